From an optimization exercise on the open Yosys and OpenROAD flow, aimed at small area and few clock cycles; shortcuts taken in it are not production practice. At most, simulation tests tie the RTL to the original design; equivalence was not proved. Runs are listed by start time; runs that overlapped did not see each other's results, and the first one shown may already differ from the original design. Not every run is shown, and edits may drop behaviour that the tests do not exercise. For runs 5 to 9, only the layout was checked, not whether the RTL still works. No activity file was given, so power comes from the tool's default toggle rates.

==> flow/design.v <==
module mode_engine (
    input  wire         clk,
    input  wire         rst,           
    input  wire         cmd_valid,
    output wire         cmd_ready,
    input  wire [31:0]  cmd_word,
    input  wire [31:0]  len,
    input  wire [31:0]  aad_len,
    input  wire [127:0] iv,
    input  wire [127:0] tag_in,
    input  wire [7:0]   ksd,
    input  wire [7:0]   kst,
    input  wire [7:0]   ght,
    output wire         done,
    output wire [3:0]   result,
    output wire [127:0] tag_out,
    output wire         in_ready,
    input  wire         in_valid,
    input  wire [127:0] in_data,
    output wire         out_valid,
    output wire [127:0] out_data,
    output wire         bc_req,
    output wire         bc_dec,
    output wire [7:0]   bc_key,
    output wire [127:0] bc_in,
    input  wire         bc_ack,
    input  wire [127:0] bc_out,
    output wire         gh_req,
    output wire [7:0]   gh_key,
    output wire [127:0] gh_acc,
    output wire [127:0] gh_data,
    input  wire         gh_ack,
    input  wire [127:0] gh_out
);
    localparam [3:0] R_NONE     = 4'h0;
    localparam [3:0] R_OK       = 4'h1;
    localparam [3:0] R_TAGGED   = 4'h2;
    localparam [3:0] R_VERIFIED = 4'h3;
    localparam [3:0] R_ERR_LEN  = 4'h8;
    localparam [3:0] R_ERR_AUTH = 4'h9;
    localparam [3:0] R_ERR_ILL  = 4'hA;
    localparam [4:0] S_IDLE      = 5'd0;
    localparam [4:0] S_VALIDATE  = 5'd1;
    localparam [4:0] S_TWEAK     = 5'd2;    
    localparam [4:0] S_EK0       = 5'd3;    
    localparam [4:0] S_AAD_FETCH = 5'd4;
    localparam [4:0] S_AAD_GH    = 5'd5;
    localparam [4:0] S_FETCH     = 5'd6;
    localparam [4:0] S_BC        = 5'd7;
    localparam [4:0] S_STORE     = 5'd8;
    localparam [4:0] S_DATA_GH   = 5'd9;
    localparam [4:0] S_LEN_GH    = 5'd10;
    localparam [4:0] S_TAGC      = 5'd11;
    localparam [4:0] S_COMPARE   = 5'd12;
    localparam [4:0] S_CLEANUP   = 5'd13;
    localparam [4:0] S_DONE      = 5'd14;
    reg [4:0]   state;
    reg [3:0]   res_r;        
    reg [3:0]   res_next;     
    reg         pass;         
    reg [127:0] cv;           
    reg [127:0] tw;           
    reg [31:0]  ctr;          
    reg [127:0] ek0;          
    reg [127:0] acc;          
    reg [127:0] tagc;         
    reg [127:0] sb;           
    reg [127:0] kb;           
    reg [31:0]  pos;          
    reg [31:0]  apos;         
    reg [127:0] tag_r;        
    wire [1:0] mode = cmd_word[1:0];
    wire       dir  = cmd_word[2];
    wire       legal = (cmd_word == 32'h1) || (cmd_word == 32'h5) ||
                       (cmd_word == 32'h2) || (cmd_word == 32'h6) ||
                       (cmd_word == 32'h3) || (cmd_word == 32'h7);
    wire       is_cbc = (mode == 2'd1);
    wire       is_xts = (mode == 2'd2);
    wire       is_gcm = (mode == 2'd3);
    wire [31:0] rem_data = len - pos;
    wire [31:0] rem_aad  = aad_len - apos;
    wire [4:0]  n_data   = (rem_data >= 32'd16) ? 5'd16 : {1'b0, rem_data[3:0]};
    wire [4:0]  n_aad    = (rem_aad  >= 32'd16) ? 5'd16 : {1'b0, rem_aad[3:0]};
    function [127:0] byte_mask;
        input [4:0] n;
        integer i;
        begin
            for (i = 0; i < 16; i = i + 1)
                byte_mask[127 - 8*i -: 8] = (i < n) ? 8'hff : 8'h00;
        end
    endfunction
    function [127:0] dbl;
        input [127:0] t;
        reg   [127:0] v;
        integer i;
        begin
            for (i = 0; i < 16; i = i + 1)
                v[8*i +: 8] = t[127 - 8*i -: 8];
            v = {v[126:0], 1'b0} ^ (v[127] ? 128'h87 : 128'h0);
            for (i = 0; i < 16; i = i + 1)
                dbl[127 - 8*i -: 8] = v[8*i +: 8];
        end
    endfunction
    wire [127:0] mask_data = byte_mask(n_data);
    wire [127:0] mask_aad  = byte_mask(n_aad);
    wire [127:0] ctrblk    = {iv[127:32], ctr};
    wire [127:0] tin       = {iv[127:64], 64'h0};
    wire [127:0] lenblk    = {29'h0, aad_len, 3'h0, 29'h0, len, 3'h0};
    assign cmd_ready = (state == S_IDLE) || (state == S_DONE);
    assign done      = (state == S_DONE);
    assign result    = res_r;
    assign tag_out   = tag_r;
    assign in_ready  = (state == S_AAD_FETCH) || (state == S_FETCH);
    assign out_valid = (state == S_STORE) && !(is_gcm && dir && !pass);
    assign out_data  = sb;
    assign bc_req = (state == S_TWEAK) || (state == S_EK0) || (state == S_BC);
    assign bc_dec = (state == S_BC) && !is_gcm && dir;
    assign bc_key = (state == S_TWEAK) ? kst : ksd;
    assign bc_in  = (state == S_TWEAK) ? tin :
                    (state == S_EK0)   ? ctrblk :
                    (state == S_BC && is_gcm) ? ctrblk :
                    (state == S_BC)    ? sb : 128'h0;
    assign gh_req  = (state == S_AAD_GH) || (state == S_DATA_GH) || (state == S_LEN_GH);
    assign gh_key  = ght;
    assign gh_acc  = acc;
    assign gh_data = (state == S_LEN_GH) ? lenblk : sb;
    always @(posedge clk) begin
        if (rst) begin
            state    <= S_IDLE;
            res_r    <= R_NONE;
            res_next <= R_NONE;
            pass     <= 1'b0;
            cv       <= 128'h0;
            tw       <= 128'h0;
            ctr      <= 32'h0;
            ek0      <= 128'h0;
            acc      <= 128'h0;
            tagc     <= 128'h0;
            sb       <= 128'h0;
            kb       <= 128'h0;
            pos      <= 32'h0;
            apos     <= 32'h0;
            tag_r    <= 128'h0;
        end else begin
            case (state)
            S_IDLE, S_DONE: begin
                if (cmd_valid) begin
                    state <= S_VALIDATE;
                    res_r <= R_NONE;
                end
            end
            S_VALIDATE: begin
                pos  <= 32'h0;
                apos <= 32'h0;
                pass <= 1'b0;
                if (!legal) begin
                    res_next <= R_ERR_ILL;
                    state    <= S_CLEANUP;
                end else if (!is_gcm && (len == 32'h0 || len[3:0] != 4'h0)) begin
                    res_next <= R_ERR_LEN;
                    state    <= S_CLEANUP;
                end else if (is_cbc) begin
                    cv    <= iv;
                    state <= S_FETCH;
                end else if (is_xts) begin
                    state <= S_TWEAK;
                end else begin
                    ctr   <= 32'h1;
                    acc   <= 128'h0;
                    state <= S_EK0;
                end
            end
            S_TWEAK: begin
                if (bc_ack) begin
                    tw    <= bc_out;
                    state <= S_FETCH;
                end
            end
            S_EK0: begin
                if (bc_ack) begin
                    ek0   <= bc_out;
                    ctr   <= ctr + 32'h1;
                    state <= (aad_len != 32'h0) ? S_AAD_FETCH :
                             (len != 32'h0)     ? S_FETCH : S_LEN_GH;
                end
            end
            S_AAD_FETCH: begin
                if (in_valid) begin
                    sb    <= in_data & mask_aad;
                    apos  <= apos + {27'h0, n_aad};
                    state <= S_AAD_GH;
                end
            end
            S_AAD_GH: begin
                if (gh_ack) begin
                    acc   <= gh_out;
                    state <= (apos != aad_len) ? S_AAD_FETCH :
                             (len != 32'h0)    ? S_FETCH : S_LEN_GH;
                end
            end
            S_FETCH: begin
                if (in_valid) begin
                    if (is_cbc && !dir) begin
                        sb <= in_data ^ cv;
                    end else if (is_cbc) begin
                        sb <= in_data;
                        kb <= in_data;
                    end else if (is_xts) begin
                        sb <= in_data ^ tw;
                    end else begin
                        sb <= in_data & mask_data;
                    end
                    state <= (is_gcm && dir && !pass) ? S_DATA_GH : S_BC;
                    if (is_gcm && dir && !pass)
                        pos <= pos + {27'h0, n_data};
                end
            end
            S_BC: begin
                if (bc_ack) begin
                    if (is_cbc && !dir) begin
                        sb <= bc_out;
                    end else if (is_cbc) begin
                        sb <= bc_out ^ cv;
                    end else if (is_xts) begin
                        sb <= bc_out ^ tw;
                    end else begin
                        kb  <= bc_out;
                        sb  <= (sb ^ bc_out) & mask_data;
                        ctr <= ctr + 32'h1;
                    end
                    state <= S_STORE;
                end
            end
            S_STORE: begin
                pos <= pos + {27'h0, n_data};
                if (is_cbc) begin
                    cv <= dir ? kb : sb;
                end
                if (is_xts) begin
                    tw <= dbl(tw);
                end
                if (is_gcm && !dir) begin
                    state <= S_DATA_GH;
                end else if (pos + {27'h0, n_data} != len) begin
                    state <= S_FETCH;
                end else begin
                    res_next <= is_gcm ? R_VERIFIED : R_OK;
                    state    <= S_CLEANUP;
                end
            end
            S_DATA_GH: begin
                if (gh_ack) begin
                    acc   <= gh_out;
                    state <= (pos != len) ? S_FETCH : S_LEN_GH;
                end
            end
            S_LEN_GH: begin
                if (gh_ack) begin
                    acc   <= gh_out;
                    state <= S_TAGC;
                end
            end
            S_TAGC: begin
                tagc  <= acc ^ ek0;
                state <= S_COMPARE;
            end
            S_COMPARE: begin
                if (!dir) begin
                    tag_r    <= tagc;
                    res_next <= R_TAGGED;
                    state    <= S_CLEANUP;
                end else if (tagc != tag_in) begin
                    res_next <= R_ERR_AUTH;
                    state    <= S_CLEANUP;
                end else if (len == 32'h0) begin
                    res_next <= R_VERIFIED;
                    state    <= S_CLEANUP;
                end else begin
                    pass  <= 1'b1;
                    pos   <= 32'h0;
                    state <= S_FETCH;
                end
            end
            S_CLEANUP: begin
                cv    <= 128'h0;
                tw    <= 128'h0;
                ctr   <= 32'h0;
                ek0   <= 128'h0;
                acc   <= 128'h0;
                tagc  <= 128'h0;
                sb    <= 128'h0;
                kb    <= 128'h0;
                pos   <= 32'h0;
                apos  <= 32'h0;
                pass  <= 1'b0;
                res_r <= res_next;
                state <= S_DONE;
            end
            default: state <= S_IDLE;
            endcase
        end
    end
endmodule
==> flow/run.sh <==
#!/bin/bash
# synth_recipe.tcl (not shown) runs the flow's synth.tcl, then flattens the netlist and writes it again
# the make line also repeats each setting of config.mk as NAME=value (left out here)
make -C /OpenROAD-flow-scripts/flow DESIGN_CONFIG=/design/flow/config.mk WORK_HOME=/design/flow/orfs CLKGATE_MAP_FILE= SYNTH_SCRIPT=/design/flow/synth_recipe.tcl finish
==> flow/config.mk <==
export PLATFORM = sky130hd
export DESIGN_NAME = mode_engine
export DESIGN_NICKNAME = mode_engine
export VERILOG_FILES = /design/flow/design.v
export SDC_FILE = /design/flow/constraint.sdc
export NUM_CORES = 4
export LEC_CHECK = 0
export CAP_MARGIN = 20
export CORE_AREA = 10 10 510 510
export DIE_AREA = 0 0 520 520
export SLEW_MARGIN = 20
==> flow/constraint.sdc <==
create_clock -name core_clock -period 10.0 [get_ports {clk}]
set_input_delay 2.0000 -clock core_clock [delete_from_list [all_inputs] [get_ports {clk}]]
set_output_delay 2.0000 -clock core_clock [all_outputs]
set_load 0.01 [all_outputs]
==> results of run 1 <==
sequential cells by signal (all words and copies together), names as in the netlist:
signal    flops
kb          128
state         4
ek0         128
pos          32
pass          1
apos         32
tw          128
res_r         3
sb          128
res_next      3
tagc        128
acc         128
tag_r       128
cv          128
ctr          32
metal layers:
metal	wire length [µm]	part of all wire [%]
met5	325	0.073
met4	30800	6.9
met3	44200	9.9
met2	197000	44
met1	172000	39
worst max-delay path by stage:
stage	from	to	slack [ns]	depth (start not counted)
after global routing	len[0]	res_next[3]	0.34	36
after global placement	len[0]	res_next[3]	-0.12	36
after floorplan	len[0]	res_next[3]	1.79	29
after detailed placement	len[0]	res_next[3]	0.07	32
final	len[0]	res_next[3]	0.75	32
after CTS	len[0]	res_next[3]	0.89	32
cell families after synthesis:
group                    synth area share (%)
AO/OA/AOI/OAI                            28.9
XOR/XNOR                                 7.31
adder cells (fa/ha/maj)                  1.49
buffers and inverters                    5.13
flip-flops                               33.6
multiplexers                             3.26
other                                 0.00557
AND/OR/NAND/NOR                          20.3
worst min-delay path, stage by stage (launching register included):
cell and delay (ns):
dfxtp_1 0.31, nand2_1 0.05, a21oi_1 0.05
power groups by stage:
stage / clock network, mW / registers [mW] / logic (mW)
global placement: 0 / 5.63 / 5.13
floorplan: 0 / 5.34 / 2.60
global route: 5.84 / 5.60 / 5.57
CTS: 5.68 / 5.55 / 5.20
finish: 5.63 / 5.57 / 5.24
detailed placement: 0 / 5.65 / 5.17
layout make-up:
cell class                      instances  area, µm²
Fill cell                           25800     158000
Multi-Input combinational cell       6845      41700
Sequential cell                      1131      22600
Timing Repair Buffer                 1684      16300
Clock buffer                          204       4170
Tap cell                             3330       4170
Clock inverter                         52        882
Inverter                              160        608
Antenna cell                           76        190
synth_stat cells, drive strengths merged, types with 44 or more instances:
cell type / number / area [µm²]
xnor2: 248 / 2170
o21ai: 378 / 1900
a21oi: 792 / 3990
mux2: 54 / 608
a221oi: 90 / 788
a211oi: 392 / 2960
a21boi: 67 / 503
nand2: 1219 / 4580
o2111ai: 149 / 1310
a311oi: 145 / 1280
nor4: 62 / 437
clkbuf: 669 / 2510
mux2i: 159 / 1590
nand4: 80 / 522
a31oi: 55 / 344
ha: 74 / 926
dfxtp: 1131 / 22600
nand3b: 46 / 345
a22o: 130 / 1140
buf: 71 / 342
xor2: 314 / 2750
a221o: 87 / 871
nand3: 294 / 1470
nor2: 1079 / 4060
o22ai: 44 / 275
inv: 160 / 601
nor2b: 64 / 400
nor3: 157 / 816
a22oi: 286 / 2150
metrics by stage:
step / setup WS, ns / instance area, µm² / TNS (ns) / total power, mW / utilization, %
final: 0.748 / 90700 / 0 / 16.4 / 36.5
after CTS: 0.895 / 90400 / 0 / 16.4 / 36.4
after detailed placement: 0.0713 / 85400 / 0 / 10.8 / 34.3
after global placement: -0.118 / 85300 / -0.181 / 10.8 / 34.3
after floorplan: 1.79 / 67400 / 0 / 7.94 / -
after global routing: 0.342 / 90600 / 0 / 17.0 / 36.4
==> impl_metrics.csv, run 1 <==
group,metric,value,unit
outcome,outcome,"complete, no violations",
pwr,clkPwrFrac,34.2,%
global_routing,busiest_layer,"met2",
job,max-cap-violations,0,
worst_hold_path,hold_start,"tag_r[90]",
sta,period_share,92.5,%
floorplan,boundaryPins,1433,
global_routing,grtUsageTotal,30.7,%
floorplan,core_area,249000,µm²
global_routing,grt_first_pass_wirelength,601000,µm
yosys,syn_avg_cell_area,7.59,µm²
clock_tree,cts.htree.levels,4,
pwr,power_switching,6.39,mW
clock_tree,cts_tree,"done",
global_routing,met1_usage,37.2,%
critical_path,path_max_fanout,6,
yosys,synth-edff-count,0,
route,finalWirelength,444000,µm
place,gp_congestion,0.976,
yosys,synth_cells,8876,
global_routing,antenna_found_initial,125,
clock_tree,cts_setup_buffers,0,
sta,maxSlewHeadroom,8.15,%
finish,syn_to_final_growth,34.6,%
critical_path,rr_worst_depth,30,
clock_tree,clk_latency,0.85,ns
floorplan,die-area,270000,µm²
sta,worst_pin_slew,1.37,ns
worst_hold_path,hp-class,"flop to flop",
critical_path,r2r_slack,2.13,ns
global_routing,grt_util_met2,48.0,%
place,io_buffers,1415,
critical_path,arrival,9.94,ns
finish,final_cells,13500,
route,vias,78600,
yosys,netlist_area,67400,µm²
global_routing,grt_pass1_vias,73300,
critical_path,worst-setup-path-type,"input port to flop",
worst_hold_path,hold_depth,2,
pwr,swShare,38.9,%
yosys,yosys_warnings,1,
sta,hold_viol,0,
floorplan,die_x,520,µm
critical_path,r2r_start,"pos[0]",
global_routing,grt_max_degree,188,
critical_path,cpPeakStageDelay,0.53,ns
route,vias_per_cell,5.83,
yosys,ys_seq_area_share,33.6,%
critical_path,r2r_end,"res_next[3]",
clock_tree,cts.path.max_buffers,3,
critical_path,cp_slowest_cell,"clkdlybuf4s50_1",
pwr,ir_worst_vdd,0.161,mV
critical_path,crit_path_end_kind,"flop",
pwr,power.share.sequential,33.9,%
critical_path,crit_required,10.69,ns
sta,max_freq,108,MHz
clock_tree,cts_hold_repair.buffers,0,
sta,fin_skew,0.0689,ns
pwr,power_density,181,nW/µm²
place,dp_cells,13100,
yosys,async_flop_share,0,%
finish,drive_above_1_share,6.53,%
clock_tree,ctsResizeCount,0,
critical_path,crit_path_start_kind,"input port",
sta,setup_viol,0,
sta,rsz0062_at_grt,"false",
clock_tree,cts_buffers,143,
pwr,power.leakage,30.7,nW
critical_path,crit_family,"simple AND/OR/NAND/NOR gates",
route,firstDrtPassIters,7,
yosys,synthFlopType,"dfxtp_1",
global_routing,gr-total-overflow,0,
worst_hold_path,worstHoldEndpoint,"tag_r[90]",
pwr,pwr-share-comb,31.9,%
pwr,p_int,10.0,mW
route,first_iter_violations,9838,
yosys,yosysUniqueCellTypes,100,
sta,slew_viol_final,0,
sta,whs,0.454,ns
clock_tree,clock_sink_count,1131,
yosys,synth_seq_cells,1131,
finish,layout_common_cells,"clkdlybuf4s50_1 (1,413), nand2_1 (1,218), dfxtp_1 (1,130)",
route,wire_per_inst,33.0,µm
clock_tree,clkSlewWorstSetupHoldPaths,0.06,ns
finish,fin_nets,10800,
floorplan,rows,183,
finish,final_common_cell,"clkdlybuf4s50_1",
yosys,syn_nets,9720,
route,drc,0,
global_routing,grt_use_met3,8.69,%
clock_tree,cts_root_buffer,"clkbuf_16",
critical_path,crit_buf_inv,5,
floorplan,die_h,520,µm
route,ant_nets,0,
floorplan,start_util,27.1,%
sta,period_minus_slack,9.25,ns
place,dpl.hpwl,337000,µm
Testbench counts, summed over its fixed seeds: cycles 48,415.
==> inputs of run 2 (changes only) <==
==> flow/design.v (replaced) <==
module mode_engine (
    input  wire         clk,
    input  wire         rst,           
    input  wire         cmd_valid,
    output wire         cmd_ready,
    input  wire [31:0]  cmd_word,
    input  wire [31:0]  len,
    input  wire [31:0]  aad_len,
    input  wire [127:0] iv,
    input  wire [127:0] tag_in,
    input  wire [7:0]   ksd,
    input  wire [7:0]   kst,
    input  wire [7:0]   ght,
    output wire         done,
    output wire [3:0]   result,
    output wire [127:0] tag_out,
    output wire         in_ready,
    input  wire         in_valid,
    input  wire [127:0] in_data,
    output wire         out_valid,
    output wire [127:0] out_data,
    output wire         bc_req,
    output wire         bc_dec,
    output wire [7:0]   bc_key,
    output wire [127:0] bc_in,
    input  wire         bc_ack,
    input  wire [127:0] bc_out,
    output wire         gh_req,
    output wire [7:0]   gh_key,
    output wire [127:0] gh_acc,
    output wire [127:0] gh_data,
    input  wire         gh_ack,
    input  wire [127:0] gh_out
);
    localparam [3:0] R_OK       = 4'h1;
    localparam [3:0] R_TAGGED   = 4'h2;
    localparam [3:0] R_VERIFIED = 4'h3;
    localparam [3:0] R_ERR_LEN  = 4'h8;
    localparam [3:0] R_ERR_AUTH = 4'h9;
    localparam [3:0] R_ERR_ILL  = 4'hA;
    localparam [2:0] S_IDLE  = 3'd0;
    localparam [2:0] S_DONE  = 3'd1;
    localparam [2:0] S_ERR   = 3'd2;    
    localparam [2:0] S_TWK   = 3'd3;    
    localparam [2:0] S_FETCH = 3'd4;    
    localparam [2:0] S_RUN   = 3'd5;    
    localparam [2:0] S_GCM   = 3'd6;
    localparam [1:0] P_AAD = 2'd0;      
    localparam [1:0] P_DAT = 2'd1;      
    localparam [1:0] P_LEN = 2'd2;      
    localparam [1:0] P_REL = 2'd3;      
    reg  [2:0]   state;
    reg  [1:0]   ph;
    reg          yp;        
    reg          fl;        
    reg          ekq;       
    reg          ekh;       
    reg          bcr;
    reg          ghr;
    reg  [28:0]  ctr;       
    reg  [3:0]   res;
    reg  [127:0] X;
    reg  [127:0] Y;
    wire       legal  = (cmd_word[31:3] == 29'h0) && (cmd_word[1:0] != 2'd0);
    wire       dir    = cmd_word[2];
    wire       is_cbc = (cmd_word[1:0] == 2'd1);
    wire       is_xts = (cmd_word[1:0] == 2'd2);
    wire       is_gcm = (cmd_word[1:0] == 2'd3);
    wire       len_nz = (len != 32'h0);
    wire       aad_nz = (aad_len != 32'h0);
    wire       lenbad = !len_nz || (len[3:0] != 4'h0);
    wire       idle   = (state == S_IDLE) || (state == S_DONE);
    wire       gcm    = (state == S_GCM);
    wire       bca    = bc_ack && bcr;
    wire       gha    = gh_ack && ghr;
    wire [31:0] L     = (gcm && ph == P_AAD) ? aad_len : len;
    wire [28:0] T     = {1'b0, L[31:4]} + ((L[3:0] != 4'h0) ? 29'd2 : 29'd1);
    wire        last  = (ctr == T);
    wire        part  = last && (L[3:0] != 4'h0);
    reg  [127:0] M;
    integer i;
    always @* begin
        for (i = 0; i < 16; i = i + 1)
            M[127 - 8*i -: 8] = (!part || (i < L[3:0])) ? 8'hff : 8'h00;
    end
    function [127:0] dbl;
        input [127:0] t;
        reg   [127:0] v;
        integer k;
        begin
            for (k = 0; k < 16; k = k + 1)
                v[8*k +: 8] = t[127 - 8*k -: 8];
            v = {v[126:0], 1'b0} ^ (v[127] ? 128'h87 : 128'h0);
            for (k = 0; k < 16; k = k + 1)
                dbl[127 - 8*k -: 8] = v[8*k +: 8];
        end
    endfunction
    wire [127:0] dblY   = dbl(Y);
    wire [127:0] lenblk = {29'h0, aad_len, 3'h0, 29'h0, len, 3'h0};
    wire         gout = gcm && (ph == P_DAT || ph == P_REL) && !ekq;
    wire [127:0] G    = {128{bca}} & (gout ? M : {128{1'b1}});
    wire [127:0] oex  = (bc_out & G) ^ Y;
    wire [127:0] tagx = gh_out ^ Y;
    wire         tag_ok = (tagx == tag_in);
    wire gin = gcm && (ph != P_LEN) && !fl && !yp && (!ghr || gha);
    wire rin = bca && ((state == S_RUN && !last) || state == S_TWK);
    assign cmd_ready = idle;
    assign done      = (state == S_DONE);
    assign result    = res;
    assign tag_out   = X;
    assign in_ready  = (state == S_FETCH) || rin || gin;
    assign out_valid = bca && ((state == S_RUN) || (gcm && yp));
    assign out_data  = oex;
    assign bc_req = bcr;
    assign bc_dec = dir && (state == S_RUN);
    assign bc_key = (state == S_TWK) ? kst : ksd;
    assign bc_in  = (X & {128{state == S_RUN}}) |
                    ({iv[127:64], iv[63:32] & {32{gcm}}, 3'h0, ctr & {29{gcm}}} &
                     {128{state == S_TWK || gcm}});
    assign gh_req  = ghr;
    assign gh_key  = ght;
    assign gh_acc  = X & {128{gcm}};
    assign gh_data = (gcm && ph == P_LEN) ? lenblk : Y;
    reg xen, xa_in, xa_gh, xz_y, xz_bc, xz_dbl;
    reg yen, ys_in, ys_o, ys_x, ys_dbl, ys_iv;
    reg fin, fin_tag;
    reg [2:0]  n_state;
    reg [1:0]  n_ph;
    reg        n_yp, n_fl, n_ekq, n_ekh, n_bcr, n_ghr;
    reg [28:0] n_ctr;
    reg [3:0]  n_res;
    wire take = in_ready && in_valid;
    always @* begin
        xen = 1'b0; xa_in = 1'b0; xa_gh = 1'b0; xz_y = 1'b0; xz_bc = 1'b0; xz_dbl = 1'b0;
        yen = 1'b0; ys_in = 1'b0; ys_o = 1'b0; ys_x = 1'b0; ys_dbl = 1'b0; ys_iv = 1'b0;
        fin = 1'b0; fin_tag = 1'b0;
        n_state = state; n_ph = ph; n_yp = yp; n_fl = fl; n_ekq = ekq; n_ekh = ekh;
        n_bcr = bcr; n_ghr = ghr; n_ctr = ctr; n_res = res;
        case (state)
        S_IDLE, S_DONE: begin
            if (cmd_valid) begin
                n_ctr = 29'd2;
                if (!legal || (!is_gcm && lenbad)) begin
                    n_state = S_ERR;
                end else if (is_cbc) begin
                    yen = 1'b1; ys_iv = 1'b1;
                    n_state = S_FETCH;
                end else if (is_xts) begin
                    n_bcr = 1'b1;
                    n_state = S_TWK;
                end else begin
                    xen = 1'b1;                      
                    n_state = S_GCM;
                    if (aad_nz) begin
                        n_ph = P_AAD;
                    end else if (len_nz) begin
                        n_ph  = P_DAT;
                        n_bcr = !dir;
                    end else begin
                        n_ph  = P_LEN;
                        n_ctr = 29'd1;
                        n_bcr = 1'b1;
                        n_ekq = 1'b1;
                        n_ghr = 1'b1;
                    end
                end
            end
        end
        S_ERR: begin
            n_res   = legal ? R_ERR_LEN : R_ERR_ILL;
            n_ctr   = 29'd0;
            n_state = S_DONE;
        end
        S_FETCH: begin
            if (in_valid) begin
                xen = 1'b1; xa_in = 1'b1; xz_y = !(is_cbc && dir);
                if (is_cbc && !dir) yen = 1'b1;      
                n_bcr   = 1'b1;
                n_state = S_RUN;
            end
        end
        S_TWK: begin
            if (bca) begin
                yen = 1'b1; ys_o = 1'b1;             
                if (in_valid) begin
                    xen = 1'b1; xa_in = 1'b1; xz_bc = 1'b1;
                    n_state = S_RUN;
                end else begin
                    n_bcr   = 1'b0;
                    n_state = S_FETCH;
                end
            end
        end
        S_RUN: begin
            if (bca) begin
                if (last) begin
                    n_res = R_OK;
                    fin   = 1'b1;
                end else begin
                    n_ctr = ctr + 29'd1;
                    if (is_cbc && !dir) begin
                        if (!in_valid) begin yen = 1'b1; ys_o = 1'b1; end
                    end else if (is_cbc) begin
                        yen = 1'b1; ys_x = 1'b1;
                    end else begin
                        yen = 1'b1; ys_dbl = 1'b1;
                    end
                    if (in_valid) begin
                        xen = 1'b1; xa_in = 1'b1;
                        xz_bc  = is_cbc && !dir;
                        xz_dbl = is_xts;
                    end else begin
                        n_bcr   = 1'b0;
                        n_state = S_FETCH;
                    end
                end
            end
        end
        S_GCM: begin
            if (take) begin
                yen = 1'b1; ys_in = 1'b1;
                if (ph == P_AAD || (ph == P_DAT && dir)) begin
                    n_ghr = 1'b1;
                    n_ctr = ctr + 29'd1;
                    if (last) begin
                        n_fl = 1'b1;
                        if (ph == P_AAD && len_nz) begin
                            n_ctr = 29'd2;
                            n_bcr = !dir;
                        end else begin
                            n_ctr = 29'd1;
                            n_bcr = 1'b1;
                            n_ekq = 1'b1;
                        end
                    end
                end else begin
                    n_yp = 1'b1;
                    if (last) n_fl = 1'b1;
                end
            end
            if (gha) begin
                if (ph == P_LEN) begin
                    if (ekh) begin
                        n_ghr = 1'b0;
                        if (!dir) begin
                            xen = 1'b1; xa_gh = 1'b1; xz_y = 1'b1;    
                            n_res = R_TAGGED;
                            fin = 1'b1; fin_tag = 1'b1;
                        end else if (!tag_ok) begin
                            n_res = R_ERR_AUTH;
                            fin = 1'b1;
                        end else if (!len_nz) begin
                            n_res = R_VERIFIED;
                            fin = 1'b1;
                        end else begin
                            xen = 1'b1;                                  
                            yen = 1'b1;
                            n_ph  = P_REL;
                            n_ctr = 29'd2;
                            n_bcr = 1'b1;
                            n_ekh = 1'b0;
                            n_fl  = 1'b0;
                        end
                    end
                end else begin
                    xen = 1'b1; xa_gh = 1'b1;
                    if (!(take && (ph == P_AAD || dir))) n_ghr = 1'b0;
                    if (fl && !yp) begin
                        n_fl = 1'b0;
                        if (ph == P_AAD && len_nz) begin
                            n_ph = P_DAT;
                        end else begin
                            n_ph  = P_LEN;
                            n_ghr = 1'b1;
                            yen   = 1'b1;                    
                        end
                    end
                end
            end
            if (bca) begin
                if (ekq) begin
                    if (ph == P_LEN) begin
                        yen = 1'b1; ys_o = 1'b1;             
                        n_ekh = 1'b1;
                        n_ekq = 1'b0;
                        n_bcr = 1'b0;
                    end
                end else if (yp) begin
                    n_yp = 1'b0;
                    if (ph == P_DAT) begin
                        yen = 1'b1; ys_o = 1'b1;             
                        n_ghr = 1'b1;
                        if (fl) begin
                            n_ctr = 29'd1;
                            n_ekq = 1'b1;
                        end else begin
                            n_ctr = ctr + 29'd1;
                        end
                    end else begin
                        if (fl) begin
                            n_res = R_VERIFIED;
                            fin   = 1'b1;
                        end else begin
                            n_ctr = ctr + 29'd1;
                        end
                    end
                end
            end
        end
        default: n_state = S_IDLE;
        endcase
        if (fin) begin
            n_state = S_DONE;
            n_ph = P_AAD; n_yp = 1'b0; n_fl = 1'b0; n_ekq = 1'b0; n_ekh = 1'b0;
            n_bcr = 1'b0; n_ghr = 1'b0; n_ctr = 29'd0;
            if (!fin_tag) begin
                xen = 1'b1; xa_in = 1'b0; xa_gh = 1'b0;
                xz_y = 1'b0; xz_bc = 1'b0; xz_dbl = 1'b0;
            end
            yen = 1'b1; ys_in = 1'b0; ys_o = 1'b0; ys_x = 1'b0; ys_dbl = 1'b0; ys_iv = 1'b0;
        end
        if (rst) begin
            n_state = S_IDLE;
            n_ph = P_AAD; n_yp = 1'b0; n_fl = 1'b0; n_ekq = 1'b0; n_ekh = 1'b0;
            n_bcr = 1'b0; n_ghr = 1'b0; n_ctr = 29'd0; n_res = 4'h0;
            xen = 1'b1; xa_in = 1'b0; xa_gh = 1'b0; xz_y = 1'b0; xz_bc = 1'b0; xz_dbl = 1'b0;
            yen = 1'b1; ys_in = 1'b0; ys_o = 1'b0; ys_x = 1'b0; ys_dbl = 1'b0; ys_iv = 1'b0;
        end
    end
    wire [127:0] xa = (in_data & {128{xa_in}}) | (gh_out & {128{xa_gh}});
    wire [127:0] xz = (Y & {128{xz_y}}) | (bc_out & {128{xz_bc}}) | (dblY & {128{xz_dbl}});
    wire [127:0] yn = (in_data & M & {128{ys_in}}) | (oex & {128{ys_o}}) |
                      (X & {128{ys_x}}) | (dblY & {128{ys_dbl}}) | (iv & {128{ys_iv}});
    always @(posedge clk) begin
        state <= n_state;
        ph    <= n_ph;
        yp    <= n_yp;
        fl    <= n_fl;
        ekq   <= n_ekq;
        ekh   <= n_ekh;
        bcr   <= n_bcr;
        ghr   <= n_ghr;
        ctr   <= n_ctr;
        res   <= n_res;
        if (xen) X <= xa ^ xz;
        if (yen) Y <= yn;
    end
endmodule
==> run 2 against run 1 <==
Net effect:
- still clean on timing, DRC and antenna
- combinational power decreased by about 40%
- hold slack better by 0.040 ns
- sequential share of layout area fell by 8.9 points
- core utilization shrank 15 points
- clock power shrank 67%
- clock skew down 0.022 ns
- non-clock buffer count is 7 lower
- maximum frequency decreased by 5.5%
- synthesized area decreased by 53%
- design area decreased by 41%
- worst setup slack got worse by 0.53 ns
==> impl_metrics.csv, run 2 <==
group,metric,value,unit
floorplan,die-area,270000,µm²
route,ant_nets,0,
finish,largestRegisters,"X: 128 flops, Y: 128 flops, ctr: 29 flops",
finish,layout_common_cells,"clkdlybuf4s50_1 (1,318), xnor2_1 (339), a22oi_1 (336)",
clock_tree,clk_latency,0.71,ns
critical_path,crit_required,8.00,ns
critical_path,worst-setup-path-type,"input port to primary output",
yosys,yosys.area.top_type,"edfxtp_1",
yosys,synth-edff-count,256,
sta,max_freq,102,MHz
yosys,synthMuxAreaShare,3.42,%
floorplan,die_x,520,µm
yosys,syn_nets,4367,
sta,hold_viol,0,
yosys,async_flop_share,0,%
global_routing,grt_first_pass_wirelength,509000,µm
clock_tree,cts_hold_repair.buffers,0,
sta,period_minus_slack,9.79,ns
sta,setup_viol,0,
job,max-cap-violations,0,
finish,drive_above_1_share,11.9,%
outcome,outcome,"complete, no violations",
place,gp_congestion,1.02,
floorplan,rows,183,
critical_path,crit_path_end_kind,"primary output",
critical_path,cp_slowest_cell,"or4b_1",
clock_tree,cts.htree.levels,2,
floorplan,core_area,249000,µm²
sta,slew_viol_final,0,
sta,period_share,97.9,%
route,finalWirelength,417000,µm
route,wire_per_inst,49.7,µm
clock_tree,cts.path.max_buffers,3,
floorplan,die_h,520,µm
yosys,yosysMostFrequentCell,"xnor2_1",
place,dpl.hpwl,352000,µm
finish,fillers,27500,
pwr,power.leakage,19.0,nW
yosys,synth_comb_area_leader,"compound AO/OA/AOI/OAI gates",
yosys,synthFlopType,"edfxtp_1",
yosys,yosys.area_share.simple,18.5,%
route,vias_per_cell,5.07,
sta,rsz0062_at_grt,"false",
yosys,synth_compound_area_share,26.7,%
place,dp_cells,8185,
global_routing,antenna_found_initial,265,
yosys,synth_area_leaders,"edfxtp_1 (24%), xnor2_1 (9.6%), a22oi_1 (8.0%)",
critical_path,crit_path_start_kind,"input port",
finish,final_cells,8387,
sta,worst_pin_slew,1.18,ns
finish,final_common_cell,"clkdlybuf4s50_1",
route,drc,0,
global_routing,grt_pass1_vias,39800,
route,vias,42500,
finish,fin_area,53300,µm²
clock_tree,clkSlewWorstSetupHoldPaths,0.05,ns
yosys,synth_fa_ha_area_share,0.382,%
finish,syn_to_final_growth,69.4,%
clock_tree,cts_root_buffer,"clkbuf_16",
route,first_iter_violations,6899,
route,firstDrtPassIters,8,
critical_path,path_max_fanout,10,
global_routing,gr-total-overflow,0,
yosys,synth_common_cells,"xnor2_1 (343), a22oi_1 (337), nand2_1 (321)",
pwr,power_density,129,nW/µm²
sta,fin_skew,0.0470,ns
floorplan,start_util,12.6,%
floorplan,boundaryPins,1433,
clock_tree,clock_sink_count,300,
critical_path,crit_chain,"clkdlybuf4s50_1, or3_4, o31ai_4, nand3_2, inv_4, ha_4, inv_2, fa_2, buf_4, a311oi_1, xor2_1, nor4b_1, or4b_1, nor4_4, buf_12, nand2_1, buf_4, and3_1, xnor2_1, inv_1, clkdlybuf4s50_1",
place,io_buffers,1416,
worst_hold_path,hp-class,"flop to flop",
critical_path,cpPeakStageDelay,0.61,ns
sta,maxSlewHeadroom,21.6,%
yosys,synth_seq_cells,300,
yosys,netlist.area_leader.share,24.4,%
pwr,ir_worst_vdd,0.114,mV
yosys,syn_avg_cell_area,8.75,µm²
finish,fin_nets,5682,
yosys,synth_cells,3592,
global_routing,grt_max_degree,119,
place,placed_area,51400,µm²
sta,fin_setup_tns,0,ns
global_routing,grtUsageTotal,29.0,%
clock_tree,cts_tree,"done",
yosys,yosys_warnings,1,
yosys,ys_seq_area_share,27.3,%
yosys,netlist_area,31400,µm²
yosys,synth_xor_area_share,17.1,%
clock_tree,cts_buffers,48,
critical_path,arrival,7.79,ns
yosys,yosysUniqueCellTypes,86,
-- run 2: logic make-up (layout without fill, tap and decap cells) --
group,after synthesis,in the layout
XOR/XNOR,460,460
other,0,111
adder cells (fa/ha/maj),9,9
buffers and inverters,529,1883
AND/OR/NAND/NOR,1108,1108
multiplexers,98,98
flip-flops,300,300
AO/OA/AOI/OAI,1088,1088
-- run 2: stage by stage --
| step | total power, mW | hold slack (ns) | util [%] | worst slack, ns |
|---|---|---|---|---|
| after floorplan | 2.67 | 0.489 | - | -1.50 |
| after global placement | 4.99 | 0.462 | 20.7 | -0.0102 |
| after detailed placement | 4.99 | 0.480 | 20.7 | -0.0181 |
| after CTS | 6.86 | 0.493 | 21.3 | 0.112 |
| after global routing | 6.96 | 0.511 | 21.3 | 0.0119 |
| final | 6.86 | 0.494 | 21.4 | 0.214 |
-- run 2: area by class of cell --
type / instances / area, µm² / share of cell area (%)
clock buffers: 60 / 1270 / 2.38
flip-flops and latches: 300 / 8570 / 16.1
well taps: 3330 / 4170 / 7.82
multi-input cells: 2763 / 21100 / 39.5
inverters: 117 / 442 / 0.829
clock inverters: 29 / 317 / 0.594
diodes: 111 / 278 / 0.522
repair buffers: 1677 / 17200 / 32.2
-- run 2: repair_timing --
| action | CTS | global route |
|---|---|---|
| cloned | 0 | 0 |
| setup endpoints to repair | 6 | 7 |
| pin swaps | 1 | 1 |
| resized for setup | 0 | 3 |
| setup buffers | 2 | 0 |
-- run 2: layer usage --
| layer | vias to the layer above | share of wire, % | routed length [µm] | GRT usage [%] |
|---|---|---|---|---|
| li1 | 16300 | - | - | - |
| met1 | 21600 | 40 | 166000 | 36.1 |
| met2 | 3726 | 43 | 180000 | 44.8 |
| met3 | 779 | 12 | 49600 | 11.4 |
| met4 | 152 | 4.8 | 20000 | 11.1 |
| met5 | - | 0.24 | 999 | 0 |
-- run 2: critical path, delay by kind of cell --
kind / cells / cell delay, ns
AND/OR/NAND/NOR: 7 / 2.51
buffers and inverters: 8 / 1.75
adder cells (fa/ha/maj): 2 / 0.53
AO/OA/AOI/OAI: 2 / 0.51
XOR/XNOR: 2 / 0.43
-- run 2: path summary, 6_finish.rpt --
path | startpoint | end | slack, ns | depth (start not counted)
worst max-delay path | len[1] | out_data[111] | 0.21 | 21
worst min-delay path | res[0] | res[0] | 0.49 | 1
worst max register to register | state[0] | Y[72] | 2.50 | 24
worst min register to register | res[0] | res[0] | 0.49 | 1
-- run 2: where the power goes --
part	internal, mW	switching (mW)	total (mW)
Clock	1.05	0.810	1.86
Combinational	1.30	1.87	3.17
Sequential	1.49	0.343	1.83
Testbench counts for the RTL of run 2, summed over its fixed seeds: cycles 35,862.
==> inputs of run 3 (changes only) <==
==> flow/flow/run.sh (new file) <==
#!/bin/bash
# Standard layout, with the port buffers made from the smallest buffer cell
# (buf_1) instead of the delay buffer buffer_ports picks by default.
set -euo pipefail
export BUFFER_PORTS_ARGS="-buffer_cell sky130_fd_sc_hd__buf_1"
bash standard.sh finish > standard.log 2>&1
==> flow/standard.sh (new file) <==
#!/bin/bash
# synth_recipe.tcl (not shown) runs the flow's synth.tcl, then flattens the netlist and writes it again
# the make line also repeats each setting of config.mk as NAME=value (left out here)
make -C /OpenROAD-flow-scripts/flow DESIGN_CONFIG=/design/flow/config.mk WORK_HOME=/design/flow/orfs CLKGATE_MAP_FILE= SYNTH_SCRIPT=/design/flow/synth_recipe.tcl "${@:-finish}"
removed: flow/run.sh
==> run 3 against run 2 <==
Net effect:
- still clean
- worst setup slack improved by 0.23 ns
- critical path depth fell by 6
- sequential share of layout area up 3.2 points
- hold slack got worse by 0.029 ns
- power shrank 7.3%
- synthesized area unchanged
- sequential cell count stayed put
- cell count is 0.85% lower
- largest cell class unchanged
- highest routed layer unchanged
==> impl_metrics.csv, run 3 <==
group,metric,value,unit
outcome,outcome,"complete, no violations",
clock_tree,cts.path.max_buffers,3,
route,wl_met2,177000,µm
finish,final_common_cell,"buf_1",
sta,maxSlewHeadroom,14.9,%
yosys,syn_nets,4367,
place,pre_cts_ws,0.0921,ns
finish,fin_nets,5616,
sta,rsz0062_at_grt,"false",
floorplan,rows,183,
finish,fin_area,44400,µm²
route,finalWirelength,413000,µm
clock_tree,cts_buffers,50,
critical_path,arrival,7.55,ns
critical_path,cpPeakStageDelay,0.67,ns
yosys,synth-edff-count,256,
pwr,power_density,143,nW/µm²
pwr,ir_worst_vdd,0.127,mV
route,first_iter_violations,6781,
route,vias,42100,
yosys,synth_area_leaders,"edfxtp_1 (24%), xnor2_1 (9.6%), a22oi_1 (8.0%)",
yosys,yosysMostFrequentCell,"xnor2_1",
pwr,power.total,6.36,mW
sta,setup_viol,0,
clock_tree,cts_hold_repair.buffers,0,
yosys,ys_seq_area_share,27.3,%
floorplan,start_util,12.6,%
yosys,synth_cells,3592,
floorplan,die_x,520,µm
sta,period_minus_slack,9.55,ns
pwr,power.leakage,15.2,nW
clock_tree,clkSlewWorstSetupHoldPaths,0.06,ns
yosys,yosys.area.top_type,"edfxtp_1",
sta,period_share,95.5,%
finish,layout_common_cells,"buf_1 (1,297), xnor2_1 (341), a22oi_1 (336)",
critical_path,crit_path_start_kind,"input port",
place,gp_congestion,1.03,
global_routing,gr-total-overflow,0,
clock_tree,cts.htree.levels,2,
global_routing,grt_max_degree,112,
worst_hold_path,hold_start,"res[2]",
floorplan,boundaryPins,1433,
sta,setup_slack,0.445,ns
sta,worst_pin_slew,1.28,ns
global_routing,antenna_found_initial,317,
floorplan,die_h,520,µm
clock_tree,cts_tree,"done",
yosys,synthFlopType,"edfxtp_1",
yosys,yosysUniqueCellTypes,86,
sta,hold_viol,0,
yosys,yosys_warnings,1,
global_routing,grt_pass1_vias,38800,
route,wl_met3,54800,µm
route,vias_per_cell,5.06,
critical_path,r2r_start,"state[1]",
route,wire_per_inst,49.7,µm
yosys,netlist_area,31400,µm²
place,placed_area,42500,µm²
worst_hold_path,hp-class,"flop to flop",
finish,final_util,17.8,%
clock_tree,clock_sink_count,300,
floorplan,core_area,249000,µm²
route,firstDrtPassIters,10,
yosys,synth_common_cells,"xnor2_1 (343), a22oi_1 (337), nand2_1 (321)",
finish,drive_above_1_share,11.3,%
floorplan,die-area,270000,µm²
critical_path,crit_path_end_kind,"primary output",
route,drc,0,
finish,syn_to_final_growth,41.1,%
yosys,netlist.area_leader.share,24.4,%
critical_path,startpoint,"len[9]",
critical_path,crit_chain,"buf_1, nand4_1, a2111o_1, o32ai_1, o21ai_0, xnor2_1, nor4b_1, or4b_1, nor4_4, buf_4, nand2_1, and3_1, xnor2_1, inv_1, buf_4",
route,ant_nets,0,
critical_path,crit_required,8.00,ns
yosys,async_flop_share,0,%
route,drt-met1-wl,159000,µm
sta,fin_skew,0.0415,ns
place,dpl.hpwl,349000,µm
clock_tree,cts_root_buffer,"clkbuf_16",
finish,largestRegisters,"X: 128 flops, Y: 128 flops, ctr: 29 flops",
place,dp_cells,8116,
sta,max_freq,105,MHz
finish,final_cells,8316,
global_routing,grt_first_pass_wirelength,501000,µm
global_routing,grtUsageTotal,28.7,%
critical_path,worst-setup-path-type,"input port to primary output",
critical_path,path_max_fanout,8,
clock_tree,clk_latency,0.71,ns
job,max-cap-violations,0,
yosys,synth_seq_cells,300,
place,io_buffers,1416,
sta,slew_viol_final,0,
yosys,syn_avg_cell_area,8.75,µm²
critical_path,cp_slowest_cell,"a2111o_1",
route,highest_layer,"met5",
[run 3: changes by cell type in the layout (fill, tap and decap cells not counted), moves of 2 or more]
cell,previous run,this run
buf_1,0,1297
clkinv_4,2,5
bufinv_16,6,3
clkbuf_8,0,2
clkbuf_1,11,6
clkdlybuf4s50_1,1318,0
diode_2,111,108
clkbuf_16,49,52
buf_12,102,85
buf_4,257,227
xnor2_1,339,341
xnor2_2,4,2
[run 3: final cells by class]
class	instances	area, µm²
Fill cell	28400	204000
Tap cell	3330	4170
Timing Repair Buffer	1609	8270
Inverter	117	442
Antenna cell	108	270
Clock buffer	60	1350
Sequential cell	300	8570
Multi-Input combinational cell	2763	21000
Clock inverter	29	260
[run 3: per-layer routing]
layer | up-vias | global-route usage, %
met2 | 3880 | 43.9
met5 | - | 0
met1 | 21000 | 34.5
met4 | 206 | 11.6
met3 | 903 | 13.6
li1 | 16200 | -
[run 3: timing repair]
action | 4_1_cts | 5_1_grt
setup buffers | 0 | 2
resized for setup | 0 | 2
setup endpoints to repair | 0 | 25
endpoints found under the hold margin | 0 | 0
[run 3: through the flow]
stage	hold slack, ns	setup TNS [ns]
2_1_floorplan	0.489	-192.16
3_3_place_gp	0.455	0
3_5_place_dp	0.458	0
4_1_cts	0.466	0
5_1_grt	0.500	0
6_report	0.464	0
[run 3: critical path: cells and delay by family]
family | cells | cell delay, ns
AOI/OAI and AO/OA | 3 | 1.47
and+or+nand+nor | 6 | 2.53
xor gates and xnor gates | 2 | 0.47
buffers and inverters | 4 | 1.03
[run 3: report_power, final]
group	internal [mW]	total, mW	leakage, nW	switching, mW
Sequential	1.49	1.84	3.00	0.351
Clock	1.04	1.88	0.787	0.845
Combinational	0.821	2.63	11.4	1.81
[run 3: cell families after synthesis]
| logic type | after synthesis | synth area share (%) |
|---|---|---|
| AND/OR/NAND/NOR | 1108 | 18.5 |
| AO/OA/AOI/OAI | 1088 | 26.7 |
| buffers and inverters | 529 | 6.70 |
| XOR/XNOR | 460 | 17.1 |
| flip-flops | 300 | 27.3 |
| multiplexers | 98 | 3.42 |
| adder cells (fa/ha/maj) | 9 | 0.382 |
[run 3: worst paths after layout]
| kind | to | slack (ns) | cells past startpoint |
|---|---|---|---|
| max reg2reg | X[88] | 1.78 | 21 |
| min | res[2] | 0.46 | 1 |
| min reg2reg | res[2] | 0.46 | 1 |
| max | out_data[109] | 0.45 | 15 |
==> inputs of run 4 (changes only) <==
==> flow/flow/run.sh (replaced) <==
#!/bin/bash
# Standard layout with two changes:
#  - port buffers made from the smallest buffer cell (buf_1) instead of the
#    delay buffer buffer_ports picks by default;
#  - ABC's mapping script without its final buffer/upsize/downsize passes
#    (OpenROAD repairs timing and slew after placement anyway).
# Everything else, synthesis included, is ORFS's own scripts, unchanged.
set -euo pipefail
rm -rf scripts
cp -r "$FLOW_HOME/scripts" scripts
sed -i '/^buffer -c$/d;/^upsize -c$/d;/^dnsize -c$/d' scripts/abc_speed.script
export BUFFER_PORTS_ARGS="-buffer_cell sky130_fd_sc_hd__buf_1"
bash standard.sh SCRIPTS_DIR="$PWD/scripts" finish > standard.log 2>&1
==> run 4 against run 3 <==
Net effect:
- highest routed layer unchanged
- still clean
- core utilization fell by 0.22 points
- via count fell by 0.42%
- synthesized area down 5.7%
- worst setup slack worse by 0.35 ns
- clock-buffer cell count unchanged
- die area stayed put
- hold slack got worse by 0.00067 ns
- sequential share of layout area rose by 0.25 points
==> impl_metrics.csv, run 4 <==
group,metric,value,unit
sta,fin_setup_tns,0,ns
place,gp_congestion,1.01,
floorplan,die_h,520,µm
sta,fin_skew,0.0744,ns
sta,setup_viol,0,
global_routing,grt_pass1_vias,38200,
sta,slew_viol_final,0,
clock_tree,cts.path.max_buffers,3,
worst_hold_path,hp-class,"flop to flop",
yosys,yosys.area_share.simple,19.1,%
place,pre_cts_ws,0.211,ns
route,vias,41900,
finish,layout_common_cells,"buf_1 (1,323), xnor2_1 (342), a22oi_1 (336)",
sta,hold_viol,0,
critical_path,crit_path_end_kind,"primary output",
sta,maxSlewHeadroom,16.6,%
route,vias_per_cell,5.05,
finish,syn_to_final_growth,47.8,%
critical_path,arrival,7.90,ns
critical_path,crit_path_start_kind,"input port",
global_routing,gr-total-overflow,0,
yosys,ys_seq_area_share,28.9,%
pwr,ir_worst_vdd,0.134,mV
yosys,synth-edff-count,256,
global_routing,grt_first_pass_wirelength,481000,µm
clock_tree,cts.htree.levels,2,
clock_tree,clkSlewWorstSetupHoldPaths,0.06,ns
clock_tree,cts_root_buffer,"clkbuf_16",
yosys,yosys_warnings,1,
critical_path,path_max_fanout,12,
sta,max_freq,101,MHz
yosys,synth_xor_area_share,18.1,%
clock_tree,ctsResizeCount,0,
yosys,synth_cells,3188,
clock_tree,cts_buffers,50,
yosys,async_flop_share,0,%
yosys,yosysUniqueCellTypes,69,
yosys,netlist.area_leader.share,25.9,%
job,max-cap-violations,0,
global_routing,grtUsageTotal,27.4,%
clock_tree,cts_hold_repair.buffers,0,
route,drc,0,
floorplan,die_x,520,µm
finish,drive_above_1_share,8.16,%
pwr,power.leakage,14.4,nW
floorplan,die-area,270000,µm²
pwr,power_density,140,nW/µm²
critical_path,worst-setup-path-type,"input port to primary output",
floorplan,start_util,11.9,%
yosys,synth_compound_area_share,28.2,%
finish,final_common_cell,"buf_1",
critical_path,crit_required,8.00,ns
yosys,synth_area_leaders,"edfxtp_1 (26%), xnor2_1 (10%), a22oi_1 (8.5%)",
floorplan,rows,183,
route,finalWirelength,395000,µm
floorplan,boundaryPins,1433,
sta,period_share,99.0,%
yosys,synthMuxAreaShare,3.62,%
clock_tree,cts_setup_buffers,0,
clock_tree,clock_sink_count,300,
floorplan,core_area,249000,µm²
yosys,syn_nets,3963,
place,io_buffers,1416,
route,firstDrtPassIters,9,
yosys,synth_fa_ha_area_share,0.405,%
global_routing,grt_max_degree,82,
yosys,yosys.area.top_type,"edfxtp_1",
place,dpl.hpwl,335000,µm
yosys,syn_avg_cell_area,9.30,µm²
yosys,synth_common_cells,"xnor2_1 (343), a22oi_1 (337), nand2_1 (321)",
route,first_iter_violations,6785,
clock_tree,cts_tree,"done",
outcome,outcome,"complete, no violations",
sta,rsz0062_at_grt,"false",
yosys,synthFlopType,"edfxtp_1",
yosys,synth_comb_area_leader,"compound AO/OA/AOI/OAI gates",
route,ant_nets,0,
sta,worst_pin_slew,1.24,ns
yosys,yosysMostFrequentCell,"xnor2_1",
sta,setup_slack,0.0998,ns
clock_tree,clk_latency,0.74,ns
route,wire_per_inst,47.5,µm
finish,largestRegisters,"X: 128 flops, Y: 128 flops, ctr: 29 flops",
yosys,netlist_area,29700,µm²
global_routing,antenna_found_initial,317,
yosys,synth_seq_cells,300,
finish,fin_nets,5603,
sta,period_minus_slack,9.90,ns
## run 4: cell types whose count changed after synthesis, sizes merged
cell and change:
clkbuf -320, nand2b +1, buf -84, clkinv +117, or2b -1, inv -117
## run 4: metal layers
metal	up-vias	routed length (µm)	GRT usage (%)
li1	16200	-	-
met1	20700	145000	31.3
met2	3968	179000	44.3
met3	934	48600	11.8
met4	180	22000	12.0
met5	-	1180	0
## run 4: cell type report
| cell class | count | area (µm²) |
|---|---|---|
| fillers | 28300 | 205000 |
| multi-input cells | 2763 | 20900 |
| flip-flops and latches | 300 | 8570 |
| repair buffers | 1596 | 7870 |
| well taps | 3330 | 4170 |
| clock buffers | 60 | 1330 |
| inverters | 117 | 450 |
| diodes | 115 | 288 |
| clock inverters | 31 | 248 |
## run 4: final timing paths
kind	from	to	slack, ns	cells past startpoint
setup / recovery	len[2]	out_data[24]	0.1	20
hold / removal	res[2]	res[2]	0.46	1
setup reg to reg	ph[1]	Y[37]	2.60	21
hold reg to reg	res[2]	res[2]	0.46	1
## run 4: cell families (layout without fill, tap and decap cells)
group | count (synthesis) | in the layout
buffers and inverters | 125 | 1804
adder cells (fa/ha/maj) | 9 | 9
AND/OR/NAND/NOR | 1108 | 1108
XOR/XNOR | 460 | 460
flip-flops | 300 | 300
other | 0 | 115
AO/OA/AOI/OAI | 1088 | 1088
multiplexers | 98 | 98
## run 4: metrics by stage
stage	std cells	cell area [µm²]	power, mW	hold WS (ns)	utilization, %
after floorplan	3188	29800	2.61	0.489	-
after global placement	8105	41900	4.32	0.453	16.9
after detailed placement	8106	41900	4.31	0.458	16.9
after CTS	8197	43500	6.18	0.467	17.5
after global routing	8243	43600	6.29	0.478	17.6
final	8312	43800	6.15	0.463	17.6
## run 4: power breakdown
part	switching [mW]	internal [mW]	total, mW
logic	1.78	0.744	2.52
registers	0.301	1.49	1.79
clock network	0.843	1.00	1.85
total	2.92	3.23	6.15
## run 4: worst max-delay path: stages
cell and delay, ns:
buf_1 0.27, or3_4 0.48, o31ai_4 0.10, nand3_2 0.24, clkinv_4 0.16, ha_4 0.15
clkinv_2 0.06, fa_2 0.48, or4_1 0.46, o32a_1 0.22, and3_1 0.16, nor4_1 0.25
nand3_1 0.14, or4_4 0.56, or2_0 0.40, buf_4 0.26, or4_1 0.86, nand3_1 0.25
xnor2_1 0.22, buf_12 0.15
==> inputs of run 5 (changes only) <==
--- a/flow/design.v
+++ b/flow/design.v
@@ -101,6 +101,5 @@
     wire [127:0] G    = {128{bca}} & (gout ? M : {128{1'b1}});
     wire [127:0] oex  = (bc_out & G) ^ Y;
-    wire [127:0] tagx = gh_out ^ Y;
-    wire         tag_ok = (tagx == tag_in);
+    wire         tag_ok = (X == 128'h0);
     wire gin = gcm && (ph != P_LEN) && !fl && !yp && (!ghr || gha);
     wire rin = bca && ((state == S_RUN && !last) || state == S_TWK);
@@ -123,5 +122,5 @@
     assign gh_data = (gcm && ph == P_LEN) ? lenblk : Y;
     reg xen, xa_in, xa_gh, xz_y, xz_bc, xz_dbl;
-    reg yen, ys_in, ys_o, ys_x, ys_dbl, ys_iv;
+    reg yen, ys_in, ys_o, ys_x, ys_dbl, ys_iv, ys_tag;
     reg fin, fin_tag;
     reg [2:0]  n_state;
@@ -133,5 +132,5 @@
     always @* begin
         xen = 1'b0; xa_in = 1'b0; xa_gh = 1'b0; xz_y = 1'b0; xz_bc = 1'b0; xz_dbl = 1'b0;
-        yen = 1'b0; ys_in = 1'b0; ys_o = 1'b0; ys_x = 1'b0; ys_dbl = 1'b0; ys_iv = 1'b0;
+        yen = 1'b0; ys_in = 1'b0; ys_o = 1'b0; ys_x = 1'b0; ys_dbl = 1'b0; ys_iv = 1'b0; ys_tag = 1'b0;
         fin = 1'b0; fin_tag = 1'b0;
         n_state = state; n_ph = ph; n_yp = yp; n_fl = fl; n_ekq = ekq; n_ekh = ekh;
@@ -163,4 +162,5 @@
                         n_ekq = 1'b1;
                         n_ghr = 1'b1;
+                        yen = dir; ys_tag = 1'b1;
                     end
                 end
@@ -243,22 +243,8 @@
                     if (ekh) begin
                         n_ghr = 1'b0;
+                        xen = 1'b1; xa_gh = 1'b1; xz_y = 1'b1;    
                         if (!dir) begin
-                            xen = 1'b1; xa_gh = 1'b1; xz_y = 1'b1;    
                             n_res = R_TAGGED;
                             fin = 1'b1; fin_tag = 1'b1;
-                        end else if (!tag_ok) begin
-                            n_res = R_ERR_AUTH;
-                            fin = 1'b1;
-                        end else if (!len_nz) begin
-                            n_res = R_VERIFIED;
-                            fin = 1'b1;
-                        end else begin
-                            xen = 1'b1;                                  
-                            yen = 1'b1;
-                            n_ph  = P_REL;
-                            n_ctr = 29'd2;
-                            n_bcr = 1'b1;
-                            n_ekh = 1'b0;
-                            n_fl  = 1'b0;
                         end
                     end
@@ -274,8 +260,26 @@
                             n_ghr = 1'b1;
                             yen   = 1'b1;                    
+                            ys_tag = dir;
                         end
                     end
                 end
             end
+            if (ph == P_LEN && ekh && !ghr) begin
+                if (!tag_ok) begin
+                    n_res = R_ERR_AUTH;
+                    fin = 1'b1;
+                end else if (!len_nz) begin
+                    n_res = R_VERIFIED;
+                    fin = 1'b1;
+                end else begin
+                    xen = 1'b1;                                  
+                    yen = 1'b1;
+                    n_ph  = P_REL;
+                    n_ctr = 29'd2;
+                    n_bcr = 1'b1;
+                    n_ekh = 1'b0;
+                    n_fl  = 1'b0;
+                end
+            end
             if (bca) begin
                 if (ekq) begin
@@ -318,5 +322,5 @@
                 xz_y = 1'b0; xz_bc = 1'b0; xz_dbl = 1'b0;
             end
-            yen = 1'b1; ys_in = 1'b0; ys_o = 1'b0; ys_x = 1'b0; ys_dbl = 1'b0; ys_iv = 1'b0;
+            yen = 1'b1; ys_in = 1'b0; ys_o = 1'b0; ys_x = 1'b0; ys_dbl = 1'b0; ys_iv = 1'b0; ys_tag = 1'b0;
         end
         if (rst) begin
@@ -325,5 +329,5 @@
             n_bcr = 1'b0; n_ghr = 1'b0; n_ctr = 29'd0; n_res = 4'h0;
             xen = 1'b1; xa_in = 1'b0; xa_gh = 1'b0; xz_y = 1'b0; xz_bc = 1'b0; xz_dbl = 1'b0;
-            yen = 1'b1; ys_in = 1'b0; ys_o = 1'b0; ys_x = 1'b0; ys_dbl = 1'b0; ys_iv = 1'b0;
+            yen = 1'b1; ys_in = 1'b0; ys_o = 1'b0; ys_x = 1'b0; ys_dbl = 1'b0; ys_iv = 1'b0; ys_tag = 1'b0;
         end
     end
@@ -331,5 +335,6 @@
     wire [127:0] xz = (Y & {128{xz_y}}) | (bc_out & {128{xz_bc}}) | (dblY & {128{xz_dbl}});
     wire [127:0] yn = (in_data & M & {128{ys_in}}) | (oex & {128{ys_o}}) |
-                      (X & {128{ys_x}}) | (dblY & {128{ys_dbl}}) | (iv & {128{ys_iv}});
+                      (X & {128{ys_x}}) | (dblY & {128{ys_dbl}}) | (iv & {128{ys_iv}}) |
+                      (tag_in & {128{ys_tag}});
     always @(posedge clk) begin
         state <= n_state;
==> flow/flow/run.sh (replaced) <==
#!/bin/bash
# Standard layout, with the port buffers made from the smallest buffer cell
# (buf_1) instead of the delay buffer buffer_ports picks by default.
set -euo pipefail
export BUFFER_PORTS_ARGS="-buffer_cell sky130_fd_sc_hd__buf_1"
bash standard.sh finish > standard.log 2>&1
==> run 5 against run 4 <==
Net effect:
- sequential power shrank 4%
- synthesized cell count grew 4.4%
- die area is the same
==> impl_metrics.csv, run 5 <==
group,metric,value,unit
place,dpl.hpwl,321000,µm
clock_tree,cts_tree,"done",
sta,setup_slack,0.293,ns
yosys,yosys.area.top_type,"edfxtp_1",
route,ant_nets,0,
critical_path,crit_family,"simple AND/OR/NAND/NOR gates",
pwr,clkPwrFrac,34.6,%
floorplan,core_area,249000,µm²
pwr,power.leakage,14.4,nW
outcome,outcome,"complete, no violations",
critical_path,r2r_start,"ph[0]",
finish,fillers,28400,
finish,largestRegisters,"X: 128 flops, Y: 128 flops, ctr: 29 flops",
clock_tree,cts_setup_buffers,0,
critical_path,crit_required,8.00,ns
critical_path,r2r_end,"Y[51]",
place,io_buffers,1416,
route,vias_per_cell,4.99,
floorplan,die_h,520,µm
route,vias,41100,
yosys,synth_common_cells,"and2_1 (364), nand2_1 (282), edfxtp_1 (256)",
yosys,yosysUniqueCellTypes,86,
pwr,power_switching,2.41,mW
route,finalWirelength,384000,µm
global_routing,grtUsageTotal,26.5,%
place,pre_cts_ws,0.319,ns
critical_path,r2r_slack,2.22,ns
finish,fin_nets,5514,
finish,drive_above_1_share,12.3,%
sta,hold_viol,0,
sta,fin_skew,0.0614,ns
route,firstDrtPassIters,10,
clock_tree,cts.path.max_buffers,3,
clock_tree,clock_sink_count,300,
global_routing,grt_pass1_vias,37700,
pwr,power.share.sequential,31.8,%
route,drc,0,
sta,setup_viol,0,
global_routing,grt_first_pass_wirelength,468000,µm
finish,syn_to_final_growth,48.3,%
yosys,yosys_warnings,1,
place,gp_congestion,1.03,
sta,rsz0062_at_grt,"false",
yosys,syn_nets,4102,
yosys,synth_seq_cells,300,
yosys,yosysMostFrequentCell,"and2_1",
critical_path,crit_end,"out_data[39]",
finish,final_common_cell,"buf_1",
yosys,ys_seq_area_share,29.7,%
route,wire_per_inst,46.7,µm
critical_path,startpoint,"aad_len[0]",
clock_tree,ctsResizeCount,0,
floorplan,die_x,520,µm
critical_path,cpMostUsedCell,"nor2_1",
critical_path,cpPeakStageDelay,0.81,ns
worst_hold_path,hold_depth,1,
critical_path,crit_chain,"buf_1, nor3_1, buf_4, a21oi_1, nor2_1, nand2_1, inv_1, ha_1, inv_1, fa_1, nand3b_1, and4bb_1, a32oi_1, nor2_1, xnor2_1, or4_1, or2_1, buf_12, nor3_2, nor2_1, xor2_1, buf_4",
clock_tree,cts_buffers,49,
critical_path,crit_buf_inv,6,
sta,fin_setup_tns,0,ns
finish,layout_common_cells,"buf_1 (1,303), and2_1 (362), nand2_1 (280)",
critical_path,arrival,7.71,ns
global_routing,grt_max_degree,165,
yosys,netlist.area_leader.share,26.7,%
critical_path,path_max_fanout,9,
clock_tree,clk_latency,0.73,ns
global_routing,antenna_found_initial,253,
critical_path,rr_worst_depth,25,
floorplan,die-area,270000,µm²
pwr,swShare,44.5,%
sta,slew_viol_final,0,
yosys,syn_avg_cell_area,8.66,µm²
global_routing,gr-total-overflow,0,
pwr,ir_worst_vdd,0.137,mV
yosys,async_flop_share,0,%
pwr,pwr-share-comb,33.6,%
sta,max_freq,103,MHz
yosys,synthFlopType,"edfxtp_1",
sta,maxSlewHeadroom,15.3,%
sta,worst_pin_slew,1.26,ns
yosys,synth-edff-count,256,
route,first_iter_violations,6755,
critical_path,worst-setup-path-type,"input port to primary output",
critical_path,crit_path_end_kind,"primary output",
worst_hold_path,hp-class,"flop to flop",
critical_path,worstSetupPathDepth,22,
sta,period_share,97.1,%
pwr,power_density,127,nW/µm²
clock_tree,cts.htree.levels,2,
sta,period_minus_slack,9.71,ns
floorplan,rows,183,
critical_path,cp_slowest_cell,"nor3_2",
clock_tree,cts_hold_repair.buffers,0,
yosys,netlist_area,28800,µm²
yosys,synth_cells,3327,
clock_tree,cts_root_buffer,"clkbuf_16",
floorplan,boundaryPins,1433,
floorplan,start_util,11.6,%
job,max-cap-violations,0,
critical_path,crit_path_start_kind,"input port",
pwr,p_int,3.01,mW
yosys,synth_area_leaders,"edfxtp_1 (27%), and2_1 (7.9%), xor2_1 (7.2%)",
clock_tree,clkSlewWorstSetupHoldPaths,0.06,ns
[run 5: worst min-delay path by stage]
stage	start	endpoint	slack, ns
2_1_floorplan	res[3]	res[3]	0.49
3_3_place_gp	res[2]	res[2]	0.46
3_5_place_dp	res[2]	res[2]	0.48
4_1_cts	res[2]	res[2]	0.48
5_1_grt	res[2]	res[2]	0.50
6_report	res[2]	res[2]	0.49
[run 5: stage by stage]
step           power [mW]  area, µm²  hold WS (ns)  std cells  utilization, %
5_1_grt              5.51      42500         0.504       8147            17.1
3_3_place_gp         3.54      40800         0.464       8018            16.4
4_1_cts              5.41      42400         0.484       8110            17.1
6_report             5.42      42700         0.485       8221            17.2
2_1_floorplan        2.20      28800         0.488       3327               -
3_5_place_dp         3.53      40800         0.476       8018            16.4
[run 5: cell type report]
| class | count | area (µm²) | area share [%] |
|---|---|---|---|
| Clock buffer | 60 | 1310 | 3.06 |
| Antenna cell | 111 | 278 | 0.650 |
| Timing Repair Buffer | 1670 | 8880 | 20.8 |
| Sequential cell | 300 | 8570 | 20.1 |
| Tap cell | 3330 | 4170 | 9.76 |
| Clock inverter | 32 | 304 | 0.712 |
| Multi-Input combinational cell | 2665 | 19000 | 44.5 |
| Inverter | 53 | 199 | 0.466 |
[run 5: power groups by stage]
stage | Combinational (mW) | Clock, mW | Sequential (mW)
6_report | 1.82 | 1.88 | 1.72
5_1_grt | 1.86 | 1.93 | 1.72
4_1_cts | 1.80 | 1.90 | 1.71
3_5_place_dp | 1.79 | 0 | 1.73
3_3_place_gp | 1.80 | 0 | 1.74
2_1_floorplan | 0.591 | 0 | 1.61
[run 5: worst reg2reg max path: stages (launching register included)]
cell	delay, ns
dfxtp_1	0.54
buf_4	0.25
nor2_2	0.07
nand2_1	0.31
buf_4	0.46
a21oi_1	0.18
nor2_1	0.19
nand2_1	0.10
inv_1	0.10
ha_1	0.18
inv_1	0.06
fa_1	0.55
nand3b_1	0.24
and4bb_1	0.34
a32oi_1	0.15
nor2_1	0.20
xnor2_1	0.12
or4_1	0.54
or2_1	0.30
buf_12	0.17
buf_4	0.16
nor2_2	0.59
buf_4	0.27
nand3_1	0.63
a31o_2	0.57
a211o_1	0.28
[run 5: layer usage]
layer	up-vias	global-route usage (%)	wire, µm	share of wire [%]
met5	-	0	604	0.16
met3	797	11.7	49600	13
li1	16000	-	-	-
met1	20300	31.9	147000	38
met2	3874	40.9	166000	43
met4	88	11.3	20400	5.3
[run 5: cells by family (layout without fill, tap and decap cells)]
| family | after synthesis | count (layout) | synth area share [%] |
|---|---|---|---|
| AND/OR/NAND/NOR | 1217 | 1217 | 22.8 |
| AO/OA/AOI/OAI | 1068 | 1068 | 30.0 |
| buffers and inverters | 362 | 1815 | 5.03 |
| flip-flops | 300 | 300 | 29.7 |
| XOR/XNOR | 289 | 289 | 8.79 |
| multiplexers | 82 | 82 | 3.15 |
| adder cells (fa/ha/maj) | 9 | 9 | 0.417 |
| other | 0 | 111 | 0 |
==> inputs of run 6 (changes only) <==
--- a/flow/design.v
+++ b/flow/design.v
@@ -74,13 +74,12 @@
     wire       bca    = bc_ack && bcr;
     wire       gha    = gh_ack && ghr;
-    wire [31:0] L     = (gcm && ph == P_AAD) ? aad_len : len;
-    wire [28:0] T     = {1'b0, L[31:4]} + ((L[3:0] != 4'h0) ? 29'd2 : 29'd1);
-    wire        last  = (ctr == T);
-    wire        part  = last && (L[3:0] != 4'h0);
+    reg         last;
+    wire [3:0]  L4    = (gcm && ph == P_AAD) ? aad_len[3:0] : len[3:0];
+    wire        part  = last && (L4 != 4'h0);
     reg  [127:0] M;
     integer i;
     always @* begin
         for (i = 0; i < 16; i = i + 1)
-            M[127 - 8*i -: 8] = (!part || (i < L[3:0])) ? 8'hff : 8'h00;
+            M[127 - 8*i -: 8] = (!part || (i < L4)) ? 8'hff : 8'h00;
     end
     function [127:0] dbl;
@@ -332,4 +331,6 @@
         end
     end
+    wire [31:0] nL = (n_state == S_GCM && n_ph == P_AAD) ? aad_len : len;
+    wire [28:0] nT = {1'b0, nL[31:4]} + ((nL[3:0] != 4'h0) ? 29'd2 : 29'd1);
     wire [127:0] xa = (in_data & {128{xa_in}}) | (gh_out & {128{xa_gh}});
     wire [127:0] xz = (Y & {128{xz_y}}) | (bc_out & {128{xz_bc}}) | (dblY & {128{xz_dbl}});
@@ -347,4 +348,5 @@
         ghr   <= n_ghr;
         ctr   <= n_ctr;
+        last  <= (n_ctr == nT);
         res   <= n_res;
         if (xen) X <= xa ^ xz;
==> run 6 against run 5 <==
Net effect:
- now fails the layout checks on max-slew violations
- synthesized area shrank 8.1%
- clock-buffer cell count grew 3
- synthesized cell count shrank 11%
- register-to-register slack lost 0.12 ns
- design area shrank 10%
- largest power group unchanged
==> impl_metrics.csv, run 6 <==
group,metric,value,unit
job,max-cap-violations,0,
sta,worst_pin_slew,1.52,ns
sta,max_freq,125,MHz
critical_path,crit_path_end_kind,"flop",
sta,hold_viol,0,
yosys,yosysUniqueCellTypes,88,
critical_path,startpoint,"len[2]",
sta,rsz0062_at_grt,"false",
route,drc,0,
critical_path,worst-setup-path-type,"input port to flop",
finish,final_util,15.5,%
yosys,yosysMostFrequentCell,"nand2_1",
finish,fillers,28800,
yosys,netlist.area_leader.share,29.0,%
critical_path,path_max_fanout,25,
finish,layout_common_cells,"buf_1 (1,416), nand2_1 (364), a222oi_1 (278)",
clock_tree,cts.htree.levels,2,
pwr,power_density,105,nW/µm²
clock_tree,cts_setup_buffers,0,
sta,setup_viol,0,
outcome,outcome,"complete, but fails checks",
yosys,synthFlopType,"edfxtp_1",
critical_path,crit_required,10.62,ns
pwr,ir_worst_vdd,0.0932,mV
place,io_buffers,1416,
yosys,synth-edff-count,256,
global_routing,grt_max_degree,99,
yosys,netlist_area,26500,µm²
floorplan,start_util,10.6,%
clock_tree,cts_tree,"done",
floorplan,rows,183,
critical_path,r2r_end,"last",
floorplan,die_h,520,µm
yosys,yosys_warnings,1,
route,wire_per_inst,46.6,µm
sta,maxSlewHeadroom,-1.47,%
global_routing,grt_first_pass_wirelength,443000,µm
yosys,synth_area_leaders,"edfxtp_1 (29%), a222oi_1 (11%), a22oi_1 (6.7%)",
sta,slew_viol_final,37,
floorplan,die_x,520,µm
critical_path,crit_path_start_kind,"input port",
finish,fin_nets,5108,
finish,largestRegisters,"X: 128 flops, Y: 128 flops, ctr: 29 flops",
pwr,power.total,4.02,mW
sta,whs,0.487,ns
route,first_iter_violations,8261,
pwr,power.leakage,11.4,nW
yosys,syn_avg_cell_area,8.93,µm²
place,gp_congestion,1.05,
yosys,yosys.area.top_type,"edfxtp_1",
route,vias_per_cell,4.98,
worst_hold_path,worstHoldEndpoint,"res[2]",
place,dpl.hpwl,310000,µm
global_routing,antenna_found_initial,276,
clock_tree,ctsResizeCount,0,
yosys,synth_common_cells,"nand2_1 (367), a222oi_1 (278), edfxtp_1 (256)",
route,firstDrtPassIters,14,
route,ant_nets,0,
clock_tree,cts_hold_repair.buffers,0,
critical_path,r2r_slack,2.10,ns
yosys,async_flop_share,0,%
worst_hold_path,hold_start,"res[2]",
finish,syn_to_final_growth,45.2,%
critical_path,r2r_start,"X[10]",
floorplan,die-area,270000,µm²
yosys,synth_seq_cells,301,
route,vias,39000,
worst_hold_path,hold_depth,1,
worst_hold_path,hp-class,"flop to flop",
floorplan,core_area,249000,µm²
sta,period_share,80.3,%
outcome,so.violations,"max-slew violations",
clock_tree,clock_sink_count,301,
clock_tree,cts_root_buffer,"clkbuf_16",
sta,period_minus_slack,8.03,ns
yosys,syn_nets,3739,
critical_path,arrival,8.65,ns
global_routing,grt_pass1_vias,35800,
sta,fin_skew,0.0495,ns
yosys,ys_seq_area_share,32.4,%
clock_tree,clk_latency,0.70,ns
finish,final_common_cell,"buf_1",
clock_tree,cts_buffers,48,
clock_tree,clkSlewWorstSetupHoldPaths,0.07,ns
yosys,synth_cells,2964,
global_routing,gr-total-overflow,0,
finish,drive_above_1_share,8.63,%
global_routing,grtUsageTotal,25.1,%
sta,fin_setup_tns,0,ns
critical_path,rr_worst_depth,25,
floorplan,boundaryPins,1433,
route,finalWirelength,364000,µm
clock_tree,cts.path.max_buffers,3,
[run 6: cell types whose count changed in the layout (fill, tap and decap cells not counted), sizes merged, moves of 71 or more]
cell,change
xnor2,+96
a22o,-71
nor2,-83
nand2,+84
a222oi,+236
a221oi,-130
a221o,-104
xor2,-93
buf,-92
and2,-147
[run 6: worst max-delay path by stage]
stage	to	slack [ns]	cells past startpoint
after floorplan	X[0]	0.14	7
after global placement	last	1.47	24
after detailed placement	last	1.40	24
after CTS	out_data[83]	2.10	13
after global routing	last	1.66	24
final	last	1.97	24
[run 6: area by class of cell]
type | instances | area (µm²) | share of cell area [%]
clock buffer | 63 | 1320 | 3.44
clock inverter | 22 | 262 | 0.680
tap | 3330 | 4170 | 10.8
inverter | 23 | 87.6 | 0.228
antenna | 117 | 293 | 0.761
timing repair buffer | 1578 | 6740 | 17.5
multi-input combinational | 2381 | 17000 | 44.2
sequential | 301 | 8590 | 22.3
[run 6: metal layers]
metal	part of all wire [%]	track usage, %	up-vias	wire (µm)
li1	-	-	14800	-
met1	36	28.4	19100	131000
met2	43	38.0	3933	155000
met3	14	12.7	953	51200
met4	6.9	14.4	168	25100
met5	0.30	0	-	1100
[run 6: cell families (layout without fill, tap and decap cells)]
family | Yosys count | after routing | synth area share, %
AND/OR/NAND/NOR | 1060 | 1060 | 20.8
adder cells (fa/ha/maj) | 9 | 9 | 0.454
flip-flops | 301 | 301 | 32.4
other | 0 | 117 | 0
XOR/XNOR | 292 | 292 | 9.66
AO/OA/AOI/OAI | 931 | 931 | 28.6
multiplexers | 89 | 89 | 3.71
buffers and inverters | 282 | 1686 | 4.32
[run 6: through the flow]
| stage | worst slack (ns) | instances | cell area [µm²] |
|---|---|---|---|
| global route | 1.66 | 7741 | 38300 |
| global placement | 1.47 | 7608 | 36500 |
| detailed placement | 1.40 | 7613 | 36600 |
| finish | 1.97 | 7815 | 38500 |
| floorplan | 0.143 | 2964 | 26500 |
| CTS | 2.10 | 7698 | 38200 |
[run 6: where the power goes]
group	internal [mW]	leakage, nW	switching, mW
Combinational	0.169	7.59	0.469
Clock	1.06	0.769	0.800
Sequential	1.40	3.01	0.128
[run 6: worst max-delay path: stages]
cell,delay (ns)
buf_1,0.35
or4_1,0.63
or4_4,0.49
nor4_4,0.34
nand4_2,0.32
a311o_2,0.70
clkinv_2,0.14
nor3_4,0.07
nand2_1,0.09
a21boi_0,0.39
inv_1,0.09
ha_1,0.23
a21oi_1,0.37
nor3_1,0.17
and4_1,0.34
and3_1,0.24
and3_1,0.19
xor2_1,0.15
nor4_2,0.18
nor3_1,0.07
nand4b_1,0.27
a2111oi_2,0.41
nand4_1,0.16
nor4_2,0.22
==> inputs of run 7 (changes only) <==
--- a/flow/config.mk
+++ b/flow/config.mk
@@ -7,5 +7,6 @@
 export LEC_CHECK = 0
 export CAP_MARGIN = 20
-export CORE_AREA = 10 10 510 510
-export DIE_AREA = 0 0 520 520
+export CORE_AREA = 10 10 390 390
+export CTS_BUF_LIST = sky130_fd_sc_hd__clkbuf_4 sky130_fd_sc_hd__clkbuf_8
+export DIE_AREA = 0 0 400 400
 export SLEW_MARGIN = 20
==> run 7 against run 6 <==
Net effect:
- the run now finishes clean
- synthesized cell count did not move
- global-route usage rose by 17 points
- sequential share of layout area is 1.4 points higher
- first-iteration DRC count is essentially flat
- design area decreased by 5.9%
- maximum frequency decreased by 5.0%
- non-clock buffer count down 5
- synthesized area stayed put
- power shrank 4.9%
- core utilization grew 9.8 points
- largest cell class unchanged
- highest routed layer unchanged
==> impl_metrics.csv, run 7 <==
group,metric,value,unit
worst_hold_path,hp-class,"flop to flop",
yosys,synth_comb_area_leader,"compound AO/OA/AOI/OAI gates",
yosys,synthFlopType,"edfxtp_1",
route,ant_nets,0,
yosys,netlist_area,26500,µm²
global_routing,grt_first_pass_wirelength,439000,µm
yosys,yosysMostFrequentCell,"nand2_1",
clock_tree,cts_tree,"done",
route,wl_met3,49800,µm
outcome,outcome,"complete, no violations",
sta,hold_viol,0,
sta,period_share,84.5,%
floorplan,die_x,400,µm
yosys,yosys_warnings,1,
sta,worst_pin_slew,1.33,ns
yosys,synth_cells,2964,
yosys,synth_compound_area_share,28.6,%
yosys,async_flop_share,0,%
finish,syn_to_final_growth,36.7,%
pwr,power.leakage,11.3,nW
yosys,ys_seq_area_share,32.4,%
floorplan,die_h,400,µm
finish,register_area,8590,µm²
sta,maxSlewHeadroom,11.7,%
yosys,synth_seq_cells,301,
pwr,power_switching,1.45,mW
clock_tree,cts_root_buffer,"clkbuf_8",
route,first_iter_violations,8266,
place,gp_congestion,1.08,
route,drc,0,
sta,max_freq,118,MHz
critical_path,crit_path_end_kind,"primary output",
clock_tree,cts.htree.levels,3,
pwr,power.share.sequential,39.8,%
pwr,swShare,38.0,%
floorplan,core_area,143000,µm²
job,max-cap-violations,0,
clock_tree,cts.path.max_buffers,3,
yosys,yosysUniqueCellTypes,88,
sta,fin_skew,0.0443,ns
floorplan,start_util,18.5,%
route,finalWirelength,361000,µm
finish,final_common_cell,"buf_1",
critical_path,arrival,6.45,ns
yosys,synth_area_leaders,"edfxtp_1 (29%), a222oi_1 (11%), a22oi_1 (6.7%)",
yosys,synth_common_cells,"nand2_1 (367), a222oi_1 (278), edfxtp_1 (256)",
finish,multi_input_area,16900,µm²
critical_path,crit_required,8.00,ns
place,io_buffers,1416,
route,firstDrtPassIters,14,
clock_tree,clk_latency,0.80,ns
pwr,p_int,2.37,mW
finish,layout_common_cells,"buf_1 (1,416), nand2_1 (365), a222oi_1 (278)",
sta,whs,0.540,ns
yosys,synth_fa_ha_area_share,0.454,%
floorplan,boundaryPins,1433,
floorplan,die-area,160000,µm²
pwr,ir_worst_vdd,0.0783,mV
clock_tree,ctsResizeCount,0,
finish,final_cells,6408,
critical_path,crit_path_start_kind,"flop",
yosys,yosys.area_share.simple,20.8,%
sta,slew_viol_final,0,
finish,fillers,16300,
yosys,syn_avg_cell_area,8.93,µm²
sta,rsz0062_at_grt,"false",
sta,period_minus_slack,8.45,ns
route,wl_met2,151000,µm
route,drt-met1-wl,128000,µm
yosys,synth_xor_area_share,9.66,%
clock_tree,cts_hold_repair.buffers,0,
clock_tree,clkSlewWorstSetupHoldPaths,0.06,ns
sta,fin_setup_tns,0,ns
route,wire_per_inst,56.3,µm
route,highest_layer,"met5",
clock_tree,cts_buffers,73,
route,vias,40400,
pwr,power_density,106,nW/µm²
critical_path,path_max_fanout,62,
floorplan,rows,139,
global_routing,grtUsageTotal,42.2,%
sta,setup_viol,0,
global_routing,grt_max_degree,129,
yosys,netlist.area_leader.share,29.0,%
route,vias_per_cell,6.30,
yosys,yosys.area.top_type,"edfxtp_1",
clock_tree,clock_sink_count,301,
clock_tree,cts_setup_buffers,0,
critical_path,worst-setup-path-type,"flop to primary output",
yosys,synthMuxAreaShare,3.71,%
finish,largestRegisters,"X: 128 flops, Y: 128 flops, ctr: 29 flops",
yosys,synth-edff-count,256,
yosys,syn_nets,3739,
pwr,pwr-share-comb,18.6,%
place,dp_cells,6181,
global_routing,gr-total-overflow,0,
global_routing,grt_pass1_vias,36800,
finish,fin_nets,5128,
place,dpl.hpwl,298000,µm
global_routing,antenna_found_initial,178,
pwr,clkPwrFrac,41.6,%
finish,drive_above_1_share,9.00,%
==> run 7: cell types whose count changed in the layout (fill, tap and decap cells not counted), sizes merged <==
cell	change
clkinv	+4
diode	-12
clkbuf	+38
buf	-5
bufinv	-5
==> run 7: area by class of cell <==
type	count	share of cell area, %
tap	1903	6.58
inverter	23	0.242
sequential	301	23.7
antenna	105	0.726
clock buffer	101	3.46
timing repair buffer	1573	18.3
clock inverter	21	0.311
multi-input combinational	2381	46.7
==> run 7: power groups by stage <==
stage          clock network, mW  registers (mW)  logic (mW)
4_1_cts                     1.59            1.51       0.673
3_3_place_gp                   0            1.54       0.671
3_5_place_dp                   0            1.54       0.669
5_1_grt                     1.63            1.52       0.700
2_1_floorplan                  0            1.48       0.155
6_report                    1.59            1.52       0.711
==> run 7: cells by family (layout without fill, tap and decap cells) <==
group           Yosys count  after routing
simple gates           1060           1060
compound gates          931            931
flops                   301            301
xor+xnor                292            292
buf+inv                 282           1718
mux                      89             89
fa+ha+maj                 9              9
other cells               0            105
==> run 7: critical path: stages (launching register included) <==
cell and delay (ns):
dfxtp_1 0.64, and3b_4 0.92, nand2_1 0.42, a2111oi_1 0.83, a31oi_1 0.46, and3_1 0.46
a21oi_1 0.91, nand2_1 0.17, xnor2_1 0.37, buf_1 0.44
==> run 7: path summary, 6_finish.rpt <==
path | startpoint | cells after the start | endpoint | slack [ns]
min reg2reg | res[2] | 1 | res[2] | 0.54
max reg2reg | X[86] | 23 | last | 2.71
max | state[2] | 9 | out_data[40] | 1.55
min | res[2] | 1 | res[2] | 0.54
==> run 7: routing by layer <==
layer	GRT usage [%]	vias up
met4	31.2	76
met2	61.7	4074
met1	48.0	20400
met5	0	-
met3	19.6	1018
li1	-	14800
==> run 7: through the flow <==
stage               utilization, %  worst slack [ns]  cell area (µm²)  total power, mW
finish                        25.2              1.55            36200             3.82
global route                  25.1              1.30            36100             3.85
CTS                           25.0              1.50            35900             3.78
detailed placement            24.1              1.64            34600             2.21
global placement              24.1            0.0252            34500             2.21
floorplan                        -             0.143            26500             1.64
==> inputs of run 8 (changes only) <==
--- a/flow/design.v
+++ b/flow/design.v
@@ -333,9 +333,12 @@
     wire [31:0] nL = (n_state == S_GCM && n_ph == P_AAD) ? aad_len : len;
     wire [28:0] nT = {1'b0, nL[31:4]} + ((nL[3:0] != 4'h0) ? 29'd2 : 29'd1);
-    wire [127:0] xa = (in_data & {128{xa_in}}) | (gh_out & {128{xa_gh}});
-    wire [127:0] xz = (Y & {128{xz_y}}) | (bc_out & {128{xz_bc}}) | (dblY & {128{xz_dbl}});
-    wire [127:0] yn = (in_data & M & {128{ys_in}}) | (oex & {128{ys_o}}) |
-                      (X & {128{ys_x}}) | (dblY & {128{ys_dbl}}) | (iv & {128{ys_iv}}) |
-                      (tag_in & {128{ys_tag}});
+    wire [127:0] xa = (in_data & {128{xen & xa_in}}) | (gh_out & {128{xen & xa_gh}}) |
+                      (X & {128{!xen}});
+    wire [127:0] xz = (Y & {128{xen & xz_y}}) | (bc_out & {128{xen & xz_bc}}) |
+                      (dblY & {128{xen & xz_dbl}});
+    wire [127:0] yn = (in_data & M & {128{yen & ys_in}}) | (oex & {128{yen & ys_o}}) |
+                      (X & {128{yen & ys_x}}) | (dblY & {128{yen & ys_dbl}}) |
+                      (iv & {128{yen & ys_iv}}) | (tag_in & {128{yen & ys_tag}}) |
+                      (Y & {128{!yen}});
     always @(posedge clk) begin
         state <= n_state;
@@ -350,6 +353,6 @@
         last  <= (n_ctr == nT);
         res   <= n_res;
-        if (xen) X <= xa ^ xz;
-        if (yen) Y <= yn;
+        X     <= xa ^ xz;
+        Y     <= yn;
     end
 endmodule
==> flow/config.mk (replaced) <==
export PLATFORM = sky130hd
export DESIGN_NAME = mode_engine
export DESIGN_NICKNAME = mode_engine
export VERILOG_FILES = /design/flow/design.v
export SDC_FILE = /design/flow/constraint.sdc
export NUM_CORES = 4
export LEC_CHECK = 0
export CAP_MARGIN = 20
export CORE_AREA = 10 10 510 510
export DIE_AREA = 0 0 520 520
export SLEW_MARGIN = 40
==> run 8 against run 7 <==
Net effect:
- first-iteration DRC count shrank 3.4%
- clock skew grew 0.032 ns
- critical path depth grew 1
- sequential power shrank about 20%
- non-clock buffer count grew 6
- combinational power shrank 35%
- sequential cell count is the same
- synthesized area shrank 4.8%
- die area grew 69%
- largest cell class unchanged
==> impl_metrics.csv, run 8 <==
group,metric,value,unit
outcome,outcome,"complete, no violations",
floorplan,boundaryPins,1433,
floorplan,rows,183,
floorplan,die_x,520,µm
yosys,synth_seq_cells,301,
route,vias,39600,
yosys,yosys_warnings,1,
route,finalWirelength,370000,µm
sta,max_freq,123,MHz
place,pre_cts_ws,1.71,ns
yosys,netlist.area_leader.share,23.9,%
finish,final_util,15.0,%
sta,fin_setup_tns,0,ns
worst_hold_path,hold_depth,1,
yosys,async_flop_share,0,%
clock_tree,clk_latency,0.71,ns
floorplan,die_h,520,µm
finish,drive_above_1_share,9.58,%
clock_tree,clkSlewWorstSetupHoldPaths,0.05,ns
clock_tree,cts_setup_buffers,0,
worst_hold_path,hold_start,"res[2]",
finish,syn_to_final_growth,48.0,%
place,dpl.hpwl,317000,µm
sta,rsz0062_at_grt,"false",
finish,layout_common_cells,"buf_1 (1,404), nand2_1 (379), a222oi_1 (361)",
place,gp_congestion,1.03,
worst_hold_path,worstHoldEndpoint,"res[2]",
clock_tree,cts_buffers,46,
sta,fin_skew,0.0767,ns
floorplan,die-area,270000,µm²
critical_path,worst-setup-path-type,"flop to primary output",
clock_tree,cts_root_buffer,"clkbuf_16",
critical_path,r2r_start,"X[92]",
critical_path,arrival,6.13,ns
sta,period_share,81.3,%
yosys,yosysUniqueCellTypes,94,
clock_tree,cts_tree,"done",
clock_tree,cts.htree.levels,2,
yosys,synth_cells,3076,
finish,final_common_cell,"buf_1",
pwr,ir_worst_vdd,0.112,mV
global_routing,grt_pass1_vias,36000,
route,wire_per_inst,46.9,µm
yosys,synth-edff-count,0,
sta,hold_viol,0,
finish,fin_area,37300,µm²
route,drc,0,
sta,setup_slack,1.87,ns
floorplan,core_area,249000,µm²
sta,worst_pin_slew,0.981,ns
critical_path,r2r_end,"last",
floorplan,start_util,10.1,%
yosys,yosysMostFrequentCell,"nand2_1",
yosys,ys_seq_area_share,23.9,%
pwr,power.leakage,11.5,nW
yosys,synth_area_leaders,"dfxtp_1 (24%), a222oi_1 (14%), a22o_1 (8.1%)",
finish,fillers,28900,
critical_path,crit_path_end_kind,"primary output",
yosys,synth_common_cells,"nand2_1 (382), a222oi_1 (361), dfxtp_1 (301)",
job,max-cap-violations,0,
route,vias_per_cell,5.01,
critical_path,rr_worst_depth,23,
sta,period_minus_slack,8.13,ns
pwr,power_density,95.3,nW/µm²
critical_path,path_max_fanout,26,
global_routing,gr-total-overflow,0,
route,firstDrtPassIters,13,
route,first_iter_violations,7988,
global_routing,grt_max_degree,81,
worst_hold_path,hp-class,"flop to flop",
clock_tree,cts.path.max_buffers,3,
sta,setup_viol,0,
yosys,yosys.area.top_type,"dfxtp_1",
critical_path,crit_required,8.00,ns
place,placed_area,35300,µm²
finish,multi_input_area,18300,µm²
clock_tree,clock_sink_count,301,
place,io_buffers,1416,
sta,slew_viol_final,0,
finish,register_area,6040,µm²
clock_tree,cts_hold_repair.buffers,0,
global_routing,grtUsageTotal,25.6,%
global_routing,grt_first_pass_wirelength,453000,µm
critical_path,crit_path_start_kind,"flop",
critical_path,r2r_slack,2.30,ns
yosys,syn_nets,3851,
yosys,syn_avg_cell_area,8.19,µm²
finish,largestRegisters,"X: 128 flops, Y: 128 flops, ctr: 29 flops",
clock_tree,ctsResizeCount,0,
yosys,synthFlopType,"dfxtp_1",
global_routing,antenna_found_initial,290,
route,ant_nets,0,
yosys,netlist_area,25200,µm²
finish,fin_nets,5187,
sta,maxSlewHeadroom,34.6,%
==> run 8: cell count changes after synthesis, moves of 28 or more <==
| cell | previous run | this run |
|---|---|---|
| a222oi_1 | 278 | 361 |
| nand3_1 | 117 | 89 |
| a221oi_1 | 0 | 111 |
| edfxtp_1 | 256 | 0 |
| a22oi_1 | 236 | 57 |
| a22o_1 | 124 | 233 |
| dfxtp_1 | 45 | 301 |
==> run 8: worst max path at each step <==
stage                        start            to  slack (ns)  cells past startpoint
after global placement      X[116]          last        0.58                     24
after CTS                 state[2]  out_data[35]        1.48                     10
after detailed placement   len[16]          last        1.71                     24
after floorplan            len[16]          last        3.23                     23
final                     state[2]  out_data[35]        1.87                     10
after global routing      state[2]  out_data[35]        1.62                     10
==> run 8: cells by family after synthesis <==
family,after synthesis,synth area share [%]
AO/OA/AOI/OAI,1033,35.2
buffers and inverters,313,5.11
XOR/XNOR,306,10.7
AND/OR/NAND/NOR,1026,20.8
multiplexers,88,3.83
adder cells (fa/ha/maj),9,0.477
flip-flops,301,23.9
==> run 8: metrics by stage <==
step | std cells | total power [mW] | hold slack (ns)
5_1_grt | 7814 | 3.61 | 0.485
6_report | 7894 | 3.55 | 0.474
3_3_place_gp | 7676 | 1.68 | 0.463
3_5_place_dp | 7691 | 1.68 | 0.470
2_1_floorplan | 3076 | 1.34 | 0.488
4_1_cts | 7776 | 3.56 | 0.477
==> run 8: metal layers <==
| layer | up-vias | share of wire [%] | track usage [%] |
|---|---|---|---|
| met3 | 888 | 15 | 14.1 |
| met4 | 162 | 5.2 | 10.2 |
| met1 | 19400 | 38 | 30.4 |
| met5 | - | 0.30 | 0 |
| li1 | 15200 | - | - |
| met2 | 3888 | 42 | 38.3 |
==> run 8: critical path: stages (launching register included) <==
cell and delay, ns:
dfxtp_1 0.85, and3b_4 0.68, nand2_1 0.47, mux2i_2 0.67
nand2_1 0.24, o21a_1 0.37, and2_1 0.36, a21oi_4 0.68
nand2_1 0.17, xnor2_1 0.55, buf_1 0.38
==> run 8: cell type report <==
cell class / instances / area share [%]
well taps: 3330 / 11.2
multi-input cells: 2462 / 49.1
inverters: 22 / 0.221
repair buffers: 1579 / 18.2
clock buffers: 63 / 3.55
diodes: 115 / 0.772
flip-flops and latches: 301 / 16.2
clock inverters: 22 / 0.798
==> run 8: power by group <==
part | internal, mW | switching (mW) | total (mW)
clock network | 1.06 | 0.821 | 1.88
logic | 0.126 | 0.338 | 0.464
registers | 1.20 | 0.00476 | 1.21
==> inputs of run 9 (changes only) <==
--- a/flow/config.mk
+++ b/flow/config.mk
@@ -7,5 +7,6 @@
 export LEC_CHECK = 0
 export CAP_MARGIN = 20
-export CORE_AREA = 10 10 510 510
-export DIE_AREA = 0 0 520 520
-export SLEW_MARGIN = 40
+export CORE_AREA = 10 10 390 390
+export CTS_BUF_LIST = sky130_fd_sc_hd__clkbuf_4 sky130_fd_sc_hd__clkbuf_8
+export DIE_AREA = 0 0 400 400
+export SLEW_MARGIN = 20
==> run 9 against run 8 <==
Net effect:
- still clean
- clock-buffer cell count is 48 higher
- critical path type unchanged
- via count is 1.9% higher
- synthesized cell count stayed put
- worst setup slack worse by 0.36 ns
- cell count is 18% lower
==> impl_metrics.csv, run 9 <==
group,metric,value,unit
outcome,outcome,"complete, no violations",
critical_path,cp_slowest_cell,"mux2i_1",
floorplan,core_area,143000,µm²
critical_path,arrival,6.50,ns
sta,setup_slack,1.50,ns
clock_tree,clkSlewWorstSetupHoldPaths,0.06,ns
yosys,synth_compound_area_share,35.2,%
sta,worst_pin_slew,1.28,ns
pwr,p_int,2.27,mW
clock_tree,cts_buffers,71,
place,gp_congestion,1.07,
finish,largestRegisters,"X: 128 flops, Y: 128 flops, ctr: 29 flops",
sta,whs,0.487,ns
critical_path,worst-setup-path-type,"flop to primary output",
global_routing,antenna_found_initial,179,
clock_tree,clock_sink_count,301,
pwr,power_switching,1.12,mW
route,firstDrtPassIters,14,
pwr,ir_worst_vdd,0.0728,mV
sta,hold_viol,0,
finish,layout_common_cells,"buf_1 (1,411), nand2_1 (380), a222oi_1 (361)",
clock_tree,clk_latency,0.77,ns
route,vias,40300,
global_routing,grt_max_degree,129,
pwr,swShare,33.1,%
yosys,synth_seq_cells,301,
yosys,async_flop_share,0,%
job,max-cap-violations,0,
yosys,synth_common_cells,"nand2_1 (382), a222oi_1 (361), dfxtp_1 (301)",
yosys,synth_cells,3076,
clock_tree,cts_hold_repair.buffers,0,
pwr,clkPwrFrac,50.9,%
finish,fin_nets,5201,
floorplan,boundaryPins,1433,
route,ant_nets,0,
critical_path,crit_path_end_kind,"primary output",
yosys,synth-edff-count,0,
clock_tree,cts.path.max_buffers,3,
sta,fin_setup_tns,0,ns
sta,max_freq,118,MHz
yosys,yosys_warnings,1,
route,first_iter_violations,8462,
critical_path,cpPeakStageDelay,0.84,ns
yosys,yosysMostFrequentCell,"nand2_1",
yosys,yosys.area_share.simple,20.8,%
global_routing,gr-total-overflow,0,
finish,final_common_cell,"buf_1",
pwr,pwr-share-comb,13.6,%
critical_path,crit_path_start_kind,"flop",
sta,setup_viol,0,
place,io_buffers,1416,
route,vias_per_cell,6.22,
yosys,synth_comb_area_leader,"compound AO/OA/AOI/OAI gates",
pwr,power_density,96.9,nW/µm²
global_routing,grt_util_met2,55.4,%
global_routing,met1_usage,43.9,%
clock_tree,cts.htree.levels,3,
floorplan,start_util,17.6,%
place,dpl.hpwl,266000,µm
critical_path,crit_chain,"and3b_4, nand2_1, mux2i_1, nand2_1, o21a_1, and2_1, a21oi_2, a21o_1, nand2_1, xnor2_1, buf_1",
yosys,netlist.area_leader.share,23.9,%
yosys,synth_fa_ha_area_share,0.477,%
floorplan,die-area,160000,µm²
clock_tree,cts_setup_buffers,0,
yosys,synth_xor_area_share,10.7,%
clock_tree,cts_tree,"done",
critical_path,cpMostUsedCell,"nand2_1",
sta,fin_skew,0.0564,ns
floorplan,die_x,400,µm
sta,maxSlewHeadroom,14.7,%
global_routing,busiest_layer,"met2",
finish,drive_above_1_share,9.56,%
sta,rsz0062_at_grt,"false",
route,wire_per_inst,50.1,µm
global_routing,grtUsageTotal,37.9,%
clock_tree,ctsResizeCount,0,
sta,slew_viol_final,0,
critical_path,crit_required,8.00,ns
global_routing,grt_use_met3,18.0,%
yosys,syn_nets,3851,
sta,period_minus_slack,8.50,ns
yosys,yosys.area.top_type,"dfxtp_1",
yosys,yosysUniqueCellTypes,94,
yosys,synthFlopType,"dfxtp_1",
yosys,netlist_area,25200,µm²
sta,period_share,85.0,%
pwr,power.share.sequential,35.5,%
worst_hold_path,hp-class,"flop to flop",
global_routing,grt_first_pass_wirelength,404000,µm
floorplan,rows,139,
global_routing,grt_pass1_vias,37300,
clock_tree,cts_root_buffer,"clkbuf_8",
yosys,synthMuxAreaShare,3.83,%
yosys,ys_seq_area_share,23.9,%
yosys,syn_avg_cell_area,8.19,µm²
floorplan,die_h,400,µm
yosys,synth_area_leaders,"dfxtp_1 (24%), a222oi_1 (14%), a22o_1 (8.1%)",
route,finalWirelength,325000,µm
route,drc,0,
finish,syn_to_final_growth,38.9,%
place,pre_cts_ws,1.46,ns
pwr,power.leakage,11.4,nW
pwr,power.total,3.39,mW
critical_path,path_max_fanout,28,
run 9: cell counts after synthesis:
No cell type changed its count.
run 9: cell type report:
type	instances	area, µm²
fillers	16400	108000
multi-input cells	2462	18200
repair buffers	1568	6570
flip-flops and latches	301	6030
well taps	1903	2380
clock buffers	111	1380
diodes	109	273
clock inverters	11	143
inverters	22	82.6
run 9: through the flow:
step	util [%]	cell area (µm²)	std cells
after global placement	23.1	33100	6251
after global routing	24.3	34900	6434
final	24.4	35000	6487
after detailed placement	23.1	33200	6255
after CTS	24.2	34700	6377
after floorplan	-	25200	3076
run 9: worst paths after layout:
path	start	end	slack (ns)	depth (start not counted)
setup / recovery	state[1]	out_data[82]	1.50	11
hold / removal	res[2]	res[2]	0.49	1
setup reg to reg	X[75]	last	2.35	23
hold reg to reg	res[2]	res[2]	0.49	1
run 9: logic make-up (layout without fill, tap and decap cells):
group | Yosys count | after routing
AOI/OAI and AO/OA | 1033 | 1033
and+or+nand+nor | 1026 | 1026
buffers and inverters | 313 | 1712
xor gates and xnor gates | 306 | 306
DFF | 301 | 301
muxes | 88 | 88
adders and majority gates | 9 | 9
other | 0 | 109
run 9: per-layer routing:
layer	wire, µm	vias to the layer above
met4	26200	78
li1	-	15200
met1	117000	20000
met5	701	-
met3	46900	966
met2	134000	4122
run 9: power groups by stage:
stage | registers, mW | clock network, mW | logic, mW
6_report | 1.21 | 1.73 | 0.460
5_1_grt | 1.21 | 1.77 | 0.460
4_1_cts | 1.21 | 1.74 | 0.437
3_5_place_dp | 1.23 | 0 | 0.435
3_3_place_gp | 1.23 | 0 | 0.436
2_1_floorplan | 1.23 | 0 | 0.115
run 9: critical path: cells and delay by family (launching register included):
kind / cells / cell delay (ns)
multiplexers: 1 / 0.84
buffers and inverters: 1 / 0.44
AND/OR/NAND/NOR: 5 / 1.72
XOR/XNOR: 1 / 0.36
flip-flops: 1 / 0.79
AO/OA/AOI/OAI: 3 / 1.56
==> inputs of run 10 (changes only) <==
--- a/flow/design.v
+++ b/flow/design.v
@@ -266,6 +266,8 @@
             if (ph == P_LEN && ekh && !ghr) begin
                 if (!tag_ok) begin
-                    n_res = R_ERR_AUTH;
-                    fin = 1'b1;
+                    if (!bcr || bca) begin
+                        n_res = R_ERR_AUTH;
+                        fin = 1'b1;
+                    end
                 end else if (!len_nz) begin
                     n_res = R_VERIFIED;
@@ -274,7 +276,5 @@
                     xen = 1'b1;                                  
                     yen = 1'b1;
-                    n_ph  = P_REL;
-                    n_ctr = 29'd2;
-                    n_bcr = 1'b1;
+                    n_ph  = P_REL;                   
                     n_ekh = 1'b0;
                     n_fl  = 1'b0;
@@ -287,5 +287,6 @@
                         n_ekh = 1'b1;
                         n_ekq = 1'b0;
-                        n_bcr = 1'b0;
+                        n_ctr = 29'd2;
+                        n_bcr = dir && len_nz;
                     end
                 end else if (yp) begin
==> flow/flow/run.sh (replaced) <==
#!/bin/bash
# The standard layout (standard.sh, ORFS's own scripts) with two changes:
#  - ABC maps the logic with an area-oriented script (flow/abc.script) in
#    place of abc_speed.script; everything else in synthesis is unchanged,
#    so the registers are the standard synthesis's;
#  - the port buffers are the smallest buffer cell (buf_1) instead of the
#    delay buffer buffer_ports picks by default. Every port still gets one.
# Output: make's log in standard.log, each step's log under orfs/logs/.
set -euo pipefail
here="$(cd "$(dirname "$0")" && pwd)"
rm -rf scripts
cp -r "$FLOW_HOME/scripts" scripts
cp "$here/abc.script" scripts/abc_speed.script
export BUFFER_PORTS_ARGS="-buffer_cell sky130_fd_sc_hd__buf_1"
bash standard.sh SCRIPTS_DIR="$PWD/scripts" finish > standard.log 2>&1
==> flow/flow/abc.script (new file) <==
strash
&get -n
&st
&synch2
&if -K 6 -a
&mfs
&st
&synch2
&if -K 6 -a
&mfs
&st
&dch
&nf -a
&put
topo
stime -c
--- a/flow/config.mk
+++ b/flow/config.mk
@@ -7,6 +7,6 @@
 export LEC_CHECK = 0
 export CAP_MARGIN = 20
-export CORE_AREA = 10 10 390 390
+export CORE_AREA = 10 10 510 510
 export CTS_BUF_LIST = sky130_fd_sc_hd__clkbuf_4 sky130_fd_sc_hd__clkbuf_8
-export DIE_AREA = 0 0 400 400
-export SLEW_MARGIN = 20
+export DIE_AREA = 0 0 520 520
+export SLEW_MARGIN = 40
==> run 10 against run 9 <==
Net effect:
- critical path depth rose by 7
- register-to-register slack improved by 0.07 ns
- clock skew up 0.029 ns
- cell count is 21% higher
- sequential cell count stayed put
- largest cell class unchanged
==> impl_metrics.csv, run 10 <==
group,metric,value,unit
job,max-cap-violations,0,
finish,drive_above_1_share,8.85,%
place,dpl.hpwl,300000,µm
yosys,synth_seq_cells,301,
global_routing,grtUsageTotal,24.8,%
route,vias,39000,
yosys,yosysUniqueCellTypes,62,
sta,worst_pin_slew,0.999,ns
finish,fillers,29000,
yosys,yosys_warnings,1,
sta,setup_viol,0,
sta,maxSlewHeadroom,32.8,%
clock_tree,cts.htree.levels,3,
sta,period_share,80.2,%
floorplan,die-area,270000,µm²
route,finalWirelength,359000,µm
yosys,netlist_area,22900,µm²
critical_path,crit_required,10.78,ns
floorplan,die_h,520,µm
floorplan,rows,183,
clock_tree,clkSlewWorstSetupHoldPaths,0.06,ns
clock_tree,clock_sink_count,301,
route,first_iter_violations,8767,
floorplan,core_area,249000,µm²
route,wire_per_inst,45.7,µm
yosys,synth_cells,2636,
place,placed_area,34300,µm²
yosys,synth_area_leaders,"dfxtp_1 (26%), a222oi_1 (21%), a22o_1 (6.4%)",
worst_hold_path,hp-class,"flop to flop",
clock_tree,cts_root_buffer,"clkbuf_8",
place,io_buffers,1416,
outcome,outcome,"complete, no violations",
yosys,syn_avg_cell_area,8.69,µm²
critical_path,crit_path_start_kind,"input port",
finish,final_common_cell,"buf_1",
clock_tree,cts.path.max_buffers,3,
yosys,synth-edff-count,0,
finish,multi_input_area,17100,µm²
yosys,synth_common_cells,"a222oi_1 (470), nand2_1 (384), dfxtp_1 (301)",
critical_path,startpoint,"len[8]",
worst_hold_path,hold_start,"res[2]",
critical_path,arrival,8.79,ns
global_routing,antenna_found_initial,304,
clock_tree,cts_setup_buffers,0,
floorplan,start_util,9.22,%
yosys,yosysMostFrequentCell,"a222oi_1",
finish,syn_to_final_growth,58.6,%
route,ant_nets,0,
global_routing,grt_max_degree,80,
yosys,ys_seq_area_share,26.3,%
critical_path,path_max_fanout,32,
sta,fin_skew,0.0859,ns
route,drc,0,
sta,hold_viol,0,
route,vias_per_cell,4.96,
finish,layout_common_cells,"buf_1 (1,406), a222oi_1 (470), nand2_1 (379)",
clock_tree,cts_buffers,75,
critical_path,worst-setup-path-type,"input port to flop",
global_routing,grt_first_pass_wirelength,438000,µm
clock_tree,clk_latency,0.87,ns
route,firstDrtPassIters,13,
yosys,synthFlopType,"dfxtp_1",
pwr,power.leakage,11.5,nW
place,gp_congestion,0.986,
global_routing,gr-total-overflow,0,
pwr,power_density,111,nW/µm²
critical_path,r2r_start,"X[24]",
clock_tree,cts_tree,"done",
clock_tree,ctsResizeCount,0,
sta,slew_viol_final,0,
finish,fin_area,36300,µm²
sta,period_minus_slack,8.02,ns
sta,max_freq,125,MHz
yosys,yosys.area.top_type,"dfxtp_1",
global_routing,grt_pass1_vias,35200,
yosys,netlist.area_leader.share,26.3,%
critical_path,crit_path_end_kind,"flop",
floorplan,boundaryPins,1433,
yosys,syn_nets,3411,
clock_tree,cts_hold_repair.buffers,0,
finish,register_area,6040,µm²
finish,fin_nets,5081,
finish,final_util,14.6,%
critical_path,r2r_slack,2.42,ns
floorplan,die_x,520,µm
yosys,async_flop_share,0,%
sta,rsz0062_at_grt,"false",
pwr,ir_worst_vdd,0.0936,mV
finish,largestRegisters,"X: 128 flops, Y: 128 flops, ctr: 29 flops",
run 10: cell count changes after synthesis, moves of 33 or more:
cell,change
a21oi_1,-35
a221oi_1,-68
a222oi_1,+109
a22o_1,-65
a22oi_1,-46
and2_0,+74
and2_1,-208
and3_1,+122
clkbuf_1,-235
mux2_1,+71
mux2_2,-67
nand3_1,+33
run 10: worst paths after layout:
check,end,cells after the start
max,last,18
min,res[2],1
max reg2reg,last,17
min reg2reg,res[2],1
run 10: power breakdown:
group          total (mW)  switching, mW  internal (mW)  leakage (nW)
Clock                1.85          0.857          0.993         0.875
Sequential           1.36          0.122           1.24          2.45
Combinational       0.827          0.599          0.228          8.21
run 10: cell families (layout without fill, tap and decap cells):
logic type	count (synthesis)	in the layout	share of synthesized area, %
other cells	0	160	0
buf+inv	30	1755	0.622
simple gates	1006	1006	21.6
xor+xnor	303	303	11.6
mux	108	108	5.10
flops	301	301	26.3
fa+ha+maj	9	9	0.524
compound gates	879	879	34.3
run 10: worst max-delay path: stages:
cell and delay [ns]:
buf_1 0.23, buf_4 0.28, nor4_1 0.60, nand4_1 0.29, nor2_1 0.54, nor3_1 0.13
o41a_1 0.33, a211oi_1 0.43, nand4b_1 0.21, nor4_4 0.43, buf_4 0.52, mux2i_1 0.45
nand4_1 0.25, or4_1 0.69, o31a_1 0.33, or4_1 0.41, or4_1 0.42, nor3_1 0.18
run 10: metrics by stage:
stage / setup TNS [ns] / hold WS, ns / worst slack, ns / std cells / power (mW)
3_5_place_dp: 0 / 0.476 / 1.30 / 7557 / 2.21
6_report: 0 / 0.484 / 1.98 / 7851 / 4.04
3_3_place_gp: 0 / 0.464 / 0.601 / 7548 / 2.20
2_1_floorplan: -272.96 / 0.477 / -1.32 / 2636 / 1.58
4_1_cts: 0 / 0.484 / 1.86 / 7689 / 4.08
5_1_grt: 0 / 0.489 / 1.66 / 7761 / 4.15
run 10: cell type report:
cell class	instances	area share, %
clock buffer	110	3.89
multi-input combinational	2305	47.2
tap	3330	11.5
antenna	160	1.10
clock inverter	22	0.654
sequential	301	16.6
inverter	22	0.227
timing repair buffer	1601	18.9
run 10: metal layers:
| metal | vias up | share of wire [%] | routed length [µm] | track usage (%) |
|---|---|---|---|---|
| met5 | - | 0.31 | 1120 | 0 |
| met4 | 172 | 4.5 | 16000 | 9.70 |
| met3 | 822 | 15 | 53500 | 13.9 |
| met2 | 3826 | 44 | 157000 | 38.4 |
| met1 | 19200 | 37 | 131000 | 28.2 |
| li1 | 14900 | - | - | - |
Testbench counts for the RTL of run 10, summed over its fixed seeds: cycles 35,847.
==> inputs of run 11 (changes only) <==
--- a/flow/config.mk
+++ b/flow/config.mk
@@ -7,6 +7,6 @@
 export LEC_CHECK = 0
 export CAP_MARGIN = 20
-export CORE_AREA = 10 10 510 510
+export CORE_AREA = 10 10 390 390
 export CTS_BUF_LIST = sky130_fd_sc_hd__clkbuf_4 sky130_fd_sc_hd__clkbuf_8
-export DIE_AREA = 0 0 520 520
-export SLEW_MARGIN = 40
+export DIE_AREA = 0 0 400 400
+export SLEW_MARGIN = 20
==> run 11 against run 10 <==
Net effect:
- still clean on timing, DRC and antenna
- design area fell by 7.6%
- critical path depth shrank 1
- cell count fell by 20%
- sequential cell count stayed put
- maximum frequency shrank 7.2%
- core utilization grew 8.8 points
==> impl_metrics.csv, run 11 <==
group,metric,value,unit
pwr,power.total,3.77,mW
clock_tree,clk_latency,0.77,ns
clock_tree,clkSlewWorstSetupHoldPaths,0.06,ns
sta,maxSlewHeadroom,9.61,%
floorplan,die_x,400,µm
global_routing,grtUsageTotal,34.1,%
clock_tree,cts_buffers,69,
job,max-cap-violations,0,
pwr,pwr-share-comb,20.7,%
floorplan,die_h,400,µm
global_routing,grt_pass1_vias,35400,
route,finalWirelength,294000,µm
sta,whs,0.477,ns
pwr,swShare,37.8,%
sta,worst_pin_slew,1.36,ns
global_routing,grt_max_degree,129,
sta,slew_viol_final,0,
finish,layout_common_cells,"buf_1 (1,415), a222oi_1 (470), nand2_1 (381)",
finish,syn_to_final_growth,46.5,%
pwr,power_density,112,nW/µm²
route,wire_per_inst,46.9,µm
sta,max_freq,116,MHz
clock_tree,cts.htree.levels,3,
floorplan,die-area,160000,µm²
yosys,synth_seq_cells,301,
critical_path,r2r_end,"last",
sta,period_minus_slack,8.64,ns
global_routing,antenna_found_initial,134,
worst_hold_path,hp-class,"flop to flop",
place,dp_cells,6088,
place,pre_cts_ws,0.656,ns
pwr,p_int,2.34,mW
yosys,netlist.area_leader.share,26.3,%
clock_tree,cts_hold_repair.buffers,0,
yosys,yosys.area.top_type,"dfxtp_1",
critical_path,worst-setup-path-type,"input port to flop",
critical_path,crit_path_start_kind,"input port",
pwr,power.share.sequential,35.9,%
worst_hold_path,hold_depth,1,
global_routing,gr-total-overflow,0,
floorplan,rows,139,
sta,setup_slack,1.36,ns
yosys,synth_cells,2636,
place,dpl.hpwl,238000,µm
critical_path,crit_path_end_kind,"flop",
route,ant_nets,0,
sta,rsz0062_at_grt,"false",
yosys,yosysMostFrequentCell,"a222oi_1",
route,vias_per_cell,6.15,
pwr,ir_worst_vdd,0.0798,mV
floorplan,core_area,143000,µm²
pwr,clkPwrFrac,43.4,%
clock_tree,clock_sink_count,301,
critical_path,path_max_fanout,45,
floorplan,boundaryPins,1433,
sta,hold_viol,0,
global_routing,grt_first_pass_wirelength,366000,µm
yosys,async_flop_share,0,%
critical_path,arrival,9.32,ns
sta,fin_setup_tns,0,ns
route,firstDrtPassIters,15,
yosys,yosys_warnings,1,
critical_path,r2r_start,"state[1]",
finish,drive_above_1_share,6.79,%
yosys,syn_avg_cell_area,8.69,µm²
finish,final_common_cell,"buf_1",
pwr,power.leakage,11.1,nW
sta,period_share,86.4,%
yosys,yosysUniqueCellTypes,62,
yosys,netlist_area,22900,µm²
pwr,power_switching,1.43,mW
clock_tree,cts_setup_buffers,0,
sta,fin_skew,0.0772,ns
outcome,outcome,"complete, no violations",
floorplan,start_util,16.0,%
finish,fin_nets,5031,
finish,largestRegisters,"X: 128 flops, Y: 128 flops, ctr: 29 flops",
route,vias,38600,
sta,setup_viol,0,
clock_tree,cts_tree,"done",
place,gp_congestion,1.06,
critical_path,rr_worst_depth,17,
yosys,syn_nets,3411,
place,io_buffers,1416,
clock_tree,cts_root_buffer,"clkbuf_8",
clock_tree,cts.path.max_buffers,3,
worst_hold_path,hold_start,"res[2]",
yosys,synth_common_cells,"a222oi_1 (470), nand2_1 (384), dfxtp_1 (301)",
yosys,synth_area_leaders,"dfxtp_1 (26%), a222oi_1 (21%), a22o_1 (6.4%)",
yosys,synthFlopType,"dfxtp_1",
yosys,ys_seq_area_share,26.3,%
route,drc,0,
critical_path,r2r_slack,2.26,ns
finish,fillers,16400,
yosys,synth-edff-count,0,
route,first_iter_violations,9571,
critical_path,crit_required,10.68,ns
worst_hold_path,worstHoldEndpoint,"res[2]",
finish,final_cells,6275,
clock_tree,ctsResizeCount,0,
[run 11: routing by layer]
| metal | track usage, % | part of all wire, % | up-vias |
|---|---|---|---|
| met2 | 46.3 | 39 | 4071 |
| met5 | 0.666 | 0.23 | - |
| met1 | 40.9 | 37 | 18900 |
| met3 | 20.9 | 18 | 849 |
| met4 | 18.3 | 6.7 | 72 |
| li1 | - | - | 14700 |
[run 11: layout make-up]
cell class	count	area, µm²	share of cell area, %
Inverter	22	82.6	0.246
Clock inverter	16	183	0.544
Multi-Input combinational cell	2305	17000	50.7
Antenna cell	74	185	0.552
Tap cell	1903	2380	7.09
Timing Repair Buffer	1557	6450	19.2
Clock buffer	97	1240	3.70
Sequential cell	301	6030	18.0
[run 11: stage by stage]
step,cell area [µm²],utilization (%)
2_1_floorplan,23000,-
3_3_place_gp,31900,22.2
3_5_place_dp,32000,22.3
4_1_cts,33400,23.3
5_1_grt,33500,23.3
6_report,33600,23.4
[run 11: how the worst max path moves through the flow]
stage	startpoint	to	slack [ns]	cells after the start
after floorplan	len[0]	Y[113]	-1.32	10
after global placement	aad_len[8]	last	0.09	20
after detailed placement	len[5]	last	0.66	17
after CTS	len[5]	last	1.50	17
after global routing	len[5]	last	1.17	17
final	len[5]	last	1.36	17
[run 11: worst max-delay path, cell delays in order]
cell and delay (ns):
buf_1 0.23, nor4_1 0.86, nand4_1 0.42, o21ai_0 0.39
a2111o_1 0.50, nor4b_1 0.16, or3_1 0.41, and4_1 0.26
nor4_4 0.46, buf_4 0.62, mux2i_1 0.37, o2111ai_1 0.37
nor4_1 0.98, a21oi_1 0.15, or4_1 0.50, or4_1 0.41
nor3_1 0.19
[run 11: logic make-up after synthesis]
family          count (synthesis)  share of synthesized area [%]
simple gates                 1006                           21.6
compound gates                879                           34.3
xor+xnor                      303                           11.6
flops                         301                           26.3
mux                           108                           5.10
buf+inv                        30                          0.622
fa+ha+maj                       9                          0.524
[run 11: power groups by stage]
stage	clock network, mW	logic, mW	registers, mW
floorplan	0	0.263	1.32
global placement	0	0.743	1.37
detailed placement	0	0.744	1.37
CTS	1.65	0.748	1.35
global route	1.69	0.797	1.35
finish	1.63	0.780	1.35
==> inputs of run 12 (changes only) <==
==> flow/config.mk (replaced) <==
export PLATFORM = sky130hd
export DESIGN_NAME = mode_engine
export DESIGN_NICKNAME = mode_engine
export VERILOG_FILES = /design/flow/design.v
export SDC_FILE = /design/flow/constraint.sdc
export NUM_CORES = 4
export LEC_CHECK = 0
export CAP_MARGIN = 20
export CORE_AREA = 10 10 510 510
export CTS_BUF_LIST = sky130_fd_sc_hd__clkbuf_8 sky130_fd_sc_hd__clkbuf_16
export CTS_CLUSTER_DIAMETER = 120
export CTS_CLUSTER_SIZE = 24
export DIE_AREA = 0 0 520 520
export SLEW_MARGIN = 40
==> run 12 against run 11 <==
Net effect:
- worst setup slack gained 0.62 ns
- power fell by 1.6%
- global-route usage fell by 9.5 points
- combinational power up 6.0%
- still clean on timing, DRC and antenna
- design area up 7.0%
- synthesized area unchanged
- register-to-register slack better by 0.09 ns
- first-iteration DRC count fell by 13%
==> impl_metrics.csv, run 12 <==
group,metric,value,unit
outcome,outcome,"complete, no violations",
yosys,synth-edff-count,0,
route,drc,0,
critical_path,crit_chain,"buf_1, buf_4, nor4_1, nand4_1, nor2_1, nor3_1, o41a_1, a211oi_1, nand4b_1, nor4_4, buf_4, nor2b_1, a21oi_1, fa_1, o2111ai_1, or4_1, o31ai_1, o2111ai_1, or4_1, nor3_1",
yosys,ys_seq_area_share,26.3,%
route,vias,38600,
clock_tree,clk_latency,0.77,ns
floorplan,die-area,270000,µm²
critical_path,cpPeakStageDelay,0.74,ns
finish,multi_input_area,17100,µm²
sta,worst_pin_slew,1.06,ns
yosys,netlist_area,22900,µm²
sta,setup_slack,1.98,ns
floorplan,die_x,520,µm
sta,rsz0062_at_grt,"false",
place,gp_congestion,0.986,
job,max-cap-violations,0,
floorplan,start_util,9.22,%
yosys,syn_avg_cell_area,8.69,µm²
yosys,synthMuxAreaShare,5.10,%
yosys,synth_seq_cells,301,
finish,fin_nets,5037,
finish,fillers,29000,
global_routing,grt_max_degree,80,
place,pre_cts_ws,1.30,ns
yosys,synth_comb_area_leader,"compound AO/OA/AOI/OAI gates",
yosys,yosys_warnings,1,
pwr,power_density,103,nW/µm²
critical_path,worst-setup-path-type,"input port to flop",
finish,syn_to_final_growth,56.7,%
route,first_iter_violations,8366,
sta,period_minus_slack,8.02,ns
yosys,yosysUniqueCellTypes,62,
place,dp_cells,7557,
sta,fin_skew,0.0719,ns
yosys,synth_fa_ha_area_share,0.524,%
floorplan,boundaryPins,1433,
route,vias_per_cell,4.96,
place,dpl.hpwl,300000,µm
yosys,synth_area_leaders,"dfxtp_1 (26%), a222oi_1 (21%), a22o_1 (6.4%)",
pwr,ir_worst_vdd,0.180,mV
floorplan,rows,183,
clock_tree,cts.htree.levels,1,
floorplan,core_area,249000,µm²
critical_path,crit_required,10.64,ns
sta,period_share,80.2,%
sta,fin_setup_tns,0,ns
finish,largestRegisters,"X: 128 flops, Y: 128 flops, ctr: 29 flops",
critical_path,crit_path_end_kind,"flop",
finish,layout_common_cells,"buf_1 (1,406), a222oi_1 (470), nand2_1 (379)",
yosys,synth_cells,2636,
clock_tree,cts_setup_buffers,0,
sta,maxSlewHeadroom,28.8,%
yosys,netlist.area_leader.share,26.3,%
critical_path,path_max_fanout,15,
global_routing,grtUsageTotal,24.6,%
critical_path,cp_slowest_cell,"or4_1",
critical_path,crit_path_start_kind,"input port",
sta,slew_viol_final,0,
yosys,syn_nets,3411,
route,ant_nets,0,
clock_tree,cts_buffers,31,
global_routing,gr-total-overflow,0,
clock_tree,cts_tree,"done",
finish,drive_above_1_share,7.19,%
clock_tree,cts_root_buffer,"clkbuf_16",
yosys,synth_xor_area_share,11.6,%
clock_tree,clock_sink_count,301,
route,finalWirelength,358000,µm
sta,max_freq,125,MHz
route,wire_per_inst,46.0,µm
clock_tree,cts.path.max_buffers,3,
global_routing,antenna_found_initial,309,
sta,setup_viol,0,
pwr,power.leakage,11.3,nW
yosys,yosys.area.top_type,"dfxtp_1",
yosys,async_flop_share,0,%
place,io_buffers,1416,
worst_hold_path,hp-class,"flop to flop",
yosys,yosysMostFrequentCell,"a222oi_1",
yosys,synthFlopType,"dfxtp_1",
yosys,yosys.area_share.simple,21.6,%
global_routing,grt_first_pass_wirelength,435000,µm
route,firstDrtPassIters,12,
yosys,synth_common_cells,"a222oi_1 (470), nand2_1 (384), dfxtp_1 (301)",
clock_tree,cts_hold_repair.buffers,0,
clock_tree,clkSlewWorstSetupHoldPaths,0.10,ns
finish,final_common_cell,"buf_1",
sta,hold_viol,0,
global_routing,grt_pass1_vias,34900,
floorplan,die_h,520,µm
finish,register_area,6040,µm²
finish,final_cells,7781,
yosys,synth_compound_area_share,34.3,%
critical_path,arrival,8.66,ns
clock_tree,ctsResizeCount,0,
==> run 12: critical path: cells and delay by family <==
family                     cells  cell delay [ns]
buffers and inverters          3             0.79
AOI/OAI and AO/OA              6             1.91
adders and majority gates      1             0.31
and+or+nand+nor               10             3.61
==> run 12: metal layers <==
metal,global-route usage (%),wire [µm],vias to the layer above
li1,-,-,14800
met1,28.1,133000,19100
met2,38.1,156000,3750
met3,13.4,51600,779
met4,9.68,16100,174
met5,0,1110,-
==> run 12: kinds of logic after synthesis <==
group,count (synthesis)
flops,301
xor+xnor,303
compound gates,879
simple gates,1006
buf+inv,30
fa+ha+maj,9
mux,108
==> run 12: stage by stage <==
step                      power (mW)  hold slack, ns  utilization (%)  instance area, µm²
after floorplan                 1.58           0.477                -               23000
after global placement          2.20           0.464             13.7               34000
after detailed placement        2.21           0.476             13.8               34300
after CTS                       3.74           0.490             14.3               35500
after global routing            3.80           0.496             14.4               35700
final                           3.71           0.490             14.4               35900
==> run 12: cell type report <==
cell class,count,area share (%)
Multi-Input combinational cell,2305,47.7
Timing Repair Buffer,1601,19.1
Sequential cell,301,16.8
Tap cell,3330,11.6
Clock buffer,33,2.27
Antenna cell,166,1.16
Clock inverter,23,1.11
Inverter,22,0.230
==> run 12: worst paths after layout <==
check / start / endpoint / slack, ns / cells past startpoint
worst max register to register: X[24] / last / 2.35 / 19
worst min register to register: res[3] / res[3] / 0.49 / 2
worst max-delay path: len[8] / last / 1.98 / 20
worst min-delay path: res[3] / res[3] / 0.49 / 2
==> run 12: power by group <==
part | leakage (nW) | total (mW) | switching [mW] | internal (mW)
Clock | 0.591 | 1.52 | 0.850 | 0.669
Combinational | 8.21 | 0.827 | 0.599 | 0.228
Sequential | 2.45 | 1.36 | 0.123 | 1.24
Total | 11.3 | 3.71 | 1.57 | 2.14
==> inputs of run 13 (changes only) <==
--- a/flow/config.mk
+++ b/flow/config.mk
@@ -7,8 +7,8 @@
 export LEC_CHECK = 0
 export CAP_MARGIN = 20
-export CORE_AREA = 10 10 510 510
+export CORE_AREA = 10 10 390 390
 export CTS_BUF_LIST = sky130_fd_sc_hd__clkbuf_8 sky130_fd_sc_hd__clkbuf_16
 export CTS_CLUSTER_DIAMETER = 120
 export CTS_CLUSTER_SIZE = 24
-export DIE_AREA = 0 0 520 520
-export SLEW_MARGIN = 40
+export DIE_AREA = 0 0 400 400
+export SLEW_MARGIN = 20
==> run 13 against run 12 <==
Net effect:
- global-route usage is 9.2 points higher
- maximum frequency shrank 8.3%
- highest routed layer unchanged
- worst setup slack got worse by 0.73 ns
- largest power group is now registers
- combinational power shrank 5.6%
- critical path type unchanged
- power down 9.6%
==> impl_metrics.csv, run 13 <==
group,metric,value,unit
sta,worst_pin_slew,1.28,ns
route,finalWirelength,293000,µm
finish,syn_to_final_growth,44.1,%
clock_tree,cts_buffers,24,
route,vias,38400,
route,ant_nets,0,
clock_tree,clock_sink_count,301,
finish,largestRegisters,"X: 128 flops, Y: 128 flops, ctr: 29 flops",
finish,layout_common_cells,"buf_1 (1,415), a222oi_1 (470), nand2_1 (381)",
sta,fin_setup_tns,0,ns
pwr,power.total,3.35,mW
clock_tree,cts.htree.levels,1,
critical_path,path_max_fanout,45,
finish,drive_above_1_share,5.25,%
yosys,async_flop_share,0,%
yosys,syn_avg_cell_area,8.69,µm²
critical_path,r2r_slack,2.31,ns
floorplan,start_util,16.0,%
yosys,ys_seq_area_share,26.3,%
clock_tree,clkSlewWorstSetupHoldPaths,0.10,ns
clock_tree,cts.path.max_buffers,3,
yosys,syn_nets,3411,
critical_path,worst-setup-path-type,"input port to flop",
yosys,yosysUniqueCellTypes,62,
pwr,ir_worst_vdd,0.127,mV
job,max-cap-violations,0,
yosys,synthFlopType,"dfxtp_1",
outcome,outcome,"complete, no violations",
worst_hold_path,hp-class,"flop to flop",
clock_tree,cts_root_buffer,"clkbuf_16",
yosys,yosys.area.top_type,"dfxtp_1",
place,placed_area,32000,µm²
sta,slew_viol_final,0,
global_routing,gr-total-overflow,0,
route,drc,0,
yosys,yosysMostFrequentCell,"a222oi_1",
place,io_buffers,1416,
route,wire_per_inst,47.2,µm
critical_path,crit_required,10.58,ns
pwr,power.leakage,10.8,nW
floorplan,boundaryPins,1433,
finish,fin_nets,4986,
clock_tree,cts_tree,"done",
critical_path,crit_path_start_kind,"input port",
sta,setup_viol,0,
floorplan,die_x,400,µm
global_routing,grt_first_pass_wirelength,365000,µm
place,gp_congestion,1.06,
route,vias_per_cell,6.19,
finish,final_util,23.0,%
yosys,netlist_area,22900,µm²
floorplan,die-area,160000,µm²
yosys,synth-edff-count,0,
route,firstDrtPassIters,14,
yosys,synth_area_leaders,"dfxtp_1 (26%), a222oi_1 (21%), a22o_1 (6.4%)",
critical_path,crit_path_end_kind,"flop",
yosys,netlist.area_leader.share,26.3,%
sta,rsz0062_at_grt,"false",
yosys,synth_seq_cells,301,
clock_tree,cts_hold_repair.buffers,0,
critical_path,arrival,9.33,ns
finish,fin_area,33000,µm²
clock_tree,clk_latency,0.68,ns
floorplan,die_h,400,µm
floorplan,rows,139,
sta,hold_viol,0,
sta,period_share,87.5,%
global_routing,grt_max_degree,129,
floorplan,core_area,143000,µm²
sta,max_freq,114,MHz
global_routing,grtUsageTotal,33.8,%
place,dpl.hpwl,238000,µm
pwr,power_density,101,nW/µm²
clock_tree,ctsResizeCount,0,
yosys,synth_cells,2636,
global_routing,antenna_found_initial,134,
sta,period_minus_slack,8.75,ns
finish,final_common_cell,"buf_1",
clock_tree,cts_setup_buffers,0,
global_routing,grt_pass1_vias,34900,
sta,maxSlewHeadroom,14.6,%
yosys,yosys_warnings,1,
yosys,synth_common_cells,"a222oi_1 (470), nand2_1 (384), dfxtp_1 (301)",
sta,fin_skew,0.0574,ns
route,first_iter_violations,10100,
-- run 13: cell types whose count changed in the layout (fill, tap and decap cells not counted), moves of 7 or more --
cell and delta:
buf_1 +9, buf_2 -8, buf_4 -35, clkbuf_16 -8, diode_2 -100, inv_16 -7
-- run 13: worst paths after layout --
| kind | from | to | cells after the start |
|---|---|---|---|
| worst max register to register | state[1] | last | 17 |
| worst max-delay path | len[5] | last | 17 |
| worst min register to register | res[2] | res[2] | 1 |
| worst min-delay path | res[2] | res[2] | 1 |
-- run 13: worst max-delay path, stage by stage --
cell and delay, ns:
buf_1 0.25, nor4_1 0.88, nand4_1 0.41, o21ai_0 0.39
a2111o_1 0.50, nor4b_1 0.16, or3_1 0.41, and4_1 0.25
nor4_4 0.47, buf_4 0.63, mux2i_1 0.36, o2111ai_1 0.36
nor4_1 0.98, a21oi_1 0.14, or4_1 0.50, or4_1 0.41
nor3_1 0.19
-- run 13: area by class of cell --
class,instances,area [µm²]
flip-flops and latches,301,6030
repair buffers,1557,6450
multi-input cells,2305,17000
fillers,16400,110000
clock buffers,25,614
well taps,1903,2380
inverters,22,82.6
clock inverters,18,280
diodes,66,165
-- run 13: kinds of logic (layout without fill, tap and decap cells) --
family                   after synthesis  in the layout  synth area share (%)
adder cells (fa/ha/maj)                9              9                 0.524
flip-flops                           301            301                  26.3
other                                  0             66                     0
multiplexers                         108            108                  5.10
AO/OA/AOI/OAI                        879            879                  34.3
buffers and inverters                 30           1622                 0.622
AND/OR/NAND/NOR                     1006           1006                  21.6
XOR/XNOR                             303            303                  11.6
-- run 13: where the power goes --
part           switching (mW)  internal (mW)  total [mW]
combinational           0.558          0.223       0.781
clock                   0.700          0.519        1.22
sequential              0.111           1.24        1.35
-- run 13: metrics by stage --
| stage | hold slack, ns | setup WS [ns] | cells |
|---|---|---|---|
| final | 0.483 | 1.25 | 6197 |
| after global routing | 0.507 | 1.03 | 6162 |
| after CTS | 0.485 | 1.36 | 6131 |
| after detailed placement | 0.471 | 0.656 | 6088 |
| after global placement | 0.466 | 0.0877 | 6084 |
| after floorplan | 0.477 | -1.32 | 2636 |
-- run 13: per-layer routing --
layer  global-route usage [%]  up-vias  share of wire [%]  routed length, µm
met3                     19.2      821                 18              51400
li1                         -    14600                  -                  -
met2                     46.3     4088                 39             114000
met4                     16.6       72                6.3              18600
met1                     41.7    18800                 37             108000
met5                    0.575        -               0.20                573
==> inputs of run 14 (changes only) <==
--- a/flow/config.mk
+++ b/flow/config.mk
@@ -9,6 +9,6 @@
 export CORE_AREA = 10 10 390 390
 export CTS_BUF_LIST = sky130_fd_sc_hd__clkbuf_8 sky130_fd_sc_hd__clkbuf_16
-export CTS_CLUSTER_DIAMETER = 120
-export CTS_CLUSTER_SIZE = 24
+export CTS_CLUSTER_DIAMETER = 80
+export CTS_CLUSTER_SIZE = 16
 export DIE_AREA = 0 0 400 400
 export SLEW_MARGIN = 20
==> run 14 against run 13 <==
Net effect:
- cell count grew 0.60%
- core utilization grew 0.36 points
- critical path type unchanged
- synthesized area is the same
- worst setup slack lost 0.047 ns
- sequential power is essentially flat
- still clean
- die area is the same
- clock power grew 35%
==> impl_metrics.csv, run 14 <==
group,metric,value,unit
outcome,outcome,"complete, no violations",
clock_tree,clk_latency,0.66,ns
clock_tree,cts_setup_buffers,0,
yosys,ys_seq_area_share,26.3,%
pwr,power_density,113,nW/µm²
sta,fin_setup_tns,0,ns
floorplan,die-area,160000,µm²
place,dpl.hpwl,238000,µm
critical_path,path_max_fanout,45,
yosys,synthFlopType,"dfxtp_1",
yosys,syn_nets,3411,
floorplan,core_area,143000,µm²
yosys,synth_seq_cells,301,
place,pre_cts_ws,0.656,ns
yosys,syn_avg_cell_area,8.69,µm²
critical_path,crit_required,10.55,ns
route,vias,38500,
critical_path,crit_path_start_kind,"input port",
route,ant_nets,0,
pwr,power.leakage,11.0,nW
yosys,yosys.area.top_type,"dfxtp_1",
yosys,yosysMostFrequentCell,"a222oi_1",
yosys,yosys_warnings,1,
global_routing,gr-total-overflow,0,
route,wire_per_inst,47.1,µm
route,drc,0,
place,io_buffers,1416,
clock_tree,clkSlewWorstSetupHoldPaths,0.07,ns
sta,worst_pin_slew,1.30,ns
finish,syn_to_final_growth,46.4,%
place,placed_area,32000,µm²
yosys,yosysUniqueCellTypes,62,
global_routing,grt_first_pass_wirelength,365000,µm
route,first_iter_violations,9706,
critical_path,arrival,9.35,ns
finish,largestRegisters,"X: 128 flops, Y: 128 flops, ctr: 29 flops",
critical_path,worst-setup-path-type,"input port to flop",
sta,slew_viol_final,0,
sta,hold_viol,0,
floorplan,die_h,400,µm
sta,maxSlewHeadroom,13.1,%
route,finalWirelength,294000,µm
sta,setup_viol,0,
critical_path,crit_path_end_kind,"flop",
finish,drive_above_1_share,5.80,%
clock_tree,clock_sink_count,301,
floorplan,die_x,400,µm
place,gp_congestion,1.06,
yosys,synth_cells,2636,
clock_tree,cts_buffers,38,
pwr,ir_worst_vdd,0.102,mV
route,firstDrtPassIters,14,
global_routing,grtUsageTotal,33.9,%
global_routing,grt_pass1_vias,35200,
clock_tree,cts_root_buffer,"clkbuf_16",
clock_tree,cts.htree.levels,2,
global_routing,antenna_found_initial,134,
finish,layout_common_cells,"buf_1 (1,415), a222oi_1 (470), nand2_1 (381)",
sta,setup_slack,1.20,ns
floorplan,start_util,16.0,%
job,max-cap-violations,0,
finish,final_util,23.4,%
yosys,synth_common_cells,"a222oi_1 (470), nand2_1 (384), dfxtp_1 (301)",
clock_tree,cts_tree,"done",
floorplan,rows,139,
yosys,synth-edff-count,0,
clock_tree,ctsResizeCount,0,
yosys,netlist_area,22900,µm²
floorplan,boundaryPins,1433,
pwr,power.total,3.78,mW
yosys,synth_area_leaders,"dfxtp_1 (26%), a222oi_1 (21%), a22o_1 (6.4%)",
sta,period_minus_slack,8.80,ns
sta,max_freq,114,MHz
sta,fin_skew,0.0524,ns
clock_tree,cts_hold_repair.buffers,0,
global_routing,grt_max_degree,129,
finish,fin_area,33500,µm²
sta,period_share,88.0,%
sta,rsz0062_at_grt,"false",
finish,fin_nets,5000,
worst_hold_path,hp-class,"flop to flop",
clock_tree,cts.path.max_buffers,3,
finish,final_common_cell,"buf_1",
yosys,netlist.area_leader.share,26.3,%
yosys,async_flop_share,0,%
route,vias_per_cell,6.18,
==> run 14: metal layers <==
| layer | GRT usage (%) | part of all wire, % | wire length, µm | vias up |
|---|---|---|---|---|
| li1 | - | - | - | 14600 |
| met1 | 41.2 | 37 | 109000 | 19000 |
| met2 | 45.9 | 39 | 115000 | 4012 |
| met3 | 19.8 | 17 | 50300 | 777 |
| met4 | 18.5 | 6.4 | 18900 | 72 |
| met5 | 1.57 | 0.15 | 450 | - |
==> run 14: cell type report <==
| cell class | count | area [µm²] |
|---|---|---|
| Antenna cell | 76 | 190 |
| Sequential cell | 301 | 6030 |
| Inverter | 22 | 82.6 |
| Fill cell | 16400 | 110000 |
| Multi-Input combinational cell | 2305 | 17000 |
| Clock inverter | 31 | 427 |
| Timing Repair Buffer | 1557 | 6450 |
| Clock buffer | 39 | 965 |
| Tap cell | 1903 | 2380 |
==> run 14: per-stage QoR <==
step	hold WS, ns	std cells
after floorplan	0.477	2636
after global placement	0.466	6084
after detailed placement	0.471	6088
after CTS	0.481	6158
after global routing	0.503	6196
final	0.477	6234
==> run 14: final timing paths <==
kind         startpoint  endpoint  slack, ns  depth (start not counted)
max              len[5]      last       1.20                         17
min              res[2]    res[2]       0.48                          1
max reg2reg    state[1]      last       2.32                         17
min reg2reg      res[2]    res[2]       0.48                          1
==> run 14: critical path, stage by stage <==
cell       delay [ns]
buf_1            0.23
nor4_1           0.89
nand4_1          0.43
o21ai_0          0.40
a2111o_1         0.51
nor4b_1          0.16
or3_1            0.41
and4_1           0.26
nor4_4           0.47
buf_4            0.63
mux2i_1          0.37
o2111ai_1        0.37
nor4_1           0.96
a21oi_1          0.14
or4_1            0.49
or4_1            0.41
nor3_1           0.19
==> run 14: report_power, final <==
| group | internal (mW) | total, mW | leakage (nW) | switching, mW |
|---|---|---|---|---|
| Combinational | 0.223 | 0.778 | 7.90 | 0.555 |
| Sequential | 1.24 | 1.35 | 2.45 | 0.110 |
| Clock | 0.854 | 1.65 | 0.683 | 0.794 |
| Total | 2.32 | 3.78 | 11.0 | 1.46 |
==> run 14: kinds of logic (layout without fill, tap and decap cells) <==
| logic type | count (synthesis) | in the layout | synth area share [%] |
|---|---|---|---|
| AOI/OAI and AO/OA | 879 | 879 | 34.3 |
| adders and majority gates | 9 | 9 | 0.524 |
| other | 0 | 76 | 0 |
| xor gates and xnor gates | 303 | 303 | 11.6 |
| buffers and inverters | 30 | 1649 | 0.622 |
| DFF | 301 | 301 | 26.3 |
| muxes | 108 | 108 | 5.10 |
| and+or+nand+nor | 1006 | 1006 | 21.6 |
==> inputs of run 15 (changes only) <==
--- a/flow/config.mk
+++ b/flow/config.mk
@@ -9,6 +9,7 @@
 export CORE_AREA = 10 10 390 390
 export CTS_BUF_LIST = sky130_fd_sc_hd__clkbuf_8 sky130_fd_sc_hd__clkbuf_16
-export CTS_CLUSTER_DIAMETER = 80
-export CTS_CLUSTER_SIZE = 16
+export CTS_CLUSTER_DIAMETER = 100
+export CTS_CLUSTER_SIZE = 20
 export DIE_AREA = 0 0 400 400
+export PLACE_DENSITY = 0.7
 export SLEW_MARGIN = 20
==> run 15 against run 14 <==
Net effect:
- still clean
- register-to-register slack better by 0.23 ns
- design area down 2.0%
- clock-buffer cell count down 11
- wire length down 1.4%
- critical path depth down 1
- sequential cell count unchanged
- hold slack better by 0.011 ns
- combinational power about the same
- worst setup slack better by 0.41 ns
- via count down 0.65%
- sequential share of layout area up 0.36 points
- core utilization down 0.46 points
==> impl_metrics.csv, run 15 <==
group,metric,value,unit
yosys,synth-edff-count,0,
floorplan,die-area,160000,µm²
job,max-cap-violations,0,
floorplan,start_util,16.0,%
place,placed_area,31900,µm²
critical_path,crit_buf_inv,2,
floorplan,boundaryPins,1433,
finish,layout_common_cells,"buf_1 (1,410), a222oi_1 (470), nand2_1 (381)",
pwr,ir_worst_vdd,0.140,mV
yosys,synth_common_cells,"a222oi_1 (470), nand2_1 (384), dfxtp_1 (301)",
clock_tree,clock_sink_count,301,
critical_path,cp_slowest_cell,"nor4_4",
sta,slew_viol_final,0,
pwr,power.leakage,10.8,nW
finish,register_area,6030,µm²
finish,fin_area,32900,µm²
sta,max_freq,119,MHz
yosys,yosysMostFrequentCell,"a222oi_1",
clock_tree,cts_root_buffer,"clkbuf_16",
critical_path,arrival,8.96,ns
route,drc,0,
yosys,yosysUniqueCellTypes,62,
global_routing,grt_first_pass_wirelength,362000,µm
clock_tree,cts_tree,"done",
finish,drive_above_1_share,5.12,%
critical_path,rr_worst_depth,16,
finish,final_common_cell,"buf_1",
critical_path,crit_path_start_kind,"input port",
critical_path,r2r_slack,2.55,ns
clock_tree,ctsResizeCount,0,
clock_tree,cts_setup_buffers,0,
critical_path,worst-setup-path-type,"input port to flop",
route,firstDrtPassIters,13,
critical_path,startpoint,"len[0]",
finish,fin_nets,4979,
critical_path,r2r_end,"last",
yosys,ys_seq_area_share,26.3,%
pwr,power_density,102,nW/µm²
floorplan,die_x,400,µm
sta,worst_pin_slew,1.17,ns
route,vias_per_cell,6.18,
clock_tree,clk_latency,0.66,ns
pwr,power.total,3.35,mW
yosys,synth_seq_cells,301,
floorplan,rows,139,
route,finalWirelength,290000,µm
finish,fillers,16400,
yosys,synthFlopType,"dfxtp_1",
critical_path,crit_family,"simple AND/OR/NAND/NOR gates",
critical_path,r2r_start,"X[71]",
yosys,async_flop_share,0,%
sta,period_share,83.9,%
yosys,synth_cells,2636,
sta,rsz0062_at_grt,"false",
route,ant_nets,0,
sta,period_minus_slack,8.39,ns
clock_tree,clkSlewWorstSetupHoldPaths,0.09,ns
yosys,netlist.area_leader.share,26.3,%
worst_hold_path,hp-class,"flop to flop",
clock_tree,cts_hold_repair.buffers,0,
worst_hold_path,hold_start,"res[2]",
finish,multi_input_area,17000,µm²
place,dpl.hpwl,239000,µm
yosys,synth_area_leaders,"dfxtp_1 (26%), a222oi_1 (21%), a22o_1 (6.4%)",
critical_path,crit_path_end_kind,"flop",
place,io_buffers,1416,
yosys,yosys.area.top_type,"dfxtp_1",
yosys,netlist_area,22900,µm²
finish,syn_to_final_growth,43.5,%
outcome,outcome,"complete, no violations",
floorplan,die_h,400,µm
route,vias,38300,
global_routing,grtUsageTotal,33.4,%
critical_path,crit_required,10.57,ns
finish,largestRegisters,"X: 128 flops, Y: 128 flops, ctr: 29 flops",
critical_path,crit_chain,"buf_1, nor4_4, o21ai_0, a2111o_1, o311a_1, or3_1, and4_1, nor4_4, buf_4, mux2i_1, nand4_1, or4_1, o31a_1, or4_1, or4_1, nor3_1",
floorplan,core_area,143000,µm²
critical_path,worstSetupPathDepth,16,
critical_path,cpPeakStageDelay,0.84,ns
route,wire_per_inst,46.8,µm
critical_path,cpMostUsedCell,"or4_1",
clock_tree,cts.htree.levels,1,
global_routing,gr-total-overflow,0,
sta,maxSlewHeadroom,22.0,%
global_routing,antenna_found_initial,137,
yosys,syn_avg_cell_area,8.69,µm²
route,first_iter_violations,9458,
critical_path,crit_end,"last",
clock_tree,cts_buffers,24,
yosys,yosys_warnings,1,
sta,hold_viol,0,
place,gp_congestion,1.06,
sta,setup_viol,0,
yosys,syn_nets,3411,
critical_path,path_max_fanout,47,
global_routing,grt_pass1_vias,35300,
clock_tree,cts.path.max_buffers,3,
global_routing,grt_max_degree,77,
sta,fin_skew,0.0406,ns
## run 15: changes by cell type in the layout (fill, tap and decap cells not counted), sizes merged
cell    previous run  this run
inv               14         9
clkinv            34        25
buf             1557      1549
bufinv             4         3
clkbuf            39        29
diode             76        62
## run 15: area by class of cell
| class | instances | area share, % |
|---|---|---|
| diodes | 62 | 0.472 |
| clock buffers | 28 | 2.03 |
| clock inverters | 16 | 0.662 |
| inverters | 22 | 0.251 |
| multi-input cells | 2305 | 51.7 |
| flip-flops and latches | 301 | 18.3 |
| well taps | 1903 | 7.24 |
| repair buffers | 1550 | 19.3 |
## run 15: logic make-up after synthesis
family | after synthesis | synth area share (%)
adders and majority gates | 9 | 0.524
DFF | 301 | 26.3
and+or+nand+nor | 1006 | 21.6
muxes | 108 | 5.10
xor gates and xnor gates | 303 | 11.6
AOI/OAI and AO/OA | 879 | 34.3
buffers and inverters | 30 | 0.622
## run 15: per-stage QoR
stage	setup TNS [ns]	setup slack (ns)	utilization, %	hold slack, ns	instances
detailed placement	0	1.11	22.2	0.473	6081
finish	0	1.61	22.9	0.488	6187
global placement	0	0.268	22.2	0.468	6078
CTS	0	1.78	22.8	0.485	6125
global route	0	1.35	22.9	0.508	6151
floorplan	-272.96	-1.32	-	0.477	2636
## run 15: per-layer routing
metal	wire (µm)	part of all wire [%]	up-vias	track usage [%]
met1	105000	36	18700	40.4
met3	50700	17	822	19.1
met4	19600	6.8	62	17.2
met2	114000	39	4092	46.5
li1	-	-	14500	-
met5	399	0.14	-	0
## run 15: report_power, final
group | total, mW | switching, mW | leakage [nW] | internal, mW
Sequential | 1.35 | 0.115 | 2.45 | 1.24
Clock | 1.22 | 0.642 | 0.437 | 0.574
Combinational | 0.776 | 0.554 | 7.87 | 0.222
Total | 3.35 | 1.31 | 10.8 | 2.04
## run 15: worst min path at each step
stage | slack (ns) | to | cells after the start
4_1_cts | 0.48 | res[2] | 1
6_report | 0.49 | res[2] | 1
3_5_place_dp | 0.47 | res[2] | 1
3_3_place_gp | 0.47 | res[2] | 1
2_1_floorplan | 0.48 | ekh | 2
5_1_grt | 0.51 | res[2] | 1
## run 15: worst register-to-register path: cells and delay by family, from the launching register on
kind                   cells  cell delay, ns
flip-flops                 1            0.52
multiplexers               1            0.47
AO/OA/AOI/OAI              3            1.03
AND/OR/NAND/NOR           11            4.70
buffers and inverters      1            0.63

==> static timing again, ports no longer ideal <==
How much do the figures lean on ideal ports? The routed layouts below were timed once more, with nothing changed but the port constraints. Step 1 sets driving cells, clkbuf_16 on the clock port and buf_2 on the other inputs (assumed; they add their load-dependent delay and slew). Step 2, shift: input delay + t, output delay - t, t = (earliest + latest rising clock arrival at the registers) / 2. This alone moves slack from input paths to output paths. Three values: no drivers, after step 1, after step 2; two values: the first two.
| run | t (ns) | setup slack, ns | worst setup path at the end | worst slew at a driven data input, ns | cell pins on the clock port's net |
|---|---|---|---|---|---|
| run 1 | 0.901 | 0.748 / 0.779 / -0.122 | input to register | 0.40 | 1 |
| run 2 | 0.790 | 0.214 / 0.178 / 0.178 | input to output | 0.45 | 1 |
| run 3 | 0.785 | 0.445 / 0.407 / 0.407 | input to output | 0.49 | 1 |
| run 4 | 0.807 | 0.100 / 0.021 / 0.021 | input to output | 0.40 | 1 |
| run 5 | 0.794 | 0.293 / 0.269 / 0.269 | input to output | 0.43 | 1 |
| run 6 | 0.753 | 1.969 / 1.897 / 1.144 | input to register | 0.49 | 1 |
| run 7 | 0.862 | 1.551 / 1.465 / 1.483 | input to register | 0.63 | 1 |
| run 8 | 0.762 | 1.866 / 1.780 / 1.414 | input to register | 0.37 | 1 |
| run 9 | 0.822 | 1.502 / 1.420 / 1.289 | input to register | 0.39 | 1 |
| run 10 | 0.916 | 1.981 / 1.961 / 1.091 | input to register | 0.44 | 1 |
| run 11 | 0.812 | 1.356 / 1.366 / 0.554 | input to register | 0.37 | 1 |
| run 12 | 0.815 | 1.977 / 1.995 / 1.180 | input to register | 0.47 | 1 |
| run 13 | 0.744 | 1.251 / 1.265 / 0.521 | input to register | 0.39 | 1 |
| run 14 | 0.715 | 1.204 / 1.220 / 0.505 | input to register | 0.36 | 1 |
| run 15 | 0.726 | 1.614 / 1.638 / 0.913 | input to register | 0.46 | 1 |
With both steps, setup timing fails in run 1, where it was met with ideal ports. For run 10, which loses most, drivers alone change the setup slack by -0.020 ns; drivers and shift together by -0.890 ns.
